What follows belongs to an exercise in optimizing a design on an open flow for small area; a production flow would make more cautious choices. Only simulation tests tie the RTL to the original design; equivalence was not proved. Runs are listed by start time; runs that overlapped did not see each other's results, and the first one shown may already differ from the original design. Some runs may be left out. An edit can pass the tests and still lose a function that they never use.

<file path="design/flow/design.v">
module sce_fadd32 (
    input  wire [31:0] a,
    input  wire [31:0] b,
    output reg  [31:0] y
);
    wire        swap  = (b[30:0] > a[30:0]);
    wire [31:0] bg    = swap ? b : a;
    wire [31:0] lil   = swap ? a : b;
    wire [7:0]  eb_raw = bg[30:23];
    wire [7:0]  es_raw = lil[30:23];
    wire [7:0]  eb = (eb_raw == 8'd0) ? 8'd1 : eb_raw;
    wire [7:0]  es = (es_raw == 8'd0) ? 8'd1 : es_raw;
    wire [23:0] mb = {(eb_raw != 8'd0), bg[22:0]};
    wire [23:0] ms = {(es_raw != 8'd0), lil[22:0]};
    wire [7:0]  d  = eb - es;
    wire        sub = bg[31] ^ lil[31];
    wire [26:0] xb = {mb, 3'b000};
    wire [26:0] xs_full = {ms, 3'b000};
    wire [26:0] xs_shift = xs_full >> d;
    wire [26:0] lost_mask = ~({27{1'b1}} << d);
    wire        sticky = |(xs_full & lost_mask);
    wire [26:0] xs = {xs_shift[26:1], xs_shift[0] | sticky};
    reg  [27:0] sum;
    reg  [26:0] m;
    reg  [8:0]  e;
    reg  [4:0]  lz;
    reg  [8:0]  sh;
    reg         found;
    reg         rnd;
    reg  [31:0] pk;
    integer     i;
    always @(*) begin
        e     = {1'b0, eb};
        lz    = 5'd0;
        found = 1'b0;
        sh    = 9'd0;
        if (!sub) begin
            sum = {1'b0, xb} + {1'b0, xs};
            if (sum[27]) begin
                m = {sum[27:2], sum[1] | sum[0]};
                e = e + 9'd1;
            end else begin
                m = sum[26:0];
            end
        end else begin
            sum = {1'b0, xb} - {1'b0, xs};
            lz = 5'd27;
            found = 1'b0;
            for (i = 26; i >= 0; i = i - 1) begin
                if (!found && sum[i]) begin
                    lz = 5'd26 - i[4:0];
                    found = 1'b1;
                end
            end
            if ({4'd0, lz} < e - 9'd1)
                sh = {4'd0, lz};
            else
                sh = e - 9'd1;
            m = sum[26:0] << sh;
            e = e - sh;
        end
        rnd = m[2] & (m[1] | m[0] | m[3]);
        pk = {1'b0, (m[26] ? e[7:0] : 8'd0), m[25:3]} + {31'd0, rnd};
        if (m == 27'd0)
            y = {(bg[31] & lil[31]), 31'd0};
        else if (e >= 9'd255 && m[26])
            y = {bg[31], 8'hff, 23'd0};
        else
            y = {bg[31], pk[30:0]};
    end
endmodule
module sce (
    input  wire        clk,
    input  wire        rst,           
    input  wire        strobe,        
    input  wire        bus_valid,
    input  wire        bus_write,
    input  wire [7:0]  bus_addr,
    input  wire [31:0] bus_wdata,
    output wire        bus_ready,
    output reg  [31:0] bus_rdata,
    output reg         bus_err,
    input  wire        ready_in,
    input  wire        fault_in,
    output wire [7:0]  pwm_a,
    output wire [7:0]  pwm_b,
    output wire [7:0]  pwm_c,
    output wire        en_a,
    output wire        en_b,
    output wire        en_c,
    output wire        drv_reset,
    output wire        drv_sleep,
    output wire        led_success,
    output wire        led_fault
);
    localparam [31:0] N_F32  = 32'h453B8000;    
    localparam [12:0] N_INT  = 13'd3000;
    localparam [11:0] THIRD  = 12'd1000;
    localparam [2:0] S_IDLE   = 3'd0,
                     S_ADD    = 3'd1,
                     S_DECOMP = 3'd2,
                     S_MOD    = 3'd3,
                     S_BUILD  = 3'd4,
                     S_NEG    = 3'd5,
                     S_COMMIT = 3'd6;
    reg        arm, en_a_r, en_b_r, en_c_r, drv_reset_r, drv_sleep_r;
    reg        ind_success, ind_fault, halted;
    reg [31:0] speed;
    reg [31:0] phase;
    reg [7:0]  duty0, duty1, duty2;
    reg [2:0]  state;
    reg [31:0] spd_tick;      
    reg        fault_tick;    
    reg [31:0] x;             
    reg [23:0] shreg;         
    reg [7:0]  cnt;           
    reg [11:0] rem;           
    reg [11:0] frac;          
    reg [3:0]  fbits;         
    reg [7:0] table_rom [0:2999];
    initial $readmemh("sine_table.hex", table_rom);
    reg  [31:0] add_a, add_b;
    wire [31:0] add_y;
    sce_fadd32 u_add (.a(add_a), .b(add_b), .y(add_y));
    always @(*) begin
        if (state == S_NEG) begin
            add_a = x;
            add_b = N_F32;
        end else begin
            add_a = phase;
            add_b = spd_tick;
        end
    end
    wire busy = (state != S_IDLE);
    assign bus_ready = !busy && !strobe;
    wire acc     = bus_valid && bus_ready;
    wire wr_ctrl = acc && bus_write && (bus_addr == 8'h00);
    wire wr_spd  = acc && bus_write && (bus_addr == 8'h08);
    always @(*) begin
        bus_rdata = 32'd0;
        bus_err   = 1'b0;
        if (bus_write) begin
            bus_err = !(bus_addr == 8'h00 || bus_addr == 8'h08);
        end else begin
            case (bus_addr)
                8'h00: bus_rdata = {24'd0, ind_fault, ind_success, drv_sleep_r, drv_reset_r,
                                    en_c_r, en_b_r, en_a_r, arm};
                8'h04: bus_rdata = {29'd0, halted, fault_in, ready_in};
                8'h08: bus_rdata = speed;
                8'h0C: bus_rdata = phase;
                8'h10: bus_rdata = {24'd0, duty0};
                8'h14: bus_rdata = {24'd0, duty1};
                8'h18: bus_rdata = {24'd0, duty2};
                default: bus_err = 1'b1;
            endcase
        end
    end
    wire [7:0]  x_exp  = x[30:23];
    wire [23:0] x_man  = {(x_exp != 8'd0), x[22:0]};
    wire        x_small = (x[30:0] < N_F32[30:0]);        
    wire [7:0]  x_shift = 8'd150 - x_exp;
    wire [3:0]  x_fbits = (x_exp < 8'd150) ? x_shift[3:0] : 4'd0;
    wire [11:0] x_frac  = x_man[11:0] & ~(12'hfff << x_fbits);
    wire [12:0] rem2    = {rem, shreg[23]};
    wire [12:0] rem_nxt = (rem2 >= N_INT) ? (rem2 - N_INT) : rem2;
    wire [23:0] w = ({12'd0, rem} << fbits) | {12'd0, frac};
    reg  [4:0]  w_lead;
    reg  [23:0] w_norm;
    reg  [31:0] w_f32;
    integer     k;
    always @(*) begin
        w_lead = 5'd0;
        for (k = 0; k < 24; k = k + 1)
            if (w[k]) w_lead = k[4:0];
        w_norm = w << (5'd23 - w_lead);
        w_f32  = {x[31], (8'd127 + {3'd0, w_lead} - {4'd0, fbits}), w_norm[22:0]};
        if (w == 24'd0)
            w_f32 = 32'd0;
    end
    wire [8:0]  p_exp = {1'b0, x[30:23]};
    wire [23:0] p_man = {1'b1, x[22:0]};
    wire [23:0] p_int = p_man >> (9'd150 - p_exp);
    wire [11:0] idx0  = (p_exp < 9'd127) ? 12'd0 : p_int[11:0];
    wire [11:0] idx1  = (idx0 >= 12'd2000) ? (idx0 - 12'd2000) : (idx0 + THIRD);
    wire [11:0] idx2  = (idx0 >= 12'd1000) ? (idx0 - 12'd1000) : (idx0 + 12'd2000);
    wire speed_nonfinite = (speed[30:23] == 8'hff);
    always @(posedge clk) begin
        if (rst) begin
            arm         <= 1'b0;
            en_a_r      <= 1'b0;
            en_b_r      <= 1'b0;
            en_c_r      <= 1'b0;
            drv_reset_r <= 1'b0;
            drv_sleep_r <= 1'b0;
            ind_success <= 1'b0;
            ind_fault   <= 1'b0;
            halted      <= 1'b0;
            speed       <= 32'd0;
            phase       <= 32'd0;
            duty0       <= 8'd0;
            duty1       <= 8'd0;
            duty2       <= 8'd0;
            state       <= S_IDLE;
            spd_tick    <= 32'd0;
            fault_tick  <= 1'b0;
            x           <= 32'd0;
            shreg       <= 24'd0;
            cnt         <= 8'd0;
            rem         <= 12'd0;
            frac        <= 12'd0;
            fbits       <= 4'd0;
        end else begin
            if (wr_ctrl) begin
                if (!halted) begin
                    arm    <= bus_wdata[0];
                    en_a_r <= bus_wdata[1];
                    en_b_r <= bus_wdata[2];
                    en_c_r <= bus_wdata[3];
                end else begin
                    arm    <= 1'b0;
                    en_a_r <= 1'b0;
                    en_b_r <= 1'b0;
                    en_c_r <= 1'b0;
                end
                drv_reset_r <= bus_wdata[4];
                drv_sleep_r <= bus_wdata[5];
                ind_success <= bus_wdata[6];
                if (bus_wdata[7])
                    ind_fault <= 1'b1;
            end
            if (wr_spd)
                speed <= bus_wdata;
            case (state)
                S_IDLE: begin
                    if (strobe && arm && !halted) begin
                        if (speed_nonfinite) begin
                            halted <= 1'b1;
                            arm    <= 1'b0;
                            en_a_r <= 1'b0;
                            en_b_r <= 1'b0;
                            en_c_r <= 1'b0;
                        end else begin
                            spd_tick   <= speed;
                            fault_tick <= fault_in;
                            state      <= S_ADD;
                        end
                    end
                end
                S_ADD: begin
                    x     <= add_y;
                    state <= S_DECOMP;
                end
                S_DECOMP: begin
                    if (x_small) begin
                        if (x[30:0] == 31'd0)
                            x <= 32'd0;
                        state <= S_NEG;
                    end else begin
                        shreg <= x_man;
                        cnt   <= x_exp - 8'd126;    
                        rem   <= 12'd0;
                        frac  <= x_frac;
                        fbits <= x_fbits;
                        state <= S_MOD;
                    end
                end
                S_MOD: begin
                    rem   <= rem_nxt[11:0];
                    shreg <= {shreg[22:0], 1'b0};
                    cnt   <= cnt - 8'd1;
                    if (cnt == 8'd1)
                        state <= S_BUILD;
                end
                S_BUILD: begin
                    x     <= w_f32;
                    state <= S_NEG;
                end
                S_NEG: begin
                    if (x[31]) begin
                        if (add_y[30:0] >= N_F32[30:0])
                            x <= 32'd0;
                        else
                            x <= add_y;
                    end
                    state <= S_COMMIT;
                end
                S_COMMIT: begin
                    phase <= x;
                    duty0 <= table_rom[idx0];
                    duty1 <= table_rom[idx1];
                    duty2 <= table_rom[idx2];
                    if (fault_tick)
                        ind_fault <= 1'b1;
                    state <= S_IDLE;
                end
                default: state <= S_IDLE;
            endcase
        end
    end
    assign pwm_a       = duty0;
    assign pwm_b       = duty1;
    assign pwm_c       = duty2;
    assign en_a        = en_a_r;
    assign en_b        = en_b_r;
    assign en_c        = en_c_r;
    assign drv_reset   = drv_reset_r;
    assign drv_sleep   = drv_sleep_r;
    assign led_success = ind_success;
    assign led_fault   = ind_fault;
endmodule
</file>
<file path="design/flow/sine_table.hex">
80
80
80
80
81
81
81
81
82
82
82
82
83
83
83
84
84
84
84
85
85
85
85
86
86
86
86
87
87
87
88
88
88
88
89
89
89
89
8a
8a
8a
8a
8b
8b
8b
8b
8c
8c
8c
8d
8d
8d
8d
8e
8e
8e
8e
8f
8f
8f
8f
90
90
90
91
91
91
91
92
92
92
92
93
93
93
93
94
94
94
94
95
95
95
96
96
96
96
97
97
97
97
98
98
98
98
99
99
99
99
9a
9a
9a
9b
9b
9b
9b
9c
9c
9c
9c
9d
9d
9d
9d
9e
9e
9e
9e
9f
9f
9f
9f
a0
a0
a0
a0
a1
a1
a1
a2
a2
a2
a2
a3
a3
a3
a3
a4
a4
a4
a4
a5
a5
a5
a5
a6
a6
a6
a6
a7
a7
a7
a7
a8
a8
a8
a8
a9
a9
a9
a9
aa
aa
aa
aa
ab
ab
ab
ab
ac
ac
ac
ac
ad
ad
ad
ad
ae
ae
ae
ae
af
af
af
af
b0
b0
b0
b0
b1
b1
b1
b1
b2
b2
b2
b2
b3
b3
b3
b3
b4
b4
b4
b4
b5
b5
b5
b5
b6
b6
b6
b6
b7
b7
b7
b7
b7
b8
b8
b8
b8
b9
b9
b9
b9
ba
ba
ba
ba
bb
bb
bb
bb
bc
bc
bc
bc
bc
bd
bd
bd
bd
be
be
be
be
bf
bf
bf
bf
bf
c0
c0
c0
c0
c1
c1
c1
c1
c2
c2
c2
c2
c2
c3
c3
c3
c3
c4
c4
c4
c4
c4
c5
c5
c5
c5
c6
c6
c6
c6
c7
c7
c7
c7
c7
c8
c8
c8
c8
c8
c9
c9
c9
c9
ca
ca
ca
ca
ca
cb
cb
cb
cb
cc
cc
cc
cc
cc
cd
cd
cd
cd
cd
ce
ce
ce
ce
ce
cf
cf
cf
cf
d0
d0
d0
d0
d0
d1
d1
d1
d1
d1
d2
d2
d2
d2
d2
d3
d3
d3
d3
d3
d4
d4
d4
d4
d4
d5
d5
d5
d5
d5
d6
d6
d6
d6
d6
d7
d7
d7
d7
d7
d8
d8
d8
d8
d8
d9
d9
d9
d9
d9
d9
da
da
da
da
da
db
db
db
db
db
dc
dc
dc
dc
dc
dc
dd
dd
dd
dd
dd
de
de
de
de
de
de
df
df
df
df
df
df
e0
e0
e0
e0
e0
e1
e1
e1
e1
e1
e1
e2
e2
e2
e2
e2
e2
e3
e3
e3
e3
e3
e3
e4
e4
e4
e4
e4
e4
e5
e5
e5
e5
e5
e5
e6
e6
e6
e6
e6
e6
e6
e7
e7
e7
e7
e7
e7
e8
e8
e8
e8
e8
e8
e9
e9
e9
e9
e9
e9
e9
ea
ea
ea
ea
ea
ea
ea
eb
eb
eb
eb
eb
eb
eb
ec
ec
ec
ec
ec
ec
ec
ed
ed
ed
ed
ed
ed
ed
ee
ee
ee
ee
ee
ee
ee
ee
ef
ef
ef
ef
ef
ef
ef
ef
f0
f0
f0
f0
f0
f0
f0
f0
f1
f1
f1
f1
f1
f1
f1
f1
f2
f2
f2
f2
f2
f2
f2
f2
f3
f3
f3
f3
f3
f3
f3
f3
f3
f4
f4
f4
f4
f4
f4
f4
f4
f4
f5
f5
f5
f5
f5
f5
f5
f5
f5
f5
f6
f6
f6
f6
f6
f6
f6
f6
f6
f6
f7
f7
f7
f7
f7
f7
f7
f7
f7
f7
f7
f8
f8
f8
f8
f8
f8
f8
f8
f8
f8
f8
f9
f9
f9
f9
f9
f9
f9
f9
f9
f9
f9
f9
f9
fa
fa
fa
fa
fa
fa
fa
fa
fa
fa
fa
fa
fa
fb
fb
fb
fb
fb
fb
fb
fb
fb
fb
fb
fb
fb
fb
fb
fc
fc
fc
fc
fc
fc
fc
fc
fc
fc
fc
fc
fc
fc
fc
fc
fc
fc
fd
fd
fd
fd
fd
fd
fd
fd
fd
fd
fd
fd
fd
fd
fd
fd
fd
fd
fd
fd
fd
fe
fe
fe
fe
fe
fe
fe
fe
fe
fe
fe
fe
fe
fe
fe
fe
fe
fe
fe
fe
fe
fe
fe
fe
fe
fe
fe
fe
fe
fe
fe
ff
ff
ff
ff
ff
ff
ff
ff
ff
ff
ff
ff
ff
ff
ff
ff
ff
ff
ff
ff
ff
ff
ff
ff
ff
ff
ff
ff
ff
ff
ff
ff
ff
ff
ff
ff
ff
ff
ff
ff
ff
ff
ff
ff
ff
ff
ff
ff
ff
ff
ff
ff
ff
ff
ff
ff
ff
ff
ff
ff
ff
ff
ff
ff
ff
ff
ff
ff
ff
ff
ff
ff
ff
ff
ff
ff
ff
ff
ff
ff
ff
ff
ff
ff
ff
fe
fe
fe
fe
fe
fe
fe
fe
fe
fe
fe
fe
fe
fe
fe
fe
fe
fe
fe
fe
fe
fe
fe
fe
fe
fe
fe
fe
fe
fe
fe
fd
fd
fd
fd
fd
fd
fd
fd
fd
fd
fd
fd
fd
fd
fd
fd
fd
fd
fd
fd
fd
fc
fc
fc
fc
fc
fc
fc
fc
fc
fc
fc
fc
fc
fc
fc
fc
fc
fc
fb
fb
fb
fb
fb
fb
fb
fb
fb
fb
fb
fb
fb
fb
fb
fa
fa
fa
fa
fa
fa
fa
fa
fa
fa
fa
fa
fa
f9
f9
f9
f9
f9
f9
f9
f9
f9
f9
f9
f9
f9
f8
f8
f8
f8
f8
f8
f8
f8
f8
f8
f8
f7
f7
f7
f7
f7
f7
f7
f7
f7
f7
f7
f6
f6
f6
f6
f6
f6
f6
f6
f6
f6
f5
f5
f5
f5
f5
f5
f5
f5
f5
f5
f4
f4
f4
f4
f4
f4
f4
f4
f4
f3
f3
f3
f3
f3
f3
f3
f3
f3
f2
f2
f2
f2
f2
f2
f2
f2
f1
f1
f1
f1
f1
f1
f1
f1
f0
f0
f0
f0
f0
f0
f0
f0
ef
ef
ef
ef
ef
ef
ef
ef
ee
ee
ee
ee
ee
ee
ee
ee
ed
ed
ed
ed
ed
ed
ed
ec
ec
ec
ec
ec
ec
ec
eb
eb
eb
eb
eb
eb
eb
ea
ea
ea
ea
ea
ea
ea
e9
e9
e9
e9
e9
e9
e9
e8
e8
e8
e8
e8
e8
e7
e7
e7
e7
e7
e7
e6
e6
e6
e6
e6
e6
e6
e5
e5
e5
e5
e5
e5
e4
e4
e4
e4
e4
e4
e3
e3
e3
e3
e3
e3
e2
e2
e2
e2
e2
e2
e1
e1
e1
e1
e1
e1
e0
e0
e0
e0
e0
df
df
df
df
df
df
de
de
de
de
de
de
dd
dd
dd
dd
dd
dc
dc
dc
dc
dc
dc
db
db
db
db
db
da
da
da
da
da
d9
d9
d9
d9
d9
d9
d8
d8
d8
d8
d8
d7
d7
d7
d7
d7
d6
d6
d6
d6
d6
d5
d5
d5
d5
d5
d4
d4
d4
d4
d4
d3
d3
d3
d3
d3
d2
d2
d2
d2
d2
d1
d1
d1
d1
d1
d0
d0
d0
d0
d0
cf
cf
cf
cf
ce
ce
ce
ce
ce
cd
cd
cd
cd
cd
cc
cc
cc
cc
cc
cb
cb
cb
cb
ca
ca
ca
ca
ca
c9
c9
c9
c9
c8
c8
c8
c8
c8
c7
c7
c7
c7
c7
c6
c6
c6
c6
c5
c5
c5
c5
c4
c4
c4
c4
c4
c3
c3
c3
c3
c2
c2
c2
c2
c2
c1
c1
c1
c1
c0
c0
c0
c0
bf
bf
bf
bf
bf
be
be
be
be
bd
bd
bd
bd
bc
bc
bc
bc
bc
bb
bb
bb
bb
ba
ba
ba
ba
b9
b9
b9
b9
b8
b8
b8
b8
b7
b7
b7
b7
b7
b6
b6
b6
b6
b5
b5
b5
b5
b4
b4
b4
b4
b3
b3
b3
b3
b2
b2
b2
b2
b1
b1
b1
b1
b0
b0
b0
b0
af
af
af
af
ae
ae
ae
ae
ad
ad
ad
ad
ac
ac
ac
ac
ab
ab
ab
ab
aa
aa
aa
aa
a9
a9
a9
a9
a8
a8
a8
a8
a7
a7
a7
a7
a6
a6
a6
a6
a5
a5
a5
a5
a4
a4
a4
a4
a3
a3
a3
a3
a2
a2
a2
a2
a1
a1
a1
a0
a0
a0
a0
9f
9f
9f
9f
9e
9e
9e
9e
9d
9d
9d
9d
9c
9c
9c
9c
9b
9b
9b
9b
9a
9a
9a
99
99
99
99
98
98
98
98
97
97
97
97
96
96
96
96
95
95
95
94
94
94
94
93
93
93
93
92
92
92
92
91
91
91
91
90
90
90
8f
8f
8f
8f
8e
8e
8e
8e
8d
8d
8d
8d
8c
8c
8c
8b
8b
8b
8b
8a
8a
8a
8a
89
89
89
89
88
88
88
88
87
87
87
86
86
86
86
85
85
85
85
84
84
84
84
83
83
83
82
82
82
82
81
81
81
81
80
80
80
80
7f
7f
7f
7e
7e
7e
7e
7d
7d
7d
7d
7c
7c
7c
7b
7b
7b
7b
7a
7a
7a
7a
79
79
79
79
78
78
78
77
77
77
77
76
76
76
76
75
75
75
75
74
74
74
74
73
73
73
72
72
72
72
71
71
71
71
70
70
70
70
6f
6f
6f
6e
6e
6e
6e
6d
6d
6d
6d
6c
6c
6c
6c
6b
6b
6b
6b
6a
6a
6a
69
69
69
69
68
68
68
68
67
67
67
67
66
66
66
66
65
65
65
64
64
64
64
63
63
63
63
62
62
62
62
61
61
61
61
60
60
60
60
5f
5f
5f
5f
5e
5e
5e
5d
5d
5d
5d
5c
5c
5c
5c
5b
5b
5b
5b
5a
5a
5a
5a
59
59
59
59
58
58
58
58
57
57
57
57
56
56
56
56
55
55
55
55
54
54
54
54
53
53
53
53
52
52
52
52
51
51
51
51
50
50
50
50
4f
4f
4f
4f
4e
4e
4e
4e
4d
4d
4d
4d
4c
4c
4c
4c
4b
4b
4b
4b
4a
4a
4a
4a
49
49
49
49
48
48
48
48
48
47
47
47
47
46
46
46
46
45
45
45
45
44
44
44
44
43
43
43
43
43
42
42
42
42
41
41
41
41
40
40
40
40
40
3f
3f
3f
3f
3e
3e
3e
3e
3d
3d
3d
3d
3d
3c
3c
3c
3c
3b
3b
3b
3b
3b
3a
3a
3a
3a
39
39
39
39
38
38
38
38
38
37
37
37
37
37
36
36
36
36
35
35
35
35
35
34
34
34
34
33
33
33
33
33
32
32
32
32
32
31
31
31
31
31
30
30
30
30
2f
2f
2f
2f
2f
2e
2e
2e
2e
2e
2d
2d
2d
2d
2d
2c
2c
2c
2c
2c
2b
2b
2b
2b
2b
2a
2a
2a
2a
2a
29
29
29
29
29
28
28
28
28
28
27
27
27
27
27
26
26
26
26
26
26
25
25
25
25
25
24
24
24
24
24
23
23
23
23
23
23
22
22
22
22
22
21
21
21
21
21
21
20
20
20
20
20
20
1f
1f
1f
1f
1f
1e
1e
1e
1e
1e
1e
1d
1d
1d
1d
1d
1d
1c
1c
1c
1c
1c
1c
1b
1b
1b
1b
1b
1b
1a
1a
1a
1a
1a
1a
19
19
19
19
19
19
19
18
18
18
18
18
18
17
17
17
17
17
17
16
16
16
16
16
16
16
15
15
15
15
15
15
15
14
14
14
14
14
14
14
13
13
13
13
13
13
13
12
12
12
12
12
12
12
11
11
11
11
11
11
11
11
10
10
10
10
10
10
10
10
0f
0f
0f
0f
0f
0f
0f
0f
0e
0e
0e
0e
0e
0e
0e
0e
0d
0d
0d
0d
0d
0d
0d
0d
0c
0c
0c
0c
0c
0c
0c
0c
0c
0b
0b
0b
0b
0b
0b
0b
0b
0b
0a
0a
0a
0a
0a
0a
0a
0a
0a
0a
09
09
09
09
09
09
09
09
09
09
08
08
08
08
08
08
08
08
08
08
08
07
07
07
07
07
07
07
07
07
07
07
06
06
06
06
06
06
06
06
06
06
06
06
06
05
05
05
05
05
05
05
05
05
05
05
05
05
04
04
04
04
04
04
04
04
04
04
04
04
04
04
04
03
03
03
03
03
03
03
03
03
03
03
03
03
03
03
03
03
03
02
02
02
02
02
02
02
02
02
02
02
02
02
02
02
02
02
02
02
02
02
01
01
01
01
01
01
01
01
01
01
01
01
01
01
01
01
01
01
01
01
01
01
01
01
01
01
01
01
01
01
01
00
00
00
00
00
00
00
00
00
00
00
00
00
00
00
00
00
00
00
00
00
00
00
00
00
00
00
00
00
00
00
00
00
00
00
00
00
00
00
00
00
00
00
00
00
00
00
00
00
00
00
00
00
00
00
00
00
00
00
00
00
00
00
00
00
00
00
00
00
00
00
00
00
00
00
00
00
00
00
00
00
00
00
00
00
01
01
01
01
01
01
01
01
01
01
01
01
01
01
01
01
01
01
01
01
01
01
01
01
01
01
01
01
01
01
01
02
02
02
02
02
02
02
02
02
02
02
02
02
02
02
02
02
02
02
02
02
03
03
03
03
03
03
03
03
03
03
03
03
03
03
03
03
03
03
04
04
04
04
04
04
04
04
04
04
04
04
04
04
04
05
05
05
05
05
05
05
05
05
05
05
05
05
06
06
06
06
06
06
06
06
06
06
06
06
06
07
07
07
07
07
07
07
07
07
07
07
08
08
08
08
08
08
08
08
08
08
08
09
09
09
09
09
09
09
09
09
09
0a
0a
0a
0a
0a
0a
0a
0a
0a
0a
0b
0b
0b
0b
0b
0b
0b
0b
0b
0c
0c
0c
0c
0c
0c
0c
0c
0c
0d
0d
0d
0d
0d
0d
0d
0d
0e
0e
0e
0e
0e
0e
0e
0e
0f
0f
0f
0f
0f
0f
0f
0f
10
10
10
10
10
10
10
10
11
11
11
11
11
11
11
11
12
12
12
12
12
12
12
13
13
13
13
13
13
13
14
14
14
14
14
14
14
15
15
15
15
15
15
15
16
16
16
16
16
16
16
17
17
17
17
17
17
18
18
18
18
18
18
19
19
19
19
19
19
19
1a
1a
1a
1a
1a
1a
1b
1b
1b
1b
1b
1b
1c
1c
1c
1c
1c
1c
1d
1d
1d
1d
1d
1d
1e
1e
1e
1e
1e
1e
1f
1f
1f
1f
1f
20
20
20
20
20
20
21
21
21
21
21
21
22
22
22
22
22
23
23
23
23
23
23
24
24
24
24
24
25
25
25
25
25
26
26
26
26
26
26
27
27
27
27
27
28
28
28
28
28
29
29
29
29
29
2a
2a
2a
2a
2a
2b
2b
2b
2b
2b
2c
2c
2c
2c
2c
2d
2d
2d
2d
2d
2e
2e
2e
2e
2e
2f
2f
2f
2f
2f
30
30
30
30
31
31
31
31
31
32
32
32
32
32
33
33
33
33
33
34
34
34
34
35
35
35
35
35
36
36
36
36
37
37
37
37
37
38
38
38
38
38
39
39
39
39
3a
3a
3a
3a
3b
3b
3b
3b
3b
3c
3c
3c
3c
3d
3d
3d
3d
3d
3e
3e
3e
3e
3f
3f
3f
3f
40
40
40
40
40
41
41
41
41
42
42
42
42
43
43
43
43
43
44
44
44
44
45
45
45
45
46
46
46
46
47
47
47
47
48
48
48
48
48
49
49
49
49
4a
4a
4a
4a
4b
4b
4b
4b
4c
4c
4c
4c
4d
4d
4d
4d
4e
4e
4e
4e
4f
4f
4f
4f
50
50
50
50
51
51
51
51
52
52
52
52
53
53
53
53
54
54
54
54
55
55
55
55
56
56
56
56
57
57
57
57
58
58
58
58
59
59
59
59
5a
5a
5a
5a
5b
5b
5b
5b
5c
5c
5c
5c
5d
5d
5d
5d
5e
5e
5e
5f
5f
5f
5f
60
60
60
60
61
61
61
61
62
62
62
62
63
63
63
63
64
64
64
64
65
65
65
66
66
66
66
67
67
67
67
68
68
68
68
69
69
69
69
6a
6a
6a
6b
6b
6b
6b
6c
6c
6c
6c
6d
6d
6d
6d
6e
6e
6e
6e
6f
6f
6f
70
70
70
70
71
71
71
71
72
72
72
72
73
73
73
74
74
74
74
75
75
75
75
76
76
76
76
77
77
77
77
78
78
78
79
79
79
79
7a
7a
7a
7a
7b
7b
7b
7b
7c
7c
7c
7d
7d
7d
7d
7e
7e
7e
7e
7f
7f
7f
</file>
<file path="design/flow/run.sh">
#!/bin/bash
# synth_recipe.tcl (not shown) runs the flow's synth.tcl, then flattens the netlist and writes it again
# the make line also repeats each setting of config.mk as NAME=value (left out here)
make -C /OpenROAD-flow-scripts/flow DESIGN_CONFIG=/design/flow/config.mk WORK_HOME=/design/flow/orfs CLKGATE_MAP_FILE= SYNTH_SCRIPT=/design/flow/synth_recipe.tcl finish
</file>
<file path="design/flow/config.mk">
export PLATFORM = sky130hd
export DESIGN_NAME = sce
export DESIGN_NICKNAME = sce
export VERILOG_FILES = /design/flow/design.v
export SDC_FILE = /design/flow/constraint.sdc
export NUM_CORES = 4
export LEC_CHECK = 0
export CAP_MARGIN = 20
export CORE_MARGIN = 2
export CORE_UTILIZATION = 40
export SLEW_MARGIN = 20
export SYNTH_MEMORY_MAX_BITS = 32768
</file>
<file path="design/flow/constraint.sdc">
create_clock -name core_clock -period 18.0 [get_ports {clk}]
set_input_delay 3.6000 -clock core_clock [delete_from_list [all_inputs] [get_ports {clk}]]
set_output_delay 3.6000 -clock core_clock [all_outputs]
set_load 0.01 [all_outputs]
</file>
==> metrics.log, run 1 <==
INFO  metric path_clk_slew = 60 ps
INFO  metric worstReg2RegStart = state[1]
INFO  metric synthMostInstantiatedCell = sky130_fd_sc_hd__nand2_1
INFO  metric cp_data_arrival_time = 17420 ps
INFO  metric core_region_area = 111000 um^2
INFO  metric number_of_cts_inserted_buffers = 29
INFO  metric synth_simple_gate_area_share = 27.0%
INFO  metric dominant_combinational_cell_family_by_area_after_synthesis = compound AO/OA/AOI/OAI gates
INFO  metric area_growth_syn_to_layout = 9.39%
INFO  metric ys_types = 121
INFO  metric totalWireLength = 258000 um
INFO  metric drt_first_iter_violations = 9422
INFO  metric max_cap_violations = 0
INFO  metric yosys.area_share.adder = 4.81%
INFO  metric route.antenna.remaining_nets = 0
INFO  metric die_height = 338 um
INFO  metric endpoint = x[1]
INFO  metric setup_repair_after_global_routing_missed_its_margin = false
INFO  metric slew_headroom = 11.6%
INFO  metric cell_taking_the_most_area_after_synthesis = sky130_fd_sc_hd__dfxtp_1
INFO  metric timing.fmax = 58.8 MHz
INFO  metric timing.rr.end = x[1]
INFO  metric critical_path_required = 18410 ps
INFO  metric xor_xnor_share_of_the_synthesized_area = 2.83%
INFO  metric num_clock_sinks = 225
INFO  metric synth.avg_cell_area = 6.20 um^2
INFO  metric dp_worst_setup_slack = 523 ps
INFO  metric detail_route.wl_per_cell = 30.5 um
INFO  metric postLayoutSetupSlackWorst = 999 ps
INFO  metric criticalPathCategory = reg -> reg
INFO  metric grt_remaining_overflow = 0
INFO  metric status = no timing/DRC/antenna violations
INFO  metric worst_hold_path.num_cells = 2
INFO  metric root_buffer = sky130_fd_sc_hd__clkbuf_16
INFO  metric reg2reg_path_depth = 70
INFO  metric report.final.hold_viol_count = 0
INFO  metric grt_pass1_wl = 373000 um
INFO  metric htree_num_levels = 1
INFO  metric complex_gate_fraction_of_the_synthesized_area = 40.9%
INFO  metric synth_edf_count = 0
INFO  metric grt_pass1_vias = 54800
INFO  metric post_synthesis_mux_area_share = 6.76%
INFO  metric fillCellCount = 12100
INFO  metric detailed_place.area = 47500 um^2
INFO  metric synth_async_sr_flop_share = 0%
INFO  metric layout-drive-gt1-share = 9.32%
INFO  metric clock_tree_from_tritoncts = done
INFO  metric worst_setup_path_start_kind = flop
INFO  metric fp-row-count = 122
INFO  metric clock_latency_at_the_later_pin_of_the_worst_skew_pair = 630 ps
INFO  metric remaining_drc_errors = 0
INFO  metric timing.final.setup_violations = 0
INFO  metric fin_crit = 17000 ps
INFO  metric synth.top_cells.by_area = sky130_fd_sc_hd__dfxtp_1 10%, sky130_fd_sc_hd__a21oi_1 9.8%, sky130_fd_sc_hd__nand2_1 8.8%, sky130_fd_sc_hd__nor2_1 6.9%, sky130_fd_sc_hd__o21ai_0 6.4%
INFO  metric initial_core_util = 40.3%
INFO  metric synth_top_cells_by_count = 1049 x sky130_fd_sc_hd__nand2_1, 872 x sky130_fd_sc_hd__a21oi_1, 814 x sky130_fd_sc_hd__nor2_1
INFO  metric design_area = 48700 um^2
INFO  metric postSynthRegisterBits = 225
INFO  metric dieWidth = 338 um
INFO  metric critical_path.max_stage_delay = 540 ps
INFO  metric finClkSkew = 58.6 ps
INFO  metric tns = 0 ps
INFO  metric synth-main-ff-cell = sky130_fd_sc_hd__dfxtp_1
INFO  metric report.final.slew_viol_count = 0
INFO  metric clockBufferDepth = 3
INFO  metric drt_pass1_iterations = 10
INFO  metric vias_per_cell = 7.14
INFO  metric globalplace.congestion = 1.02
INFO  metric min_period_over_period = 94.5%
INFO  metric dieArea = 114000 um^2
INFO  metric holdCritPathClass = reg -> reg
INFO  metric antenna_violations_before_repair = 9
INFO  metric post_synth_inst_count = 7183
INFO  metric setup.reg_to_reg.worst_slack = 1000 ps
INFO  metric port-buffer-count = 111
INFO  metric via_total_after_detailed_routing = 60400
INFO  metric worst_pin_slew = 1320 ps
INFO  metric crit_slowest_cell = sky130_fd_sc_hd__or4_1
INFO  metric half_perimeter_wire_length_after_placement = 186000 um
INFO  metric synth-warning-count = 2
INFO  metric final_nets = 7147
INFO  metric timing.critical_path.to_type = flop
INFO  metric num_io_pins = 112
INFO  metric cp_max_fo = 25
INFO  metric worstSetupStartpoint = state[1]
INFO  metric grt_max_degree = 88
INFO  metric synth_area = 44500 um^2
INFO  metric synth-seq-area-share = 10.1%
INFO  metric cpMostUsedCell = sky130_fd_sc_hd__a21oi_1
INFO  metric fin_worst_hold_slack = 454 ps
INFO  metric synth.top_cell.area_share = 10.1%
INFO  metric grt.total_usage = 42.9%
-- state kept, by name (all words and copies together), names as in the netlist --
register     count
phase           32
drv_sleep_r      1
state            3
duty1            8
arm              1
en_a_r           1
cnt              8
shreg           24
speed           32
en_c_r           1
fault_tick       1
ind_fault        1
duty2            8
ind_success      1
en_b_r           1
duty0            8
x               32
spd_tick        32
frac            12
drv_reset_r      1
rem             12
halted           1
fbits            4
-- how the worst min path moves through the flow --
stage,start,end,slack (ps)
floorplan,frac[6],frac[6],430
detailed placement,frac[5],frac[5],440
CTS,frac[1],frac[1],450
global route,frac[7],frac[7],470
finish,frac[1],frac[1],450
global placement,frac[7],frac[7],440
-- worst max-delay path, delay by kind of cell, from the launching register on --
kind	cells	cell delay, ps
adders and majority gates	5	1250
buffers and inverters	9	1450
and+or+nand+nor	23	6390
muxes	2	550
DFF	1	440
AOI/OAI and AO/OA	31	6680
-- area by class of cell --
class / instances / area (um^2) / area share (%)
multi-input cells: 6093 / 37100 / 76.1
flip-flops and latches: 225 / 4510 / 9.26
repair buffers: 443 / 3700 / 7.60
well taps: 1488 / 1860 / 3.82
clock buffers: 34 / 764 / 1.57
inverters: 141 / 533 / 1.09
clock inverters: 20 / 262 / 0.537
diodes: 8 / 20.0 / 0.0411
-- repair_timing --
item,in CTS,in global routing
hold buffers,0,0
resized for setup,0,19
setup buffers,0,6
setup endpoints to repair,0,32
-- layer usage --
metal / GRT usage, % / wire length (um)
met4: 30.7 / 22600
met2: 66.2 / 110000
met3: 9.39 / 28500
met5: 0 / 27
met1: 52.6 / 96700
-- layout by cell type (no fill, tap or decap), drive strengths merged, types with 139 or more instances in the layout --
cell and count:
a211oi 149, a21oi 876, buf 332, dfxtp 225, ha 163, inv 139, mux2i 167, nand2 1051
nand3 223, nor2 817, nor3 205, o211ai 184, o21ai 595
-- cells by family after synthesis --
kind of cell	count (synthesis)
DFF	225
adders and majority gates	169
muxes	251
and+or+nand+nor	2708
buffers and inverters	867
xor gates and xnor gates	143
AOI/OAI and AO/OA	2819
other	1
-- through the flow --
stage	util [%]	std cells
2_1_floorplan	-	7185
3_3_place_gp	43.0	8383
3_5_place_dp	43.0	8383
4_1_cts	43.9	8437
5_1_grt	44.1	8449
6_report	44.1	8452
Power of run 1 is not shown: the default activity estimate is doubtful for this run.
==> run 2, diff against run 1 <==
==> design/flow/design.v (replaced) <==
module sce (
    input  wire        clk,
    input  wire        rst,           
    input  wire        strobe,        
    input  wire        bus_valid,
    input  wire        bus_write,
    input  wire [7:0]  bus_addr,
    input  wire [31:0] bus_wdata,
    output wire        bus_ready,
    output reg  [31:0] bus_rdata,
    output reg         bus_err,
    input  wire        ready_in,
    input  wire        fault_in,
    output wire [7:0]  pwm_a,
    output wire [7:0]  pwm_b,
    output wire [7:0]  pwm_c,
    output wire        en_a,
    output wire        en_b,
    output wire        en_c,
    output wire        drv_reset,
    output wire        drv_sleep,
    output wire        led_success,
    output wire        led_fault
);
    localparam [23:0] M3000 = 24'hBB8000;    
    localparam [3:0] S_IDLE  = 4'd0,
                     S_ALIGN = 4'd1,
                     S_ADD   = 4'd2,
                     S_NORM  = 4'd3,
                     S_ROUND = 4'd4,
                     S_POST  = 4'd5,
                     S_FMOD  = 4'd6,
                     S_FIDX  = 4'd7,
                     S_FNORM = 4'd8,
                     S_PACK  = 4'd9,
                     S_IDX   = 4'd10,
                     S_LK0   = 4'd11,
                     S_LK1   = 4'd12,
                     S_LK2   = 4'd13;
    reg        arm, en_a_r, en_b_r, en_c_r, drv_reset_r, drv_sleep_r;
    reg        ind_success, ind_fault, halted;
    reg [31:0] speed;
    reg [31:0] phase;
    reg [7:0]  duty0, duty1, duty2;
    reg [3:0]  state;
    reg        h, g, rr;      
    reg        st;            
    reg        cy;            
    reg [8:0]  e;             
    reg [5:0]  jc;            
    reg [11:0] idx;           
    reg        sub;           
    reg        psm;           
    reg        op2;           
    reg        xneg;          
    reg        fm;            
    reg        negm;          
    reg        fneg;          
    wire busy = (state != S_IDLE);
    assign bus_ready = !busy && !strobe;
    wire acc     = bus_valid && bus_ready;
    wire wr_ctrl = acc && bus_write && (bus_addr == 8'h00);
    wire wr_spd  = acc && bus_write && (bus_addr == 8'h08);
    always @(*) begin
        bus_rdata = 32'd0;
        bus_err   = 1'b0;
        if (bus_write) begin
            bus_err = !(bus_addr == 8'h00 || bus_addr == 8'h08);
        end else begin
            case (bus_addr)
                8'h00: bus_rdata = {24'd0, ind_fault, ind_success, drv_sleep_r, drv_reset_r,
                                    en_c_r, en_b_r, en_a_r, arm};
                8'h04: bus_rdata = {29'd0, halted, fault_in, ready_in};
                8'h08: bus_rdata = speed;
                8'h0C: bus_rdata = phase;
                8'h10: bus_rdata = {24'd0, duty0};
                8'h14: bus_rdata = {24'd0, duty1};
                8'h18: bus_rdata = {24'd0, duty2};
                default: bus_err = 1'b1;
            endcase
        end
    end
    wire [7:0] exp_p = phase[30:23];
    wire [7:0] exp_s = speed[30:23];
    wire [7:0] ep1   = (exp_p == 8'd0) ? 8'd1 : exp_p;
    wire [7:0] es1   = (exp_s == 8'd0) ? 8'd1 : exp_s;
    wire       psm0  = (es1 >= ep1);
    wire [8:0] target = op2 ? 9'd138 : (psm ? {1'b0, es1} : {1'b0, ep1});
    wire       speed_nonfinite = (exp_s == 8'hff);
    wire       sbit = (jc < 6'd23) ? speed[jc[4:0]] : ((jc == 6'd23) ? (exp_s != 8'd0) : 1'b0);
    wire       cbit = (jc < 6'd24) ? M3000[jc[4:0]] : 1'b0;
    wire       opb  = op2 ? cbit : sbit;
    wire       fl  = (e[8:1] == 8'd0);
    wire       aa  = rr ^ (sub & (fl | psm));
    wire       bb  = fl ? 1'b0 : (opb ^ (sub & ~psm));
    wire       s_add  = aa ^ bb ^ cy;
    wire       co_add = (aa & bb) | (cy & (aa ^ bb));
    wire       rnd  = g & (rr | st | phase[0]);
    wire       ra   = rr ^ negm;
    wire       s_rnd = (jc < 6'd2) ? 1'b0 : ((jc == 6'd26) ? cy : (ra ^ cy));
    wire [9:0] mt   = {h, phase[22:14]};
    wire [8:0] mres = (mt >= 10'd375) ? (mt - 10'd375) : mt[8:0];
    wire       is3000 = (e == 9'd138) && h && (phase[22:0] == M3000[22:0]);
    function [6:0] qrom;
        input [9:0] j;
        begin
            case (j)
                10'd0: qrom = 7'd0;
                10'd1: qrom = 7'd0;
                10'd2: qrom = 7'd0;
                10'd3: qrom = 7'd0;
                10'd4: qrom = 7'd1;
                10'd5: qrom = 7'd1;
                10'd6: qrom = 7'd1;
                10'd7: qrom = 7'd1;
                10'd8: qrom = 7'd2;
                10'd9: qrom = 7'd2;
                10'd10: qrom = 7'd2;
                10'd11: qrom = 7'd2;
                10'd12: qrom = 7'd3;
                10'd13: qrom = 7'd3;
                10'd14: qrom = 7'd3;
                10'd15: qrom = 7'd4;
                10'd16: qrom = 7'd4;
                10'd17: qrom = 7'd4;
                10'd18: qrom = 7'd4;
                10'd19: qrom = 7'd5;
                10'd20: qrom = 7'd5;
                10'd21: qrom = 7'd5;
                10'd22: qrom = 7'd5;
                10'd23: qrom = 7'd6;
                10'd24: qrom = 7'd6;
                10'd25: qrom = 7'd6;
                10'd26: qrom = 7'd6;
                10'd27: qrom = 7'd7;
                10'd28: qrom = 7'd7;
                10'd29: qrom = 7'd7;
                10'd30: qrom = 7'd8;
                10'd31: qrom = 7'd8;
                10'd32: qrom = 7'd8;
                10'd33: qrom = 7'd8;
                10'd34: qrom = 7'd9;
                10'd35: qrom = 7'd9;
                10'd36: qrom = 7'd9;
                10'd37: qrom = 7'd9;
                10'd38: qrom = 7'd10;
                10'd39: qrom = 7'd10;
                10'd40: qrom = 7'd10;
                10'd41: qrom = 7'd10;
                10'd42: qrom = 7'd11;
                10'd43: qrom = 7'd11;
                10'd44: qrom = 7'd11;
                10'd45: qrom = 7'd11;
                10'd46: qrom = 7'd12;
                10'd47: qrom = 7'd12;
                10'd48: qrom = 7'd12;
                10'd49: qrom = 7'd13;
                10'd50: qrom = 7'd13;
                10'd51: qrom = 7'd13;
                10'd52: qrom = 7'd13;
                10'd53: qrom = 7'd14;
                10'd54: qrom = 7'd14;
                10'd55: qrom = 7'd14;
                10'd56: qrom = 7'd14;
                10'd57: qrom = 7'd15;
                10'd58: qrom = 7'd15;
                10'd59: qrom = 7'd15;
                10'd60: qrom = 7'd15;
                10'd61: qrom = 7'd16;
                10'd62: qrom = 7'd16;
                10'd63: qrom = 7'd16;
                10'd64: qrom = 7'd17;
                10'd65: qrom = 7'd17;
                10'd66: qrom = 7'd17;
                10'd67: qrom = 7'd17;
                10'd68: qrom = 7'd18;
                10'd69: qrom = 7'd18;
                10'd70: qrom = 7'd18;
                10'd71: qrom = 7'd18;
                10'd72: qrom = 7'd19;
                10'd73: qrom = 7'd19;
                10'd74: qrom = 7'd19;
                10'd75: qrom = 7'd19;
                10'd76: qrom = 7'd20;
                10'd77: qrom = 7'd20;
                10'd78: qrom = 7'd20;
                10'd79: qrom = 7'd20;
                10'd80: qrom = 7'd21;
                10'd81: qrom = 7'd21;
                10'd82: qrom = 7'd21;
                10'd83: qrom = 7'd22;
                10'd84: qrom = 7'd22;
                10'd85: qrom = 7'd22;
                10'd86: qrom = 7'd22;
                10'd87: qrom = 7'd23;
                10'd88: qrom = 7'd23;
                10'd89: qrom = 7'd23;
                10'd90: qrom = 7'd23;
                10'd91: qrom = 7'd24;
                10'd92: qrom = 7'd24;
                10'd93: qrom = 7'd24;
                10'd94: qrom = 7'd24;
                10'd95: qrom = 7'd25;
                10'd96: qrom = 7'd25;
                10'd97: qrom = 7'd25;
                10'd98: qrom = 7'd25;
                10'd99: qrom = 7'd26;
                10'd100: qrom = 7'd26;
                10'd101: qrom = 7'd26;
                10'd102: qrom = 7'd27;
                10'd103: qrom = 7'd27;
                10'd104: qrom = 7'd27;
                10'd105: qrom = 7'd27;
                10'd106: qrom = 7'd28;
                10'd107: qrom = 7'd28;
                10'd108: qrom = 7'd28;
                10'd109: qrom = 7'd28;
                10'd110: qrom = 7'd29;
                10'd111: qrom = 7'd29;
                10'd112: qrom = 7'd29;
                10'd113: qrom = 7'd29;
                10'd114: qrom = 7'd30;
                10'd115: qrom = 7'd30;
                10'd116: qrom = 7'd30;
                10'd117: qrom = 7'd30;
                10'd118: qrom = 7'd31;
                10'd119: qrom = 7'd31;
                10'd120: qrom = 7'd31;
                10'd121: qrom = 7'd31;
                10'd122: qrom = 7'd32;
                10'd123: qrom = 7'd32;
                10'd124: qrom = 7'd32;
                10'd125: qrom = 7'd32;
                10'd126: qrom = 7'd33;
                10'd127: qrom = 7'd33;
                10'd128: qrom = 7'd33;
                10'd129: qrom = 7'd34;
                10'd130: qrom = 7'd34;
                10'd131: qrom = 7'd34;
                10'd132: qrom = 7'd34;
                10'd133: qrom = 7'd35;
                10'd134: qrom = 7'd35;
                10'd135: qrom = 7'd35;
                10'd136: qrom = 7'd35;
                10'd137: qrom = 7'd36;
                10'd138: qrom = 7'd36;
                10'd139: qrom = 7'd36;
                10'd140: qrom = 7'd36;
                10'd141: qrom = 7'd37;
                10'd142: qrom = 7'd37;
                10'd143: qrom = 7'd37;
                10'd144: qrom = 7'd37;
                10'd145: qrom = 7'd38;
                10'd146: qrom = 7'd38;
                10'd147: qrom = 7'd38;
                10'd148: qrom = 7'd38;
                10'd149: qrom = 7'd39;
                10'd150: qrom = 7'd39;
                10'd151: qrom = 7'd39;
                10'd152: qrom = 7'd39;
                10'd153: qrom = 7'd40;
                10'd154: qrom = 7'd40;
                10'd155: qrom = 7'd40;
                10'd156: qrom = 7'd40;
                10'd157: qrom = 7'd41;
                10'd158: qrom = 7'd41;
                10'd159: qrom = 7'd41;
                10'd160: qrom = 7'd41;
                10'd161: qrom = 7'd42;
                10'd162: qrom = 7'd42;
                10'd163: qrom = 7'd42;
                10'd164: qrom = 7'd42;
                10'd165: qrom = 7'd43;
                10'd166: qrom = 7'd43;
                10'd167: qrom = 7'd43;
                10'd168: qrom = 7'd43;
                10'd169: qrom = 7'd44;
                10'd170: qrom = 7'd44;
                10'd171: qrom = 7'd44;
                10'd172: qrom = 7'd44;
                10'd173: qrom = 7'd45;
                10'd174: qrom = 7'd45;
                10'd175: qrom = 7'd45;
                10'd176: qrom = 7'd45;
                10'd177: qrom = 7'd46;
                10'd178: qrom = 7'd46;
                10'd179: qrom = 7'd46;
                10'd180: qrom = 7'd46;
                10'd181: qrom = 7'd47;
                10'd182: qrom = 7'd47;
                10'd183: qrom = 7'd47;
                10'd184: qrom = 7'd47;
                10'd185: qrom = 7'd48;
                10'd186: qrom = 7'd48;
                10'd187: qrom = 7'd48;
                10'd188: qrom = 7'd48;
                10'd189: qrom = 7'd49;
                10'd190: qrom = 7'd49;
                10'd191: qrom = 7'd49;
                10'd192: qrom = 7'd49;
                10'd193: qrom = 7'd50;
                10'd194: qrom = 7'd50;
                10'd195: qrom = 7'd50;
                10'd196: qrom = 7'd50;
                10'd197: qrom = 7'd51;
                10'd198: qrom = 7'd51;
                10'd199: qrom = 7'd51;
                10'd200: qrom = 7'd51;
                10'd201: qrom = 7'd52;
                10'd202: qrom = 7'd52;
                10'd203: qrom = 7'd52;
                10'd204: qrom = 7'd52;
                10'd205: qrom = 7'd53;
                10'd206: qrom = 7'd53;
                10'd207: qrom = 7'd53;
                10'd208: qrom = 7'd53;
                10'd209: qrom = 7'd54;
                10'd210: qrom = 7'd54;
                10'd211: qrom = 7'd54;
                10'd212: qrom = 7'd54;
                10'd213: qrom = 7'd55;
                10'd214: qrom = 7'd55;
                10'd215: qrom = 7'd55;
                10'd216: qrom = 7'd55;
                10'd217: qrom = 7'd55;
                10'd218: qrom = 7'd56;
                10'd219: qrom = 7'd56;
                10'd220: qrom = 7'd56;
                10'd221: qrom = 7'd56;
                10'd222: qrom = 7'd57;
                10'd223: qrom = 7'd57;
                10'd224: qrom = 7'd57;
                10'd225: qrom = 7'd57;
                10'd226: qrom = 7'd58;
                10'd227: qrom = 7'd58;
                10'd228: qrom = 7'd58;
                10'd229: qrom = 7'd58;
                10'd230: qrom = 7'd59;
                10'd231: qrom = 7'd59;
                10'd232: qrom = 7'd59;
                10'd233: qrom = 7'd59;
                10'd234: qrom = 7'd60;
                10'd235: qrom = 7'd60;
                10'd236: qrom = 7'd60;
                10'd237: qrom = 7'd60;
                10'd238: qrom = 7'd60;
                10'd239: qrom = 7'd61;
                10'd240: qrom = 7'd61;
                10'd241: qrom = 7'd61;
                10'd242: qrom = 7'd61;
                10'd243: qrom = 7'd62;
                10'd244: qrom = 7'd62;
                10'd245: qrom = 7'd62;
                10'd246: qrom = 7'd62;
                10'd247: qrom = 7'd63;
                10'd248: qrom = 7'd63;
                10'd249: qrom = 7'd63;
                10'd250: qrom = 7'd63;
                10'd251: qrom = 7'd63;
                10'd252: qrom = 7'd64;
                10'd253: qrom = 7'd64;
                10'd254: qrom = 7'd64;
                10'd255: qrom = 7'd64;
                10'd256: qrom = 7'd65;
                10'd257: qrom = 7'd65;
                10'd258: qrom = 7'd65;
                10'd259: qrom = 7'd65;
                10'd260: qrom = 7'd66;
                10'd261: qrom = 7'd66;
                10'd262: qrom = 7'd66;
                10'd263: qrom = 7'd66;
                10'd264: qrom = 7'd66;
                10'd265: qrom = 7'd67;
                10'd266: qrom = 7'd67;
                10'd267: qrom = 7'd67;
                10'd268: qrom = 7'd67;
                10'd269: qrom = 7'd68;
                10'd270: qrom = 7'd68;
                10'd271: qrom = 7'd68;
                10'd272: qrom = 7'd68;
                10'd273: qrom = 7'd68;
                10'd274: qrom = 7'd69;
                10'd275: qrom = 7'd69;
                10'd276: qrom = 7'd69;
                10'd277: qrom = 7'd69;
                10'd278: qrom = 7'd70;
                10'd279: qrom = 7'd70;
                10'd280: qrom = 7'd70;
                10'd281: qrom = 7'd70;
                10'd282: qrom = 7'd71;
                10'd283: qrom = 7'd71;
                10'd284: qrom = 7'd71;
                10'd285: qrom = 7'd71;
                10'd286: qrom = 7'd71;
                10'd287: qrom = 7'd72;
                10'd288: qrom = 7'd72;
                10'd289: qrom = 7'd72;
                10'd290: qrom = 7'd72;
                10'd291: qrom = 7'd72;
                10'd292: qrom = 7'd73;
                10'd293: qrom = 7'd73;
                10'd294: qrom = 7'd73;
                10'd295: qrom = 7'd73;
                10'd296: qrom = 7'd74;
                10'd297: qrom = 7'd74;
                10'd298: qrom = 7'd74;
                10'd299: qrom = 7'd74;
                10'd300: qrom = 7'd74;
                10'd301: qrom = 7'd75;
                10'd302: qrom = 7'd75;
                10'd303: qrom = 7'd75;
                10'd304: qrom = 7'd75;
                10'd305: qrom = 7'd76;
                10'd306: qrom = 7'd76;
                10'd307: qrom = 7'd76;
                10'd308: qrom = 7'd76;
                10'd309: qrom = 7'd76;
                10'd310: qrom = 7'd77;
                10'd311: qrom = 7'd77;
                10'd312: qrom = 7'd77;
                10'd313: qrom = 7'd77;
                10'd314: qrom = 7'd77;
                10'd315: qrom = 7'd78;
                10'd316: qrom = 7'd78;
                10'd317: qrom = 7'd78;
                10'd318: qrom = 7'd78;
                10'd319: qrom = 7'd78;
                10'd320: qrom = 7'd79;
                10'd321: qrom = 7'd79;
                10'd322: qrom = 7'd79;
                10'd323: qrom = 7'd79;
                10'd324: qrom = 7'd80;
                10'd325: qrom = 7'd80;
                10'd326: qrom = 7'd80;
                10'd327: qrom = 7'd80;
                10'd328: qrom = 7'd80;
                10'd329: qrom = 7'd81;
                10'd330: qrom = 7'd81;
                10'd331: qrom = 7'd81;
                10'd332: qrom = 7'd81;
                10'd333: qrom = 7'd81;
                10'd334: qrom = 7'd82;
                10'd335: qrom = 7'd82;
                10'd336: qrom = 7'd82;
                10'd337: qrom = 7'd82;
                10'd338: qrom = 7'd82;
                10'd339: qrom = 7'd83;
                10'd340: qrom = 7'd83;
                10'd341: qrom = 7'd83;
                10'd342: qrom = 7'd83;
                10'd343: qrom = 7'd83;
                10'd344: qrom = 7'd84;
                10'd345: qrom = 7'd84;
                10'd346: qrom = 7'd84;
                10'd347: qrom = 7'd84;
                10'd348: qrom = 7'd84;
                10'd349: qrom = 7'd85;
                10'd350: qrom = 7'd85;
                10'd351: qrom = 7'd85;
                10'd352: qrom = 7'd85;
                10'd353: qrom = 7'd85;
                10'd354: qrom = 7'd86;
                10'd355: qrom = 7'd86;
                10'd356: qrom = 7'd86;
                10'd357: qrom = 7'd86;
                10'd358: qrom = 7'd86;
                10'd359: qrom = 7'd87;
                10'd360: qrom = 7'd87;
                10'd361: qrom = 7'd87;
                10'd362: qrom = 7'd87;
                10'd363: qrom = 7'd87;
                10'd364: qrom = 7'd88;
                10'd365: qrom = 7'd88;
                10'd366: qrom = 7'd88;
                10'd367: qrom = 7'd88;
                10'd368: qrom = 7'd88;
                10'd369: qrom = 7'd89;
                10'd370: qrom = 7'd89;
                10'd371: qrom = 7'd89;
                10'd372: qrom = 7'd89;
                10'd373: qrom = 7'd89;
                10'd374: qrom = 7'd89;
                10'd375: qrom = 7'd90;
                10'd376: qrom = 7'd90;
                10'd377: qrom = 7'd90;
                10'd378: qrom = 7'd90;
                10'd379: qrom = 7'd90;
                10'd380: qrom = 7'd91;
                10'd381: qrom = 7'd91;
                10'd382: qrom = 7'd91;
                10'd383: qrom = 7'd91;
                10'd384: qrom = 7'd91;
                10'd385: qrom = 7'd92;
                10'd386: qrom = 7'd92;
                10'd387: qrom = 7'd92;
                10'd388: qrom = 7'd92;
                10'd389: qrom = 7'd92;
                10'd390: qrom = 7'd92;
                10'd391: qrom = 7'd93;
                10'd392: qrom = 7'd93;
                10'd393: qrom = 7'd93;
                10'd394: qrom = 7'd93;
                10'd395: qrom = 7'd93;
                10'd396: qrom = 7'd94;
                10'd397: qrom = 7'd94;
                10'd398: qrom = 7'd94;
                10'd399: qrom = 7'd94;
                10'd400: qrom = 7'd94;
                10'd401: qrom = 7'd94;
                10'd402: qrom = 7'd95;
                10'd403: qrom = 7'd95;
                10'd404: qrom = 7'd95;
                10'd405: qrom = 7'd95;
                10'd406: qrom = 7'd95;
                10'd407: qrom = 7'd95;
                10'd408: qrom = 7'd96;
                10'd409: qrom = 7'd96;
                10'd410: qrom = 7'd96;
                10'd411: qrom = 7'd96;
                10'd412: qrom = 7'd96;
                10'd413: qrom = 7'd97;
                10'd414: qrom = 7'd97;
                10'd415: qrom = 7'd97;
                10'd416: qrom = 7'd97;
                10'd417: qrom = 7'd97;
                10'd418: qrom = 7'd97;
                10'd419: qrom = 7'd98;
                10'd420: qrom = 7'd98;
                10'd421: qrom = 7'd98;
                10'd422: qrom = 7'd98;
                10'd423: qrom = 7'd98;
                10'd424: qrom = 7'd98;
                10'd425: qrom = 7'd99;
                10'd426: qrom = 7'd99;
                10'd427: qrom = 7'd99;
                10'd428: qrom = 7'd99;
                10'd429: qrom = 7'd99;
                10'd430: qrom = 7'd99;
                10'd431: qrom = 7'd100;
                10'd432: qrom = 7'd100;
                10'd433: qrom = 7'd100;
                10'd434: qrom = 7'd100;
                10'd435: qrom = 7'd100;
                10'd436: qrom = 7'd100;
                10'd437: qrom = 7'd101;
                10'd438: qrom = 7'd101;
                10'd439: qrom = 7'd101;
                10'd440: qrom = 7'd101;
                10'd441: qrom = 7'd101;
                10'd442: qrom = 7'd101;
                10'd443: qrom = 7'd102;
                10'd444: qrom = 7'd102;
                10'd445: qrom = 7'd102;
                10'd446: qrom = 7'd102;
                10'd447: qrom = 7'd102;
                10'd448: qrom = 7'd102;
                10'd449: qrom = 7'd102;
                10'd450: qrom = 7'd103;
                10'd451: qrom = 7'd103;
                10'd452: qrom = 7'd103;
                10'd453: qrom = 7'd103;
                10'd454: qrom = 7'd103;
                10'd455: qrom = 7'd103;
                10'd456: qrom = 7'd104;
                10'd457: qrom = 7'd104;
                10'd458: qrom = 7'd104;
                10'd459: qrom = 7'd104;
                10'd460: qrom = 7'd104;
                10'd461: qrom = 7'd104;
                10'd462: qrom = 7'd105;
                10'd463: qrom = 7'd105;
                10'd464: qrom = 7'd105;
                10'd465: qrom = 7'd105;
                10'd466: qrom = 7'd105;
                10'd467: qrom = 7'd105;
                10'd468: qrom = 7'd105;
                10'd469: qrom = 7'd106;
                10'd470: qrom = 7'd106;
                10'd471: qrom = 7'd106;
                10'd472: qrom = 7'd106;
                10'd473: qrom = 7'd106;
                10'd474: qrom = 7'd106;
                10'd475: qrom = 7'd106;
                10'd476: qrom = 7'd107;
                10'd477: qrom = 7'd107;
                10'd478: qrom = 7'd107;
                10'd479: qrom = 7'd107;
                10'd480: qrom = 7'd107;
                10'd481: qrom = 7'd107;
                10'd482: qrom = 7'd107;
                10'd483: qrom = 7'd108;
                10'd484: qrom = 7'd108;
                10'd485: qrom = 7'd108;
                10'd486: qrom = 7'd108;
                10'd487: qrom = 7'd108;
                10'd488: qrom = 7'd108;
                10'd489: qrom = 7'd108;
                10'd490: qrom = 7'd109;
                10'd491: qrom = 7'd109;
                10'd492: qrom = 7'd109;
                10'd493: qrom = 7'd109;
                10'd494: qrom = 7'd109;
                10'd495: qrom = 7'd109;
                10'd496: qrom = 7'd109;
                10'd497: qrom = 7'd110;
                10'd498: qrom = 7'd110;
                10'd499: qrom = 7'd110;
                10'd500: qrom = 7'd110;
                10'd501: qrom = 7'd110;
                10'd502: qrom = 7'd110;
                10'd503: qrom = 7'd110;
                10'd504: qrom = 7'd110;
                10'd505: qrom = 7'd111;
                10'd506: qrom = 7'd111;
                10'd507: qrom = 7'd111;
                10'd508: qrom = 7'd111;
                10'd509: qrom = 7'd111;
                10'd510: qrom = 7'd111;
                10'd511: qrom = 7'd111;
                10'd512: qrom = 7'd111;
                10'd513: qrom = 7'd112;
                10'd514: qrom = 7'd112;
                10'd515: qrom = 7'd112;
                10'd516: qrom = 7'd112;
                10'd517: qrom = 7'd112;
                10'd518: qrom = 7'd112;
                10'd519: qrom = 7'd112;
                10'd520: qrom = 7'd112;
                10'd521: qrom = 7'd113;
                10'd522: qrom = 7'd113;
                10'd523: qrom = 7'd113;
                10'd524: qrom = 7'd113;
                10'd525: qrom = 7'd113;
                10'd526: qrom = 7'd113;
                10'd527: qrom = 7'd113;
                10'd528: qrom = 7'd113;
                10'd529: qrom = 7'd114;
                10'd530: qrom = 7'd114;
                10'd531: qrom = 7'd114;
                10'd532: qrom = 7'd114;
                10'd533: qrom = 7'd114;
                10'd534: qrom = 7'd114;
                10'd535: qrom = 7'd114;
                10'd536: qrom = 7'd114;
                10'd537: qrom = 7'd115;
                10'd538: qrom = 7'd115;
                10'd539: qrom = 7'd115;
                10'd540: qrom = 7'd115;
                10'd541: qrom = 7'd115;
                10'd542: qrom = 7'd115;
                10'd543: qrom = 7'd115;
                10'd544: qrom = 7'd115;
                10'd545: qrom = 7'd115;
                10'd546: qrom = 7'd116;
                10'd547: qrom = 7'd116;
                10'd548: qrom = 7'd116;
                10'd549: qrom = 7'd116;
                10'd550: qrom = 7'd116;
                10'd551: qrom = 7'd116;
                10'd552: qrom = 7'd116;
                10'd553: qrom = 7'd116;
                10'd554: qrom = 7'd116;
                10'd555: qrom = 7'd117;
                10'd556: qrom = 7'd117;
                10'd557: qrom = 7'd117;
                10'd558: qrom = 7'd117;
                10'd559: qrom = 7'd117;
                10'd560: qrom = 7'd117;
                10'd561: qrom = 7'd117;
                10'd562: qrom = 7'd117;
                10'd563: qrom = 7'd117;
                10'd564: qrom = 7'd117;
                10'd565: qrom = 7'd118;
                10'd566: qrom = 7'd118;
                10'd567: qrom = 7'd118;
                10'd568: qrom = 7'd118;
                10'd569: qrom = 7'd118;
                10'd570: qrom = 7'd118;
                10'd571: qrom = 7'd118;
                10'd572: qrom = 7'd118;
                10'd573: qrom = 7'd118;
                10'd574: qrom = 7'd118;
                10'd575: qrom = 7'd119;
                10'd576: qrom = 7'd119;
                10'd577: qrom = 7'd119;
                10'd578: qrom = 7'd119;
                10'd579: qrom = 7'd119;
                10'd580: qrom = 7'd119;
                10'd581: qrom = 7'd119;
                10'd582: qrom = 7'd119;
                10'd583: qrom = 7'd119;
                10'd584: qrom = 7'd119;
                10'd585: qrom = 7'd119;
                10'd586: qrom = 7'd120;
                10'd587: qrom = 7'd120;
                10'd588: qrom = 7'd120;
                10'd589: qrom = 7'd120;
                10'd590: qrom = 7'd120;
                10'd591: qrom = 7'd120;
                10'd592: qrom = 7'd120;
                10'd593: qrom = 7'd120;
                10'd594: qrom = 7'd120;
                10'd595: qrom = 7'd120;
                10'd596: qrom = 7'd120;
                10'd597: qrom = 7'd121;
                10'd598: qrom = 7'd121;
                10'd599: qrom = 7'd121;
                10'd600: qrom = 7'd121;
                10'd601: qrom = 7'd121;
                10'd602: qrom = 7'd121;
                10'd603: qrom = 7'd121;
                10'd604: qrom = 7'd121;
                10'd605: qrom = 7'd121;
                10'd606: qrom = 7'd121;
                10'd607: qrom = 7'd121;
                10'd608: qrom = 7'd121;
                10'd609: qrom = 7'd121;
                10'd610: qrom = 7'd122;
                10'd611: qrom = 7'd122;
                10'd612: qrom = 7'd122;
                10'd613: qrom = 7'd122;
                10'd614: qrom = 7'd122;
                10'd615: qrom = 7'd122;
                10'd616: qrom = 7'd122;
                10'd617: qrom = 7'd122;
                10'd618: qrom = 7'd122;
                10'd619: qrom = 7'd122;
                10'd620: qrom = 7'd122;
                10'd621: qrom = 7'd122;
                10'd622: qrom = 7'd122;
                10'd623: qrom = 7'd123;
                10'd624: qrom = 7'd123;
                10'd625: qrom = 7'd123;
                10'd626: qrom = 7'd123;
                10'd627: qrom = 7'd123;
                10'd628: qrom = 7'd123;
                10'd629: qrom = 7'd123;
                10'd630: qrom = 7'd123;
                10'd631: qrom = 7'd123;
                10'd632: qrom = 7'd123;
                10'd633: qrom = 7'd123;
                10'd634: qrom = 7'd123;
                10'd635: qrom = 7'd123;
                10'd636: qrom = 7'd123;
                10'd637: qrom = 7'd123;
                10'd638: qrom = 7'd124;
                10'd639: qrom = 7'd124;
                10'd640: qrom = 7'd124;
                10'd641: qrom = 7'd124;
                10'd642: qrom = 7'd124;
                10'd643: qrom = 7'd124;
                10'd644: qrom = 7'd124;
                10'd645: qrom = 7'd124;
                10'd646: qrom = 7'd124;
                10'd647: qrom = 7'd124;
                10'd648: qrom = 7'd124;
                10'd649: qrom = 7'd124;
                10'd650: qrom = 7'd124;
                10'd651: qrom = 7'd124;
                10'd652: qrom = 7'd124;
                10'd653: qrom = 7'd124;
                10'd654: qrom = 7'd124;
                10'd655: qrom = 7'd124;
                10'd656: qrom = 7'd125;
                10'd657: qrom = 7'd125;
                10'd658: qrom = 7'd125;
                10'd659: qrom = 7'd125;
                10'd660: qrom = 7'd125;
                10'd661: qrom = 7'd125;
                10'd662: qrom = 7'd125;
                10'd663: qrom = 7'd125;
                10'd664: qrom = 7'd125;
                10'd665: qrom = 7'd125;
                10'd666: qrom = 7'd125;
                10'd667: qrom = 7'd125;
                10'd668: qrom = 7'd125;
                10'd669: qrom = 7'd125;
                10'd670: qrom = 7'd125;
                10'd671: qrom = 7'd125;
                10'd672: qrom = 7'd125;
                10'd673: qrom = 7'd125;
                10'd674: qrom = 7'd125;
                10'd675: qrom = 7'd125;
                10'd676: qrom = 7'd125;
                10'd677: qrom = 7'd126;
                10'd678: qrom = 7'd126;
                10'd679: qrom = 7'd126;
                10'd680: qrom = 7'd126;
                10'd681: qrom = 7'd126;
                10'd682: qrom = 7'd126;
                10'd683: qrom = 7'd126;
                10'd684: qrom = 7'd126;
                10'd685: qrom = 7'd126;
                10'd686: qrom = 7'd126;
                10'd687: qrom = 7'd126;
                10'd688: qrom = 7'd126;
                10'd689: qrom = 7'd126;
                10'd690: qrom = 7'd126;
                10'd691: qrom = 7'd126;
                10'd692: qrom = 7'd126;
                10'd693: qrom = 7'd126;
                10'd694: qrom = 7'd126;
                10'd695: qrom = 7'd126;
                10'd696: qrom = 7'd126;
                10'd697: qrom = 7'd126;
                10'd698: qrom = 7'd126;
                10'd699: qrom = 7'd126;
                10'd700: qrom = 7'd126;
                10'd701: qrom = 7'd126;
                10'd702: qrom = 7'd126;
                10'd703: qrom = 7'd126;
                10'd704: qrom = 7'd126;
                10'd705: qrom = 7'd126;
                10'd706: qrom = 7'd126;
                10'd707: qrom = 7'd126;
                10'd708: qrom = 7'd127;
                10'd709: qrom = 7'd127;
                10'd710: qrom = 7'd127;
                10'd711: qrom = 7'd127;
                10'd712: qrom = 7'd127;
                10'd713: qrom = 7'd127;
                10'd714: qrom = 7'd127;
                10'd715: qrom = 7'd127;
                10'd716: qrom = 7'd127;
                10'd717: qrom = 7'd127;
                10'd718: qrom = 7'd127;
                10'd719: qrom = 7'd127;
                10'd720: qrom = 7'd127;
                10'd721: qrom = 7'd127;
                10'd722: qrom = 7'd127;
                10'd723: qrom = 7'd127;
                10'd724: qrom = 7'd127;
                10'd725: qrom = 7'd127;
                10'd726: qrom = 7'd127;
                10'd727: qrom = 7'd127;
                10'd728: qrom = 7'd127;
                10'd729: qrom = 7'd127;
                10'd730: qrom = 7'd127;
                10'd731: qrom = 7'd127;
                10'd732: qrom = 7'd127;
                10'd733: qrom = 7'd127;
                10'd734: qrom = 7'd127;
                10'd735: qrom = 7'd127;
                10'd736: qrom = 7'd127;
                10'd737: qrom = 7'd127;
                10'd738: qrom = 7'd127;
                10'd739: qrom = 7'd127;
                10'd740: qrom = 7'd127;
                10'd741: qrom = 7'd127;
                10'd742: qrom = 7'd127;
                10'd743: qrom = 7'd127;
                10'd744: qrom = 7'd127;
                10'd745: qrom = 7'd127;
                10'd746: qrom = 7'd127;
                10'd747: qrom = 7'd127;
                10'd748: qrom = 7'd127;
                10'd749: qrom = 7'd127;
                10'd750: qrom = 7'd127;
                default: qrom = 7'd0;
            endcase
        end
    endfunction
    wire        ih   = (idx >= 12'd1500);
    wire [11:0] iq   = ih ? (idx - 12'd1500) : idx;
    wire [11:0] ij   = (iq > 12'd750) ? (12'd1500 - iq) : iq;
    wire [6:0]  iv   = qrom(ij[9:0]);
    wire        ijz  = (ij == 12'd0);
    wire [7:0]  tval = ih ? (ijz ? 8'h80 : {1'b0, ~iv}) : {1'b1, iv};
    wire [11:0] idxn = (idx >= 12'd2000) ? (idx - 12'd2000) : (idx + 12'd1000);
    always @(posedge clk) begin
        if (rst) begin
            arm         <= 1'b0;
            en_a_r      <= 1'b0;
            en_b_r      <= 1'b0;
            en_c_r      <= 1'b0;
            drv_reset_r <= 1'b0;
            drv_sleep_r <= 1'b0;
            ind_success <= 1'b0;
            ind_fault   <= 1'b0;
            halted      <= 1'b0;
            speed       <= 32'd0;
            phase       <= 32'd0;
            duty0       <= 8'd0;
            duty1       <= 8'd0;
            duty2       <= 8'd0;
            state       <= S_IDLE;
        end else begin
            if (wr_ctrl) begin
                if (!halted) begin
                    arm    <= bus_wdata[0];
                    en_a_r <= bus_wdata[1];
                    en_b_r <= bus_wdata[2];
                    en_c_r <= bus_wdata[3];
                end else begin
                    arm    <= 1'b0;
                    en_a_r <= 1'b0;
                    en_b_r <= 1'b0;
                    en_c_r <= 1'b0;
                end
                drv_reset_r <= bus_wdata[4];
                drv_sleep_r <= bus_wdata[5];
                ind_success <= bus_wdata[6];
                if (bus_wdata[7])
                    ind_fault <= 1'b1;
            end
            if (wr_spd)
                speed <= bus_wdata;
            case (state)
                S_IDLE: begin
                    if (strobe && arm && !halted) begin
                        if (speed_nonfinite) begin
                            halted <= 1'b1;
                            arm    <= 1'b0;
                            en_a_r <= 1'b0;
                            en_b_r <= 1'b0;
                            en_c_r <= 1'b0;
                        end else begin
                            if (fault_in)
                                ind_fault <= 1'b1;
                            h    <= (exp_p != 8'd0);
                            g    <= 1'b0;
                            rr   <= 1'b0;
                            st   <= 1'b0;
                            jc   <= 6'd0;
                            sub  <= speed[31];
                            psm  <= psm0;
                            xneg <= psm0 & speed[31];
                            op2  <= 1'b0;
                            negm <= 1'b0;
                            fneg <= 1'b0;
                            fm   <= 1'b0;
                            e    <= psm0 ? {1'b0, ep1} : {1'b0, es1};
                            state <= S_ALIGN;
                        end
                    end
                end
                S_ALIGN: begin
                    if (e == target) begin
                        e  <= 9'd0;
                        if (psm)
                            jc <= 6'd0;
                        cy <= sub & ~st;
                        state <= S_ADD;
                    end else if (psm && !op2 && (es1 >= 8'd164)) begin
                        h  <= 1'b0;
                        phase[22:0] <= 23'd0;
                        g  <= 1'b0;
                        rr <= 1'b0;
                        st <= 1'b0;
                        e  <= target;
                    end else if (jc == 6'd26) begin
                        e  <= target;
                    end else begin
                        e  <= e + 9'd1;
                        jc <= jc + 6'd1;
                        if (psm) begin
                            h  <= 1'b0;
                            phase[22:0] <= {h, phase[22:1]};
                            g  <= phase[0];
                        end else begin
                            g  <= sbit;
                        end
                        rr <= g;
                        st <= st | rr;
                    end
                end
                S_ADD: begin
                    h  <= s_add;
                    phase[22:0] <= {h, phase[22:1]};
                    g  <= phase[0];
                    rr <= g;
                    cy <= co_add;
                    e  <= e + 9'd1;
                    if (!fl)
                        jc <= jc + 6'd1;
                    if (e == 9'd25) begin
                        e  <= target;
                        jc <= 6'd0;
                        if (fneg) begin
                            state <= S_FIDX;
                        end else if (sub && !co_add) begin
                            negm <= 1'b1;
                            xneg <= ~xneg;
                            state <= S_ROUND;
                        end else begin
                            state <= S_NORM;
                        end
                    end
                end
                S_NORM: begin
                    if (!sub && cy) begin
                        h  <= 1'b1;
                        phase[22:0] <= {h, phase[22:1]};
                        g  <= phase[0];
                        rr <= g;
                        st <= st | rr;
                        e  <= e + 9'd1;
                        cy <= 1'b0;
                    end else if (sub && !h && (e > 9'd1) && (jc != 6'd26)) begin
                        h  <= phase[22];
                        phase[22:0] <= {phase[21:0], g};
                        g  <= rr;
                        rr <= 1'b0;
                        e  <= e - 9'd1;
                        jc <= jc + 6'd1;
                    end else begin
                        jc <= 6'd0;
                        fm <= !op2 && (e >= 9'd138);
                        state <= S_ROUND;
                    end
                end
                S_ROUND: begin
                    h  <= s_rnd;
                    phase[22:0] <= {h, phase[22:1]};
                    g  <= phase[0];
                    rr <= g;
                    if (jc == 6'd0)
                        cy <= negm | rnd;
                    else if (jc >= 6'd2)
                        cy <= ra & cy;
                    jc <= jc + 6'd1;
                    if ((jc == 6'd25 && !fm) || jc == 6'd26)
                        state <= S_POST;
                end
                S_POST: begin
                    if (negm) begin
                        negm  <= 1'b0;
                        jc    <= 6'd0;
                        state <= S_NORM;
                    end else if (fm) begin
                        state <= S_FMOD;
                    end else begin
                        if (cy) begin
                            h <= 1'b1;
                            e <= e + 9'd1;
                        end
                        if (xneg && !op2) begin
                            op2  <= 1'b1;
                            psm  <= 1'b1;
                            sub  <= 1'b1;
                            xneg <= 1'b0;
                            st   <= 1'b0;
                            jc   <= 6'd0;
                            state <= S_ALIGN;
                        end else begin
                            state <= S_PACK;
                        end
                    end
                end
                S_FMOD: begin
                    if (e == 9'd137) begin
                        if (xneg) begin
                            fneg <= 1'b1;
                            op2  <= 1'b1;
                            psm  <= 1'b1;
                            sub  <= 1'b1;
                            st   <= 1'b0;
                            cy   <= 1'b1;
                            e    <= 9'd0;
                            jc   <= 6'd0;
                            state <= S_ADD;
                        end else begin
                            state <= S_FIDX;
                        end
                    end else begin
                        {h, phase[22:15]} <= mres;
                        phase[14:0] <= {phase[13:0], g};
                        g  <= rr;
                        rr <= 1'b0;
                        e  <= e - 9'd1;
                    end
                end
                S_FIDX: begin
                    idx <= {h, phase[22:12]};
                    e   <= 9'd138;
                    state <= S_FNORM;
                end
                S_FNORM: begin
                    if (!h && (e != 9'd114)) begin
                        h  <= phase[22];
                        phase[22:0] <= {phase[21:0], g};
                        g  <= rr;
                        rr <= 1'b0;
                        e  <= e - 9'd1;
                    end else begin
                        state <= S_PACK;
                    end
                end
                S_PACK: begin
                    phase[31] <= 1'b0;
                    if (is3000) begin
                        phase[30:0] <= 31'd0;
                        h <= 1'b0;
                    end else begin
                        phase[30:23] <= h ? e[7:0] : 8'd0;
                    end
                    if (fm) begin
                        state <= S_LK0;
                    end else begin
                        idx <= 12'd0;
                        jc  <= 6'd0;
                        state <= S_IDX;
                    end
                end
                S_IDX: begin
                    h <= phase[22];
                    phase[22:0] <= {phase[21:0], h};
                    if (e >= 9'd127) begin
                        idx <= {idx[10:0], h};
                        e   <= e - 9'd1;
                    end
                    jc <= jc + 6'd1;
                    if (jc == 6'd23)
                        state <= S_LK0;
                end
                S_LK0: begin
                    duty0 <= tval;
                    idx   <= idxn;
                    state <= S_LK1;
                end
                S_LK1: begin
                    duty1 <= tval;
                    idx   <= idxn;
                    state <= S_LK2;
                end
                S_LK2: begin
                    duty2 <= tval;
                    state <= S_IDLE;
                end
                default: state <= S_IDLE;
            endcase
        end
    end
    assign pwm_a       = duty0;
    assign pwm_b       = duty1;
    assign pwm_c       = duty2;
    assign en_a        = en_a_r;
    assign en_b        = en_b_r;
    assign en_c        = en_c_r;
    assign drv_reset   = drv_reset_r;
    assign drv_sleep   = drv_sleep_r;
    assign led_success = ind_success;
    assign led_fault   = ind_fault;
endmodule
removed: design/flow/sine_table.hex
==> metrics.log, run 2 <==
INFO  metric status = no timing/DRC/antenna violations (unchanged)
INFO  metric synth_edf_count = 39 (was 0)
INFO  metric report.final.slew_viol_count = 0 (unchanged)
INFO  metric half_perimeter_wire_length_after_placement = 32200 um (was 186000 um)
INFO  metric final_nets = 1729 (was 7147)
INFO  metric drt_pass1_iterations = 6 (was 10)
INFO  metric finClkSkew = 10.7 ps (was 58.6 ps)
INFO  metric setup_repair_after_global_routing_missed_its_margin = false (unchanged)
INFO  metric num_clock_sinks = 139 (was 225)
INFO  metric cts_hold_repair.buffers = 0 (unchanged)
INFO  metric core_region_area = 29800 um^2 (was 111000 um^2)
INFO  metric initial_core_util = 40.7% (was 40.3%)
INFO  metric htree_num_levels = 4 (was 1)
INFO  metric grt.total_usage = 27.7% (was 42.9%)
INFO  metric synthMostInstantiatedCell = sky130_fd_sc_hd__nor2_1 (was sky130_fd_sc_hd__nand2_1)
INFO  metric fillCellCount = 3037 (was 12100)
INFO  metric synth_async_sr_flop_share = 0% (unchanged)
INFO  metric clockBufferDepth = 2 (was 3)
INFO  metric synth.avg_cell_area = 7.44 um^2 (was 6.20 um^2)
INFO  metric holdCritPathClass = reg -> reg (unchanged)
INFO  metric grt_max_degree = 70 (was 88)
INFO  metric tns = 0 ps (unchanged)
INFO  metric largest_register_ffs = 32
INFO  metric cts_repair_resize_count = 0 (unchanged)
INFO  metric dieArea = 31700 um^2 (was 114000 um^2)
INFO  metric synth-seq-area-share = 26.1% (was 10.1%)
INFO  metric cell_taking_the_most_area_after_synthesis = sky130_fd_sc_hd__dfxtp_1 (unchanged)
INFO  metric dieWidth = 178 um (was 338 um)
INFO  metric clock_tree_from_tritoncts = done (unchanged)
INFO  metric via_total_after_detailed_routing = 13100 (was 60400)
INFO  metric timing.fmax = 101 MHz (was 58.8 MHz)
INFO  metric vias_per_cell = 6.39 (was 7.14)
INFO  metric critical_path_required = 14400 ps (was 18410 ps)
INFO  metric synth_top_cells_by_count = 215 x sky130_fd_sc_hd__nor2_1, 170 x sky130_fd_sc_hd__nand2_1, 152 x sky130_fd_sc_hd__a21oi_1 (was 1049 x sky130_fd_sc_hd__nand2_1, 872 x sky130_fd_sc_hd__a21oi_1, 814 x sky130_fd_sc_hd__nor2_1)
INFO  metric synth.top_cell.area_share = 16.5% (was 10.1%)
INFO  metric synth_area = 12100 um^2 (was 44500 um^2)
INFO  metric critical_path.max_stage_delay = 760 ps (was 540 ps)
INFO  metric criticalPathCategory = in -> out (was reg -> reg)
INFO  metric worst_pin_slew = 1160 ps (was 1320 ps)
INFO  metric remaining_drc_errors = 0 (unchanged)
INFO  metric path_cells = clkdlybuf4s50_1, a311o_1, nand2b_2, nor2_1, clkdlybuf4s50_1
INFO  metric multiInputGateArea = 8210 um^2 (was 37100 um^2)
INFO  metric largest_registers = speed (32), phase (14), idx (12)
INFO  metric layout-drive-gt1-share = 6.29% (was 9.32%)
INFO  metric sequential_cell_area = 3170 um^2 (was 4510 um^2)
INFO  metric port-buffer-count = 111 (unchanged)
INFO  metric synth.top_cells.by_area = sky130_fd_sc_hd__dfxtp_1 16%, sky130_fd_sc_hd__edfxtp_1 9.7%, sky130_fd_sc_hd__nor2_1 6.7%, sky130_fd_sc_hd__a21oi_1 6.3%, sky130_fd_sc_hd__nand2_1 5.3% (was sky130_fd_sc_hd__dfxtp_1 10%, sky130_fd_sc_hd__a21oi_1 9.8%, sky130_fd_sc_hd__nand2_1 8.8%, sky130_fd_sc_hd__nor2_1 6.9%, sky130_fd_sc_hd__o21ai_0 6.4%)
INFO  metric postSynthRegisterBits = 139 (was 225)
INFO  metric detail_route.wl_per_cell = 21.7 um (was 30.5 um)
INFO  metric crit_slowest_cell = sky130_fd_sc_hd__clkdlybuf4s50_1 (was sky130_fd_sc_hd__or4_1)
INFO  metric number_of_cts_inserted_buffers = 17 (was 29)
INFO  metric cp_max_fo = 23 (was 25)
INFO  metric path_clk_slew = 60 ps (about the same)
INFO  metric drt_first_iter_violations = 1474 (was 9422)
INFO  metric grt_remaining_overflow = 0 (unchanged)
INFO  metric post_synth_inst_count = 1631 (was 7183)
INFO  metric antenna_violations_before_repair = 1 (was 9)
INFO  metric ys_types = 92 (was 121)
INFO  metric worst_setup_path_start_kind = primary input (was flop)
INFO  metric grt_pass1_wl = 69100 um (was 373000 um)
INFO  metric layout.cells.most_common_list = 215 x sky130_fd_sc_hd__nor2_1, 170 x sky130_fd_sc_hd__nand2_1, 152 x sky130_fd_sc_hd__a21oi_1, 109 x sky130_fd_sc_hd__clkdlybuf4s50_1, 100 x sky130_fd_sc_hd__dfxtp_1 (was 1042 x sky130_fd_sc_hd__nand2_1, 866 x sky130_fd_sc_hd__a21oi_1, 805 x sky130_fd_sc_hd__nor2_1, 568 x sky130_fd_sc_hd__o21ai_0, 325 x sky130_fd_sc_hd__buf_4)
INFO  metric area_growth_syn_to_layout = 14.5% (was 9.39%)
INFO  metric regMostFlops = speed
INFO  metric grt_pass1_vias = 12000 (was 54800)
INFO  metric num_io_pins = 112 (unchanged)
INFO  metric report.final.hold_viol_count = 0 (unchanged)
INFO  metric cpMostUsedCell = sky130_fd_sc_hd__clkdlybuf4s50_1 (was sky130_fd_sc_hd__a21oi_1)
INFO  metric root_buffer = sky130_fd_sc_hd__clkbuf_16 (unchanged)
INFO  metric timing.critical_path.to_type = output port (was flop)
INFO  metric route.antenna.remaining_nets = 0 (unchanged)
INFO  metric final_common_cell = sky130_fd_sc_hd__nor2_1 (was sky130_fd_sc_hd__nand2_1)
INFO  metric synth-warning-count = 1 (was 2)
INFO  metric slew_headroom = 22.9% (was 11.6%)
INFO  metric cts_setup_buffers = 0 (unchanged)
INFO  metric synth-main-ff-cell = sky130_fd_sc_hd__dfxtp_1 (unchanged)
INFO  metric fin_crit = 9880 ps (was 17000 ps)
INFO  metric totalWireLength = 44300 um (was 258000 um)
INFO  metric globalplace.congestion = 1.02 (about the same)
INFO  metric fp-row-count = 63 (was 122)
INFO  metric max_cap_violations = 0 (unchanged)
INFO  metric clock_latency_at_the_later_pin_of_the_worst_skew_pair = 430 ps (was 630 ps)
INFO  metric min_period_over_period = 54.9% (was 94.5%)
INFO  metric timing.final.setup_violations = 0 (unchanged)
INFO  metric die_height = 178 um (was 338 um)
INFO  metric cp_data_arrival_time = 6280 ps (was 17420 ps)
run 2: cell types whose count changed after synthesis, moves of 90 or more:
cell / before / now
sky130_fd_sc_hd__a21oi_1: 872 / 152
sky130_fd_sc_hd__a31oi_1: 131 / 18
sky130_fd_sc_hd__clkbuf_1: 581 / 105
sky130_fd_sc_hd__dfxtp_1: 225 / 100
sky130_fd_sc_hd__ha_1: 163 / 41
sky130_fd_sc_hd__mux2i_1: 166 / 55
sky130_fd_sc_hd__nand2_1: 1049 / 170
sky130_fd_sc_hd__nand3_1: 222 / 30
sky130_fd_sc_hd__nor2_1: 814 / 215
sky130_fd_sc_hd__nor3_1: 195 / 47
sky130_fd_sc_hd__o211ai_1: 180 / 18
sky130_fd_sc_hd__o21ai_0: 569 / 78
sky130_fd_sc_hd__o311ai_0: 92 / 2
sky130_fd_sc_hd__xnor2_1: 113 / 19
run 2: cells by family (layout without fill, tap and decap cells):
group	Yosys count	after routing	synth area share, %
other	0	1	0
buffers and inverters	190	212	6.32
AO/OA/AOI/OAI	537	537	29.6
XOR/XNOR	41	41	2.96
adder cells (fa/ha/maj)	43	43	4.47
flip-flops	139	139	26.1
AND/OR/NAND/NOR	605	605	23.2
multiplexers	76	76	7.26
run 2: final timing paths:
path / from / end / slack [ps] / cells past startpoint
hold reg to reg: speed[13] / speed[13] / 470 / 2
setup / recovery: bus_addr[3] / bus_rdata[23] / 8120 / 5
setup reg to reg: idx[5] / duty1[1] / 11350 / 20
hold / removal: speed[13] / speed[13] / 470 / 2
run 2: final cells by class:
class,count,area share (%)
repair buffers,132,9.07
well taps,390,3.51
clock buffers,17,3.06
clock inverters,15,1.12
diodes,1,0.0180
multi-input cells,1302,59.1
flip-flops and latches,139,22.8
inverters,48,1.30
run 2: critical path, delay by kind of cell:
family | cells | cell delay [ps]
AO/OA/AOI/OAI | 1 | 560
buffers and inverters | 2 | 1330
AND/OR/NAND/NOR | 2 | 790
run 2: metrics by stage:
stage | std cells | hold slack [ps] | util (%) | worst slack, ps | area [um^2]
floorplan | 1631 | 444 | - | 9320 | 12100
global placement | 2011 | 470 | 44.6 | 7820 | 13300
detailed placement | 2011 | 472 | 44.7 | 7780 | 13300
CTS | 2043 | 479 | 46.6 | 7750 | 13900
global route | 2044 | 503 | 46.6 | 8020 | 13900
finish | 2044 | 473 | 46.6 | 8120 | 13900
run 2: per-layer routing:
metal	vias to the layer above	track usage, %	part of all wire, %
li1	6104	-	-
met1	6216	36.4	42
met2	635	45.8	47
met3	100	3.54	6.7
met4	0	11.7	3.5
met5	-	0	0
Power of run 2 is not shown: the default activity estimate is doubtful for this run.
==> run 3, diff against run 2 <==
--- a/design/flow/design.v
+++ b/design/flow/design.v
@@ -48,3 +48,3 @@
     reg        cy;            
-    reg [8:0]  e;             
+    reg [7:0]  e;             
     reg [5:0]  jc;            
@@ -57,3 +57,2 @@
     reg        negm;          
-    reg        fneg;          
     wire busy = (state != S_IDLE);
@@ -84,21 +83,63 @@
     wire [7:0] exp_s = speed[30:23];
-    wire [7:0] ep1   = (exp_p == 8'd0) ? 8'd1 : exp_p;
-    wire [7:0] es1   = (exp_s == 8'd0) ? 8'd1 : exp_s;
+    wire       hid_p = (exp_p != 8'd0);
+    wire       hid_s = (exp_s != 8'd0);
+    wire [7:0] ep1   = {exp_p[7:1], exp_p[0] | ~hid_p};
+    wire [7:0] es1   = {exp_s[7:1], exp_s[0] | ~hid_s};
     wire       psm0  = (es1 >= ep1);
-    wire [8:0] target = op2 ? 9'd138 : (psm ? {1'b0, es1} : {1'b0, ep1});
+    wire       es_big = (exp_s >= 8'd164);    
+    wire [7:0] target = op2 ? 8'd138 : (psm ? es1 : ep1);
+    wire       fneg   = op2 & fm;     
     wire       speed_nonfinite = (exp_s == 8'hff);
-    wire       sbit = (jc < 6'd23) ? speed[jc[4:0]] : ((jc == 6'd23) ? (exp_s != 8'd0) : 1'b0);
-    wire       cbit = (jc < 6'd24) ? M3000[jc[4:0]] : 1'b0;
+    wire       sbit = (jc < 6'd23) ? speed[jc[4:0]] : ((jc == 6'd23) & hid_s);
+    wire       cbit = (jc < 6'd24) & M3000[jc[4:0]];
     wire       opb  = op2 ? cbit : sbit;
-    wire       fl  = (e[8:1] == 8'd0);
-    wire       aa  = rr ^ (sub & (fl | psm));
-    wire       bb  = fl ? 1'b0 : (opb ^ (sub & ~psm));
-    wire       s_add  = aa ^ bb ^ cy;
-    wire       co_add = (aa & bb) | (cy & (aa ^ bb));
-    wire       rnd  = g & (rr | st | phase[0]);
-    wire       ra   = rr ^ negm;
-    wire       s_rnd = (jc < 6'd2) ? 1'b0 : ((jc == 6'd26) ? cy : (ra ^ cy));
+    wire s_idle  = (state == S_IDLE);
+    wire s_align = (state == S_ALIGN);
+    wire s_add   = (state == S_ADD);
+    wire s_norm  = (state == S_NORM);
+    wire s_round = (state == S_ROUND);
+    wire s_post  = (state == S_POST);
+    wire s_fmod  = (state == S_FMOD);
+    wire s_fidx  = (state == S_FIDX);
+    wire s_fnorm = (state == S_FNORM);
+    wire s_pack  = (state == S_PACK);
+    wire s_idx   = (state == S_IDX);
+    wire go       = s_idle & strobe & arm & ~halted & ~speed_nonfinite;
+    wire halt_now = s_idle & strobe & arm & ~halted & speed_nonfinite;
+    wire fl       = (e[7:1] == 7'd0);         
+    wire al_done  = s_align & (e == target);
+    wire al_short = s_align & ~al_done & psm & ~op2 & es_big;
+    wire al_cap   = s_align & ~al_done & ~al_short & (jc == 6'd26);
+    wire al_step  = s_align & ~al_done & ~al_short & ~al_cap;
+    wire add_end  = s_add & (e == 8'd25);
+    wire nm_r     = s_norm & ~sub & cy;
+    wire nm_l     = s_norm & ~nm_r & sub & ~h & ~fl & (jc != 6'd26);
+    wire nm_done  = s_norm & ~nm_r & ~nm_l;
+    wire rnd_end  = s_round & ((jc == 6'd25 & ~fm) | (jc == 6'd26));
+    wire post_neg = s_post & negm;
+    wire post_fm  = s_post & ~negm & fm;
+    wire post_dir = s_post & ~negm & ~fm;
+    wire post_op2 = post_dir & xneg & ~op2;
+    wire fm_end   = s_fmod & (e == 8'd137);
+    wire fm_step  = s_fmod & ~fm_end;
+    wire fn_step  = s_fnorm & ~h & (e != 8'd114);
+    wire ix_take  = s_idx & (e >= 8'd127);
+    wire aa     = rr ^ (s_round ? negm : (sub & (fl | psm)));
+    wire bb     = (s_add & ~fl) & (opb ^ (sub & ~psm));
+    wire s_sum  = aa ^ bb ^ cy;
+    wire co_sum = (aa & bb) | (cy & (aa ^ bb));
+    wire rnd    = g & (rr | st | phase[0]);
+    wire s_rnd  = (jc < 6'd2) ? 1'b0 : ((jc == 6'd26) ? cy : s_sum);
+    wire shr    = (al_step & psm) | s_add | nm_r | s_round;
+    wire shl    = nm_l | fm_step | fn_step | s_idx;
+    wire clr    = al_short | (s_pack & is3000);
+    wire shr_in = (s_add & s_sum) | (s_round & s_rnd) | nm_r;
+    wire shl_in = s_idx ? h : g;
     wire [9:0] mt   = {h, phase[22:14]};
     wire [8:0] mres = (mt >= 10'd375) ? (mt - 10'd375) : mt[8:0];
-    wire       is3000 = (e == 9'd138) && h && (phase[22:0] == M3000[22:0]);
+    wire [8:0] topl = fm_step ? mres : mt[8:0];    
+    wire is3000 = (e == 8'd138) & h & (phase[22:0] == M3000[22:0]);
+    wire e_inc = al_step | (s_add & ~add_end) | nm_r | (post_dir & cy);
+    wire e_dec = nm_l | fm_step | fn_step | ix_take;
+    wire [7:0] e_pm = e + (e_dec ? 8'hff : 8'd1);
     function [6:0] qrom;
@@ -862,9 +903,32 @@
     endfunction
-    wire        ih   = (idx >= 12'd1500);
-    wire [11:0] iq   = ih ? (idx - 12'd1500) : idx;
-    wire [11:0] ij   = (iq > 12'd750) ? (12'd1500 - iq) : iq;
+    wire        ic1  = (idx >= 12'd751);
+    wire        ic2  = (idx >= 12'd1500);
+    wire        ic3  = (idx >= 12'd2251);
+    wire        ineg = ic1 ^ ic2 ^ ic3;
+    wire [11:0] ik   = ic3 ? 12'd3000 : (ic2 ? 12'd2596 : (ic1 ? 12'd1500 : 12'd0));
+    wire [11:0] ij   = (idx ^ {12{ineg}}) + ik + {11'd0, ineg};
     wire [6:0]  iv   = qrom(ij[9:0]);
-    wire        ijz  = (ij == 12'd0);
-    wire [7:0]  tval = ih ? (ijz ? 8'h80 : {1'b0, ~iv}) : {1'b1, iv};
-    wire [11:0] idxn = (idx >= 12'd2000) ? (idx - 12'd2000) : (idx + 12'd1000);
+    wire        ijz  = (ij[9:0] == 10'd0);
+    wire [7:0]  tval = ic2 ? (ijz ? 8'h80 : {1'b0, ~iv}) : {1'b1, iv};
+    wire [11:0] idxn = idx + ((idx >= 12'd2000) ? 12'd2096 : 12'd1000);
+    reg [3:0] state_n;
+    always @(*) begin
+        state_n = state;
+        case (state)
+            S_IDLE:  if (go) state_n = S_ALIGN;
+            S_ALIGN: if (al_done) state_n = S_ADD;
+            S_ADD:   if (add_end) state_n = fneg ? S_FIDX : ((sub & ~co_sum) ? S_ROUND : S_NORM);
+            S_NORM:  if (nm_done) state_n = S_ROUND;
+            S_ROUND: if (rnd_end) state_n = S_POST;
+            S_POST:  state_n = negm ? S_NORM : (fm ? S_FMOD : ((xneg & ~op2) ? S_ALIGN : S_PACK));
+            S_FMOD:  if (fm_end) state_n = xneg ? S_ALIGN : S_FIDX;
+            S_FIDX:  state_n = S_FNORM;
+            S_FNORM: if (!fn_step) state_n = S_PACK;
+            S_PACK:  state_n = fm ? S_LK0 : S_IDX;
+            S_IDX:   if (jc == 6'd23) state_n = S_LK0;
+            S_LK0:   state_n = S_LK1;
+            S_LK1:   state_n = S_LK2;
+            default: state_n = S_IDLE;
+        endcase
+    end
     always @(posedge clk) begin
@@ -881,3 +945,2 @@
             speed       <= 32'd0;
-            phase       <= 32'd0;
             duty0       <= 8'd0;
@@ -887,2 +950,3 @@
         end else begin
+            state <= state_n;
             if (wr_ctrl) begin
@@ -907,226 +971,111 @@
                 speed <= bus_wdata;
-            case (state)
-                S_IDLE: begin
-                    if (strobe && arm && !halted) begin
-                        if (speed_nonfinite) begin
-                            halted <= 1'b1;
-                            arm    <= 1'b0;
-                            en_a_r <= 1'b0;
-                            en_b_r <= 1'b0;
-                            en_c_r <= 1'b0;
-                        end else begin
-                            if (fault_in)
-                                ind_fault <= 1'b1;
-                            h    <= (exp_p != 8'd0);
-                            g    <= 1'b0;
-                            rr   <= 1'b0;
-                            st   <= 1'b0;
-                            jc   <= 6'd0;
-                            sub  <= speed[31];
-                            psm  <= psm0;
-                            xneg <= psm0 & speed[31];
-                            op2  <= 1'b0;
-                            negm <= 1'b0;
-                            fneg <= 1'b0;
-                            fm   <= 1'b0;
-                            e    <= psm0 ? {1'b0, ep1} : {1'b0, es1};
-                            state <= S_ALIGN;
-                        end
-                    end
-                end
-                S_ALIGN: begin
-                    if (e == target) begin
-                        e  <= 9'd0;
-                        if (psm)
-                            jc <= 6'd0;
-                        cy <= sub & ~st;
-                        state <= S_ADD;
-                    end else if (psm && !op2 && (es1 >= 8'd164)) begin
-                        h  <= 1'b0;
-                        phase[22:0] <= 23'd0;
-                        g  <= 1'b0;
-                        rr <= 1'b0;
-                        st <= 1'b0;
-                        e  <= target;
-                    end else if (jc == 6'd26) begin
-                        e  <= target;
-                    end else begin
-                        e  <= e + 9'd1;
-                        jc <= jc + 6'd1;
-                        if (psm) begin
-                            h  <= 1'b0;
-                            phase[22:0] <= {h, phase[22:1]};
-                            g  <= phase[0];
-                        end else begin
-                            g  <= sbit;
-                        end
-                        rr <= g;
-                        st <= st | rr;
-                    end
-                end
-                S_ADD: begin
-                    h  <= s_add;
-                    phase[22:0] <= {h, phase[22:1]};
-                    g  <= phase[0];
-                    rr <= g;
-                    cy <= co_add;
-                    e  <= e + 9'd1;
-                    if (!fl)
-                        jc <= jc + 6'd1;
-                    if (e == 9'd25) begin
-                        e  <= target;
-                        jc <= 6'd0;
-                        if (fneg) begin
-                            state <= S_FIDX;
-                        end else if (sub && !co_add) begin
-                            negm <= 1'b1;
-                            xneg <= ~xneg;
-                            state <= S_ROUND;
-                        end else begin
-                            state <= S_NORM;
-                        end
-                    end
-                end
-                S_NORM: begin
-                    if (!sub && cy) begin
-                        h  <= 1'b1;
-                        phase[22:0] <= {h, phase[22:1]};
-                        g  <= phase[0];
-                        rr <= g;
-                        st <= st | rr;
-                        e  <= e + 9'd1;
-                        cy <= 1'b0;
-                    end else if (sub && !h && (e > 9'd1) && (jc != 6'd26)) begin
-                        h  <= phase[22];
-                        phase[22:0] <= {phase[21:0], g};
-                        g  <= rr;
-                        rr <= 1'b0;
-                        e  <= e - 9'd1;
-                        jc <= jc + 6'd1;
-                    end else begin
-                        jc <= 6'd0;
-                        fm <= !op2 && (e >= 9'd138);
-                        state <= S_ROUND;
-                    end
-                end
-                S_ROUND: begin
-                    h  <= s_rnd;
-                    phase[22:0] <= {h, phase[22:1]};
-                    g  <= phase[0];
-                    rr <= g;
-                    if (jc == 6'd0)
-                        cy <= negm | rnd;
-                    else if (jc >= 6'd2)
-                        cy <= ra & cy;
-                    jc <= jc + 6'd1;
-                    if ((jc == 6'd25 && !fm) || jc == 6'd26)
-                        state <= S_POST;
-                end
-                S_POST: begin
-                    if (negm) begin
-                        negm  <= 1'b0;
-                        jc    <= 6'd0;
-                        state <= S_NORM;
-                    end else if (fm) begin
-                        state <= S_FMOD;
-                    end else begin
-                        if (cy) begin
-                            h <= 1'b1;
-                            e <= e + 9'd1;
-                        end
-                        if (xneg && !op2) begin
-                            op2  <= 1'b1;
-                            psm  <= 1'b1;
-                            sub  <= 1'b1;
-                            xneg <= 1'b0;
-                            st   <= 1'b0;
-                            jc   <= 6'd0;
-                            state <= S_ALIGN;
-                        end else begin
-                            state <= S_PACK;
-                        end
-                    end
-                end
-                S_FMOD: begin
-                    if (e == 9'd137) begin
-                        if (xneg) begin
-                            fneg <= 1'b1;
-                            op2  <= 1'b1;
-                            psm  <= 1'b1;
-                            sub  <= 1'b1;
-                            st   <= 1'b0;
-                            cy   <= 1'b1;
-                            e    <= 9'd0;
-                            jc   <= 6'd0;
-                            state <= S_ADD;
-                        end else begin
-                            state <= S_FIDX;
-                        end
-                    end else begin
-                        {h, phase[22:15]} <= mres;
-                        phase[14:0] <= {phase[13:0], g};
-                        g  <= rr;
-                        rr <= 1'b0;
-                        e  <= e - 9'd1;
-                    end
-                end
-                S_FIDX: begin
-                    idx <= {h, phase[22:12]};
-                    e   <= 9'd138;
-                    state <= S_FNORM;
-                end
-                S_FNORM: begin
-                    if (!h && (e != 9'd114)) begin
-                        h  <= phase[22];
-                        phase[22:0] <= {phase[21:0], g};
-                        g  <= rr;
-                        rr <= 1'b0;
-                        e  <= e - 9'd1;
-                    end else begin
-                        state <= S_PACK;
-                    end
-                end
-                S_PACK: begin
-                    phase[31] <= 1'b0;
-                    if (is3000) begin
-                        phase[30:0] <= 31'd0;
-                        h <= 1'b0;
-                    end else begin
-                        phase[30:23] <= h ? e[7:0] : 8'd0;
-                    end
-                    if (fm) begin
-                        state <= S_LK0;
-                    end else begin
-                        idx <= 12'd0;
-                        jc  <= 6'd0;
-                        state <= S_IDX;
-                    end
-                end
-                S_IDX: begin
-                    h <= phase[22];
-                    phase[22:0] <= {phase[21:0], h};
-                    if (e >= 9'd127) begin
-                        idx <= {idx[10:0], h};
-                        e   <= e - 9'd1;
-                    end
-                    jc <= jc + 6'd1;
-                    if (jc == 6'd23)
-                        state <= S_LK0;
-                end
-                S_LK0: begin
-                    duty0 <= tval;
-                    idx   <= idxn;
-                    state <= S_LK1;
-                end
-                S_LK1: begin
-                    duty1 <= tval;
-                    idx   <= idxn;
-                    state <= S_LK2;
-                end
-                S_LK2: begin
-                    duty2 <= tval;
-                    state <= S_IDLE;
-                end
-                default: state <= S_IDLE;
-            endcase
+            if (halt_now) begin
+                halted <= 1'b1;
+                arm    <= 1'b0;
+                en_a_r <= 1'b0;
+                en_b_r <= 1'b0;
+                en_c_r <= 1'b0;
+            end
+            if (go && fault_in)
+                ind_fault <= 1'b1;
+            if (state == S_LK0) duty0 <= tval;
+            if (state == S_LK1) duty1 <= tval;
+            if (state == S_LK2) duty2 <= tval;
+        end
+    end
+    always @(posedge clk) begin
+        if (rst || clr) begin
+            phase[22:0] <= 23'd0;
+        end else if (shr) begin
+            phase[22:0] <= {h, phase[22:1]};
+        end else if (shl) begin
+            phase[22:0] <= {topl[7:0], phase[13:0], shl_in};
+        end
+        if (rst || (s_pack && is3000)) begin
+            phase[31:23] <= 9'd0;
+        end else if (s_pack) begin
+            phase[31:23] <= {1'b0, h ? e[7:0] : 8'd0};
+        end
+    end
+    always @(posedge clk) begin
+        if (go)
+            h <= hid_p;
+        else if (clr)
+            h <= 1'b0;
+        else if (shr)
+            h <= shr_in;
+        else if (shl)
+            h <= topl[8];
+        else if (post_dir && cy)
+            h <= 1'b1;
+        if (go || clr) begin
+            g  <= 1'b0;
+            rr <= 1'b0;
+        end else if (shr) begin
+            g  <= phase[0];
+            rr <= g;
+        end else if (shl) begin
+            g  <= rr;
+            rr <= 1'b0;
+        end else if (al_step) begin      
+            g  <= sbit;
+            rr <= g;
+        end
+        if (go || clr || post_op2 || fm_end)
+            st <= 1'b0;
+        else if (al_step || nm_r)
+            st <= st | rr;
+        if (al_done)
+            cy <= sub & ~st;
+        else if (s_add)
+            cy <= co_sum;
+        else if (nm_r)
+            cy <= 1'b0;
+        else if (s_round && jc == 6'd0)
+            cy <= negm | rnd;
+        else if (s_round && jc >= 6'd2)
+            cy <= aa & cy;
+        if (go)
+            e <= psm0 ? ep1 : es1;
+        else if (al_done)
+            e <= 8'd0;
+        else if (al_short || al_cap || add_end)
+            e <= target;
+        else if (s_fidx || (fm_end && xneg))
+            e <= 8'd138;
+        else if (e_inc || e_dec)
+            e <= e_pm;
+        if (go || (al_done && psm) || add_end || nm_done || post_neg || post_op2 || s_pack)
+            jc <= 6'd0;
+        else if (al_step || (s_add && !fl) || nm_l || s_round || s_idx)
+            jc <= jc + 6'd1;
+        if (s_fidx)
+            idx <= {h, phase[22:12]};
+        else if (s_pack && !fm)
+            idx <= 12'd0;
+        else if (ix_take)
+            idx <= {idx[10:0], h};
+        else if (state == S_LK0 || state == S_LK1)
+            idx <= idxn;
+        if (go) begin
+            sub  <= speed[31];
+            psm  <= psm0;
+            xneg <= psm0 & speed[31];
+            op2  <= 1'b0;
+            negm <= 1'b0;
+            fm   <= 1'b0;
+        end
+        if (add_end && !fneg && sub && !co_sum) begin
+            negm <= 1'b1;
+            xneg <= ~xneg;
+        end
+        if (post_neg)
+            negm <= 1'b0;
+        if (nm_done)
+            fm <= ~op2 & (e >= 8'd138);
+        if (post_op2 || (fm_end && xneg)) begin
+            op2  <= 1'b1;
+            psm  <= 1'b1;
+            sub  <= 1'b1;
+            xneg <= 1'b0;
         end
--- a/design/flow/config.mk
+++ b/design/flow/config.mk
@@ -10,2 +10,3 @@
 export CORE_UTILIZATION = 40
+export CTS_BUF_LIST = sky130_fd_sc_hd__clkbuf_8
 export SLEW_MARGIN = 20
==> metrics.log, run 3 <==
INFO  metric postLayoutSetupSlackWorst = 7560 ps (was 8120 ps)
INFO  metric report.final.slew_viol_count = 0 (unchanged)
INFO  metric grt_pass1_vias = 11500 (was 12000)
INFO  metric fp-row-count = 63 (unchanged)
INFO  metric cpLargestDelayFamily = simple AND/OR/NAND/NOR gates (was buffers and inverters)
INFO  metric synth.avg_cell_area = 7.58 um^2 (was 7.44 um^2)
INFO  metric multiInputGateArea = 8220 um^2 (was 8210 um^2)
INFO  metric dp_worst_setup_slack = 7490 ps (was 7780 ps)
INFO  metric clock_latency_at_the_later_pin_of_the_worst_skew_pair = 460 ps (was 430 ps)
INFO  metric cell_taking_the_most_area_after_synthesis = sky130_fd_sc_hd__dfxtp_1 (unchanged)
INFO  metric fillCellCount = 2970 (was 3037)
INFO  metric post_synth_inst_count = 1571 (was 1631)
INFO  metric cts_hold_repair.buffers = 0 (unchanged)
INFO  metric max_cap_violations = 0 (unchanged)
INFO  metric fin_worst_hold_slack = 475 ps (was 473 ps)
INFO  metric globalplace.congestion = 0.911 (was 1.02)
INFO  metric cp_max_fo = 23 (unchanged)
INFO  metric finClkSkew = 13.9 ps (was 10.7 ps)
INFO  metric grt_pass1_wl = 63200 um (was 69100 um)
INFO  metric min_period_over_period = 58.0% (was 54.9%)
INFO  metric synth_top_cells_by_count = 218 x sky130_fd_sc_hd__nand2_1, 152 x sky130_fd_sc_hd__a21oi_1, 151 x sky130_fd_sc_hd__nor2_1 (was 215 x sky130_fd_sc_hd__nor2_1, 170 x sky130_fd_sc_hd__nand2_1, 152 x sky130_fd_sc_hd__a21oi_1)
INFO  metric crit_slowest_cell = sky130_fd_sc_hd__and2_1 (was sky130_fd_sc_hd__clkdlybuf4s50_1)
INFO  metric num_clock_sinks = 137 (was 139)
INFO  metric largest_registers = speed (32), phase (14), idx (12) (unchanged)
INFO  metric synthMostInstantiatedCell = sky130_fd_sc_hd__nand2_1 (was sky130_fd_sc_hd__nor2_1)
INFO  metric ys_types = 98 (was 92)
INFO  metric postSynthRegisterBits = 137 (was 139)
INFO  metric htree_num_levels = 4 (unchanged)
INFO  metric fin_crit = 10440 ps (was 9880 ps)
INFO  metric cp_data_arrival_time = 6840 ps (was 6280 ps)
INFO  metric antenna_violations_before_repair = 0 (was 1)
INFO  metric slew_headroom = 28.6% (was 22.9%)
INFO  metric root_buffer = sky130_fd_sc_hd__clkbuf_8 (was sky130_fd_sc_hd__clkbuf_16)
INFO  metric synth-main-ff-cell = sky130_fd_sc_hd__dfxtp_1 (unchanged)
INFO  metric cts_repair_resize_count = 0 (unchanged)
INFO  metric route.antenna.remaining_nets = 0 (unchanged)
INFO  metric port-buffer-count = 111 (unchanged)
INFO  metric cts_setup_buffers = 0 (unchanged)
INFO  metric totalWireLength = 40100 um (was 44300 um)
INFO  metric drt_pass1_iterations = 6 (unchanged)
INFO  metric setup_repair_after_global_routing_missed_its_margin = false (unchanged)
INFO  metric layout.cells.most_common_list = 217 x sky130_fd_sc_hd__nand2_1, 151 x sky130_fd_sc_hd__a21oi_1, 149 x sky130_fd_sc_hd__nor2_1, 114 x sky130_fd_sc_hd__dfxtp_1, 110 x sky130_fd_sc_hd__clkdlybuf4s50_1 (was 215 x sky130_fd_sc_hd__nor2_1, 170 x sky130_fd_sc_hd__nand2_1, 152 x sky130_fd_sc_hd__a21oi_1, 109 x sky130_fd_sc_hd__clkdlybuf4s50_1, 100 x sky130_fd_sc_hd__dfxtp_1)
INFO  metric critical_path_required = 14400 ps (about the same)
INFO  metric synth_area = 11900 um^2 (was 12100 um^2)
INFO  metric timing.fmax = 95.8 MHz (was 101 MHz)
INFO  metric die_height = 177 um (was 178 um)
INFO  metric drt_first_iter_violations = 1263 (was 1474)
INFO  metric timing.final.setup_violations = 0 (unchanged)
INFO  metric vias_per_cell = 6.21 (was 6.39)
INFO  metric timing.critical_path.to_type = output port (unchanged)
INFO  metric grt_remaining_overflow = 0 (unchanged)
INFO  metric number_of_cts_inserted_buffers = 17 (unchanged)
INFO  metric layout-drive-gt1-share = 7.63% (was 6.29%)
INFO  metric path_clk_slew = 90 ps (was 60 ps)
INFO  metric criticalPathCategory = in -> out (unchanged)
INFO  metric half_perimeter_wire_length_after_placement = 28600 um (was 32200 um)
INFO  metric grt.total_usage = 25.2% (was 27.7%)
INFO  metric worst_pin_slew = 1060 ps (was 1160 ps)
INFO  metric via_total_after_detailed_routing = 12400 (was 13100)
INFO  metric report.final.hold_viol_count = 0 (unchanged)
INFO  metric synth-seq-area-share = 25.0% (was 26.1%)
INFO  metric core_region_area = 29500 um^2 (was 29800 um^2)
INFO  metric critical_path.max_stage_delay = 770 ps (was 760 ps)
INFO  metric synth_async_sr_flop_share = 0% (unchanged)
INFO  metric remaining_drc_errors = 0 (unchanged)
INFO  metric final_nets = 1697 (was 1729)
INFO  metric synth-warning-count = 1 (unchanged)
INFO  metric tns = 0 ps (unchanged)
INFO  metric clock_tree_from_tritoncts = done (unchanged)
INFO  metric status = no timing/DRC/antenna violations (unchanged)
INFO  metric synth.top_cell.area_share = 19.2% (was 16.5%)
INFO  metric holdCritPathClass = reg -> reg (unchanged)
INFO  metric initial_core_util = 40.4% (was 40.7%)
INFO  metric regMostFlops = speed (unchanged)
INFO  metric grt_max_degree = 68 (was 70)
INFO  metric dieWidth = 177 um (was 178 um)
INFO  metric worst_setup_path_start_kind = primary input (unchanged)
INFO  metric synth.top_cells.by_area = sky130_fd_sc_hd__dfxtp_1 19%, sky130_fd_sc_hd__nand2_1 6.9%, sky130_fd_sc_hd__a21oi_1 6.4%, sky130_fd_sc_hd__edfxtp_1 5.8%, sky130_fd_sc_hd__ha_1 5.0% (was sky130_fd_sc_hd__dfxtp_1 16%, sky130_fd_sc_hd__edfxtp_1 9.7%, sky130_fd_sc_hd__nor2_1 6.7%, sky130_fd_sc_hd__a21oi_1 6.3%, sky130_fd_sc_hd__nand2_1 5.3%)
INFO  metric insertedDiodeCount = 0 (was 1)
INFO  metric synth_edf_count = 23 (was 39)
INFO  metric clockBufferDepth = 2 (unchanged)
INFO  metric dieArea = 31200 um^2 (was 31700 um^2)
INFO  metric num_io_pins = 112 (unchanged)
INFO  metric sequential_cell_area = 2970 um^2 (was 3170 um^2)
INFO  metric area_growth_syn_to_layout = 14.0% (was 14.5%)
INFO  metric largest_register_ffs = 32 (unchanged)
INFO  metric path_cells = clkdlybuf4s50_1, or4_1, or3_1, nor2_1, and2_1, a22oi_1, nor2_1, clkdlybuf4s50_1 (was clkdlybuf4s50_1, a311o_1, nand2b_2, nor2_1, clkdlybuf4s50_1)
INFO  metric crit_path_buffers_inverters = 2 (unchanged)
INFO  metric final_common_cell = sky130_fd_sc_hd__nand2_1 (was sky130_fd_sc_hd__nor2_1)
INFO  metric detail_route.wl_per_cell = 20.0 um (was 21.7 um)
==> run 3: changes by cell type after synthesis, sizes merged, moves of 18 or more <==
cell    delta
nand2     +48
nor2      -61
clkbuf    -27
a211oi    -42
nor3      -18
xnor2     +19
==> run 3: cell type report <==
| type | count | area share [%] |
|---|---|---|
| multi-input cells | 1264 | 60.5 |
| flip-flops and latches | 137 | 21.9 |
| repair buffers | 132 | 9.31 |
| well taps | 390 | 3.59 |
| clock buffers | 17 | 1.72 |
| clock inverters | 15 | 1.59 |
| inverters | 47 | 1.34 |
==> run 3: worst paths after layout <==
kind | from | cells past startpoint | slack (ps) | to
worst max-delay path | bus_addr[0] | 8 | 7560 | bus_rdata[17]
worst max register to register | idx[5] | 24 | 10200 | duty0[2]
worst min register to register | speed[6] | 2 | 480 | speed[6]
worst min-delay path | speed[6] | 2 | 480 | speed[6]
==> run 3: worst reg2reg max path, stage by stage, from the launching register on <==
cell and delay (ps):
sky130_fd_sc_hd__edfxtp_1 550, sky130_fd_sc_hd__o211a_1 320, sky130_fd_sc_hd__a31o_2 240, sky130_fd_sc_hd__nand2_1 60, sky130_fd_sc_hd__nand2_1 360, sky130_fd_sc_hd__inv_1 410, sky130_fd_sc_hd__ha_1 370, sky130_fd_sc_hd__or4_1 530
sky130_fd_sc_hd__o2111ai_1 100, sky130_fd_sc_hd__buf_4 260, sky130_fd_sc_hd__xnor2_1 100, sky130_fd_sc_hd__ha_1 410, sky130_fd_sc_hd__nor4b_2 230, sky130_fd_sc_hd__a211o_2 360, sky130_fd_sc_hd__a2bb2oi_4 240, sky130_fd_sc_hd__xnor2_4 720
sky130_fd_sc_hd__inv_4 360, sky130_fd_sc_hd__ha_1 370, sky130_fd_sc_hd__nand2_1 230, sky130_fd_sc_hd__o21ai_0 130, sky130_fd_sc_hd__a221oi_1 350, sky130_fd_sc_hd__a2111oi_2 100, sky130_fd_sc_hd__a32oi_1 350, sky130_fd_sc_hd__mux2_4 370
sky130_fd_sc_hd__a211oi_2 210
==> run 3: logic make-up (layout without fill, tap and decap cells) <==
kind of cell	after synthesis	count (layout)	synth area share, %
muxes	64	64	6.25
buffers and inverters	170	211	6.27
adders and majority gates	51	51	5.55
DFF	137	137	25.0
xor gates and xnor gates	54	54	4.45
and+or+nand+nor	584	584	22.9
AOI/OAI and AO/OA	511	511	29.6
==> run 3: per-stage QoR <==
stage               cells  cell area [um^2]  utilization, %
floorplan            1571             11900               -
global placement     1970             13100            44.5
detailed placement   1970             13100            44.5
CTS                  2002             13600            46.0
global route         2002             13600            46.0
finish               2002             13600            46.0
==> run 3: per-layer routing <==
layer	GRT usage [%]	part of all wire, %	vias up
met2	40.6	46	566
met1	35.0	45	5928
met3	3.49	6.7	70
li1	-	-	5878
met4	7.68	2.2	0
met5	0	0	-
Power of run 3 is not shown: the default activity estimate is doubtful for this run.
==> run 4, diff against run 3 <==
==> design/flow/flow/run.sh (new file) <==
#!/bin/bash
# Own layout flow: the standard flow (standard.sh, ORFS from synthesis to
# the final layout) with two changes on make's command line:
#   SYNTH_SCRIPT       flow/area_synth.tcl: the standard synthesis with
#                      Yosys's default ABC mapping (see that file);
#   BUFFER_PORTS_ARGS  the port buffers that ORFS puts on every input and
#                      output are sky130_fd_sc_hd__buf_1 cells;
#   CTS_ARGS           clock tree buffers from CTS_BUF (below), sinks
#                      clustered by CTS_CLUSTER, no dummy loads.
# Everything else (floorplan, tap cells, power grid, placement, CTS,
# routing, the settings in config.mk) is the standard flow's. make's output
# goes to flow.log here; each ORFS step logs under orfs/logs/.
set -euo pipefail
cd "$(dirname "${BASH_SOURCE[0]}")/.."
work=$PWD
CTS_BUF=${CTS_BUF:-sky130_fd_sc_hd__clkbuf_8}
CTS_CLUSTER=${CTS_CLUSTER:-}
cts="-sink_clustering_enable -repair_clock_nets -buf_list $CTS_BUF -dont_use_dummy_load"
if [[ -n $CTS_CLUSTER ]]; then cts="$cts -sink_clustering_size $CTS_CLUSTER"; fi
grep -q 'SYNTH_SCRIPT=' standard.sh
sed -e "s#SYNTH_SCRIPT=[^ ]*#SYNTH_SCRIPT=$work/flow/area_synth.tcl 'BUFFER_PORTS_ARGS=-buffer_cell sky130_fd_sc_hd__buf_1' 'CTS_ARGS=$cts'#" \
    standard.sh > own_standard.sh
bash own_standard.sh finish > flow.log 2>&1
test -s out/final.def
==> design/flow/flow/area_synth.tcl (new file) <==
# The standard synthesis (synth_recipe.tcl in the work folder, sourced
# unchanged) with one difference: the combinational logic is mapped with
# Yosys's default ABC script for liberty libraries, instead of ORFS's
# abc_speed.script with its buffering and up-sizing. The flip-flops are
# mapped by dfflibmap before this step, so every register keeps the name
# and cell type the standard synthesis gives it.
proc abc {args} {
  foreach opt {-script -D -constr} {
    set i [lsearch -exact $args $opt]
    if { $i >= 0 } {
      set args [lreplace $args $i [expr {$i + 1}]]
    }
  }
  log_cmd yosys abc {*}$args
}
source [file join [file dirname [file dirname [file normalize [info script]]]] synth_recipe.tcl]
==> design/flow/standard.sh (new file) <==
#!/bin/bash
# synth_recipe.tcl (not shown) runs the flow's synth.tcl, then flattens the netlist and writes it again
# the make line also repeats each setting of config.mk as NAME=value (left out here)
make -C /OpenROAD-flow-scripts/flow DESIGN_CONFIG=/design/flow/config.mk WORK_HOME=/design/flow/orfs CLKGATE_MAP_FILE= SYNTH_SCRIPT=/design/flow/synth_recipe.tcl "${@:-finish}"
--- a/design/flow/config.mk
+++ b/design/flow/config.mk
@@ -10,3 +10,2 @@
 export CORE_UTILIZATION = 40
-export CTS_BUF_LIST = sky130_fd_sc_hd__clkbuf_8
 export SLEW_MARGIN = 20
removed: design/flow/run.sh
==> metrics.log, run 4 <==
INFO  metric status = no timing/DRC/antenna violations (unchanged)
INFO  metric port-buffer-count = 111 (unchanged)
INFO  metric holdCritStartpoint = speed[20] (was speed[6])
INFO  metric initial_core_util = 40.9% (was 40.4%)
INFO  metric worstReg2RegStart = idx[0] (was idx[5])
INFO  metric report.final.slew_viol_count = 0 (unchanged)
INFO  metric post_synthesis_mux_area_share = 2.71% (was 6.25%)
INFO  metric detailed_place.area = 11000 um^2 (was 13100 um^2)
INFO  metric max_cap_violations = 0 (unchanged)
INFO  metric root_buffer = sky130_fd_sc_hd__clkbuf_8 (unchanged)
INFO  metric timing.final.setup_violations = 0 (unchanged)
INFO  metric synth_edf_count = 23 (unchanged)
INFO  metric critical_path.max_stage_delay = 630 ps (was 770 ps)
INFO  metric dominant_combinational_cell_family_by_area_after_synthesis = compound AO/OA/AOI/OAI gates (unchanged)
INFO  metric grt_max_degree = 68 (unchanged)
INFO  metric synth_area = 9980 um^2 (was 11900 um^2)
INFO  metric dieArea = 26200 um^2 (was 31200 um^2)
INFO  metric layout.cells.most_common_list = 238 x sky130_fd_sc_hd__nor2_1, 132 x sky130_fd_sc_hd__nand2_1, 126 x sky130_fd_sc_hd__a21oi_1, 114 x sky130_fd_sc_hd__dfxtp_1, 112 x sky130_fd_sc_hd__o21ai_0 (was 217 x sky130_fd_sc_hd__nand2_1, 151 x sky130_fd_sc_hd__a21oi_1, 149 x sky130_fd_sc_hd__nor2_1, 114 x sky130_fd_sc_hd__dfxtp_1, 110 x sky130_fd_sc_hd__clkdlybuf4s50_1)
INFO  metric fin_crit = 9070 ps (was 10440 ps)
INFO  metric path_cells = buf_1, or4_1, nor2_1, a222oi_1, a21oi_1, buf_1 (was clkdlybuf4s50_1, or4_1, or3_1, nor2_1, and2_1, a22oi_1, nor2_1, clkdlybuf4s50_1)
INFO  metric cts_setup_buffers = 0 (unchanged)
INFO  metric via_total_after_detailed_routing = 11200 (was 12400)
INFO  metric tns = 0 ps (unchanged)
INFO  metric worst_hold_path.num_cells = 2 (unchanged)
INFO  metric synth_top_cells_by_count = 241 x sky130_fd_sc_hd__nor2_1, 132 x sky130_fd_sc_hd__nand2_1, 126 x sky130_fd_sc_hd__a21oi_1 (was 218 x sky130_fd_sc_hd__nand2_1, 152 x sky130_fd_sc_hd__a21oi_1, 151 x sky130_fd_sc_hd__nor2_1)
INFO  metric synth_simple_gate_area_share = 26.2% (was 22.9%)
INFO  metric grt_pass1_vias = 9981 (was 11500)
INFO  metric clock_latency_at_the_later_pin_of_the_worst_skew_pair = 450 ps (was 460 ps)
INFO  metric globalplace.congestion = 0.955 (was 0.911)
INFO  metric cpMostUsedCell = sky130_fd_sc_hd__buf_1
INFO  metric cp_data_arrival_time = 5470 ps (was 6840 ps)
INFO  metric synth_async_sr_flop_share = 0% (unchanged)
INFO  metric slew_headroom = 27.7% (was 28.6%)
INFO  metric setup_repair_after_global_routing_missed_its_margin = false (unchanged)
INFO  metric criticalPathCategory = in -> out (unchanged)
INFO  metric synth.top_cell.area_share = 22.9% (was 19.2%)
INFO  metric setup.reg_to_reg.worst_slack = 10800 ps (was 10200 ps)
INFO  metric clockBufferDepth = 2 (unchanged)
INFO  metric timing.critical_path.to_type = output port (unchanged)
INFO  metric final_nets = 1586 (was 1697)
INFO  metric ys_types = 56 (was 98)
INFO  metric worstHoldEndpoint = speed[20] (was speed[6])
INFO  metric report.final.hold_viol_count = 0 (unchanged)
INFO  metric synth.avg_cell_area = 7.47 um^2 (was 7.58 um^2)
INFO  metric postLayoutSetupSlackWorst = 8930 ps (was 7560 ps)
INFO  metric synth-main-ff-cell = sky130_fd_sc_hd__dfxtp_1 (unchanged)
INFO  metric min_period_over_period = 50.4% (was 58.0%)
INFO  metric worst_pin_slew = 1080 ps (was 1060 ps)
INFO  metric cpLargestDelayFamily = simple AND/OR/NAND/NOR gates (unchanged)
INFO  metric final_common_cell = sky130_fd_sc_hd__nor2_1 (was sky130_fd_sc_hd__nand2_1)
INFO  metric die_height = 162 um (was 177 um)
INFO  metric largest_registers = speed (32), phase (14), idx (12) (unchanged)
INFO  metric grt_pass1_wl = 54800 um (was 63200 um)
INFO  metric route.antenna.remaining_nets = 0 (unchanged)
INFO  metric complex_gate_fraction_of_the_synthesized_area = 29.0% (was 29.6%)
INFO  metric largest_register_ffs = 32 (unchanged)
INFO  metric vias_per_cell = 6.17 (was 6.21)
INFO  metric htree_num_levels = 4 (unchanged)
INFO  metric finClkSkew = 31.7 ps (was 13.9 ps)
INFO  metric cts_repair_resize_count = 0 (unchanged)
INFO  metric core_region_area = 24400 um^2 (was 29500 um^2)
INFO  metric timing.rr.end = duty0[0] (was duty0[2])
INFO  metric detail_route.wl_per_cell = 19.0 um (was 20.0 um)
INFO  metric design_area = 11200 um^2 (was 13600 um^2)
INFO  metric fp-row-count = 57 (was 63)
INFO  metric regMostFlops = speed (unchanged)
INFO  metric cell_taking_the_most_area_after_synthesis = sky130_fd_sc_hd__dfxtp_1 (unchanged)
INFO  metric synthMostInstantiatedCell = sky130_fd_sc_hd__nor2_1 (was sky130_fd_sc_hd__nand2_1)
INFO  metric crit_path_buffers_inverters = 2 (unchanged)
INFO  metric synth-seq-area-share = 29.8% (was 25.0%)
INFO  metric crit_slowest_cell = sky130_fd_sc_hd__or4_1 (was sky130_fd_sc_hd__and2_1)
INFO  metric holdCritPathClass = reg -> reg (unchanged)
INFO  metric reg2reg_path_depth = 21 (was 24)
INFO  metric cp_max_fo = 11 (was 23)
INFO  metric half_perimeter_wire_length_after_placement = 25500 um (was 28600 um)
INFO  metric drt_first_iter_violations = 1164 (was 1263)
INFO  metric timing.fmax = 110 MHz (was 95.8 MHz)
INFO  metric totalWireLength = 34500 um (was 40100 um)
INFO  metric antenna_violations_before_repair = 0 (unchanged)
INFO  metric synth.top_cells.by_area = sky130_fd_sc_hd__dfxtp_1 23%, sky130_fd_sc_hd__nor2_1 9.1%, sky130_fd_sc_hd__edfxtp_1 6.9%, sky130_fd_sc_hd__a21oi_1 6.3%, sky130_fd_sc_hd__ha_1 6.0% (was sky130_fd_sc_hd__dfxtp_1 19%, sky130_fd_sc_hd__nand2_1 6.9%, sky130_fd_sc_hd__a21oi_1 6.4%, sky130_fd_sc_hd__edfxtp_1 5.8%, sky130_fd_sc_hd__ha_1 5.0%)
INFO  metric postSynthRegisterBits = 137 (unchanged)
INFO  metric path_clk_slew = 60 ps (was 90 ps)
INFO  metric xor_xnor_share_of_the_synthesized_area = 4.13% (was 4.45%)
INFO  metric yosys.area_share.adder = 6.62% (was 5.55%)
INFO  metric layout-drive-gt1-share = 3.77% (was 7.63%)
INFO  metric clock_tree_from_tritoncts = done (unchanged)
INFO  metric dieWidth = 162 um (was 177 um)
INFO  metric dp_worst_setup_slack = 8980 ps (was 7490 ps)
INFO  metric remaining_drc_errors = 0 (unchanged)
INFO  metric cts_hold_repair.buffers = 0 (unchanged)
INFO  metric grt_remaining_overflow = 0 (unchanged)
INFO  metric num_io_pins = 112 (unchanged)
INFO  metric post_synth_inst_count = 1336 (was 1571)
INFO  metric number_of_cts_inserted_buffers = 17 (unchanged)
INFO  metric worst_setup_path_start_kind = primary input (unchanged)
INFO  metric num_clock_sinks = 137 (unchanged)
INFO  metric insertedDiodeCount = 0 (unchanged)
INFO  metric critical_path_required = 14400 ps (about the same)
INFO  metric drt_pass1_iterations = 6 (unchanged)
INFO  metric synth-warning-count = 1 (unchanged)
INFO  metric area_growth_syn_to_layout = 12.7% (was 14.0%)
INFO  metric grt.total_usage = 25.8% (was 25.2%)
## run 4: cell count changes in the layout (fill, tap and decap cells not counted), sizes merged, moves of 41 or more
cell,change
inv,-54
nor2,+87
mux2i,-41
nor3,+42
buf,+110
clkdlybuf4s50,-110
nand2,-87
## run 4: area by class of cell
cell class / count / area, um^2
multi-input combinational: 1157 / 6890
tap: 324 / 405
sequential: 137 / 2970
timing repair buffer: 133 / 583
clock buffer: 17 / 234
inverter: 42 / 158
fill: 2564 / 13100
## run 4: worst max-delay path by stage
| stage | to | slack (ps) | depth (start not counted) | from |
|---|---|---|---|---|
| after floorplan | bus_rdata[3] | 8530 | 4 | bus_addr[5] |
| after global placement | bus_rdata[6] | 9010 | 6 | bus_addr[5] |
| after detailed placement | bus_rdata[6] | 8980 | 6 | bus_addr[5] |
| after CTS | bus_rdata[6] | 8970 | 6 | bus_addr[5] |
| after global routing | bus_rdata[7] | 8770 | 6 | bus_addr[5] |
| final | bus_rdata[7] | 8930 | 6 | bus_addr[5] |
## run 4: kinds of logic (layout without fill, tap and decap cells)
group | after synthesis | count (layout)
adders and majority gates | 51 | 51
AOI/OAI and AO/OA | 457 | 457
DFF | 137 | 137
muxes | 18 | 18
and+or+nand+nor | 584 | 584
xor gates and xnor gates | 47 | 47
buffers and inverters | 42 | 192
## run 4: per-layer routing
layer	vias up	GRT usage, %	part of all wire (%)
li1	5348	-	-
met1	5207	36.6	44
met2	553	39.4	45
met3	62	4.60	8.2
met4	0	8.89	2.4
met5	-	0	0
## run 4: per-stage QoR
| step | std cells | util, % | hold WS (ps) |
|---|---|---|---|
| floorplan | 1336 | - | 454 |
| global placement | 1792 | 45.1 | 502 |
| detailed placement | 1793 | 45.1 | 504 |
| CTS | 1810 | 46.1 | 514 |
| global route | 1810 | 46.1 | 539 |
| finish | 1810 | 46.1 | 518 |
## run 4: worst register-to-register path, cell delays in order (launching register included)
cell	delay [ps]
sky130_fd_sc_hd__edfxtp_1	540
sky130_fd_sc_hd__a41oi_1	270
sky130_fd_sc_hd__nor3_1	70
sky130_fd_sc_hd__or4_1	460
sky130_fd_sc_hd__ha_1	300
sky130_fd_sc_hd__or3_1	360
sky130_fd_sc_hd__and2_0	420
sky130_fd_sc_hd__xor2_1	260
sky130_fd_sc_hd__ha_1	380
sky130_fd_sc_hd__a41oi_1	340
sky130_fd_sc_hd__xnor2_2	150
sky130_fd_sc_hd__buf_4	290
sky130_fd_sc_hd__clkinv_1	630
sky130_fd_sc_hd__o21ai_0	640
sky130_fd_sc_hd__a21oi_1	110
sky130_fd_sc_hd__a211oi_1	280
sky130_fd_sc_hd__nor3_1	100
sky130_fd_sc_hd__nor4_1	410
sky130_fd_sc_hd__nor3_1	110
sky130_fd_sc_hd__o32ai_1	450
sky130_fd_sc_hd__mux2i_1	370
sky130_fd_sc_hd__a211oi_1	120
Power of run 4 is not shown: the default activity estimate is doubtful for this run.
==> run 5, diff against run 4 <==
--- a/design/flow/design.v
+++ b/design/flow/design.v
@@ -64,18 +64,19 @@
         bus_rdata = 32'd0;
-        bus_err   = 1'b0;
-        if (bus_write) begin
+        case (bus_addr)
+            8'h00: bus_rdata = {24'd0, ind_fault, ind_success, drv_sleep_r, drv_reset_r,
+                                en_c_r, en_b_r, en_a_r, arm};
+            8'h04: bus_rdata = {29'd0, halted, fault_in, ready_in};
+            8'h08: bus_rdata = speed;
+            8'h0C: bus_rdata = phase;
+            8'h10: bus_rdata = {24'd0, duty0};
+            8'h14: bus_rdata = {24'd0, duty1};
+            8'h18: bus_rdata = {24'd0, duty2};
+            default: bus_rdata = 32'd0;
+        endcase
+        if (bus_write)
             bus_err = !(bus_addr == 8'h00 || bus_addr == 8'h08);
-        end else begin
-            case (bus_addr)
-                8'h00: bus_rdata = {24'd0, ind_fault, ind_success, drv_sleep_r, drv_reset_r,
-                                    en_c_r, en_b_r, en_a_r, arm};
-                8'h04: bus_rdata = {29'd0, halted, fault_in, ready_in};
-                8'h08: bus_rdata = speed;
-                8'h0C: bus_rdata = phase;
-                8'h10: bus_rdata = {24'd0, duty0};
-                8'h14: bus_rdata = {24'd0, duty1};
-                8'h18: bus_rdata = {24'd0, duty2};
-                default: bus_err = 1'b1;
-            endcase
-        end
+        else
+            bus_err = !(bus_addr == 8'h00 || bus_addr == 8'h04 || bus_addr == 8'h08 ||
+                        bus_addr == 8'h0C || bus_addr == 8'h10 || bus_addr == 8'h14 ||
+                        bus_addr == 8'h18);
     end
@@ -92,3 +93,4 @@
     wire       speed_nonfinite = (exp_s == 8'hff);
-    wire       sbit = (jc < 6'd23) ? speed[jc[4:0]] : ((jc == 6'd23) & hid_s);
+    wire [31:0] sman = {8'd0, hid_s, speed[22:0]};
+    wire       sbit = ~jc[5] & sman[jc[4:0]];
     wire       cbit = (jc < 6'd24) & M3000[jc[4:0]];
--- a/design/flow/flow/run.sh
+++ b/design/flow/flow/run.sh
@@ -17,3 +17,5 @@
 CTS_CLUSTER=${CTS_CLUSTER:-}
+CTS_ROOT=${CTS_ROOT:-}
 cts="-sink_clustering_enable -repair_clock_nets -buf_list $CTS_BUF -dont_use_dummy_load"
+if [[ -n $CTS_ROOT ]]; then cts="$cts -root_buf $CTS_ROOT"; fi
 if [[ -n $CTS_CLUSTER ]]; then cts="$cts -sink_clustering_size $CTS_CLUSTER"; fi
==> design/flow/flow/abc_map.script (new file) <==
strash; &get -n; &fraig -x; &put; dc2; strash; &get -n; &dch -f; &nf -R 1000 -C 32 -p; &put
==> design/flow/flow/area_synth.tcl (replaced) <==
# The standard synthesis (synth_recipe.tcl in the work folder, sourced
# unchanged) with two differences in how the combinational logic is mapped:
#  - ABC runs flow/abc_map.script (Yosys's default ABC script for liberty
#    libraries, with an area-leaning &nf) instead of ORFS's
#    abc_speed.script with its buffering and up-sizing;
#  - ADDER_MAP_FILE is cleared, so adders are not extracted into
#    half/full-adder cells but left to ABC as plain logic.
# The flip-flops are mapped by dfflibmap, which neither change touches, so
# every register keeps the name and cell type the standard synthesis gives.
proc abc {args} {
  foreach opt {-script -D -constr} {
    set i [lsearch -exact $args $opt]
    if { $i >= 0 } {
      set args [lreplace $args $i [expr {$i + 1}]]
    }
  }
  log_cmd yosys abc -script $::area_synth_abc_script {*}$args
}
set ::area_synth_abc_script [file join [file dirname [file normalize [info script]]] abc_map.script]
set ::env(ADDER_MAP_FILE) ""
source [file join [file dirname [file dirname [file normalize [info script]]]] synth_recipe.tcl]
--- a/design/flow/config.mk
+++ b/design/flow/config.mk
@@ -7,6 +7,6 @@
 export LEC_CHECK = 0
-export CAP_MARGIN = 20
+export CAP_MARGIN = 0
 export CORE_MARGIN = 2
 export CORE_UTILIZATION = 40
-export SLEW_MARGIN = 20
+export SLEW_MARGIN = 0
 export SYNTH_MEMORY_MAX_BITS = 32768
==> metrics.log, run 5 <==
INFO  metric drt_pass1_iterations = 6 (unchanged)
INFO  metric die_height = 155 um (was 162 um)
INFO  metric grt.total_usage = 27.6% (was 25.8%)
INFO  metric timing.final.setup_violations = 0 (unchanged)
INFO  metric cell_taking_the_most_area_after_synthesis = sky130_fd_sc_hd__dfxtp_1 (unchanged)
INFO  metric synth-seq-area-share = 32.6% (was 29.8%)
INFO  metric fillCellCount = 2329 (was 2564)
INFO  metric synth.avg_cell_area = 7.44 um^2 (was 7.47 um^2)
INFO  metric instances_no_fill = 1662 (was 1810)
INFO  metric max_cap_violations = 0 (unchanged)
INFO  metric grt_pass1_vias = 9374 (was 9981)
INFO  metric criticalPathCategory = in -> out (unchanged)
INFO  metric grt_pass1_wl = 52900 um (was 54800 um)
INFO  metric grt_max_degree = 68 (unchanged)
INFO  metric initial_core_util = 40.6% (was 40.9%)
INFO  metric fin_util = 45.9% (was 46.1%)
INFO  metric largest_register_ffs = 32 (unchanged)
INFO  metric synth_async_sr_flop_share = 0% (unchanged)
INFO  metric ys_types = 60 (was 56)
INFO  metric cp_max_fo = 19 (was 11)
INFO  metric holdCritPathClass = reg -> reg (unchanged)
INFO  metric synth-main-ff-cell = sky130_fd_sc_hd__dfxtp_1 (unchanged)
INFO  metric tns = 0 ps (unchanged)
INFO  metric final_nets = 1426 (was 1586)
INFO  metric setup_repair_after_global_routing_missed_its_margin = false (unchanged)
INFO  metric largest_registers = speed (32), phase (14), idx (12) (unchanged)
INFO  metric critical_path_required = 14400 ps (about the same)
INFO  metric cts_setup_buffers = 0 (unchanged)
INFO  metric placed_cells_incl_taps = 1645 (was 1793)
INFO  metric remaining_drc_errors = 0 (unchanged)
INFO  metric post_synth_inst_count = 1226 (was 1336)
INFO  metric route.antenna.remaining_nets = 0 (unchanged)
INFO  metric synth.top_cells.by_area = sky130_fd_sc_hd__dfxtp_1 25%, sky130_fd_sc_hd__nand2_1 8.5%, sky130_fd_sc_hd__a21oi_1 7.9%, sky130_fd_sc_hd__edfxtp_1 7.6%, sky130_fd_sc_hd__nor2_1 5.8% (was sky130_fd_sc_hd__dfxtp_1 23%, sky130_fd_sc_hd__nor2_1 9.1%, sky130_fd_sc_hd__edfxtp_1 6.9%, sky130_fd_sc_hd__a21oi_1 6.3%, sky130_fd_sc_hd__ha_1 6.0%)
INFO  metric synth_edf_count = 23 (unchanged)
INFO  metric antenna_violations_before_repair = 0 (unchanged)
INFO  metric globalplace.congestion = 0.966 (was 0.955)
INFO  metric synth-warning-count = 1 (unchanged)
INFO  metric cp_data_arrival_time = 5930 ps (was 5470 ps)
INFO  metric slew_headroom = 17.8% (was 27.7%)
INFO  metric fp-row-count = 55 (was 57)
INFO  metric finClkSkew = 36.4 ps (was 31.7 ps)
INFO  metric root_buffer = sky130_fd_sc_hd__clkbuf_8 (unchanged)
INFO  metric area_growth_syn_to_layout = 13.2% (was 12.7%)
INFO  metric report.final.slew_viol_count = 0 (unchanged)
INFO  metric path_clk_slew = 70 ps (was 60 ps)
INFO  metric cts_repair_resize_count = 0 (unchanged)
INFO  metric via_total_after_detailed_routing = 10400 (was 11200)
INFO  metric synth_area = 9130 um^2 (was 9980 um^2)
INFO  metric number_of_cts_inserted_buffers = 17 (unchanged)
INFO  metric core_region_area = 22500 um^2 (was 24400 um^2)
INFO  metric grt_remaining_overflow = 0 (unchanged)
INFO  metric timing.critical_path.to_type = output port (unchanged)
INFO  metric htree_num_levels = 4 (unchanged)
INFO  metric synth_top_cells_by_count = 206 x sky130_fd_sc_hd__nand2_1, 144 x sky130_fd_sc_hd__a21oi_1, 142 x sky130_fd_sc_hd__nor2_1 (was 241 x sky130_fd_sc_hd__nor2_1, 132 x sky130_fd_sc_hd__nand2_1, 126 x sky130_fd_sc_hd__a21oi_1)
INFO  metric timing.fmax = 105 MHz (was 110 MHz)
INFO  metric worst_pin_slew = 1230 ps (was 1080 ps)
INFO  metric report.final.hold_viol_count = 0 (unchanged)
INFO  metric synth.top_cell.area_share = 25.0% (was 22.9%)
INFO  metric synthMostInstantiatedCell = sky130_fd_sc_hd__nand2_1 (was sky130_fd_sc_hd__nor2_1)
INFO  metric insertedDiodeCount = 0 (unchanged)
INFO  metric regMostFlops = speed (unchanged)
INFO  metric dieWidth = 155 um (was 162 um)
INFO  metric clock_tree_from_tritoncts = done (unchanged)
INFO  metric dieArea = 24000 um^2 (was 26200 um^2)
INFO  metric fin_crit = 9530 ps (was 9070 ps)
INFO  metric min_period_over_period = 53.0% (was 50.4%)
INFO  metric half_perimeter_wire_length_after_placement = 24800 um (was 25500 um)
INFO  metric port-buffer-count = 111 (unchanged)
INFO  metric postSynthRegisterBits = 137 (unchanged)
INFO  metric drt_first_iter_violations = 1113 (was 1164)
INFO  metric fin_worst_hold_slack = 483 ps (was 518 ps)
INFO  metric num_clock_sinks = 137 (unchanged)
INFO  metric detail_route.wl_per_cell = 20.2 um (was 19.0 um)
INFO  metric final_common_cell = sky130_fd_sc_hd__nand2_1 (was sky130_fd_sc_hd__nor2_1)
INFO  metric num_io_pins = 112 (unchanged)
INFO  metric layout.cells.most_common_list = 206 x sky130_fd_sc_hd__nand2_1, 144 x sky130_fd_sc_hd__a21oi_1, 142 x sky130_fd_sc_hd__nor2_1, 114 x sky130_fd_sc_hd__dfxtp_1, 110 x sky130_fd_sc_hd__buf_1 (was 238 x sky130_fd_sc_hd__nor2_1, 132 x sky130_fd_sc_hd__nand2_1, 126 x sky130_fd_sc_hd__a21oi_1, 114 x sky130_fd_sc_hd__dfxtp_1, 112 x sky130_fd_sc_hd__o21ai_0)
INFO  metric vias_per_cell = 6.26 (was 6.17)
INFO  metric layout-drive-gt1-share = 3.49% (was 3.77%)
INFO  metric worst_setup_path_start_kind = primary input (unchanged)
INFO  metric clock_latency_at_the_later_pin_of_the_worst_skew_pair = 450 ps (about the same)
INFO  metric cts_hold_repair.buffers = 0 (unchanged)
INFO  metric clockBufferDepth = 2 (unchanged)
INFO  metric totalWireLength = 33600 um (was 34500 um)
INFO  metric status = no timing/DRC/antenna violations (unchanged)
run 5: logic make-up (layout without fill, tap and decap cells):
kind of cell             count (synthesis)  after routing  synth area share [%]
AND/OR/NAND/NOR                        523            523                  25.8
AO/OA/AOI/OAI                          471            471                  33.1
flip-flops                             137            137                  32.6
XOR/XNOR                                51             51                  4.90
multiplexers                            21             21                  2.59
buffers and inverters                   21            172                 0.864
adder cells (fa/ha/maj)                  2              2                 0.219
run 5: worst paths after layout:
kind | from | end | slack (ps) | cells after the start
worst max-delay path | bus_addr[5] | bus_rdata[28] | 8470 | 6
worst min register to register | speed[20] | speed[20] | 480 | 2
worst max register to register | idx[8] | duty1[2] | 11370 | 20
worst min-delay path | speed[20] | speed[20] | 480 | 2
run 5: layout make-up:
cell class,instances,area [um^2],share of cell area [%]
tap,285,357,3.45
inverter,21,78.8,0.763
multi-input combinational,1068,6100,59.0
timing repair buffer,134,591,5.71
sequential,137,2970,28.8
clock buffer,17,234,2.26
run 5: critical path, stage by stage:
cell	delay, ps
sky130_fd_sc_hd__buf_1	80
sky130_fd_sc_hd__or4_1	630
sky130_fd_sc_hd__nor3_2	830
sky130_fd_sc_hd__buf_4	410
sky130_fd_sc_hd__a22o_1	200
sky130_fd_sc_hd__buf_1	160
run 5: stage by stage:
stage | instance area [um^2] | setup WS (ps)
3_5_place_dp | 10100 | 8540
4_1_cts | 10300 | 8530
3_3_place_gp | 10100 | 8540
6_report | 10300 | 8470
2_1_floorplan | 9130 | 7730
5_1_grt | 10300 | 8330
run 5: layer usage:
| metal | share of wire (%) | vias up | track usage, % |
|---|---|---|---|
| li1 | - | 4989 | - |
| met1 | 43 | 4860 | 37.6 |
| met2 | 48 | 492 | 45.7 |
| met3 | 7.1 | 58 | 3.70 |
| met4 | 2.3 | 0 | 7.98 |
| met5 | 0 | - | 0 |
Power of run 5 is not shown: the default activity estimate is doubtful for this run.
==> run 6, diff against run 5 <==
==> design/flow/design.v (replaced) <==
module sce (
    input  wire        clk,
    input  wire        rst,           
    input  wire        strobe,        
    input  wire        bus_valid,
    input  wire        bus_write,
    input  wire [7:0]  bus_addr,
    input  wire [31:0] bus_wdata,
    output wire        bus_ready,
    output reg  [31:0] bus_rdata,
    output reg         bus_err,
    input  wire        ready_in,
    input  wire        fault_in,
    output wire [7:0]  pwm_a,
    output wire [7:0]  pwm_b,
    output wire [7:0]  pwm_c,
    output wire        en_a,
    output wire        en_b,
    output wire        en_c,
    output wire        drv_reset,
    output wire        drv_sleep,
    output wire        led_success,
    output wire        led_fault
);
    localparam [23:0] M3000 = 24'hBB8000;    
    localparam [3:0] S_IDLE  = 4'd0,
                     S_ALIGN = 4'd1,
                     S_ADD   = 4'd2,
                     S_NORM  = 4'd3,
                     S_ROUND = 4'd4,
                     S_POST  = 4'd5,
                     S_FMOD  = 4'd6,
                     S_FIDX  = 4'd7,
                     S_FNORM = 4'd8,
                     S_PACK  = 4'd9,
                     S_IDX   = 4'd10,
                     S_LK0   = 4'd11,
                     S_LK1   = 4'd12,
                     S_LK2   = 4'd13;
    reg        arm, en_a_r, en_b_r, en_c_r, drv_reset_r, drv_sleep_r;
    reg        ind_success, ind_fault, halted;
    reg [31:0] speed;
    reg [31:0] phase;
    reg [7:0]  duty0, duty1, duty2;
    reg [3:0]  state;
    reg        h, g, rr;      
    reg        st;            
    reg        cy;            
    reg [7:0]  e;             
    reg [5:0]  jc;            
    reg [11:0] idx;           
    reg        sub;           
    reg        psm;           
    reg        op2;           
    reg        xneg;          
    reg        fm;            
    reg        negm;          
    wire busy = (state != S_IDLE);
    assign bus_ready = !busy && !strobe;
    wire acc     = bus_valid && bus_ready;
    wire wr_ctrl = acc && bus_write && (bus_addr == 8'h00);
    wire wr_spd  = acc && bus_write && (bus_addr == 8'h08);
    always @(*) begin
        bus_rdata = 32'd0;
        case (bus_addr)
            8'h00: bus_rdata = {24'd0, ind_fault, ind_success, drv_sleep_r, drv_reset_r,
                                en_c_r, en_b_r, en_a_r, arm};
            8'h04: bus_rdata = {29'd0, halted, fault_in, ready_in};
            8'h08: bus_rdata = speed;
            8'h0C: bus_rdata = phase;
            8'h10: bus_rdata = {24'd0, duty0};
            8'h14: bus_rdata = {24'd0, duty1};
            8'h18: bus_rdata = {24'd0, duty2};
            default: bus_rdata = 32'd0;
        endcase
        if (bus_write)
            bus_err = !(bus_addr == 8'h00 || bus_addr == 8'h08);
        else
            bus_err = !(bus_addr == 8'h00 || bus_addr == 8'h04 || bus_addr == 8'h08 ||
                        bus_addr == 8'h0C || bus_addr == 8'h10 || bus_addr == 8'h14 ||
                        bus_addr == 8'h18);
    end
    wire [7:0] exp_p = phase[30:23];
    wire [7:0] exp_s = speed[30:23];
    wire       hid_p = (exp_p != 8'd0);
    wire       hid_s = (exp_s != 8'd0);
    wire [7:0] ep1   = {exp_p[7:1], exp_p[0] | ~hid_p};
    wire [7:0] es1   = {exp_s[7:1], exp_s[0] | ~hid_s};
    wire       psm0  = (es1 >= ep1);
    wire       es_big = (exp_s >= 8'd164);    
    wire [7:0] target = op2 ? 8'd138 : (psm ? es1 : ep1);
    wire       fneg   = op2 & fm;     
    wire       speed_nonfinite = (exp_s == 8'hff);
    wire [31:0] sman = {8'd0, hid_s, speed[22:0]};
    wire       sbit = ~jc[5] & sman[jc[4:0]];
    wire       cbit = (jc < 6'd24) & M3000[jc[4:0]];
    wire       opb  = op2 ? cbit : sbit;
    wire s_idle  = (state == S_IDLE);
    wire s_align = (state == S_ALIGN);
    wire s_add   = (state == S_ADD);
    wire s_norm  = (state == S_NORM);
    wire s_round = (state == S_ROUND);
    wire s_post  = (state == S_POST);
    wire s_fmod  = (state == S_FMOD);
    wire s_fidx  = (state == S_FIDX);
    wire s_fnorm = (state == S_FNORM);
    wire s_pack  = (state == S_PACK);
    wire s_idx   = (state == S_IDX);
    wire go       = s_idle & strobe & arm & ~halted & ~speed_nonfinite;
    wire halt_now = s_idle & strobe & arm & ~halted & speed_nonfinite;
    wire fl       = (e[7:1] == 7'd0);         
    wire al_done  = s_align & (e == target);
    wire al_short = s_align & ~al_done & psm & ~op2 & es_big;
    wire al_cap   = s_align & ~al_done & ~al_short & (jc == 6'd26);
    wire al_step  = s_align & ~al_done & ~al_short & ~al_cap;
    wire add_end  = s_add & (e == 8'd25);
    wire nm_r     = s_norm & ~sub & cy;
    wire nm_l     = s_norm & ~nm_r & sub & ~h & ~fl & (jc != 6'd26);
    wire nm_done  = s_norm & ~nm_r & ~nm_l;
    wire rnd_end  = s_round & ((jc == 6'd25 & ~fm) | (jc == 6'd26));
    wire post_neg = s_post & negm;
    wire post_fm  = s_post & ~negm & fm;
    wire post_dir = s_post & ~negm & ~fm;
    wire post_op2 = post_dir & xneg & ~op2;
    wire fm_end   = s_fmod & (e == 8'd137);
    wire fm_step  = s_fmod & ~fm_end;
    wire fn_step  = s_fnorm & ~h & (e != 8'd114);
    wire ix_take  = s_idx & (e >= 8'd127);
    wire aa     = rr ^ (s_round ? negm : (sub & (fl | psm)));
    wire bb     = (s_add & ~fl) & (opb ^ (sub & ~psm));
    wire s_sum  = aa ^ bb ^ cy;
    wire co_sum = (aa & bb) | (cy & (aa ^ bb));
    wire rnd    = g & (rr | st | phase[0]);
    wire s_rnd  = (jc < 6'd2) ? 1'b0 : ((jc == 6'd26) ? cy : s_sum);
    wire shr    = (al_step & psm) | s_add | nm_r | s_round;
    wire shl    = nm_l | fm_step | fn_step | s_idx;
    wire clr    = al_short | (s_pack & is3000);
    wire shr_in = (s_add & s_sum) | (s_round & s_rnd) | nm_r;
    wire shl_in = s_idx ? h : g;
    wire [9:0] mt   = {h, phase[22:14]};
    wire [8:0] mres = (mt >= 10'd375) ? (mt - 10'd375) : mt[8:0];
    wire [8:0] topl = fm_step ? mres : mt[8:0];    
    wire is3000 = (e == 8'd138) & h & (phase[22:0] == M3000[22:0]);
    wire e_inc = al_step | (s_add & ~add_end) | nm_r | (post_dir & cy);
    wire e_dec = nm_l | fm_step | fn_step | ix_take;
    wire [7:0] e_pm = e + (e_dec ? 8'hff : 8'd1);
    function [6:0] qrom;
        input [9:0] j;
        reg [6:0] base;
        reg [2:0] inc;
        begin
            case (j[9:2])
                8'd0: begin base = 7'd0; inc = 3'd0; end
                8'd1: begin base = 7'd1; inc = 3'd0; end
                8'd2: begin base = 7'd2; inc = 3'd0; end
                8'd3: begin base = 7'd3; inc = 3'd4; end
                8'd4: begin base = 7'd4; inc = 3'd4; end
                8'd5: begin base = 7'd5; inc = 3'd4; end
                8'd6: begin base = 7'd6; inc = 3'd4; end
                8'd7: begin base = 7'd7; inc = 3'd2; end
                8'd8: begin base = 7'd8; inc = 3'd2; end
                8'd9: begin base = 7'd9; inc = 3'd2; end
                8'd10: begin base = 7'd10; inc = 3'd2; end
                8'd11: begin base = 7'd11; inc = 3'd2; end
                8'd12: begin base = 7'd12; inc = 3'd1; end
                8'd13: begin base = 7'd13; inc = 3'd1; end
                8'd14: begin base = 7'd14; inc = 3'd1; end
                8'd15: begin base = 7'd15; inc = 3'd1; end
                8'd16: begin base = 7'd17; inc = 3'd0; end
                8'd17: begin base = 7'd18; inc = 3'd0; end
                8'd18: begin base = 7'd19; inc = 3'd0; end
                8'd19: begin base = 7'd20; inc = 3'd0; end
                8'd20: begin base = 7'd21; inc = 3'd4; end
                8'd21: begin base = 7'd22; inc = 3'd4; end
                8'd22: begin base = 7'd23; inc = 3'd4; end
                8'd23: begin base = 7'd24; inc = 3'd4; end
                8'd24: begin base = 7'd25; inc = 3'd4; end
                8'd25: begin base = 7'd26; inc = 3'd2; end
                8'd26: begin base = 7'd27; inc = 3'd2; end
                8'd27: begin base = 7'd28; inc = 3'd2; end
                8'd28: begin base = 7'd29; inc = 3'd2; end
                8'd29: begin base = 7'd30; inc = 3'd2; end
                8'd30: begin base = 7'd31; inc = 3'd2; end
                8'd31: begin base = 7'd32; inc = 3'd2; end
                8'd32: begin base = 7'd33; inc = 3'd1; end
                8'd33: begin base = 7'd34; inc = 3'd1; end
                8'd34: begin base = 7'd35; inc = 3'd1; end
                8'd35: begin base = 7'd36; inc = 3'd1; end
                8'd36: begin base = 7'd37; inc = 3'd1; end
                8'd37: begin base = 7'd38; inc = 3'd1; end
                8'd38: begin base = 7'd39; inc = 3'd1; end
                8'd39: begin base = 7'd40; inc = 3'd1; end
                8'd40: begin base = 7'd41; inc = 3'd1; end
                8'd41: begin base = 7'd42; inc = 3'd1; end
                8'd42: begin base = 7'd43; inc = 3'd1; end
                8'd43: begin base = 7'd44; inc = 3'd1; end
                8'd44: begin base = 7'd45; inc = 3'd1; end
                8'd45: begin base = 7'd46; inc = 3'd1; end
                8'd46: begin base = 7'd47; inc = 3'd1; end
                8'd47: begin base = 7'd48; inc = 3'd1; end
                8'd48: begin base = 7'd49; inc = 3'd1; end
                8'd49: begin base = 7'd50; inc = 3'd1; end
                8'd50: begin base = 7'd51; inc = 3'd1; end
                8'd51: begin base = 7'd52; inc = 3'd1; end
                8'd52: begin base = 7'd53; inc = 3'd1; end
                8'd53: begin base = 7'd54; inc = 3'd1; end
                8'd54: begin base = 7'd55; inc = 3'd2; end
                8'd55: begin base = 7'd56; inc = 3'd2; end
                8'd56: begin base = 7'd57; inc = 3'd2; end
                8'd57: begin base = 7'd58; inc = 3'd2; end
                8'd58: begin base = 7'd59; inc = 3'd2; end
                8'd59: begin base = 7'd60; inc = 3'd4; end
                8'd60: begin base = 7'd61; inc = 3'd4; end
                8'd61: begin base = 7'd62; inc = 3'd4; end
                8'd62: begin base = 7'd63; inc = 3'd0; end
                8'd63: begin base = 7'd64; inc = 3'd0; end
                8'd64: begin base = 7'd65; inc = 3'd0; end
                8'd65: begin base = 7'd66; inc = 3'd0; end
                8'd66: begin base = 7'd66; inc = 3'd1; end
                8'd67: begin base = 7'd67; inc = 3'd1; end
                8'd68: begin base = 7'd68; inc = 3'd2; end
                8'd69: begin base = 7'd69; inc = 3'd2; end
                8'd70: begin base = 7'd70; inc = 3'd2; end
                8'd71: begin base = 7'd71; inc = 3'd4; end
                8'd72: begin base = 7'd72; inc = 3'd0; end
                8'd73: begin base = 7'd73; inc = 3'd0; end
                8'd74: begin base = 7'd74; inc = 3'd0; end
                8'd75: begin base = 7'd74; inc = 3'd1; end
                8'd76: begin base = 7'd75; inc = 3'd1; end
                8'd77: begin base = 7'd76; inc = 3'd2; end
                8'd78: begin base = 7'd77; inc = 3'd4; end
                8'd79: begin base = 7'd78; inc = 3'd0; end
                8'd80: begin base = 7'd79; inc = 3'd0; end
                8'd81: begin base = 7'd80; inc = 3'd0; end
                8'd82: begin base = 7'd80; inc = 3'd1; end
                8'd83: begin base = 7'd81; inc = 3'd2; end
                8'd84: begin base = 7'd82; inc = 3'd4; end
                8'd85: begin base = 7'd83; inc = 3'd0; end
                8'd86: begin base = 7'd84; inc = 3'd0; end
                8'd87: begin base = 7'd84; inc = 3'd1; end
                8'd88: begin base = 7'd85; inc = 3'd2; end
                8'd89: begin base = 7'd86; inc = 3'd4; end
                8'd90: begin base = 7'd87; inc = 3'd0; end
                8'd91: begin base = 7'd88; inc = 3'd0; end
                8'd92: begin base = 7'd88; inc = 3'd1; end
                8'd93: begin base = 7'd89; inc = 3'd4; end
                8'd94: begin base = 7'd90; inc = 3'd0; end
                8'd95: begin base = 7'd91; inc = 3'd0; end
                8'd96: begin base = 7'd91; inc = 3'd1; end
                8'd97: begin base = 7'd92; inc = 3'd4; end
                8'd98: begin base = 7'd93; inc = 3'd0; end
                8'd99: begin base = 7'd94; inc = 3'd0; end
                8'd100: begin base = 7'd94; inc = 3'd2; end
                8'd101: begin base = 7'd95; inc = 3'd0; end
                8'd102: begin base = 7'd96; inc = 3'd0; end
                8'd103: begin base = 7'd96; inc = 3'd1; end
                8'd104: begin base = 7'd97; inc = 3'd4; end
                8'd105: begin base = 7'd98; inc = 3'd0; end
                8'd106: begin base = 7'd98; inc = 3'd1; end
                8'd107: begin base = 7'd99; inc = 3'd4; end
                8'd108: begin base = 7'd100; inc = 3'd0; end
                8'd109: begin base = 7'd100; inc = 3'd1; end
                8'd110: begin base = 7'd101; inc = 3'd4; end
                8'd111: begin base = 7'd102; inc = 3'd0; end
                8'd112: begin base = 7'd102; inc = 3'd2; end
                8'd113: begin base = 7'd103; inc = 3'd0; end
                8'd114: begin base = 7'd104; inc = 3'd0; end
                8'd115: begin base = 7'd104; inc = 3'd2; end
                8'd116: begin base = 7'd105; inc = 3'd0; end
                8'd117: begin base = 7'd105; inc = 3'd1; end
                8'd118: begin base = 7'd106; inc = 3'd0; end
                8'd119: begin base = 7'd107; inc = 3'd0; end
                8'd120: begin base = 7'd107; inc = 3'd4; end
                8'd121: begin base = 7'd108; inc = 3'd0; end
                8'd122: begin base = 7'd108; inc = 3'd2; end
                8'd123: begin base = 7'd109; inc = 3'd0; end
                8'd124: begin base = 7'd109; inc = 3'd1; end
                8'd125: begin base = 7'd110; inc = 3'd0; end
                8'd126: begin base = 7'd110; inc = 3'd1; end
                8'd127: begin base = 7'd111; inc = 3'd0; end
                8'd128: begin base = 7'd111; inc = 3'd1; end
                8'd129: begin base = 7'd112; inc = 3'd0; end
                8'd130: begin base = 7'd112; inc = 3'd1; end
                8'd131: begin base = 7'd113; inc = 3'd0; end
                8'd132: begin base = 7'd113; inc = 3'd1; end
                8'd133: begin base = 7'd114; inc = 3'd0; end
                8'd134: begin base = 7'd114; inc = 3'd1; end
                8'd135: begin base = 7'd115; inc = 3'd0; end
                8'd136: begin base = 7'd115; inc = 3'd2; end
                8'd137: begin base = 7'd116; inc = 3'd0; end
                8'd138: begin base = 7'd116; inc = 3'd4; end
                8'd139: begin base = 7'd117; inc = 3'd0; end
                8'd140: begin base = 7'd117; inc = 3'd0; end
                8'd141: begin base = 7'd117; inc = 3'd1; end
                8'd142: begin base = 7'd118; inc = 3'd0; end
                8'd143: begin base = 7'd118; inc = 3'd4; end
                8'd144: begin base = 7'd119; inc = 3'd0; end
                8'd145: begin base = 7'd119; inc = 3'd0; end
                8'd146: begin base = 7'd119; inc = 3'd2; end
                8'd147: begin base = 7'd120; inc = 3'd0; end
                8'd148: begin base = 7'd120; inc = 3'd0; end
                8'd149: begin base = 7'd120; inc = 3'd1; end
                8'd150: begin base = 7'd121; inc = 3'd0; end
                8'd151: begin base = 7'd121; inc = 3'd0; end
                8'd152: begin base = 7'd121; inc = 3'd2; end
                8'd153: begin base = 7'd122; inc = 3'd0; end
                8'd154: begin base = 7'd122; inc = 3'd0; end
                8'd155: begin base = 7'd122; inc = 3'd4; end
                8'd156: begin base = 7'd123; inc = 3'd0; end
                8'd157: begin base = 7'd123; inc = 3'd0; end
                8'd158: begin base = 7'd123; inc = 3'd0; end
                8'd159: begin base = 7'd123; inc = 3'd2; end
                8'd160: begin base = 7'd124; inc = 3'd0; end
                8'd161: begin base = 7'd124; inc = 3'd0; end
                8'd162: begin base = 7'd124; inc = 3'd0; end
                8'd163: begin base = 7'd124; inc = 3'd0; end
                8'd164: begin base = 7'd125; inc = 3'd0; end
                8'd165: begin base = 7'd125; inc = 3'd0; end
                8'd166: begin base = 7'd125; inc = 3'd0; end
                8'd167: begin base = 7'd125; inc = 3'd0; end
                8'd168: begin base = 7'd125; inc = 3'd0; end
                8'd169: begin base = 7'd125; inc = 3'd1; end
                8'd170: begin base = 7'd126; inc = 3'd0; end
                8'd171: begin base = 7'd126; inc = 3'd0; end
                8'd172: begin base = 7'd126; inc = 3'd0; end
                8'd173: begin base = 7'd126; inc = 3'd0; end
                8'd174: begin base = 7'd126; inc = 3'd0; end
                8'd175: begin base = 7'd126; inc = 3'd0; end
                8'd176: begin base = 7'd126; inc = 3'd0; end
                8'd177: begin base = 7'd127; inc = 3'd0; end
                8'd178: begin base = 7'd127; inc = 3'd0; end
                8'd179: begin base = 7'd127; inc = 3'd0; end
                8'd180: begin base = 7'd127; inc = 3'd0; end
                8'd181: begin base = 7'd127; inc = 3'd0; end
                8'd182: begin base = 7'd127; inc = 3'd0; end
                8'd183: begin base = 7'd127; inc = 3'd0; end
                8'd184: begin base = 7'd127; inc = 3'd0; end
                8'd185: begin base = 7'd127; inc = 3'd0; end
                8'd186: begin base = 7'd127; inc = 3'd0; end
                8'd187: begin base = 7'd127; inc = 3'd0; end
                default: begin base = 7'd0; inc = 3'd0; end
            endcase
            qrom = base + (j[1:0] > 2'd0 ? inc[0] : 1'b0)
                        + (j[1:0] > 2'd1 ? inc[1] : 1'b0)
                        + (j[1:0] > 2'd2 ? inc[2] : 1'b0);
        end
    endfunction
    wire        ic1  = (idx >= 12'd751);
    wire        ic2  = (idx >= 12'd1500);
    wire        ic3  = (idx >= 12'd2251);
    wire        ineg = ic1 ^ ic2 ^ ic3;
    wire [11:0] ik   = ic3 ? 12'd3000 : (ic2 ? 12'd2596 : (ic1 ? 12'd1500 : 12'd0));
    wire [11:0] ij   = (idx ^ {12{ineg}}) + ik + {11'd0, ineg};
    wire [6:0]  iv   = qrom(ij[9:0]);
    wire        ijz  = (ij[9:0] == 10'd0);
    wire [7:0]  tval = ic2 ? (ijz ? 8'h80 : {1'b0, ~iv}) : {1'b1, iv};
    wire [11:0] idxn = idx + ((idx >= 12'd2000) ? 12'd2096 : 12'd1000);
    reg [3:0] state_n;
    always @(*) begin
        state_n = state;
        case (state)
            S_IDLE:  if (go) state_n = S_ALIGN;
            S_ALIGN: if (al_done) state_n = S_ADD;
            S_ADD:   if (add_end) state_n = fneg ? S_FIDX : ((sub & ~co_sum) ? S_ROUND : S_NORM);
            S_NORM:  if (nm_done) state_n = S_ROUND;
            S_ROUND: if (rnd_end) state_n = S_POST;
            S_POST:  state_n = negm ? S_NORM : (fm ? S_FMOD : ((xneg & ~op2) ? S_ALIGN : S_PACK));
            S_FMOD:  if (fm_end) state_n = xneg ? S_ALIGN : S_FIDX;
            S_FIDX:  state_n = S_FNORM;
            S_FNORM: if (!fn_step) state_n = S_PACK;
            S_PACK:  state_n = S_IDX;
            S_IDX:   if (jc == 6'd23) state_n = S_LK0;
            S_LK0:   state_n = S_LK1;
            S_LK1:   state_n = S_LK2;
            default: state_n = S_IDLE;
        endcase
    end
    always @(posedge clk) begin
        if (rst) begin
            arm         <= 1'b0;
            en_a_r      <= 1'b0;
            en_b_r      <= 1'b0;
            en_c_r      <= 1'b0;
            drv_reset_r <= 1'b0;
            drv_sleep_r <= 1'b0;
            ind_success <= 1'b0;
            ind_fault   <= 1'b0;
            halted      <= 1'b0;
            speed       <= 32'd0;
            duty0       <= 8'd0;
            duty1       <= 8'd0;
            duty2       <= 8'd0;
            state       <= S_IDLE;
        end else begin
            state <= state_n;
            if (wr_ctrl) begin
                if (!halted) begin
                    arm    <= bus_wdata[0];
                    en_a_r <= bus_wdata[1];
                    en_b_r <= bus_wdata[2];
                    en_c_r <= bus_wdata[3];
                end else begin
                    arm    <= 1'b0;
                    en_a_r <= 1'b0;
                    en_b_r <= 1'b0;
                    en_c_r <= 1'b0;
                end
                drv_reset_r <= bus_wdata[4];
                drv_sleep_r <= bus_wdata[5];
                ind_success <= bus_wdata[6];
                if (bus_wdata[7])
                    ind_fault <= 1'b1;
            end
            if (wr_spd)
                speed <= bus_wdata;
            if (halt_now) begin
                halted <= 1'b1;
                arm    <= 1'b0;
                en_a_r <= 1'b0;
                en_b_r <= 1'b0;
                en_c_r <= 1'b0;
            end
            if (go && fault_in)
                ind_fault <= 1'b1;
            if (state == S_LK0) duty0 <= tval;
            if (state == S_LK1) duty1 <= tval;
            if (state == S_LK2) duty2 <= tval;
        end
    end
    always @(posedge clk) begin
        if (rst || clr) begin
            phase[22:0] <= 23'd0;
        end else if (shr) begin
            phase[22:0] <= {h, phase[22:1]};
        end else if (shl) begin
            phase[22:0] <= {topl[7:0], phase[13:0], shl_in};
        end
        if (rst || (s_pack && is3000)) begin
            phase[31:23] <= 9'd0;
        end else if (s_pack) begin
            phase[31:23] <= {1'b0, h ? e[7:0] : 8'd0};
        end
    end
    always @(posedge clk) begin
        if (go)
            h <= hid_p;
        else if (clr)
            h <= 1'b0;
        else if (shr)
            h <= shr_in;
        else if (shl)
            h <= topl[8];
        else if (post_dir && cy)
            h <= 1'b1;
        if (go || clr) begin
            g  <= 1'b0;
            rr <= 1'b0;
        end else if (shr) begin
            g  <= phase[0];
            rr <= g;
        end else if (shl) begin
            g  <= rr;
            rr <= 1'b0;
        end else if (al_step) begin      
            g  <= sbit;
            rr <= g;
        end
        if (go || clr || post_op2 || fm_end)
            st <= 1'b0;
        else if (al_step || nm_r)
            st <= st | rr;
        if (al_done)
            cy <= sub & ~st;
        else if (s_add)
            cy <= co_sum;
        else if (nm_r)
            cy <= 1'b0;
        else if (s_round && jc == 6'd0)
            cy <= negm | rnd;
        else if (s_round && jc >= 6'd2)
            cy <= aa & cy;
        if (go)
            e <= psm0 ? ep1 : es1;
        else if (al_done)
            e <= 8'd0;
        else if (al_short || al_cap || add_end)
            e <= target;
        else if (s_fidx || (fm_end && xneg))
            e <= 8'd138;
        else if (e_inc || e_dec)
            e <= e_pm;
        if (go || (al_done && psm) || add_end || nm_done || post_neg || post_op2 || s_pack)
            jc <= 6'd0;
        else if (al_step || (s_add && !fl) || nm_l || s_round || s_idx)
            jc <= jc + 6'd1;
        if (s_pack)
            idx <= 12'd0;
        else if (ix_take)
            idx <= {idx[10:0], h};
        else if (state == S_LK0 || state == S_LK1)
            idx <= idxn;
        if (go) begin
            sub  <= speed[31];
            psm  <= psm0;
            xneg <= psm0 & speed[31];
            op2  <= 1'b0;
            negm <= 1'b0;
            fm   <= 1'b0;
        end
        if (add_end && !fneg && sub && !co_sum) begin
            negm <= 1'b1;
            xneg <= ~xneg;
        end
        if (post_neg)
            negm <= 1'b0;
        if (nm_done)
            fm <= ~op2 & (e >= 8'd138);
        if (post_op2 || (fm_end && xneg)) begin
            op2  <= 1'b1;
            psm  <= 1'b1;
            sub  <= 1'b1;
            xneg <= 1'b0;
        end
    end
    assign pwm_a       = duty0;
    assign pwm_b       = duty1;
    assign pwm_c       = duty2;
    assign en_a        = en_a_r;
    assign en_b        = en_b_r;
    assign en_c        = en_c_r;
    assign drv_reset   = drv_reset_r;
    assign drv_sleep   = drv_sleep_r;
    assign led_success = ind_success;
    assign led_fault   = ind_fault;
endmodule
==> metrics.log, run 6 <==
INFO  metric status = no timing/DRC/antenna violations (unchanged)
INFO  metric number_of_cts_inserted_buffers = 17 (unchanged)
INFO  metric setup_repair_after_global_routing_missed_its_margin = false (unchanged)
INFO  metric cell_taking_the_most_area_after_synthesis = sky130_fd_sc_hd__dfxtp_1 (unchanged)
INFO  metric setup.reg_to_reg.worst_slack = 9910 ps (was 11370 ps)
INFO  metric insertedDiodeCount = 0 (unchanged)
INFO  metric synth.top_cells.by_area = sky130_fd_sc_hd__dfxtp_1 28%, sky130_fd_sc_hd__a21oi_1 8.5%, sky130_fd_sc_hd__nand2_1 7.8%, sky130_fd_sc_hd__nor2_1 7.3%, sky130_fd_sc_hd__o21ai_0 4.4% (was sky130_fd_sc_hd__dfxtp_1 25%, sky130_fd_sc_hd__nand2_1 8.5%, sky130_fd_sc_hd__a21oi_1 7.9%, sky130_fd_sc_hd__edfxtp_1 7.6%, sky130_fd_sc_hd__nor2_1 5.8%)
INFO  metric final_nets = 1426 (unchanged)
INFO  metric grt_remaining_overflow = 0 (unchanged)
INFO  metric clock_latency_at_the_later_pin_of_the_worst_skew_pair = 460 ps (was 450 ps)
INFO  metric root_buffer = sky130_fd_sc_hd__clkbuf_8 (unchanged)
INFO  metric critical_path.max_stage_delay = 1110 ps (was 830 ps)
INFO  metric synth_area = 8910 um^2 (was 9130 um^2)
INFO  metric clock_tree_from_tritoncts = done (unchanged)
INFO  metric instances_no_fill = 1657 (was 1662)
INFO  metric drt_first_iter_violations = 978 (was 1113)
INFO  metric largest_registers = speed (32), phase (14), idx (12) (unchanged)
INFO  metric grt_pass1_wl = 51600 um (was 52900 um)
INFO  metric worst_setup_path_start_kind = primary input (unchanged)
INFO  metric crit_path_buffers_inverters = 3 (unchanged)
INFO  metric regMostFlops = speed (unchanged)
INFO  metric synth-warning-count = 1 (unchanged)
INFO  metric grt_max_degree = 68 (unchanged)
INFO  metric layout-drive-gt1-share = 3.20% (was 3.49%)
INFO  metric final_common_cell = sky130_fd_sc_hd__nand2_1 (unchanged)
INFO  metric design_area = 10100 um^2 (was 10300 um^2)
INFO  metric cts_setup_buffers = 0 (unchanged)
INFO  metric worstHoldEndpoint = speed[8] (was speed[20])
INFO  metric min_period_over_period = 55.0% (was 53.0%)
INFO  metric holdCritStartpoint = speed[8] (was speed[20])
INFO  metric max_cap_violations = 0 (unchanged)
INFO  metric fp-row-count = 54 (was 55)
INFO  metric placed_cells_incl_taps = 1640 (was 1645)
INFO  metric synth-seq-area-share = 32.0% (was 32.6%)
INFO  metric num_clock_sinks = 137 (unchanged)
INFO  metric path_cells = buf_1, or4_1, nor3_2, buf_4, a222oi_1, nand2_1, buf_1 (was buf_1, or4_1, nor3_2, buf_4, a22o_1, buf_1)
INFO  metric area_growth_syn_to_layout = 13.3% (was 13.2%)
INFO  metric fin_crit = 9910 ps (was 9530 ps)
INFO  metric worstSetupStartpoint = bus_addr[5] (unchanged)
INFO  metric timing.fmax = 101 MHz (was 105 MHz)
INFO  metric synthMostInstantiatedCell = sky130_fd_sc_hd__nand2_1 (unchanged)
INFO  metric globalplace.congestion = 0.980 (was 0.966)
INFO  metric postSynthRegisterBits = 137 (unchanged)
INFO  metric via_total_after_detailed_routing = 10200 (was 10400)
INFO  metric sequential_cell_area = 2850 um^2 (was 2970 um^2)
INFO  metric dieWidth = 153 um (was 155 um)
INFO  metric multiInputGateArea = 6000 um^2 (was 6100 um^2)
INFO  metric initial_core_util = 40.8% (was 40.6%)
INFO  metric post_synth_inst_count = 1226 (unchanged)
INFO  metric synth_edf_count = 11 (was 23)
INFO  metric detailed_place.area = 9860 um^2 (was 10100 um^2)
INFO  metric cpMostUsedCell = sky130_fd_sc_hd__buf_1 (unchanged)
INFO  metric dp_worst_setup_slack = 8160 ps (was 8540 ps)
INFO  metric dieArea = 23500 um^2 (was 24000 um^2)
INFO  metric htree_num_levels = 4 (unchanged)
INFO  metric cp_data_arrival_time = 6310 ps (was 5930 ps)
INFO  metric die_height = 153 um (was 155 um)
INFO  metric port-buffer-count = 111 (unchanged)
INFO  metric synth.top_cell.area_share = 28.3% (was 25.0%)
INFO  metric remaining_drc_errors = 0 (unchanged)
INFO  metric totalWireLength = 32700 um (was 33600 um)
INFO  metric postLayoutSetupSlackWorst = 8090 ps (was 8470 ps)
INFO  metric timing.critical_path.to_type = output port (unchanged)
INFO  metric slew_headroom = 8.08% (was 17.8%)
INFO  metric finClkSkew = 40.8 ps (was 36.4 ps)
INFO  metric timing.final.setup_violations = 0 (unchanged)
INFO  metric drt_pass1_iterations = 7 (was 6)
INFO  metric synth_top_cells_by_count = 186 x sky130_fd_sc_hd__nand2_1, 174 x sky130_fd_sc_hd__nor2_1, 152 x sky130_fd_sc_hd__a21oi_1 (was 206 x sky130_fd_sc_hd__nand2_1, 144 x sky130_fd_sc_hd__a21oi_1, 142 x sky130_fd_sc_hd__nor2_1)
INFO  metric synth.avg_cell_area = 7.27 um^2 (was 7.44 um^2)
INFO  metric half_perimeter_wire_length_after_placement = 23600 um (was 24800 um)
INFO  metric holdCritPathClass = reg -> reg (unchanged)
INFO  metric worst_pin_slew = 1370 ps (was 1230 ps)
INFO  metric ys_types = 55 (was 60)
INFO  metric synth-main-ff-cell = sky130_fd_sc_hd__dfxtp_1 (unchanged)
INFO  metric cpLargestDelayFamily = simple AND/OR/NAND/NOR gates (unchanged)
INFO  metric vias_per_cell = 6.17 (was 6.26)
INFO  metric detail_route.wl_per_cell = 19.8 um (was 20.2 um)
INFO  metric report.final.hold_viol_count = 0 (unchanged)
INFO  metric worstReg2RegStart = idx[4] (was idx[8])
INFO  metric crit_slowest_cell = sky130_fd_sc_hd__nor3_2 (unchanged)
INFO  metric core_region_area = 21800 um^2 (was 22500 um^2)
INFO  metric critical_path_required = 14400 ps (about the same)
INFO  metric reg2reg_path_depth = 27 (was 20)
INFO  metric antenna_violations_before_repair = 1 (was 0)
INFO  metric route.antenna.remaining_nets = 0 (unchanged)
INFO  metric criticalPathCategory = in -> out (unchanged)
INFO  metric cts_repair_resize_count = 0 (unchanged)
INFO  metric layout.cells.most_common_list = 186 x sky130_fd_sc_hd__nand2_1, 174 x sky130_fd_sc_hd__nor2_1, 152 x sky130_fd_sc_hd__a21oi_1, 126 x sky130_fd_sc_hd__dfxtp_1, 110 x sky130_fd_sc_hd__buf_1 (was 206 x sky130_fd_sc_hd__nand2_1, 144 x sky130_fd_sc_hd__a21oi_1, 142 x sky130_fd_sc_hd__nor2_1, 114 x sky130_fd_sc_hd__dfxtp_1, 110 x sky130_fd_sc_hd__buf_1)
INFO  metric timing.rr.end = duty0[4] (was duty1[2])
INFO  metric synth_async_sr_flop_share = 0% (unchanged)
INFO  metric tns = 0 ps (unchanged)
INFO  metric grt_pass1_vias = 9441 (was 9374)
INFO  metric path_clk_slew = 80 ps (was 70 ps)
INFO  metric fillCellCount = 2320 (was 2329)
INFO  metric num_io_pins = 112 (unchanged)
INFO  metric report.final.slew_viol_count = 0 (unchanged)
INFO  metric cts_hold_repair.buffers = 0 (unchanged)
INFO  metric grt.total_usage = 27.1% (was 27.6%)
INFO  metric worst_hold_path.num_cells = 2 (unchanged)
INFO  metric cp_max_fo = 20 (was 19)
INFO  metric clockBufferDepth = 2 (unchanged)
INFO  metric largest_register_ffs = 32 (unchanged)
==> run 6: cell count changes after synthesis, sizes merged, moves of 7 or more <==
| cell | previous run | this run |
|---|---|---|
| a21oi | 144 | 152 |
| nand4 | 8 | 18 |
| mux2i | 18 | 9 |
| nor3 | 42 | 53 |
| a22o | 30 | 23 |
| edfxtp | 23 | 11 |
| xnor2 | 27 | 38 |
| o22ai | 19 | 10 |
| o21ai | 100 | 78 |
| nor2 | 142 | 174 |
| dfxtp | 114 | 126 |
| nand2 | 206 | 186 |
==> run 6: kinds of logic after synthesis <==
kind of cell | after synthesis | share of synthesized area (%)
buffers and inverters | 17 | 0.716
XOR/XNOR | 58 | 5.70
adder cells (fa/ha/maj) | 4 | 0.450
AND/OR/NAND/NOR | 566 | 28.8
flip-flops | 137 | 32.0
multiplexers | 9 | 1.01
AO/OA/AOI/OAI | 435 | 31.3
==> run 6: worst max-delay path by stage <==
stage	endpoint	slack, ps	depth (start not counted)
floorplan	bus_rdata[0]	7750	4
global placement	bus_rdata[6]	8190	7
detailed placement	bus_rdata[6]	8160	7
CTS	bus_rdata[6]	8150	7
global route	bus_rdata[6]	7980	7
finish	bus_rdata[6]	8090	7
==> run 6: metrics by stage <==
step	hold slack (ps)	util [%]
detailed placement	472	45.2
global placement	466	45.2
floorplan	438	-
finish	480	46.3
CTS	483	46.3
global route	507	46.3
==> run 6: tightest hold or removal path, stage by stage, from the launching register on <==
cell and delay, ps:
sky130_fd_sc_hd__dfxtp_1 330, sky130_fd_sc_hd__nand2_1 60, sky130_fd_sc_hd__a21oi_1 50
==> run 6: area by class of cell <==
| type | count | share of cell area (%) |
|---|---|---|
| Clock buffer | 17 | 2.32 |
| Inverter | 17 | 0.632 |
| Multi-Input combinational cell | 1072 | 59.5 |
| Sequential cell | 137 | 28.3 |
| Tap cell | 280 | 3.47 |
| Timing Repair Buffer | 134 | 5.85 |
==> run 6: per-layer routing <==
| metal | GRT usage (%) | part of all wire, % |
|---|---|---|
| met2 | 44.2 | 46 |
| met4 | 10.4 | 3.4 |
| met1 | 35.9 | 44 |
| met3 | 4.62 | 6.5 |
| met5 | 0 | 0.034 |
Power of run 6 is not shown: the default activity estimate is doubtful for this run.
==> run 7, diff against run 6 <==
--- a/design/flow/design.v
+++ b/design/flow/design.v
@@ -104,3 +104,2 @@
     wire s_fmod  = (state == S_FMOD);
-    wire s_fidx  = (state == S_FIDX);
     wire s_fnorm = (state == S_FNORM);
@@ -363,3 +362,3 @@
             S_ALIGN: if (al_done) state_n = S_ADD;
-            S_ADD:   if (add_end) state_n = fneg ? S_FIDX : ((sub & ~co_sum) ? S_ROUND : S_NORM);
+            S_ADD:   if (add_end) state_n = fneg ? S_FNORM : ((sub & ~co_sum) ? S_ROUND : S_NORM);
             S_NORM:  if (nm_done) state_n = S_ROUND;
@@ -367,4 +366,3 @@
             S_POST:  state_n = negm ? S_NORM : (fm ? S_FMOD : ((xneg & ~op2) ? S_ALIGN : S_PACK));
-            S_FMOD:  if (fm_end) state_n = xneg ? S_ALIGN : S_FIDX;
-            S_FIDX:  state_n = S_FNORM;
+            S_FMOD:  if (fm_end) state_n = xneg ? S_ALIGN : S_FNORM;
             S_FNORM: if (!fn_step) state_n = S_PACK;
@@ -487,3 +485,3 @@
             e <= target;
-        else if (s_fidx || (fm_end && xneg))
+        else if (fm_end)
             e <= 8'd138;
==> design/flow/flow/run.sh (replaced) <==
#!/bin/bash
# Own layout flow: the standard flow (standard.sh, ORFS from synthesis to
# the final layout) with three changes on make's command line:
#   SYNTH_SCRIPT       flow/area_synth.tcl: the standard synthesis, with the
#                      combinational logic mapped for area (see that file);
#   BUFFER_PORTS_ARGS  the port buffers that ORFS puts on every input and
#                      output are sky130_fd_sc_hd__buf_1 cells;
#   CTS_ARGS           the clock tree is built from
#                      sky130_fd_sc_hd__clkbuf_8 cells, without dummy loads.
# Everything else (floorplan, tap cells, power grid, placement, CTS,
# routing, the settings in config.mk) is the standard flow's. make's output
# goes to flow.log here; each ORFS step logs under orfs/logs/.
set -euo pipefail
cd "$(dirname "${BASH_SOURCE[0]}")/.."
work=$PWD
cts="-sink_clustering_enable -repair_clock_nets -buf_list sky130_fd_sc_hd__clkbuf_8 -dont_use_dummy_load"
grep -q 'SYNTH_SCRIPT=' standard.sh
sed -e "s#SYNTH_SCRIPT=[^ ]*#SYNTH_SCRIPT=$work/flow/area_synth.tcl 'BUFFER_PORTS_ARGS=-buffer_cell sky130_fd_sc_hd__buf_1' 'CTS_ARGS=$cts'#" \
    standard.sh > own_standard.sh
bash own_standard.sh finish > flow.log 2>&1
test -s out/final.def
--- a/design/flow/config.mk
+++ b/design/flow/config.mk
@@ -10,2 +10,3 @@
 export CORE_UTILIZATION = 40
+export GPL_TIMING_DRIVEN = 0
 export SLEW_MARGIN = 0
==> metrics.log, run 7 <==
INFO  metric status = no timing/DRC/antenna violations (unchanged)
INFO  metric synth-warning-count = 1 (unchanged)
INFO  metric dieWidth = 153 um (about the same)
INFO  metric synth_edf_count = 11 (unchanged)
INFO  metric slew_headroom = 9.78% (was 8.08%)
INFO  metric path_clk_slew = 80 ps (about the same)
INFO  metric cpMostUsedCell = sky130_fd_sc_hd__buf_1 (unchanged)
INFO  metric remaining_drc_errors = 0 (unchanged)
INFO  metric route.antenna.remaining_nets = 0 (unchanged)
INFO  metric ys_types = 58 (was 55)
INFO  metric cell_taking_the_most_area_after_synthesis = sky130_fd_sc_hd__dfxtp_1 (unchanged)
INFO  metric timing.critical_path.to_type = output port (unchanged)
INFO  metric postSynthRegisterBits = 137 (unchanged)
INFO  metric layout-drive-gt1-share = 3.10% (was 3.20%)
INFO  metric highest-signal-layer = met4 (was met5)
INFO  metric fin_crit = 9460 ps (was 9910 ps)
INFO  metric tns = 0 ps (unchanged)
INFO  metric synth_async_sr_flop_share = 0% (unchanged)
INFO  metric totalWireLength = 31500 um (was 32700 um)
INFO  metric grt.total_usage = 26.2% (was 27.1%)
INFO  metric num_io_pins = 112 (unchanged)
INFO  metric layout.cells.most_common_list = 200 x sky130_fd_sc_hd__nand2_1, 166 x sky130_fd_sc_hd__nor2_1, 135 x sky130_fd_sc_hd__a21oi_1, 126 x sky130_fd_sc_hd__dfxtp_1, 110 x sky130_fd_sc_hd__buf_1 (was 186 x sky130_fd_sc_hd__nand2_1, 174 x sky130_fd_sc_hd__nor2_1, 152 x sky130_fd_sc_hd__a21oi_1, 126 x sky130_fd_sc_hd__dfxtp_1, 110 x sky130_fd_sc_hd__buf_1)
INFO  metric grt_pass1_vias = 9192 (was 9441)
INFO  metric cts_setup_buffers = 0 (unchanged)
INFO  metric report.final.hold_viol_count = 0 (unchanged)
INFO  metric vias_per_cell = 6.20 (was 6.17)
INFO  metric worst_setup_path_start_kind = primary input (unchanged)
INFO  metric cts_repair_resize_count = 0 (unchanged)
INFO  metric holdCritPathClass = reg -> reg (unchanged)
INFO  metric crit_slowest_cell = sky130_fd_sc_hd__nor3_2 (unchanged)
INFO  metric root_buffer = sky130_fd_sc_hd__clkbuf_8 (unchanged)
INFO  metric min_period_over_period = 52.6% (was 55.0%)
INFO  metric synth.top_cell.area_share = 28.3% (about the same)
INFO  metric critical_path_required = 14400 ps (about the same)
INFO  metric final_common_cell = sky130_fd_sc_hd__nand2_1 (unchanged)
INFO  metric criticalPathCategory = in -> out (unchanged)
INFO  metric insertedDiodeCount = 0 (unchanged)
INFO  metric path_cells = buf_1, or4_1, nor3_2, buf_8, buf_6, a22o_1, buf_1 (was buf_1, or4_1, nor3_2, buf_4, a222oi_1, nand2_1, buf_1)
INFO  metric via_total_after_detailed_routing = 10100 (was 10200)
INFO  metric max_cap_violations = 0 (unchanged)
INFO  metric grt_pass1_wl = 50500 um (was 51600 um)
INFO  metric globalplace.congestion = 0.961 (was 0.980)
INFO  metric synth-main-ff-cell = sky130_fd_sc_hd__dfxtp_1 (unchanged)
INFO  metric critical_path.max_stage_delay = 750 ps (was 1110 ps)
INFO  metric met2_length = 14400 um (was 15100 um)
INFO  metric num_clock_sinks = 137 (unchanged)
INFO  metric initial_core_util = 40.8% (about the same)
INFO  metric synth.top_cells.by_area = sky130_fd_sc_hd__dfxtp_1 28%, sky130_fd_sc_hd__nand2_1 8.4%, sky130_fd_sc_hd__a21oi_1 7.6%, sky130_fd_sc_hd__nor2_1 7.0%, sky130_fd_sc_hd__o21ai_0 4.4% (was sky130_fd_sc_hd__dfxtp_1 28%, sky130_fd_sc_hd__a21oi_1 8.5%, sky130_fd_sc_hd__nand2_1 7.8%, sky130_fd_sc_hd__nor2_1 7.3%, sky130_fd_sc_hd__o21ai_0 4.4%)
INFO  metric synthMostInstantiatedCell = sky130_fd_sc_hd__nand2_1 (unchanged)
INFO  metric cts_hold_repair.buffers = 0 (unchanged)
INFO  metric cp_max_fo = 16 (was 20)
INFO  metric clock_tree_from_tritoncts = done (unchanged)
INFO  metric grt_max_degree = 37 (was 68)
INFO  metric fillCellCount = 2279 (was 2320)
INFO  metric worst_pin_slew = 1340 ps (was 1370 ps)
INFO  metric report.final.slew_viol_count = 0 (unchanged)
INFO  metric synth_top_cells_by_count = 200 x sky130_fd_sc_hd__nand2_1, 167 x sky130_fd_sc_hd__nor2_1, 135 x sky130_fd_sc_hd__a21oi_1 (was 186 x sky130_fd_sc_hd__nand2_1, 174 x sky130_fd_sc_hd__nor2_1, 152 x sky130_fd_sc_hd__a21oi_1)
INFO  metric detailroute.wirelength.met3 = 2480 um (was 2110 um)
INFO  metric post_synth_inst_count = 1215 (was 1226)
INFO  metric fp-row-count = 54 (unchanged)
INFO  metric drt_first_iter_violations = 1079 (was 978)
INFO  metric die_height = 153 um (about the same)
INFO  metric dieArea = 23500 um^2 (about the same)
INFO  metric number_of_cts_inserted_buffers = 17 (unchanged)
INFO  metric largest_registers = speed (32), phase (14), idx (12) (unchanged)
INFO  metric largest_register_ffs = 32 (unchanged)
INFO  metric synth.avg_cell_area = 7.33 um^2 (was 7.27 um^2)
INFO  metric clock_latency_at_the_later_pin_of_the_worst_skew_pair = 470 ps (was 460 ps)
INFO  metric drt_pass1_iterations = 5 (was 7)
INFO  metric htree_num_levels = 4 (unchanged)
INFO  metric antenna_violations_before_repair = 0 (was 1)
INFO  metric timing.final.setup_violations = 0 (unchanged)
INFO  metric cp_data_arrival_time = 5860 ps (was 6310 ps)
INFO  metric grt_remaining_overflow = 0 (unchanged)
INFO  metric finClkSkew = 50.9 ps (was 40.8 ps)
INFO  metric regMostFlops = speed (unchanged)
INFO  metric wl_met1 = 14100 um (was 14400 um)
INFO  metric detail_route.wl_per_cell = 19.3 um (was 19.8 um)
INFO  metric final_nets = 1404 (was 1426)
INFO  metric half_perimeter_wire_length_after_placement = 23100 um (was 23600 um)
INFO  metric area_growth_syn_to_layout = 13.7% (was 13.3%)
INFO  metric core_region_area = 21800 um^2 (unchanged)
INFO  metric synth_area = 8910 um^2 (about the same)
INFO  metric setup_repair_after_global_routing_missed_its_margin = false (unchanged)
INFO  metric port-buffer-count = 111 (unchanged)
INFO  metric synth-seq-area-share = 32.0% (about the same)
INFO  metric timing.fmax = 106 MHz (was 101 MHz)
INFO  metric clockBufferDepth = 2 (unchanged)
-- run 7: logic make-up after synthesis --
family,after synthesis,share of synthesized area (%)
simple gates,544,27.4
compound gates,429,31.2
flops,137,32.0
xor+xnor,63,6.19
buf+inv,23,0.969
mux,13,1.52
fa+ha+maj,6,0.674
-- run 7: through the flow --
step	cell area (um^2)	util, %	instances	hold slack [ps]	worst slack, ps
floorplan	8910	-	1215	438	7740
global placement	9680	44.3	1606	456	5680
detailed placement	9880	45.3	1617	461	8560
CTS	10100	46.3	1634	471	8550
global route	10100	46.4	1635	490	8390
finish	10100	46.4	1635	472	8540
-- run 7: metal layers --
metal / GRT usage (%) / vias to the layer above
met3: 4.11 / 34
met4: 6.39 / 0
met5: 0 / -
met2: 41.3 / 446
li1: - / 4867
met1: 37.6 / 4789
-- run 7: worst max-delay path, delay by kind of cell --
family	cells	cell delay, ps
simple gates	2	1410
buf+inv	4	650
compound gates	1	180
-- run 7: area by class of cell --
type | count | area [um^2] | share of cell area (%)
timing repair buffer | 123 | 573 | 5.66
multi-input combinational | 1055 | 6030 | 59.6
clock buffer | 17 | 234 | 2.31
inverter | 23 | 86.3 | 0.852
sequential | 137 | 2850 | 28.2
tap | 280 | 350 | 3.46
-- run 7: final timing paths --
| check | startpoint | end | slack [ps] | cells after the start |
|---|---|---|---|---|
| max | bus_addr[5] | bus_rdata[23] | 8540 | 7 |
| min | speed[8] | speed[8] | 470 | 2 |
| max reg2reg | idx[4] | duty0[4] | 9350 | 27 |
| min reg2reg | speed[8] | speed[8] | 470 | 2 |
Power of run 7 is not shown: the default activity estimate is doubtful for this run.
==> run 8, diff against run 7 <==
--- a/design/flow/design.v
+++ b/design/flow/design.v
@@ -104,2 +104,3 @@
     wire s_fmod  = (state == S_FMOD);
+    wire s_fidx  = (state == S_FIDX);
     wire s_fnorm = (state == S_FNORM);
@@ -362,3 +363,3 @@
             S_ALIGN: if (al_done) state_n = S_ADD;
-            S_ADD:   if (add_end) state_n = fneg ? S_FNORM : ((sub & ~co_sum) ? S_ROUND : S_NORM);
+            S_ADD:   if (add_end) state_n = fneg ? S_FIDX : ((sub & ~co_sum) ? S_ROUND : S_NORM);
             S_NORM:  if (nm_done) state_n = S_ROUND;
@@ -366,3 +367,4 @@
             S_POST:  state_n = negm ? S_NORM : (fm ? S_FMOD : ((xneg & ~op2) ? S_ALIGN : S_PACK));
-            S_FMOD:  if (fm_end) state_n = xneg ? S_ALIGN : S_FNORM;
+            S_FMOD:  if (fm_end) state_n = xneg ? S_ALIGN : S_FIDX;
+            S_FIDX:  state_n = S_FNORM;
             S_FNORM: if (!fn_step) state_n = S_PACK;
@@ -485,3 +487,3 @@
             e <= target;
-        else if (fm_end)
+        else if (s_fidx || (fm_end && xneg))
             e <= 8'd138;
--- a/design/flow/config.mk
+++ b/design/flow/config.mk
@@ -9,4 +9,4 @@
 export CORE_MARGIN = 2
-export CORE_UTILIZATION = 40
-export GPL_TIMING_DRIVEN = 0
+export CORE_UTILIZATION = 60
+export PLACE_DENSITY = 0.85
 export SLEW_MARGIN = 0
==> metrics.log, run 8 <==
INFO  metric cp_data_arrival_time = 5620 ps (was 5860 ps)
INFO  metric synth_area = 8910 um^2 (about the same)
INFO  metric yosys.area_share.adder = 0.450% (was 0.674%)
INFO  metric root_buffer = sky130_fd_sc_hd__clkbuf_8 (unchanged)
INFO  metric drt_first_iter_violations = 1456 (was 1079)
INFO  metric fin_worst_hold_slack = 468 ps (was 472 ps)
INFO  metric sequential_cell_area = 2850 um^2 (unchanged)
INFO  metric grt_pass1_wl = 48000 um (was 50500 um)
INFO  metric fillCellCount = 1323 (was 2279)
INFO  metric report.final.hold_viol_count = 0 (unchanged)
INFO  metric synth_simple_gate_area_share = 28.8% (was 27.4%)
INFO  metric path_clk_slew = 60 ps (was 80 ps)
INFO  metric path_cells = buf_1, or4b_1, nor3_1, a222oi_1, nand3_1, buf_1 (was buf_1, or4_1, nor3_2, buf_8, buf_6, a22o_1, buf_1)
INFO  metric htree_num_levels = 4 (unchanged)
INFO  metric timing.final.setup_violations = 0 (unchanged)
INFO  metric ys_types = 55 (was 58)
INFO  metric slew_headroom = 29.0% (was 9.78%)
INFO  metric worst_pin_slew = 1060 ps (was 1340 ps)
INFO  metric dieArea = 15800 um^2 (was 23500 um^2)
INFO  metric holdCritPathClass = reg -> reg (unchanged)
INFO  metric synth.top_cell.area_share = 28.3% (about the same)
INFO  metric setup.reg_to_reg.worst_slack = 9980 ps (was 9350 ps)
INFO  metric initial_core_util = 61.3% (was 40.8%)
INFO  metric largest_registers = speed (32), phase (14), idx (12) (unchanged)
INFO  metric timing.fmax = 108 MHz (was 106 MHz)
INFO  metric regMostFlops = speed (unchanged)
INFO  metric fin_crit = 9220 ps (was 9460 ps)
INFO  metric timing.critical_path.to_type = output port (unchanged)
INFO  metric max_cap_violations = 0 (unchanged)
INFO  metric port-buffer-count = 111 (unchanged)
INFO  metric via_total_after_detailed_routing = 10700 (was 10100)
INFO  metric num_clock_sinks = 137 (unchanged)
INFO  metric half_perimeter_wire_length_after_placement = 21300 um (was 23100 um)
INFO  metric route.antenna.remaining_nets = 0 (unchanged)
INFO  metric fp-row-count = 44 (was 54)
INFO  metric synth_top_cells_by_count = 186 x sky130_fd_sc_hd__nand2_1, 174 x sky130_fd_sc_hd__nor2_1, 152 x sky130_fd_sc_hd__a21oi_1 (was 200 x sky130_fd_sc_hd__nand2_1, 167 x sky130_fd_sc_hd__nor2_1, 135 x sky130_fd_sc_hd__a21oi_1)
INFO  metric remaining_drc_errors = 0 (unchanged)
INFO  metric grt_remaining_overflow = 0 (unchanged)
INFO  metric finClkSkew = 40.8 ps (was 50.9 ps)
INFO  metric tns = 0 ps (unchanged)
INFO  metric layout.cells.most_common_list = 186 x sky130_fd_sc_hd__nand2_1, 174 x sky130_fd_sc_hd__nor2_1, 152 x sky130_fd_sc_hd__a21oi_1, 126 x sky130_fd_sc_hd__dfxtp_1, 110 x sky130_fd_sc_hd__buf_1 (was 200 x sky130_fd_sc_hd__nand2_1, 166 x sky130_fd_sc_hd__nor2_1, 135 x sky130_fd_sc_hd__a21oi_1, 126 x sky130_fd_sc_hd__dfxtp_1, 110 x sky130_fd_sc_hd__buf_1)
INFO  metric totalWireLength = 30100 um (was 31500 um)
INFO  metric num_io_pins = 112 (unchanged)
INFO  metric crit_slowest_cell = sky130_fd_sc_hd__nor3_1 (was sky130_fd_sc_hd__nor3_2)
INFO  metric clock_tree_from_tritoncts = done (unchanged)
INFO  metric vias_per_cell = 6.85 (was 6.20)
INFO  metric largest_register_ffs = 32 (unchanged)
INFO  metric synth_async_sr_flop_share = 0% (unchanged)
INFO  metric core_region_area = 14500 um^2 (was 21800 um^2)
INFO  metric postLayoutSetupSlackWorst = 8780 ps (was 8540 ps)
INFO  metric critical_path_required = 14400 ps (about the same)
INFO  metric globalplace.congestion = 1.03 (was 0.961)
INFO  metric grt.total_usage = 36.7% (was 26.2%)
INFO  metric synth-warning-count = 1 (unchanged)
INFO  metric cell_taking_the_most_area_after_synthesis = sky130_fd_sc_hd__dfxtp_1 (unchanged)
INFO  metric postSynthRegisterBits = 137 (unchanged)
INFO  metric die_height = 126 um (was 153 um)
INFO  metric dp_worst_setup_slack = 8820 ps (was 8560 ps)
INFO  metric grt_max_degree = 68 (was 37)
INFO  metric detail_route.wl_per_cell = 19.3 um (about the same)
INFO  metric grt_pass1_vias = 9408 (was 9192)
INFO  metric final_nets = 1424 (was 1404)
INFO  metric min_period_over_period = 51.2% (was 52.6%)
INFO  metric layout-drive-gt1-share = 3.05% (was 3.10%)
INFO  metric setup_repair_after_global_routing_missed_its_margin = false (unchanged)
INFO  metric insertedDiodeCount = 0 (unchanged)
INFO  metric dominant_combinational_cell_family_by_area_after_synthesis = compound AO/OA/AOI/OAI gates (unchanged)
INFO  metric worst_setup_path_start_kind = primary input (unchanged)
INFO  metric dieWidth = 126 um (was 153 um)
INFO  metric post_synth_inst_count = 1226 (was 1215)
INFO  metric cts_repair_resize_count = 0 (unchanged)
INFO  metric multiInputGateArea = 6000 um^2 (was 6030 um^2)
INFO  metric antenna_violations_before_repair = 0 (unchanged)
INFO  metric synthMostInstantiatedCell = sky130_fd_sc_hd__nand2_1 (unchanged)
INFO  metric report.final.slew_viol_count = 0 (unchanged)
INFO  metric fin_util = 68.5% (was 46.4%)
INFO  metric drt_pass1_iterations = 8 (was 5)
INFO  metric cts_setup_buffers = 0 (unchanged)
INFO  metric cts_hold_repair.buffers = 0 (unchanged)
INFO  metric synth_edf_count = 11 (unchanged)
INFO  metric complex_gate_fraction_of_the_synthesized_area = 31.3% (was 31.2%)
INFO  metric area_growth_syn_to_layout = 11.8% (was 13.7%)
INFO  metric synth-main-ff-cell = sky130_fd_sc_hd__dfxtp_1 (unchanged)
INFO  metric synth.top_cells.by_area = sky130_fd_sc_hd__dfxtp_1 28%, sky130_fd_sc_hd__a21oi_1 8.5%, sky130_fd_sc_hd__nand2_1 7.8%, sky130_fd_sc_hd__nor2_1 7.3%, sky130_fd_sc_hd__o21ai_0 4.4% (was sky130_fd_sc_hd__dfxtp_1 28%, sky130_fd_sc_hd__nand2_1 8.4%, sky130_fd_sc_hd__a21oi_1 7.6%, sky130_fd_sc_hd__nor2_1 7.0%, sky130_fd_sc_hd__o21ai_0 4.4%)
INFO  metric post_synthesis_mux_area_share = 1.01% (was 1.52%)
INFO  metric clock_latency_at_the_later_pin_of_the_worst_skew_pair = 460 ps (was 470 ps)
INFO  metric xor_xnor_share_of_the_synthesized_area = 5.70% (was 6.19%)
INFO  metric synth-seq-area-share = 32.0% (about the same)
INFO  metric criticalPathCategory = in -> out (unchanged)
INFO  metric status = no timing/DRC/antenna violations (unchanged)
INFO  metric synth.avg_cell_area = 7.27 um^2 (was 7.33 um^2)
INFO  metric critical_path.max_stage_delay = 780 ps (was 750 ps)
INFO  metric cp_max_fo = 9 (was 16)
INFO  metric final_common_cell = sky130_fd_sc_hd__nand2_1 (unchanged)
INFO  metric cpMostUsedCell = sky130_fd_sc_hd__buf_1 (unchanged)
INFO  metric number_of_cts_inserted_buffers = 17 (unchanged)
INFO  metric clockBufferDepth = 2 (unchanged)
## run 8: cell types whose count changed after synthesis, moves of 5 or more
cell,previous run,this run
sky130_fd_sc_hd__nand4_1,9,18
sky130_fd_sc_hd__and3_1,12,7
sky130_fd_sc_hd__nand3_1,26,33
sky130_fd_sc_hd__clkinv_1,23,17
sky130_fd_sc_hd__a21oi_1,135,152
sky130_fd_sc_hd__a22oi_1,20,25
sky130_fd_sc_hd__nand2_1,200,186
sky130_fd_sc_hd__o211ai_1,14,8
sky130_fd_sc_hd__nor2_1,167,174
sky130_fd_sc_hd__a211oi_1,49,38
sky130_fd_sc_hd__nor3_1,40,53
## run 8: cell families after synthesis
group	count (synthesis)
simple gates	566
compound gates	435
flops	137
xor+xnor	58
buf+inv	17
mux	9
fa+ha+maj	4
## run 8: critical path: cells and delay by family
kind                   cells  cell delay [ps]
AO/OA/AOI/OAI              1              220
buffers and inverters      2              250
AND/OR/NAND/NOR            3             1550
## run 8: per-layer routing
metal	vias to the layer above	track usage, %	wire length (um)	part of all wire (%)
li1	4922	-	-	-
met1	4930	49.6	11900	40
met2	730	58.3	13700	45
met3	96	7.60	3460	12
met4	0	13.4	1010	3.4
met5	-	0	0	0
## run 8: worst paths after layout
check | from | endpoint | depth (start not counted)
max | bus_addr[5] | bus_rdata[0] | 6
min | speed[12] | speed[12] | 2
max reg2reg | idx[8] | duty0[4] | 29
min reg2reg | speed[12] | speed[12] | 2
## run 8: stage by stage
step	instances	area [um^2]
after global placement	1542	9730
after global routing	1559	9960
after detailed placement	1542	9730
final	1559	9960
after CTS	1559	9960
after floorplan	1226	8910
## run 8: layout make-up
class / instances / share of cell area (%)
clock buffers: 17 / 2.35
flip-flops and latches: 137 / 28.6
inverters: 17 / 0.641
repair buffers: 132 / 5.78
multi-input cells: 1072 / 60.3
well taps: 184 / 2.31
Power of run 8 is not shown: the default activity estimate is doubtful for this run.
==> run 9, diff against run 8 <==
==> design/flow/flow/abc_map.script (replaced) <==
strash; &get -n; &fraig -x; &put; dc2; strash; dch -f; amap; topo
--- a/design/flow/flow/area_synth.tcl
+++ b/design/flow/flow/area_synth.tcl
@@ -2,5 +2,5 @@
 # unchanged) with two differences in how the combinational logic is mapped:
-#  - ABC runs flow/abc_map.script (Yosys's default ABC script for liberty
-#    libraries, with an area-leaning &nf) instead of ORFS's
-#    abc_speed.script with its buffering and up-sizing;
+#  - ABC runs flow/abc_map.script (the start of Yosys's default ABC script
+#    for liberty libraries, then ABC's area-oriented mapper amap) instead of
+#    ORFS's abc_speed.script with its buffering and up-sizing;
 #  - ADDER_MAP_FILE is cleared, so adders are not extracted into
==> metrics.log, run 9 <==
INFO  metric status = no timing/DRC/antenna violations (unchanged)
INFO  metric synth.avg_cell_area = 7.02 um^2 (was 7.27 um^2)
INFO  metric synth_edf_count = 11 (unchanged)
INFO  metric synth_top_cells_by_count = 262 x sky130_fd_sc_hd__nor2_1, 149 x sky130_fd_sc_hd__clkinv_1, 126 x sky130_fd_sc_hd__dfxtp_1 (was 186 x sky130_fd_sc_hd__nand2_1, 174 x sky130_fd_sc_hd__nor2_1, 152 x sky130_fd_sc_hd__a21oi_1)
INFO  metric dieWidth = 126 um (about the same)
INFO  metric synth.top_cells.by_area = sky130_fd_sc_hd__dfxtp_1 28%, sky130_fd_sc_hd__nor2_1 11%, sky130_fd_sc_hd__o21ai_0 6.8%, sky130_fd_sc_hd__clkinv_1 6.3%, sky130_fd_sc_hd__o221a_1 5.5% (was sky130_fd_sc_hd__dfxtp_1 28%, sky130_fd_sc_hd__a21oi_1 8.5%, sky130_fd_sc_hd__nand2_1 7.8%, sky130_fd_sc_hd__nor2_1 7.3%, sky130_fd_sc_hd__o21ai_0 4.4%)
INFO  metric remaining_drc_errors = 0 (unchanged)
INFO  metric cts_hold_repair.buffers = 0 (unchanged)
INFO  metric largest_registers = speed (32), phase (14), idx (12) (unchanged)
INFO  metric cpMostUsedCell = sky130_fd_sc_hd__buf_1 (unchanged)
INFO  metric ys_types = 50 (was 55)
INFO  metric fillCellCount = 1301 (was 1323)
INFO  metric initial_core_util = 61.3% (about the same)
INFO  metric timing.critical_path.to_type = output port (unchanged)
INFO  metric detail_route.wl_per_cell = 20.6 um (was 19.3 um)
INFO  metric crit_path_buffers_inverters = 4 (was 2)
INFO  metric synthMostInstantiatedCell = sky130_fd_sc_hd__nor2_1 (was sky130_fd_sc_hd__nand2_1)
INFO  metric grt_pass1_vias = 9790 (was 9408)
INFO  metric layout.cells.most_common_list = 262 x sky130_fd_sc_hd__nor2_1, 149 x sky130_fd_sc_hd__clkinv_1, 126 x sky130_fd_sc_hd__dfxtp_1, 119 x sky130_fd_sc_hd__o21ai_0, 111 x sky130_fd_sc_hd__buf_1 (was 186 x sky130_fd_sc_hd__nand2_1, 174 x sky130_fd_sc_hd__nor2_1, 152 x sky130_fd_sc_hd__a21oi_1, 126 x sky130_fd_sc_hd__dfxtp_1, 110 x sky130_fd_sc_hd__buf_1)
INFO  metric fp-row-count = 44 (unchanged)
INFO  metric htree_num_levels = 4 (unchanged)
INFO  metric synth_area = 8880 um^2 (was 8910 um^2)
INFO  metric fin_worst_hold_slack = 467 ps (was 468 ps)
INFO  metric via_total_after_detailed_routing = 11000 (was 10700)
INFO  metric area_growth_syn_to_layout = 11.6% (was 11.8%)
INFO  metric worst_hold_path.num_cells = 2 (unchanged)
INFO  metric cpLargestDelayFamily = buffers and inverters (was simple AND/OR/NAND/NOR gates)
INFO  metric crit_slowest_cell = sky130_fd_sc_hd__clkinv_1 (was sky130_fd_sc_hd__nor3_1)
INFO  metric holdCritPathClass = reg -> reg (unchanged)
INFO  metric number_of_cts_inserted_buffers = 17 (unchanged)
INFO  metric cell_taking_the_most_area_after_synthesis = sky130_fd_sc_hd__dfxtp_1 (unchanged)
INFO  metric insertedDiodeCount = 0 (unchanged)
INFO  metric clock_tree_from_tritoncts = done (unchanged)
INFO  metric synth_async_sr_flop_share = 0% (unchanged)
INFO  metric setup_repair_after_global_routing_missed_its_margin = false (unchanged)
INFO  metric cts_repair_resize_count = 0 (unchanged)
INFO  metric criticalPathCategory = in -> out (unchanged)
INFO  metric cp_data_arrival_time = 6210 ps (was 5620 ps)
INFO  metric layout-drive-gt1-share = 2.62% (was 3.05%)
INFO  metric finClkSkew = 29.0 ps (was 40.8 ps)
INFO  metric worst_pin_slew = 1330 ps (was 1060 ps)
INFO  metric grt.total_usage = 40.8% (was 36.7%)
INFO  metric cp_max_fo = 18 (was 9)
INFO  metric clockBufferDepth = 2 (unchanged)
INFO  metric core_region_area = 14500 um^2 (about the same)
INFO  metric worst-path-stages = 8 (was 6)
INFO  metric synth-seq-area-share = 32.1% (was 32.0%)
INFO  metric final_common_cell = sky130_fd_sc_hd__nor2_1 (was sky130_fd_sc_hd__nand2_1)
INFO  metric final_nets = 1460 (was 1424)
INFO  metric fin_crit = 9810 ps (was 9220 ps)
INFO  metric max_cap_violations = 0 (unchanged)
INFO  metric report.final.hold_viol_count = 0 (unchanged)
INFO  metric globalplace.congestion = 1.04 (was 1.03)
INFO  metric port-buffer-count = 111 (unchanged)
INFO  metric timing.fmax = 102 MHz (was 108 MHz)
INFO  metric drt_pass1_iterations = 7 (was 8)
INFO  metric synth.top_cell.area_share = 28.4% (was 28.3%)
INFO  metric worst_setup_path_start_kind = primary input (unchanged)
INFO  metric min_period_over_period = 54.5% (was 51.2%)
INFO  metric drt_first_iter_violations = 1755 (was 1456)
INFO  metric xor_xnor_share_of_the_synthesized_area = 0% (was 5.70%)
INFO  metric grt_max_degree = 47 (was 68)
INFO  metric antenna_violations_before_repair = 0 (unchanged)
INFO  metric report.final.slew_viol_count = 0 (unchanged)
INFO  metric complex_gate_fraction_of_the_synthesized_area = 36.2% (was 31.3%)
INFO  metric path_clk_slew = 70 ps (was 60 ps)
INFO  metric half_perimeter_wire_length_after_placement = 24400 um (was 21300 um)
INFO  metric yosys.area_share.adder = 0% (was 0.450%)
INFO  metric path_cells = buf_1, or2_0, or3_1, nor3_2, buf_4, clkinv_1, o22ai_1, buf_1 (was buf_1, or4b_1, nor3_1, a222oi_1, nand3_1, buf_1)
INFO  metric root_buffer = sky130_fd_sc_hd__clkbuf_8 (unchanged)
INFO  metric cts_setup_buffers = 0 (unchanged)
INFO  metric reg2reg_path_depth = 42 (was 29)
INFO  metric die_height = 126 um (about the same)
INFO  metric totalWireLength = 32900 um (was 30100 um)
INFO  metric vias_per_cell = 6.87 (was 6.85)
INFO  metric dominant_combinational_cell_family_by_area_after_synthesis = compound AO/OA/AOI/OAI gates (unchanged)
INFO  metric postSynthRegisterBits = 137 (unchanged)
INFO  metric tns = 0 ps (unchanged)
INFO  metric post_synth_inst_count = 1264 (was 1226)
INFO  metric synth_simple_gate_area_share = 25.4% (was 28.8%)
INFO  metric clock_latency_at_the_later_pin_of_the_worst_skew_pair = 470 ps (was 460 ps)
INFO  metric grt_remaining_overflow = 0 (unchanged)
INFO  metric slew_headroom = 10.7% (was 29.0%)
INFO  metric num_io_pins = 112 (unchanged)
INFO  metric critical_path.max_stage_delay = 610 ps (was 780 ps)
INFO  metric post_synthesis_mux_area_share = 0% (was 1.01%)
INFO  metric synth-warning-count = 1 (unchanged)
INFO  metric route.antenna.remaining_nets = 0 (unchanged)
INFO  metric timing.final.setup_violations = 0 (unchanged)
INFO  metric critical_path_required = 14400 ps (about the same)
INFO  metric regMostFlops = speed (unchanged)
INFO  metric largest_register_ffs = 32 (unchanged)
INFO  metric num_clock_sinks = 137 (unchanged)
INFO  metric dieArea = 15800 um^2 (about the same)
INFO  metric synth-main-ff-cell = sky130_fd_sc_hd__dfxtp_1 (unchanged)
INFO  metric grt_pass1_wl = 51900 um (was 48000 um)
-- run 9: final cells by class --
cell class	count	area [um^2]	share of cell area [%]
Clock buffer	17	234	2.36
Inverter	149	559	5.65
Multi-Input combinational cell	978	5470	55.2
Sequential cell	137	2850	28.8
Tap cell	184	230	2.32
Timing Repair Buffer	130	559	5.65
-- run 9: cells by family (layout without fill, tap and decap cells) --
logic type,after synthesis,after routing
compound gates,458,458
flops,137,137
simple gates,520,520
buf+inv,149,296
-- run 9: worst paths after layout --
check                            startpoint            end  slack, ps
worst min-delay path              speed[21]      speed[21]        470
worst min register to register    speed[21]      speed[21]        470
worst max register to register       idx[4]       duty2[5]       9380
worst max-delay path            bus_addr[7]  bus_rdata[30]       8190
-- run 9: layer usage --
| metal | up-vias | GRT usage, % | routed length, um |
|---|---|---|---|
| met5 | - | 0 | 0 |
| met4 | 0 | 12.7 | 1120 |
| met3 | 111 | 10.5 | 4660 |
| met2 | 816 | 60.6 | 13700 |
| met1 | 4969 | 58.2 | 13300 |
| li1 | 5065 | - | - |
-- run 9: metrics by stage --
stage / setup slack, ps / cells / utilization, % / cell area [um^2]
2_1_floorplan: 8270 / 1264 / - / 8880
5_1_grt: 8130 / 1595 / 68.4 / 9910
3_3_place_gp: 8410 / 1578 / 66.8 / 9670
4_1_cts: 8280 / 1595 / 68.4 / 9910
6_report: 8190 / 1595 / 68.4 / 9910
3_5_place_dp: 8300 / 1578 / 66.8 / 9670
-- run 9: tightest hold or removal path, delay by kind of cell, from the launching register on --
kind | cells | cell delay (ps)
compound gates | 1 | 50
buf+inv | 1 | 50
flops | 1 | 320
Power of run 9 is not shown: the default activity estimate is doubtful for this run.

-- static timing again, ports no longer ideal --
Ports are ideal in the flow. The routed layouts listed here were re-timed in OpenROAD.
Step 1: set_driving_cell puts a clkbuf_16 on clk and a buf_2 on each other input, an assumption about the parent block.
Step 2 also shifts input and output timing later by t, the mid clock arrival at the registers, as if the neighbouring blocks saw the same clock.
a / b / c = ideal ports / drivers / drivers and shift; a / b = the first two.
run	shift t [ns]	setup WS [ns]	hold WS [ns]	worst setup path at the end	slew at the worst register clock pin (ns)
run 1	0.665	0.999 / 0.999 / 0.999	0.454 / 0.454 / 0.454	register to register	0.07 / 0.07
run 2	0.479	8.122 / 8.094 / 8.094	0.473 / 0.473 / 0.473	input to output	0.07 / 0.07
run 3	0.496	7.564 / 7.541 / 7.541	0.475 / 0.475 / 0.475	input to output	0.09 / 0.09
run 4	0.480	8.928 / 8.905 / 8.905	0.518 / 0.518 / 0.518	input to output	0.09 / 0.09
run 5	0.474	8.466 / 8.444 / 8.444	0.483 / 0.483 / 0.483	input to output	0.08 / 0.08
run 6	0.486	8.094 / 8.075 / 8.075	0.480 / 0.480 / 0.480	input to output	0.09 / 0.09
run 7	0.480	8.537 / 8.513 / 8.513	0.472 / 0.472 / 0.472	input to output	0.11 / 0.11
run 8	0.476	8.778 / 8.758 / 8.758	0.468 / 0.468 / 0.468	input to output	0.09 / 0.09
run 9	0.491	8.193 / 8.173 / 8.173	0.467 / 0.467 / 0.467	input to output	0.09 / 0.09
After both steps setup and hold are still met in every run listed. The setup slack of run 2, which loses most, moves by -0.028 ns with the drivers and by -0.028 ns with both steps.
